Background: an optimization exercise with open tools, aiming at small area. Do not read the settings as production practice.
Where RTL was checked, it was by simulation tests only, not by an equivalence proof against the original.
The runs stand in the order in which they began. Some may have run side by side, so a run need not build on the results above it, and the first need not be the original design.
The series may have gaps, and a smaller design here may also do less where the tests do not look.
The RTL of runs 3 to 7 and 9 was laid out without a check of its function.
Power and IR drop assume default switching activity.

`flow/config.mk`:
```
export PLATFORM = sky130hd
export DESIGN_NAME = dtmf_td
export DESIGN_NICKNAME = dtmf_td
export VERILOG_FILES = /design/flow/design.v
export SDC_FILE = /design/flow/constraint.sdc
export NUM_CORES = 4
export LEC_CHECK = 0
export CAP_MARGIN = 20
export CORE_MARGIN = 2
export CORE_UTILIZATION = 40
export SLEW_MARGIN = 20
```
`flow/constraint.sdc`:
```
create_clock -name core_clock -period 25.0 [get_ports {clk}]
set_input_delay 5.0000 -clock core_clock [delete_from_list [all_inputs] [get_ports {clk}]]
set_output_delay 5.0000 -clock core_clock [all_outputs]
set_load 0.01 [all_outputs]
```
`flow/design.v`:
```
module goertzel_res #(
    parameter signed [15:0] COEFF = 16'sd0
) (
    input  wire               clk,
    input  wire               en,       
    input  wire               first,    
    input  wire signed [15:0] x,
    output reg  signed [25:0] q1,
    output reg  signed [25:0] q2
);
    wire signed [25:0] q1_in = first ? 26'sd0 : q1;
    wire signed [25:0] q2_in = first ? 26'sd0 : q2;
    wire signed [41:0] prod  = COEFF * q1_in;
    wire signed [25:0] q0    = (prod >>> 14) - q2_in + x;
    always @(posedge clk) begin
        if (en) begin
            q2 <= q1_in;
            q1 <= q0;
        end
    end
endmodule
module dtmf_td (
    input  wire        clk,
    input  wire        rst,
    input  wire        s_valid,
    output wire        s_ready,
    input  wire [15:0] s_data,
    input  wire        s_last,
    input  wire [31:0] s_now,
    input  wire [63:0] cfg_thr,
    input  wire [31:0] cfg_min_hold,
    output reg         res_valid,
    output reg         res_hit,
    output reg  [3:0]  res_digit,
    output reg  [63:0] res_best,
    output reg         evt_valid,
    output reg  [31:0] evt_duration,
    output reg  [31:0] evt_timestamp
);
    localparam [1:0] S_RUN  = 2'd0,
                     S_PWR  = 2'd1,
                     S_PROD = 2'd2,
                     S_DONE = 2'd3;
    reg  [1:0]  state;
    reg         first;
    reg  [2:0]  k;           
    reg  [3:0]  d;           
    reg  [31:0] now_r;
    wire accept = s_valid && s_ready;
    assign s_ready = (state == S_RUN);
    wire signed [15:0] x = s_data;
    wire signed [25:0] q1 [0:6];
    wire signed [25:0] q2 [0:6];
    goertzel_res #(.COEFF(16'sd27980)) r0 (.clk(clk), .en(accept), .first(first), .x(x), .q1(q1[0]), .q2(q2[0]));
    goertzel_res #(.COEFF(16'sd26956)) r1 (.clk(clk), .en(accept), .first(first), .x(x), .q1(q1[1]), .q2(q2[1]));
    goertzel_res #(.COEFF(16'sd25701)) r2 (.clk(clk), .en(accept), .first(first), .x(x), .q1(q1[2]), .q2(q2[2]));
    goertzel_res #(.COEFF(16'sd24219)) r3 (.clk(clk), .en(accept), .first(first), .x(x), .q1(q1[3]), .q2(q2[3]));
    goertzel_res #(.COEFF(16'sd19073)) r4 (.clk(clk), .en(accept), .first(first), .x(x), .q1(q1[4]), .q2(q2[4]));
    goertzel_res #(.COEFF(16'sd16325)) r5 (.clk(clk), .en(accept), .first(first), .x(x), .q1(q1[5]), .q2(q2[5]));
    goertzel_res #(.COEFF(16'sd13085)) r6 (.clk(clk), .en(accept), .first(first), .x(x), .q1(q1[6]), .q2(q2[6]));
    reg  signed [15:0] coeff_sel_v;
    wire        [2:0]  coeff_sel;
    always @(*) begin
        case (coeff_sel)
            3'd0: coeff_sel_v = 16'sd27980;
            3'd1: coeff_sel_v = 16'sd26956;
            3'd2: coeff_sel_v = 16'sd25701;
            3'd3: coeff_sel_v = 16'sd24219;
            3'd4: coeff_sel_v = 16'sd19073;
            3'd5: coeff_sel_v = 16'sd16325;
            default: coeff_sel_v = 16'sd13085;
        endcase
    end
    wire signed [15:0] pa   = q1[k] >>> 10;
    wire signed [15:0] pb   = q2[k] >>> 10;
    assign coeff_sel = k;
    wire signed [15:0] pc   = coeff_sel_v;
    wire signed [31:0] ca   = pc * pa;
    wire signed [17:0] pu   = ca >>> 14;
    wire signed [33:0] paa  = pa * pa;
    wire signed [33:0] pbb  = pb * pb;
    wire signed [33:0] pub  = pu * pb;
    wire signed [33:0] psum = paa + pbb - pub;
    wire        [31:0] pw   = psum[33] ? 32'd0 : psum[31:0];
    reg [31:0] pwr [0:6];
    reg  [2:0]  lo_idx;
    reg  [2:0]  hi_idx;
    always @(*) begin
        case (d)
            4'd1, 4'd2, 4'd3:   lo_idx = 3'd0;    
            4'd4, 4'd5, 4'd6:   lo_idx = 3'd1;    
            4'd7, 4'd8, 4'd9:   lo_idx = 3'd2;    
            default:            lo_idx = 3'd3;    
        endcase
        case (d)
            4'd1, 4'd4, 4'd7, 4'd10: hi_idx = 3'd4;   
            4'd0, 4'd2, 4'd5, 4'd8:  hi_idx = 3'd5;   
            default:                 hi_idx = 3'd6;   
        endcase
    end
    wire [63:0] m = pwr[lo_idx] * pwr[hi_idx];
    reg  [63:0] best_m;
    reg  [3:0]  best_d;
    reg         cand_valid;
    reg  [3:0]  cand;
    reg  [31:0] cand_start;
    reg         reported;
    wire        hit     = best_m > cfg_thr;
    wire [32:0] diff    = {1'b0, now_r} - {1'b0, cand_start};
    wire        hold_ok = !diff[32] && (diff[31:0] >= cfg_min_hold);
    always @(posedge clk) begin
        if (rst) begin
            state      <= S_RUN;
            first      <= 1'b1;
            res_valid  <= 1'b0;
            evt_valid  <= 1'b0;
            cand_valid <= 1'b0;
            reported   <= 1'b0;
        end else begin
            res_valid <= 1'b0;
            evt_valid <= 1'b0;
            case (state)
                S_RUN: begin
                    if (accept) begin
                        first <= s_last;
                        if (s_last) begin
                            now_r <= s_now;
                            k     <= 3'd0;
                            state <= S_PWR;
                        end
                    end
                end
                S_PWR: begin
                    pwr[k] <= pw;
                    k      <= k + 3'd1;
                    if (k == 3'd6) begin
                        d      <= 4'd0;
                        best_m <= 64'd0;
                        best_d <= 4'd0;
                        state  <= S_PROD;
                    end
                end
                S_PROD: begin
                    if (m > best_m) begin
                        best_m <= m;
                        best_d <= d;
                    end
                    d <= d + 4'd1;
                    if (d == 4'd11)
                        state <= S_DONE;
                end
                S_DONE: begin
                    res_valid <= 1'b1;
                    res_hit   <= hit;
                    res_digit <= best_d;
                    res_best  <= best_m;
                    if (!hit) begin
                        cand_valid <= 1'b0;
                        reported   <= 1'b0;
                    end else if (!cand_valid || cand != best_d) begin
                        cand_valid <= 1'b1;
                        cand       <= best_d;
                        cand_start <= now_r;
                        reported   <= 1'b0;
                    end else if (hold_ok && !reported) begin
                        reported      <= 1'b1;
                        evt_valid     <= 1'b1;
                        evt_duration  <= diff[31:0];
                        evt_timestamp <= now_r;
                    end
                    state <= S_RUN;
                end
            endcase
        end
    end
endmodule
```
`flow/run.sh`:
```
#!/bin/bash
# synth_recipe.tcl (not shown) runs the flow's synth.tcl, then flattens the netlist and writes it again
# the make line also repeats each setting of config.mk as NAME=value (left out here)
make -C /OpenROAD-flow-scripts/flow DESIGN_CONFIG=/design/flow/config.mk WORK_HOME=/design/flow/orfs CLKGATE_MAP_FILE= SYNTH_SCRIPT=/design/flow/synth_recipe.tcl finish
```
==> metrics.yaml, run 1 <==
register_area_um2: 26200
num_io_pins: 284
cts_max_level: 3
synth_xor_area_share_pct: 3.15
period_share_pct: 75.7
maxCapViolCount: 0
grt.overflow.total: 0
cp.depth: 59
clockBufferDepth: 3
final_cell_mix: "4053 x inv_1, 3090 x fa_1, 1961 x ha_1"
cp_max_fo: 22
cts-root-buf: "clkbuf_16"
syn_to_final_growth_pct: 8.33
r2r_start: "k[0]$_SDFFCE_PN0P_"
netlist_area_um2: 160000
netlist-cell-type-count: 93
place_congestion: 0.960
cp_data_arrival_time_ns: 19.30
drt-pass1-iter-count: 6
clk_pin_slew_worst_paths_ns: 0.06
cts_buffers: 100
grt_pass1_vias: 117790
hold_viol: 0
die_y_um: 637
core_area_um2: 399000
slowest_delay_ns: 1.04
finalMaxSlewViolations: 0
cts_hold_buf: 0
synth_adder_area_share_pct: 53.9
fin_skew_ns: 0.0605
port_buffers: 283
r2r_end: "pwr[3][31]$_DFFE_PP_"
cp_top_family: "adder cells"
crit_type: "reg -> reg"
fp-row-count: 232
drive_gt1_share_pct: 3.57
vias: 108995
critPathBufInv: 16
routed_via_density: 5.08
grt_max_degree: 162
reg2reg_setup_slack_ns: 6.08
synthSimpleGateAreaFrac_pct: 9.54
synthCells: 15920
cp_slowest_cell: "nor4_1"
crit_start: "k[0]$_SDFFCE_PN0P_"
synth_comb_area_leader: "adder cells"
final_antenna_net_count: 0
fin_crit_ns: 18.92
grt_pass1_wl_um: 710000
dp.cells: 21274
finalWirelength_um: 454000
cts_resized: 0
antenna_found_initial: 14
die_w_um: 637
crit_top_cell: "fa_1"
crit_path_end: "pwr[3][31]$_DFFE_PP_"
synth_nets: 21121
rr_worst_depth: 59
wl_per_cell_um: 21.2
grt_setup_unrepaired: "no"
hold_class: "reg -> reg"
cp-end-kind: "register"
drtIter0Drc: 7051
slew_headroom_pct: 17.5
ys.warnings.count: 8
setup_violations: 0
cts.sinks: 875
required_ns: 25.38
cts_setup_buffers: 0
yosys_register_bits: 875
synth_area_per_cell_um2: 10.1
n_fill_cell: 38447
dieArea_um2: 406000
cts_tree: "built"
synth-edff-count: 864
hpwl_um: 366000
synth_ff_type: "edfxtp_1"
multi_input_area_um2: 118000
fmax_mhz: 52.9
grt_usage_pct: 22.9
layout_commonest_cell: "inv_1"
worst_skew_pair.late_latency_ns: 0.81
outcome: "timing/DRC/antenna clean"
drc_errors: 0
synth.mux.area_fraction_pct: 0.920
synth-async-reset-ratio_pct: 0
critPathLaunchType: "register"
synth_compound_area_share_pct: 5.66
fin_nets: 21312
final_cells: 21474
yosysSeqAreaShare_pct: 16.3
setup_tns_ns: 0
worst_slew_pin_slew_ns: 1.23
start_util_pct: 40.2
-- routing by layer --
metal / GRT usage [%] / up-vias / share of wire, %
met5: 0 / - / 0
met3: 3.21 / 803 / 5.8
met1: 29.5 / 55704 / 41
li1: - / 49353 / -
met4: 9.33 / 0 / 4.9
met2: 38.8 / 3135 / 48
-- sequential cells by signal (all words and copies together) (netlist names), 26 cells and up --
| signal | flops |
|---|---|
| best_m | 64 |
| cand_start | 32 |
| evt_duration | 32 |
| evt_timestamp | 32 |
| now_r | 32 |
| pwr | 224 |
| r0.q1 | 26 |
| r0.q2 | 26 |
| r1.q1 | 26 |
| r1.q2 | 26 |
| r2.q1 | 26 |
| r2.q2 | 26 |
| r3.q1 | 26 |
| r3.q2 | 26 |
| r4.q1 | 26 |
| r4.q2 | 26 |
| r5.q1 | 26 |
| r5.q2 | 26 |
| r6.q1 | 26 |
| r6.q2 | 26 |
| res_best | 64 |
-- worst register-to-register path: cells and delay by family (launching register included) --
family	cells	cell delay, ns
compound gates	16	3.78
xor+xnor	1	0.64
fa+ha+maj	18	8.85
buf+inv	16	1.92
flops	1	0.52
simple gates	8	2.82
-- through the flow --
step           hold slack, ns  setup slack (ns)  cell area (um2)  utilization, %
3_3_place_gp            0.466              6.44           170000            42.7
3_5_place_dp            0.470              6.14           170000            42.7
6_report                0.486              6.08           174000            43.5
5_1_grt                 0.493              5.11           174000            43.5
4_1_cts                 0.466              6.07           174000            43.5
2_1_floorplan           0.422              8.69           160000               -
-- logic make-up after synthesis --
group           count (synthesis)
compound gates               1387
simple gates                 3426
flops                         875
mux                           110
xor+xnor                      569
fa+ha+maj                    5053
buf+inv                      4500
-- worst min path at each step --
| stage | from | to | slack [ns] | cells past startpoint |
|---|---|---|---|---|
| floorplan | reported$_SDFFE_PP0P_ | evt_valid$_SDFF_PP0_ | 0.42 | 1 |
| global placement | now_r[10]$_DFFE_PP_ | evt_timestamp[10]$_DFFE_PP_ | 0.47 | 0 |
| detailed placement | now_r[10]$_DFFE_PP_ | evt_timestamp[10]$_DFFE_PP_ | 0.47 | 0 |
| CTS | now_r[8]$_DFFE_PP_ | evt_timestamp[8]$_DFFE_PP_ | 0.47 | 0 |
| global route | now_r[10]$_DFFE_PP_ | evt_timestamp[10]$_DFFE_PP_ | 0.49 | 0 |
| finish | now_r[14]$_DFFE_PP_ | evt_timestamp[14]$_DFFE_PP_ | 0.49 | 0 |
-- synthesized netlist by cell type, drive strengths merged (8+ instances only) --
cell type | instances | area share, %
mux4 | 28 | 0.39
o31ai | 17 | 0.088
or3 | 28 | 0.11
o21ai | 279 | 0.87
o21bai | 50 | 0.24
o2111ai | 19 | 0.11
xnor2 | 401 | 2.2
and2 | 218 | 0.85
ha | 1963 | 15
nand2b | 82 | 0.32
nor4 | 34 | 0.13
mux2 | 20 | 0.14
inv | 4056 | 9.5
a21boi | 25 | 0.12
a21o | 234 | 1.1
and3 | 39 | 0.15
a31oi | 29 | 0.11
a22oi | 70 | 0.33
o211ai | 29 | 0.14
dfxtp | 11 | 0.14
nor2 | 687 | 1.6
buf | 22 | 0.069
nand2 | 1702 | 4.0
xor2 | 166 | 0.92
a211o | 8 | 0.044
clkbuf | 411 | 0.96
a41oi | 10 | 0.066
a221o | 10 | 0.062
or2 | 22 | 0.086
o21a | 116 | 0.54
a21oi | 366 | 1.1
nand3 | 100 | 0.31
edfxtp | 864 | 16
and4 | 12 | 0.066
clkinv | 11 | 0.026
nor3 | 86 | 0.27
nand4 | 78 | 0.30
mux2i | 62 | 0.39
fa | 3090 | 39
a211oi | 29 | 0.14
nor2b | 314 | 1.2
-- area by class of cell --
| cell class | count | share of cell area, % |
|---|---|---|
| Multi-Input combinational cell | 10545 | 67.8 |
| Inverter | 4067 | 8.79 |
| Clock buffer | 112 | 1.48 |
| Antenna cell | 11 | 0.0158 |
| Clock inverter | 77 | 0.423 |
| Tap cell | 5265 | 3.79 |
| Timing Repair Buffer | 522 | 2.67 |
| Sequential cell | 875 | 15.1 |
Power of run 1 is not shown: default switching activity piles up to over one toggle a cycle in this logic, so the estimate is an artifact.
==> inputs of run 2 (changes only) <==
==> flow/design.v (replaced) <==
module goertzel_res (
    input  wire [15:0] a,
    input  wire        negm,
    input  wire [25:0] b,
    input  wire [39:0] z1,
    input  wire [39:0] z2,
    input  wire        c14,
    output wire [39:0] r
);
    wire one0 = a[0] ^ 1'b0;
    wire two0 = (a[1] & ~a[0] & ~1'b0) | (~a[1] & a[0] & 1'b0);
    wire neg0 = a[1] ^ negm;
    wire pp0_0 = ((one0 & b[0]) | (two0 & 1'b0)) ^ neg0;
    wire pp0_1 = ((one0 & b[1]) | (two0 & b[0])) ^ neg0;
    wire pp0_2 = ((one0 & b[2]) | (two0 & b[1])) ^ neg0;
    wire pp0_3 = ((one0 & b[3]) | (two0 & b[2])) ^ neg0;
    wire pp0_4 = ((one0 & b[4]) | (two0 & b[3])) ^ neg0;
    wire pp0_5 = ((one0 & b[5]) | (two0 & b[4])) ^ neg0;
    wire pp0_6 = ((one0 & b[6]) | (two0 & b[5])) ^ neg0;
    wire pp0_7 = ((one0 & b[7]) | (two0 & b[6])) ^ neg0;
    wire pp0_8 = ((one0 & b[8]) | (two0 & b[7])) ^ neg0;
    wire pp0_9 = ((one0 & b[9]) | (two0 & b[8])) ^ neg0;
    wire pp0_10 = ((one0 & b[10]) | (two0 & b[9])) ^ neg0;
    wire pp0_11 = ((one0 & b[11]) | (two0 & b[10])) ^ neg0;
    wire pp0_12 = ((one0 & b[12]) | (two0 & b[11])) ^ neg0;
    wire pp0_13 = ((one0 & b[13]) | (two0 & b[12])) ^ neg0;
    wire pp0_14 = ((one0 & b[14]) | (two0 & b[13])) ^ neg0;
    wire pp0_15 = ((one0 & b[15]) | (two0 & b[14])) ^ neg0;
    wire pp0_16 = ((one0 & b[16]) | (two0 & b[15])) ^ neg0;
    wire pp0_17 = ((one0 & b[17]) | (two0 & b[16])) ^ neg0;
    wire pp0_18 = ((one0 & b[18]) | (two0 & b[17])) ^ neg0;
    wire pp0_19 = ((one0 & b[19]) | (two0 & b[18])) ^ neg0;
    wire pp0_20 = ((one0 & b[20]) | (two0 & b[19])) ^ neg0;
    wire pp0_21 = ((one0 & b[21]) | (two0 & b[20])) ^ neg0;
    wire pp0_22 = ((one0 & b[22]) | (two0 & b[21])) ^ neg0;
    wire pp0_23 = ((one0 & b[23]) | (two0 & b[22])) ^ neg0;
    wire pp0_24 = ((one0 & b[24]) | (two0 & b[23])) ^ neg0;
    wire pp0_25 = ((one0 & b[25]) | (two0 & b[24])) ^ neg0;
    wire pp0_26 = ~(((one0 & b[25]) | (two0 & b[25])) ^ neg0);
    wire one1 = a[2] ^ a[1];
    wire two1 = (a[3] & ~a[2] & ~a[1]) | (~a[3] & a[2] & a[1]);
    wire neg1 = a[3] ^ negm;
    wire pp1_0 = ((one1 & b[0]) | (two1 & 1'b0)) ^ neg1;
    wire pp1_1 = ((one1 & b[1]) | (two1 & b[0])) ^ neg1;
    wire pp1_2 = ((one1 & b[2]) | (two1 & b[1])) ^ neg1;
    wire pp1_3 = ((one1 & b[3]) | (two1 & b[2])) ^ neg1;
    wire pp1_4 = ((one1 & b[4]) | (two1 & b[3])) ^ neg1;
    wire pp1_5 = ((one1 & b[5]) | (two1 & b[4])) ^ neg1;
    wire pp1_6 = ((one1 & b[6]) | (two1 & b[5])) ^ neg1;
    wire pp1_7 = ((one1 & b[7]) | (two1 & b[6])) ^ neg1;
    wire pp1_8 = ((one1 & b[8]) | (two1 & b[7])) ^ neg1;
    wire pp1_9 = ((one1 & b[9]) | (two1 & b[8])) ^ neg1;
    wire pp1_10 = ((one1 & b[10]) | (two1 & b[9])) ^ neg1;
    wire pp1_11 = ((one1 & b[11]) | (two1 & b[10])) ^ neg1;
    wire pp1_12 = ((one1 & b[12]) | (two1 & b[11])) ^ neg1;
    wire pp1_13 = ((one1 & b[13]) | (two1 & b[12])) ^ neg1;
    wire pp1_14 = ((one1 & b[14]) | (two1 & b[13])) ^ neg1;
    wire pp1_15 = ((one1 & b[15]) | (two1 & b[14])) ^ neg1;
    wire pp1_16 = ((one1 & b[16]) | (two1 & b[15])) ^ neg1;
    wire pp1_17 = ((one1 & b[17]) | (two1 & b[16])) ^ neg1;
    wire pp1_18 = ((one1 & b[18]) | (two1 & b[17])) ^ neg1;
    wire pp1_19 = ((one1 & b[19]) | (two1 & b[18])) ^ neg1;
    wire pp1_20 = ((one1 & b[20]) | (two1 & b[19])) ^ neg1;
    wire pp1_21 = ((one1 & b[21]) | (two1 & b[20])) ^ neg1;
    wire pp1_22 = ((one1 & b[22]) | (two1 & b[21])) ^ neg1;
    wire pp1_23 = ((one1 & b[23]) | (two1 & b[22])) ^ neg1;
    wire pp1_24 = ((one1 & b[24]) | (two1 & b[23])) ^ neg1;
    wire pp1_25 = ((one1 & b[25]) | (two1 & b[24])) ^ neg1;
    wire pp1_26 = ~(((one1 & b[25]) | (two1 & b[25])) ^ neg1);
    wire one2 = a[4] ^ a[3];
    wire two2 = (a[5] & ~a[4] & ~a[3]) | (~a[5] & a[4] & a[3]);
    wire neg2 = a[5] ^ negm;
    wire pp2_0 = ((one2 & b[0]) | (two2 & 1'b0)) ^ neg2;
    wire pp2_1 = ((one2 & b[1]) | (two2 & b[0])) ^ neg2;
    wire pp2_2 = ((one2 & b[2]) | (two2 & b[1])) ^ neg2;
    wire pp2_3 = ((one2 & b[3]) | (two2 & b[2])) ^ neg2;
    wire pp2_4 = ((one2 & b[4]) | (two2 & b[3])) ^ neg2;
    wire pp2_5 = ((one2 & b[5]) | (two2 & b[4])) ^ neg2;
    wire pp2_6 = ((one2 & b[6]) | (two2 & b[5])) ^ neg2;
    wire pp2_7 = ((one2 & b[7]) | (two2 & b[6])) ^ neg2;
    wire pp2_8 = ((one2 & b[8]) | (two2 & b[7])) ^ neg2;
    wire pp2_9 = ((one2 & b[9]) | (two2 & b[8])) ^ neg2;
    wire pp2_10 = ((one2 & b[10]) | (two2 & b[9])) ^ neg2;
    wire pp2_11 = ((one2 & b[11]) | (two2 & b[10])) ^ neg2;
    wire pp2_12 = ((one2 & b[12]) | (two2 & b[11])) ^ neg2;
    wire pp2_13 = ((one2 & b[13]) | (two2 & b[12])) ^ neg2;
    wire pp2_14 = ((one2 & b[14]) | (two2 & b[13])) ^ neg2;
    wire pp2_15 = ((one2 & b[15]) | (two2 & b[14])) ^ neg2;
    wire pp2_16 = ((one2 & b[16]) | (two2 & b[15])) ^ neg2;
    wire pp2_17 = ((one2 & b[17]) | (two2 & b[16])) ^ neg2;
    wire pp2_18 = ((one2 & b[18]) | (two2 & b[17])) ^ neg2;
    wire pp2_19 = ((one2 & b[19]) | (two2 & b[18])) ^ neg2;
    wire pp2_20 = ((one2 & b[20]) | (two2 & b[19])) ^ neg2;
    wire pp2_21 = ((one2 & b[21]) | (two2 & b[20])) ^ neg2;
    wire pp2_22 = ((one2 & b[22]) | (two2 & b[21])) ^ neg2;
    wire pp2_23 = ((one2 & b[23]) | (two2 & b[22])) ^ neg2;
    wire pp2_24 = ((one2 & b[24]) | (two2 & b[23])) ^ neg2;
    wire pp2_25 = ((one2 & b[25]) | (two2 & b[24])) ^ neg2;
    wire pp2_26 = ~(((one2 & b[25]) | (two2 & b[25])) ^ neg2);
    wire one3 = a[6] ^ a[5];
    wire two3 = (a[7] & ~a[6] & ~a[5]) | (~a[7] & a[6] & a[5]);
    wire neg3 = a[7] ^ negm;
    wire pp3_0 = ((one3 & b[0]) | (two3 & 1'b0)) ^ neg3;
    wire pp3_1 = ((one3 & b[1]) | (two3 & b[0])) ^ neg3;
    wire pp3_2 = ((one3 & b[2]) | (two3 & b[1])) ^ neg3;
    wire pp3_3 = ((one3 & b[3]) | (two3 & b[2])) ^ neg3;
    wire pp3_4 = ((one3 & b[4]) | (two3 & b[3])) ^ neg3;
    wire pp3_5 = ((one3 & b[5]) | (two3 & b[4])) ^ neg3;
    wire pp3_6 = ((one3 & b[6]) | (two3 & b[5])) ^ neg3;
    wire pp3_7 = ((one3 & b[7]) | (two3 & b[6])) ^ neg3;
    wire pp3_8 = ((one3 & b[8]) | (two3 & b[7])) ^ neg3;
    wire pp3_9 = ((one3 & b[9]) | (two3 & b[8])) ^ neg3;
    wire pp3_10 = ((one3 & b[10]) | (two3 & b[9])) ^ neg3;
    wire pp3_11 = ((one3 & b[11]) | (two3 & b[10])) ^ neg3;
    wire pp3_12 = ((one3 & b[12]) | (two3 & b[11])) ^ neg3;
    wire pp3_13 = ((one3 & b[13]) | (two3 & b[12])) ^ neg3;
    wire pp3_14 = ((one3 & b[14]) | (two3 & b[13])) ^ neg3;
    wire pp3_15 = ((one3 & b[15]) | (two3 & b[14])) ^ neg3;
    wire pp3_16 = ((one3 & b[16]) | (two3 & b[15])) ^ neg3;
    wire pp3_17 = ((one3 & b[17]) | (two3 & b[16])) ^ neg3;
    wire pp3_18 = ((one3 & b[18]) | (two3 & b[17])) ^ neg3;
    wire pp3_19 = ((one3 & b[19]) | (two3 & b[18])) ^ neg3;
    wire pp3_20 = ((one3 & b[20]) | (two3 & b[19])) ^ neg3;
    wire pp3_21 = ((one3 & b[21]) | (two3 & b[20])) ^ neg3;
    wire pp3_22 = ((one3 & b[22]) | (two3 & b[21])) ^ neg3;
    wire pp3_23 = ((one3 & b[23]) | (two3 & b[22])) ^ neg3;
    wire pp3_24 = ((one3 & b[24]) | (two3 & b[23])) ^ neg3;
    wire pp3_25 = ((one3 & b[25]) | (two3 & b[24])) ^ neg3;
    wire pp3_26 = ~(((one3 & b[25]) | (two3 & b[25])) ^ neg3);
    wire one4 = a[8] ^ a[7];
    wire two4 = (a[9] & ~a[8] & ~a[7]) | (~a[9] & a[8] & a[7]);
    wire neg4 = a[9] ^ negm;
    wire pp4_0 = ((one4 & b[0]) | (two4 & 1'b0)) ^ neg4;
    wire pp4_1 = ((one4 & b[1]) | (two4 & b[0])) ^ neg4;
    wire pp4_2 = ((one4 & b[2]) | (two4 & b[1])) ^ neg4;
    wire pp4_3 = ((one4 & b[3]) | (two4 & b[2])) ^ neg4;
    wire pp4_4 = ((one4 & b[4]) | (two4 & b[3])) ^ neg4;
    wire pp4_5 = ((one4 & b[5]) | (two4 & b[4])) ^ neg4;
    wire pp4_6 = ((one4 & b[6]) | (two4 & b[5])) ^ neg4;
    wire pp4_7 = ((one4 & b[7]) | (two4 & b[6])) ^ neg4;
    wire pp4_8 = ((one4 & b[8]) | (two4 & b[7])) ^ neg4;
    wire pp4_9 = ((one4 & b[9]) | (two4 & b[8])) ^ neg4;
    wire pp4_10 = ((one4 & b[10]) | (two4 & b[9])) ^ neg4;
    wire pp4_11 = ((one4 & b[11]) | (two4 & b[10])) ^ neg4;
    wire pp4_12 = ((one4 & b[12]) | (two4 & b[11])) ^ neg4;
    wire pp4_13 = ((one4 & b[13]) | (two4 & b[12])) ^ neg4;
    wire pp4_14 = ((one4 & b[14]) | (two4 & b[13])) ^ neg4;
    wire pp4_15 = ((one4 & b[15]) | (two4 & b[14])) ^ neg4;
    wire pp4_16 = ((one4 & b[16]) | (two4 & b[15])) ^ neg4;
    wire pp4_17 = ((one4 & b[17]) | (two4 & b[16])) ^ neg4;
    wire pp4_18 = ((one4 & b[18]) | (two4 & b[17])) ^ neg4;
    wire pp4_19 = ((one4 & b[19]) | (two4 & b[18])) ^ neg4;
    wire pp4_20 = ((one4 & b[20]) | (two4 & b[19])) ^ neg4;
    wire pp4_21 = ((one4 & b[21]) | (two4 & b[20])) ^ neg4;
    wire pp4_22 = ((one4 & b[22]) | (two4 & b[21])) ^ neg4;
    wire pp4_23 = ((one4 & b[23]) | (two4 & b[22])) ^ neg4;
    wire pp4_24 = ((one4 & b[24]) | (two4 & b[23])) ^ neg4;
    wire pp4_25 = ((one4 & b[25]) | (two4 & b[24])) ^ neg4;
    wire pp4_26 = ~(((one4 & b[25]) | (two4 & b[25])) ^ neg4);
    wire one5 = a[10] ^ a[9];
    wire two5 = (a[11] & ~a[10] & ~a[9]) | (~a[11] & a[10] & a[9]);
    wire neg5 = a[11] ^ negm;
    wire pp5_0 = ((one5 & b[0]) | (two5 & 1'b0)) ^ neg5;
    wire pp5_1 = ((one5 & b[1]) | (two5 & b[0])) ^ neg5;
    wire pp5_2 = ((one5 & b[2]) | (two5 & b[1])) ^ neg5;
    wire pp5_3 = ((one5 & b[3]) | (two5 & b[2])) ^ neg5;
    wire pp5_4 = ((one5 & b[4]) | (two5 & b[3])) ^ neg5;
    wire pp5_5 = ((one5 & b[5]) | (two5 & b[4])) ^ neg5;
    wire pp5_6 = ((one5 & b[6]) | (two5 & b[5])) ^ neg5;
    wire pp5_7 = ((one5 & b[7]) | (two5 & b[6])) ^ neg5;
    wire pp5_8 = ((one5 & b[8]) | (two5 & b[7])) ^ neg5;
    wire pp5_9 = ((one5 & b[9]) | (two5 & b[8])) ^ neg5;
    wire pp5_10 = ((one5 & b[10]) | (two5 & b[9])) ^ neg5;
    wire pp5_11 = ((one5 & b[11]) | (two5 & b[10])) ^ neg5;
    wire pp5_12 = ((one5 & b[12]) | (two5 & b[11])) ^ neg5;
    wire pp5_13 = ((one5 & b[13]) | (two5 & b[12])) ^ neg5;
    wire pp5_14 = ((one5 & b[14]) | (two5 & b[13])) ^ neg5;
    wire pp5_15 = ((one5 & b[15]) | (two5 & b[14])) ^ neg5;
    wire pp5_16 = ((one5 & b[16]) | (two5 & b[15])) ^ neg5;
    wire pp5_17 = ((one5 & b[17]) | (two5 & b[16])) ^ neg5;
    wire pp5_18 = ((one5 & b[18]) | (two5 & b[17])) ^ neg5;
    wire pp5_19 = ((one5 & b[19]) | (two5 & b[18])) ^ neg5;
    wire pp5_20 = ((one5 & b[20]) | (two5 & b[19])) ^ neg5;
    wire pp5_21 = ((one5 & b[21]) | (two5 & b[20])) ^ neg5;
    wire pp5_22 = ((one5 & b[22]) | (two5 & b[21])) ^ neg5;
    wire pp5_23 = ((one5 & b[23]) | (two5 & b[22])) ^ neg5;
    wire pp5_24 = ((one5 & b[24]) | (two5 & b[23])) ^ neg5;
    wire pp5_25 = ((one5 & b[25]) | (two5 & b[24])) ^ neg5;
    wire pp5_26 = ~(((one5 & b[25]) | (two5 & b[25])) ^ neg5);
    wire one6 = a[12] ^ a[11];
    wire two6 = (a[13] & ~a[12] & ~a[11]) | (~a[13] & a[12] & a[11]);
    wire neg6 = a[13] ^ negm;
    wire pp6_0 = ((one6 & b[0]) | (two6 & 1'b0)) ^ neg6;
    wire pp6_1 = ((one6 & b[1]) | (two6 & b[0])) ^ neg6;
    wire pp6_2 = ((one6 & b[2]) | (two6 & b[1])) ^ neg6;
    wire pp6_3 = ((one6 & b[3]) | (two6 & b[2])) ^ neg6;
    wire pp6_4 = ((one6 & b[4]) | (two6 & b[3])) ^ neg6;
    wire pp6_5 = ((one6 & b[5]) | (two6 & b[4])) ^ neg6;
    wire pp6_6 = ((one6 & b[6]) | (two6 & b[5])) ^ neg6;
    wire pp6_7 = ((one6 & b[7]) | (two6 & b[6])) ^ neg6;
    wire pp6_8 = ((one6 & b[8]) | (two6 & b[7])) ^ neg6;
    wire pp6_9 = ((one6 & b[9]) | (two6 & b[8])) ^ neg6;
    wire pp6_10 = ((one6 & b[10]) | (two6 & b[9])) ^ neg6;
    wire pp6_11 = ((one6 & b[11]) | (two6 & b[10])) ^ neg6;
    wire pp6_12 = ((one6 & b[12]) | (two6 & b[11])) ^ neg6;
    wire pp6_13 = ((one6 & b[13]) | (two6 & b[12])) ^ neg6;
    wire pp6_14 = ((one6 & b[14]) | (two6 & b[13])) ^ neg6;
    wire pp6_15 = ((one6 & b[15]) | (two6 & b[14])) ^ neg6;
    wire pp6_16 = ((one6 & b[16]) | (two6 & b[15])) ^ neg6;
    wire pp6_17 = ((one6 & b[17]) | (two6 & b[16])) ^ neg6;
    wire pp6_18 = ((one6 & b[18]) | (two6 & b[17])) ^ neg6;
    wire pp6_19 = ((one6 & b[19]) | (two6 & b[18])) ^ neg6;
    wire pp6_20 = ((one6 & b[20]) | (two6 & b[19])) ^ neg6;
    wire pp6_21 = ((one6 & b[21]) | (two6 & b[20])) ^ neg6;
    wire pp6_22 = ((one6 & b[22]) | (two6 & b[21])) ^ neg6;
    wire pp6_23 = ((one6 & b[23]) | (two6 & b[22])) ^ neg6;
    wire pp6_24 = ((one6 & b[24]) | (two6 & b[23])) ^ neg6;
    wire pp6_25 = ((one6 & b[25]) | (two6 & b[24])) ^ neg6;
    wire pp6_26 = ~(((one6 & b[25]) | (two6 & b[25])) ^ neg6);
    wire one7 = a[14] ^ a[13];
    wire two7 = (a[15] & ~a[14] & ~a[13]) | (~a[15] & a[14] & a[13]);
    wire neg7 = a[15] ^ negm;
    wire pp7_0 = ((one7 & b[0]) | (two7 & 1'b0)) ^ neg7;
    wire pp7_1 = ((one7 & b[1]) | (two7 & b[0])) ^ neg7;
    wire pp7_2 = ((one7 & b[2]) | (two7 & b[1])) ^ neg7;
    wire pp7_3 = ((one7 & b[3]) | (two7 & b[2])) ^ neg7;
    wire pp7_4 = ((one7 & b[4]) | (two7 & b[3])) ^ neg7;
    wire pp7_5 = ((one7 & b[5]) | (two7 & b[4])) ^ neg7;
    wire pp7_6 = ((one7 & b[6]) | (two7 & b[5])) ^ neg7;
    wire pp7_7 = ((one7 & b[7]) | (two7 & b[6])) ^ neg7;
    wire pp7_8 = ((one7 & b[8]) | (two7 & b[7])) ^ neg7;
    wire pp7_9 = ((one7 & b[9]) | (two7 & b[8])) ^ neg7;
    wire pp7_10 = ((one7 & b[10]) | (two7 & b[9])) ^ neg7;
    wire pp7_11 = ((one7 & b[11]) | (two7 & b[10])) ^ neg7;
    wire pp7_12 = ((one7 & b[12]) | (two7 & b[11])) ^ neg7;
    wire pp7_13 = ((one7 & b[13]) | (two7 & b[12])) ^ neg7;
    wire pp7_14 = ((one7 & b[14]) | (two7 & b[13])) ^ neg7;
    wire pp7_15 = ((one7 & b[15]) | (two7 & b[14])) ^ neg7;
    wire pp7_16 = ((one7 & b[16]) | (two7 & b[15])) ^ neg7;
    wire pp7_17 = ((one7 & b[17]) | (two7 & b[16])) ^ neg7;
    wire pp7_18 = ((one7 & b[18]) | (two7 & b[17])) ^ neg7;
    wire pp7_19 = ((one7 & b[19]) | (two7 & b[18])) ^ neg7;
    wire pp7_20 = ((one7 & b[20]) | (two7 & b[19])) ^ neg7;
    wire pp7_21 = ((one7 & b[21]) | (two7 & b[20])) ^ neg7;
    wire pp7_22 = ((one7 & b[22]) | (two7 & b[21])) ^ neg7;
    wire pp7_23 = ((one7 & b[23]) | (two7 & b[22])) ^ neg7;
    wire pp7_24 = ((one7 & b[24]) | (two7 & b[23])) ^ neg7;
    wire pp7_25 = ((one7 & b[25]) | (two7 & b[24])) ^ neg7;
    wire t_s1 = pp0_14 ^ pp1_12 ^ pp2_10;
    wire t_c2 = (pp0_14 & pp1_12) | (pp0_14 & pp2_10) | (pp1_12 & pp2_10);
    wire t_s3 = pp3_8 ^ pp4_6;
    wire t_c4 = pp3_8 & pp4_6;
    wire t_s5 = pp0_15 ^ pp1_13 ^ pp2_11;
    wire t_c6 = (pp0_15 & pp1_13) | (pp0_15 & pp2_11) | (pp1_13 & pp2_11);
    wire t_s7 = pp3_9 ^ pp4_7;
    wire t_c8 = pp3_9 & pp4_7;
    wire t_s9 = pp0_16 ^ pp1_14 ^ pp2_12;
    wire t_c10 = (pp0_16 & pp1_14) | (pp0_16 & pp2_12) | (pp1_14 & pp2_12);
    wire t_s11 = pp3_10 ^ pp4_8;
    wire t_c12 = pp3_10 & pp4_8;
    wire t_s13 = pp0_17 ^ pp1_15 ^ pp2_13;
    wire t_c14 = (pp0_17 & pp1_15) | (pp0_17 & pp2_13) | (pp1_15 & pp2_13);
    wire t_s15 = pp3_11 ^ pp4_9;
    wire t_c16 = pp3_11 & pp4_9;
    wire t_s17 = pp0_18 ^ pp1_16 ^ pp2_14;
    wire t_c18 = (pp0_18 & pp1_16) | (pp0_18 & pp2_14) | (pp1_16 & pp2_14);
    wire t_s19 = pp3_12 ^ pp4_10;
    wire t_c20 = pp3_12 & pp4_10;
    wire t_s21 = pp0_19 ^ pp1_17 ^ pp2_15;
    wire t_c22 = (pp0_19 & pp1_17) | (pp0_19 & pp2_15) | (pp1_17 & pp2_15);
    wire t_s23 = pp3_13 ^ pp4_11;
    wire t_c24 = pp3_13 & pp4_11;
    wire t_s25 = pp0_20 ^ pp1_18 ^ pp2_16;
    wire t_c26 = (pp0_20 & pp1_18) | (pp0_20 & pp2_16) | (pp1_18 & pp2_16);
    wire t_s27 = pp3_14 ^ pp4_12;
    wire t_c28 = pp3_14 & pp4_12;
    wire t_s29 = pp0_21 ^ pp1_19 ^ pp2_17;
    wire t_c30 = (pp0_21 & pp1_19) | (pp0_21 & pp2_17) | (pp1_19 & pp2_17);
    wire t_s31 = pp3_15 ^ pp4_13;
    wire t_c32 = pp3_15 & pp4_13;
    wire t_s33 = pp0_22 ^ pp1_20 ^ pp2_18;
    wire t_c34 = (pp0_22 & pp1_20) | (pp0_22 & pp2_18) | (pp1_20 & pp2_18);
    wire t_s35 = pp3_16 ^ pp4_14;
    wire t_c36 = pp3_16 & pp4_14;
    wire t_s37 = pp0_23 ^ pp1_21 ^ pp2_19;
    wire t_c38 = (pp0_23 & pp1_21) | (pp0_23 & pp2_19) | (pp1_21 & pp2_19);
    wire t_s39 = pp3_17 ^ pp4_15;
    wire t_c40 = pp3_17 & pp4_15;
    wire t_s41 = pp0_24 ^ pp1_22 ^ pp2_20;
    wire t_c42 = (pp0_24 & pp1_22) | (pp0_24 & pp2_20) | (pp1_22 & pp2_20);
    wire t_s43 = pp3_18 ^ pp4_16;
    wire t_c44 = pp3_18 & pp4_16;
    wire t_s45 = pp0_25 ^ pp1_23 ^ pp2_21;
    wire t_c46 = (pp0_25 & pp1_23) | (pp0_25 & pp2_21) | (pp1_23 & pp2_21);
    wire t_s47 = pp3_19 ^ pp4_17;
    wire t_c48 = pp3_19 & pp4_17;
    wire t_s49 = pp0_26 ^ pp1_24 ^ pp2_22;
    wire t_c50 = (pp0_26 & pp1_24) | (pp0_26 & pp2_22) | (pp1_24 & pp2_22);
    wire t_s51 = pp3_20 ^ pp4_18 ^ pp5_16;
    wire t_c52 = (pp3_20 & pp4_18) | (pp3_20 & pp5_16) | (pp4_18 & pp5_16);
    wire t_s53 = pp1_25 ^ pp2_23 ^ pp3_21;
    wire t_c54 = (pp1_25 & pp2_23) | (pp1_25 & pp3_21) | (pp2_23 & pp3_21);
    wire t_s55 = pp4_19 ^ pp5_17;
    wire t_c56 = pp4_19 & pp5_17;
    wire t_s57 = pp1_26 ^ pp2_24 ^ pp3_22;
    wire t_c58 = (pp1_26 & pp2_24) | (pp1_26 & pp3_22) | (pp2_24 & pp3_22);
    wire t_s59 = pp2_25 ^ pp3_23;
    wire t_c60 = pp2_25 & pp3_23;
    wire t_s61 = pp0_8 ^ pp1_6;
    wire t_c62 = pp0_8 & pp1_6;
    wire t_s63 = pp0_9 ^ pp1_7;
    wire t_c64 = pp0_9 & pp1_7;
    wire t_s65 = pp0_10 ^ pp1_8 ^ pp2_6;
    wire t_c66 = (pp0_10 & pp1_8) | (pp0_10 & pp2_6) | (pp1_8 & pp2_6);
    wire t_s67 = pp3_4 ^ pp4_2;
    wire t_c68 = pp3_4 & pp4_2;
    wire t_s69 = pp0_11 ^ pp1_9 ^ pp2_7;
    wire t_c70 = (pp0_11 & pp1_9) | (pp0_11 & pp2_7) | (pp1_9 & pp2_7);
    wire t_s71 = pp3_5 ^ pp4_3;
    wire t_c72 = pp3_5 & pp4_3;
    wire t_s73 = pp0_12 ^ pp1_10 ^ pp2_8;
    wire t_c74 = (pp0_12 & pp1_10) | (pp0_12 & pp2_8) | (pp1_10 & pp2_8);
    wire t_s75 = pp3_6 ^ pp4_4 ^ pp5_2;
    wire t_c76 = (pp3_6 & pp4_4) | (pp3_6 & pp5_2) | (pp4_4 & pp5_2);
    wire t_s77 = pp6_0 ^ neg6;
    wire t_c78 = pp6_0 & neg6;
    wire t_s79 = pp0_13 ^ pp1_11 ^ pp2_9;
    wire t_c80 = (pp0_13 & pp1_11) | (pp0_13 & pp2_9) | (pp1_11 & pp2_9);
    wire t_s81 = pp3_7 ^ pp4_5 ^ pp5_3;
    wire t_c82 = (pp3_7 & pp4_5) | (pp3_7 & pp5_3) | (pp4_5 & pp5_3);
    wire t_s83 = pp6_1 ^ z1[13];
    wire t_c84 = pp6_1 & z1[13];
    wire t_s85 = t_s1 ^ t_s3 ^ pp5_4;
    wire t_c86 = (t_s1 & t_s3) | (t_s1 & pp5_4) | (t_s3 & pp5_4);
    wire t_s87 = pp6_2 ^ pp7_0 ^ neg7;
    wire t_c88 = (pp6_2 & pp7_0) | (pp6_2 & neg7) | (pp7_0 & neg7);
    wire t_s89 = z1[14] ^ z2[14] ^ c14;
    wire t_c90 = (z1[14] & z2[14]) | (z1[14] & c14) | (z2[14] & c14);
    wire t_s91 = t_c2 ^ t_c4 ^ t_s5;
    wire t_c92 = (t_c2 & t_c4) | (t_c2 & t_s5) | (t_c4 & t_s5);
    wire t_s93 = t_s7 ^ pp5_5 ^ pp6_3;
    wire t_c94 = (t_s7 & pp5_5) | (t_s7 & pp6_3) | (pp5_5 & pp6_3);
    wire t_s95 = pp7_1 ^ z1[15] ^ z2[15];
    wire t_c96 = (pp7_1 & z1[15]) | (pp7_1 & z2[15]) | (z1[15] & z2[15]);
    wire t_s97 = t_c6 ^ t_c8 ^ t_s9;
    wire t_c98 = (t_c6 & t_c8) | (t_c6 & t_s9) | (t_c8 & t_s9);
    wire t_s99 = t_s11 ^ pp5_6 ^ pp6_4;
    wire t_c100 = (t_s11 & pp5_6) | (t_s11 & pp6_4) | (pp5_6 & pp6_4);
    wire t_s101 = pp7_2 ^ z1[16] ^ z2[16];
    wire t_c102 = (pp7_2 & z1[16]) | (pp7_2 & z2[16]) | (z1[16] & z2[16]);
    wire t_s103 = t_c10 ^ t_c12 ^ t_s13;
    wire t_c104 = (t_c10 & t_c12) | (t_c10 & t_s13) | (t_c12 & t_s13);
    wire t_s105 = t_s15 ^ pp5_7 ^ pp6_5;
    wire t_c106 = (t_s15 & pp5_7) | (t_s15 & pp6_5) | (pp5_7 & pp6_5);
    wire t_s107 = pp7_3 ^ z1[17] ^ z2[17];
    wire t_c108 = (pp7_3 & z1[17]) | (pp7_3 & z2[17]) | (z1[17] & z2[17]);
    wire t_s109 = t_c14 ^ t_c16 ^ t_s17;
    wire t_c110 = (t_c14 & t_c16) | (t_c14 & t_s17) | (t_c16 & t_s17);
    wire t_s111 = t_s19 ^ pp5_8 ^ pp6_6;
    wire t_c112 = (t_s19 & pp5_8) | (t_s19 & pp6_6) | (pp5_8 & pp6_6);
    wire t_s113 = pp7_4 ^ z1[18] ^ z2[18];
    wire t_c114 = (pp7_4 & z1[18]) | (pp7_4 & z2[18]) | (z1[18] & z2[18]);
    wire t_s115 = t_c18 ^ t_c20 ^ t_s21;
    wire t_c116 = (t_c18 & t_c20) | (t_c18 & t_s21) | (t_c20 & t_s21);
    wire t_s117 = t_s23 ^ pp5_9 ^ pp6_7;
    wire t_c118 = (t_s23 & pp5_9) | (t_s23 & pp6_7) | (pp5_9 & pp6_7);
    wire t_s119 = pp7_5 ^ z1[19] ^ z2[19];
    wire t_c120 = (pp7_5 & z1[19]) | (pp7_5 & z2[19]) | (z1[19] & z2[19]);
    wire t_s121 = t_c22 ^ t_c24 ^ t_s25;
    wire t_c122 = (t_c22 & t_c24) | (t_c22 & t_s25) | (t_c24 & t_s25);
    wire t_s123 = t_s27 ^ pp5_10 ^ pp6_8;
    wire t_c124 = (t_s27 & pp5_10) | (t_s27 & pp6_8) | (pp5_10 & pp6_8);
    wire t_s125 = pp7_6 ^ z1[20] ^ z2[20];
    wire t_c126 = (pp7_6 & z1[20]) | (pp7_6 & z2[20]) | (z1[20] & z2[20]);
    wire t_s127 = t_c26 ^ t_c28 ^ t_s29;
    wire t_c128 = (t_c26 & t_c28) | (t_c26 & t_s29) | (t_c28 & t_s29);
    wire t_s129 = t_s31 ^ pp5_11 ^ pp6_9;
    wire t_c130 = (t_s31 & pp5_11) | (t_s31 & pp6_9) | (pp5_11 & pp6_9);
    wire t_s131 = pp7_7 ^ z1[21] ^ z2[21];
    wire t_c132 = (pp7_7 & z1[21]) | (pp7_7 & z2[21]) | (z1[21] & z2[21]);
    wire t_s133 = t_c30 ^ t_c32 ^ t_s33;
    wire t_c134 = (t_c30 & t_c32) | (t_c30 & t_s33) | (t_c32 & t_s33);
    wire t_s135 = t_s35 ^ pp5_12 ^ pp6_10;
    wire t_c136 = (t_s35 & pp5_12) | (t_s35 & pp6_10) | (pp5_12 & pp6_10);
    wire t_s137 = pp7_8 ^ z1[22] ^ z2[22];
    wire t_c138 = (pp7_8 & z1[22]) | (pp7_8 & z2[22]) | (z1[22] & z2[22]);
    wire t_s139 = t_c34 ^ t_c36 ^ t_s37;
    wire t_c140 = (t_c34 & t_c36) | (t_c34 & t_s37) | (t_c36 & t_s37);
    wire t_s141 = t_s39 ^ pp5_13 ^ pp6_11;
    wire t_c142 = (t_s39 & pp5_13) | (t_s39 & pp6_11) | (pp5_13 & pp6_11);
    wire t_s143 = pp7_9 ^ z1[23] ^ z2[23];
    wire t_c144 = (pp7_9 & z1[23]) | (pp7_9 & z2[23]) | (z1[23] & z2[23]);
    wire t_s145 = t_c38 ^ t_c40 ^ t_s41;
    wire t_c146 = (t_c38 & t_c40) | (t_c38 & t_s41) | (t_c40 & t_s41);
    wire t_s147 = t_s43 ^ pp5_14 ^ pp6_12;
    wire t_c148 = (t_s43 & pp5_14) | (t_s43 & pp6_12) | (pp5_14 & pp6_12);
    wire t_s149 = pp7_10 ^ z1[24] ^ z2[24];
    wire t_c150 = (pp7_10 & z1[24]) | (pp7_10 & z2[24]) | (z1[24] & z2[24]);
    wire t_s151 = t_c42 ^ t_c44 ^ t_s45;
    wire t_c152 = (t_c42 & t_c44) | (t_c42 & t_s45) | (t_c44 & t_s45);
    wire t_s153 = t_s47 ^ pp5_15 ^ pp6_13;
    wire t_c154 = (t_s47 & pp5_15) | (t_s47 & pp6_13) | (pp5_15 & pp6_13);
    wire t_s155 = pp7_11 ^ z1[25] ^ z2[25];
    wire t_c156 = (pp7_11 & z1[25]) | (pp7_11 & z2[25]) | (z1[25] & z2[25]);
    wire t_s157 = t_c46 ^ t_c48 ^ t_s49;
    wire t_c158 = (t_c46 & t_c48) | (t_c46 & t_s49) | (t_c48 & t_s49);
    wire t_s159 = t_s51 ^ pp6_14 ^ pp7_12;
    wire t_c160 = (t_s51 & pp6_14) | (t_s51 & pp7_12) | (pp6_14 & pp7_12);
    wire t_s161 = z1[26] ^ z2[26] ^ 1'b1;
    wire t_c162 = (z1[26] & z2[26]) | (z1[26] & 1'b1) | (z2[26] & 1'b1);
    wire t_s163 = t_c50 ^ t_c52 ^ t_s53;
    wire t_c164 = (t_c50 & t_c52) | (t_c50 & t_s53) | (t_c52 & t_s53);
    wire t_s165 = t_s55 ^ pp6_15 ^ pp7_13;
    wire t_c166 = (t_s55 & pp6_15) | (t_s55 & pp7_13) | (pp6_15 & pp7_13);
    wire t_s167 = z1[27] ^ z2[27] ^ 1'b1;
    wire t_c168 = (z1[27] & z2[27]) | (z1[27] & 1'b1) | (z2[27] & 1'b1);
    wire t_s169 = t_c54 ^ t_c56 ^ t_s57;
    wire t_c170 = (t_c54 & t_c56) | (t_c54 & t_s57) | (t_c56 & t_s57);
    wire t_s171 = pp4_20 ^ pp5_18 ^ pp6_16;
    wire t_c172 = (pp4_20 & pp5_18) | (pp4_20 & pp6_16) | (pp5_18 & pp6_16);
    wire t_s173 = pp7_14 ^ z1[28] ^ z2[28];
    wire t_c174 = (pp7_14 & z1[28]) | (pp7_14 & z2[28]) | (z1[28] & z2[28]);
    wire t_s175 = t_c58 ^ t_s59 ^ pp4_21;
    wire t_c176 = (t_c58 & t_s59) | (t_c58 & pp4_21) | (t_s59 & pp4_21);
    wire t_s177 = pp5_19 ^ pp6_17 ^ pp7_15;
    wire t_c178 = (pp5_19 & pp6_17) | (pp5_19 & pp7_15) | (pp6_17 & pp7_15);
    wire t_s179 = z1[29] ^ z2[29] ^ 1'b1;
    wire t_c180 = (z1[29] & z2[29]) | (z1[29] & 1'b1) | (z2[29] & 1'b1);
    wire t_s181 = t_c60 ^ pp2_26 ^ pp3_24;
    wire t_c182 = (t_c60 & pp2_26) | (t_c60 & pp3_24) | (pp2_26 & pp3_24);
    wire t_s183 = pp4_22 ^ pp5_20 ^ pp6_18;
    wire t_c184 = (pp4_22 & pp5_20) | (pp4_22 & pp6_18) | (pp5_20 & pp6_18);
    wire t_s185 = pp7_16 ^ z1[30] ^ z2[30];
    wire t_c186 = (pp7_16 & z1[30]) | (pp7_16 & z2[30]) | (z1[30] & z2[30]);
    wire t_s187 = pp3_25 ^ pp4_23 ^ pp5_21;
    wire t_c188 = (pp3_25 & pp4_23) | (pp3_25 & pp5_21) | (pp4_23 & pp5_21);
    wire t_s189 = pp6_19 ^ pp7_17 ^ z1[31];
    wire t_c190 = (pp6_19 & pp7_17) | (pp6_19 & z1[31]) | (pp7_17 & z1[31]);
    wire t_s191 = z2[31] ^ 1'b1;
    wire t_c192 = z2[31] & 1'b1;
    wire t_s193 = pp3_26 ^ pp4_24 ^ pp5_22;
    wire t_c194 = (pp3_26 & pp4_24) | (pp3_26 & pp5_22) | (pp4_24 & pp5_22);
    wire t_s195 = pp6_20 ^ pp7_18 ^ z1[32];
    wire t_c196 = (pp6_20 & pp7_18) | (pp6_20 & z1[32]) | (pp7_18 & z1[32]);
    wire t_s197 = pp4_25 ^ pp5_23 ^ pp6_21;
    wire t_c198 = (pp4_25 & pp5_23) | (pp4_25 & pp6_21) | (pp5_23 & pp6_21);
    wire t_s199 = pp7_19 ^ z1[33];
    wire t_c200 = pp7_19 & z1[33];
    wire t_s201 = pp4_26 ^ pp5_24 ^ pp6_22;
    wire t_c202 = (pp4_26 & pp5_24) | (pp4_26 & pp6_22) | (pp5_24 & pp6_22);
    wire t_s203 = pp5_25 ^ pp6_23;
    wire t_c204 = pp5_25 & pp6_23;
    wire t_s205 = pp0_4 ^ pp1_2;
    wire t_c206 = pp0_4 & pp1_2;
    wire t_s207 = pp0_5 ^ pp1_3;
    wire t_c208 = pp0_5 & pp1_3;
    wire t_s209 = pp0_6 ^ pp1_4 ^ pp2_2;
    wire t_c210 = (pp0_6 & pp1_4) | (pp0_6 & pp2_2) | (pp1_4 & pp2_2);
    wire t_s211 = pp3_0 ^ neg3;
    wire t_c212 = pp3_0 & neg3;
    wire t_s213 = pp0_7 ^ pp1_5 ^ pp2_3;
    wire t_c214 = (pp0_7 & pp1_5) | (pp0_7 & pp2_3) | (pp1_5 & pp2_3);
    wire t_s215 = pp3_1 ^ z1[7];
    wire t_c216 = pp3_1 & z1[7];
    wire t_s217 = t_s61 ^ pp2_4 ^ pp3_2;
    wire t_c218 = (t_s61 & pp2_4) | (t_s61 & pp3_2) | (pp2_4 & pp3_2);
    wire t_s219 = pp4_0 ^ neg4 ^ z1[8];
    wire t_c220 = (pp4_0 & neg4) | (pp4_0 & z1[8]) | (neg4 & z1[8]);
    wire t_s221 = t_c62 ^ t_s63 ^ pp2_5;
    wire t_c222 = (t_c62 & t_s63) | (t_c62 & pp2_5) | (t_s63 & pp2_5);
    wire t_s223 = pp3_3 ^ pp4_1 ^ z1[9];
    wire t_c224 = (pp3_3 & pp4_1) | (pp3_3 & z1[9]) | (pp4_1 & z1[9]);
    wire t_s225 = t_c64 ^ t_s65 ^ t_s67;
    wire t_c226 = (t_c64 & t_s65) | (t_c64 & t_s67) | (t_s65 & t_s67);
    wire t_s227 = pp5_0 ^ neg5 ^ z1[10];
    wire t_c228 = (pp5_0 & neg5) | (pp5_0 & z1[10]) | (neg5 & z1[10]);
    wire t_s229 = t_c66 ^ t_c68 ^ t_s69;
    wire t_c230 = (t_c66 & t_c68) | (t_c66 & t_s69) | (t_c68 & t_s69);
    wire t_s231 = t_s71 ^ pp5_1 ^ z1[11];
    wire t_c232 = (t_s71 & pp5_1) | (t_s71 & z1[11]) | (pp5_1 & z1[11]);
    wire t_s233 = t_c70 ^ t_c72 ^ t_s73;
    wire t_c234 = (t_c70 & t_c72) | (t_c70 & t_s73) | (t_c72 & t_s73);
    wire t_s235 = t_s75 ^ t_s77 ^ z1[12];
    wire t_c236 = (t_s75 & t_s77) | (t_s75 & z1[12]) | (t_s77 & z1[12]);
    wire t_s237 = t_c74 ^ t_c76 ^ t_c78;
    wire t_c238 = (t_c74 & t_c76) | (t_c74 & t_c78) | (t_c76 & t_c78);
    wire t_s239 = t_s79 ^ t_s81 ^ t_s83;
    wire t_c240 = (t_s79 & t_s81) | (t_s79 & t_s83) | (t_s81 & t_s83);
    wire t_s241 = t_c80 ^ t_c82 ^ t_c84;
    wire t_c242 = (t_c80 & t_c82) | (t_c80 & t_c84) | (t_c82 & t_c84);
    wire t_s243 = t_s85 ^ t_s87 ^ t_s89;
    wire t_c244 = (t_s85 & t_s87) | (t_s85 & t_s89) | (t_s87 & t_s89);
    wire t_s245 = t_c86 ^ t_c88 ^ t_c90;
    wire t_c246 = (t_c86 & t_c88) | (t_c86 & t_c90) | (t_c88 & t_c90);
    wire t_s247 = t_s91 ^ t_s93 ^ t_s95;
    wire t_c248 = (t_s91 & t_s93) | (t_s91 & t_s95) | (t_s93 & t_s95);
    wire t_s249 = t_c92 ^ t_c94 ^ t_c96;
    wire t_c250 = (t_c92 & t_c94) | (t_c92 & t_c96) | (t_c94 & t_c96);
    wire t_s251 = t_s97 ^ t_s99 ^ t_s101;
    wire t_c252 = (t_s97 & t_s99) | (t_s97 & t_s101) | (t_s99 & t_s101);
    wire t_s253 = t_c98 ^ t_c100 ^ t_c102;
    wire t_c254 = (t_c98 & t_c100) | (t_c98 & t_c102) | (t_c100 & t_c102);
    wire t_s255 = t_s103 ^ t_s105 ^ t_s107;
    wire t_c256 = (t_s103 & t_s105) | (t_s103 & t_s107) | (t_s105 & t_s107);
    wire t_s257 = t_c104 ^ t_c106 ^ t_c108;
    wire t_c258 = (t_c104 & t_c106) | (t_c104 & t_c108) | (t_c106 & t_c108);
    wire t_s259 = t_s109 ^ t_s111 ^ t_s113;
    wire t_c260 = (t_s109 & t_s111) | (t_s109 & t_s113) | (t_s111 & t_s113);
    wire t_s261 = t_c110 ^ t_c112 ^ t_c114;
    wire t_c262 = (t_c110 & t_c112) | (t_c110 & t_c114) | (t_c112 & t_c114);
    wire t_s263 = t_s115 ^ t_s117 ^ t_s119;
    wire t_c264 = (t_s115 & t_s117) | (t_s115 & t_s119) | (t_s117 & t_s119);
    wire t_s265 = t_c116 ^ t_c118 ^ t_c120;
    wire t_c266 = (t_c116 & t_c118) | (t_c116 & t_c120) | (t_c118 & t_c120);
    wire t_s267 = t_s121 ^ t_s123 ^ t_s125;
    wire t_c268 = (t_s121 & t_s123) | (t_s121 & t_s125) | (t_s123 & t_s125);
    wire t_s269 = t_c122 ^ t_c124 ^ t_c126;
    wire t_c270 = (t_c122 & t_c124) | (t_c122 & t_c126) | (t_c124 & t_c126);
    wire t_s271 = t_s127 ^ t_s129 ^ t_s131;
    wire t_c272 = (t_s127 & t_s129) | (t_s127 & t_s131) | (t_s129 & t_s131);
    wire t_s273 = t_c128 ^ t_c130 ^ t_c132;
    wire t_c274 = (t_c128 & t_c130) | (t_c128 & t_c132) | (t_c130 & t_c132);
    wire t_s275 = t_s133 ^ t_s135 ^ t_s137;
    wire t_c276 = (t_s133 & t_s135) | (t_s133 & t_s137) | (t_s135 & t_s137);
    wire t_s277 = t_c134 ^ t_c136 ^ t_c138;
    wire t_c278 = (t_c134 & t_c136) | (t_c134 & t_c138) | (t_c136 & t_c138);
    wire t_s279 = t_s139 ^ t_s141 ^ t_s143;
    wire t_c280 = (t_s139 & t_s141) | (t_s139 & t_s143) | (t_s141 & t_s143);
    wire t_s281 = t_c140 ^ t_c142 ^ t_c144;
    wire t_c282 = (t_c140 & t_c142) | (t_c140 & t_c144) | (t_c142 & t_c144);
    wire t_s283 = t_s145 ^ t_s147 ^ t_s149;
    wire t_c284 = (t_s145 & t_s147) | (t_s145 & t_s149) | (t_s147 & t_s149);
    wire t_s285 = t_c146 ^ t_c148 ^ t_c150;
    wire t_c286 = (t_c146 & t_c148) | (t_c146 & t_c150) | (t_c148 & t_c150);
    wire t_s287 = t_s151 ^ t_s153 ^ t_s155;
    wire t_c288 = (t_s151 & t_s153) | (t_s151 & t_s155) | (t_s153 & t_s155);
    wire t_s289 = t_c152 ^ t_c154 ^ t_c156;
    wire t_c290 = (t_c152 & t_c154) | (t_c152 & t_c156) | (t_c154 & t_c156);
    wire t_s291 = t_s157 ^ t_s159 ^ t_s161;
    wire t_c292 = (t_s157 & t_s159) | (t_s157 & t_s161) | (t_s159 & t_s161);
    wire t_s293 = t_c158 ^ t_c160 ^ t_c162;
    wire t_c294 = (t_c158 & t_c160) | (t_c158 & t_c162) | (t_c160 & t_c162);
    wire t_s295 = t_s163 ^ t_s165 ^ t_s167;
    wire t_c296 = (t_s163 & t_s165) | (t_s163 & t_s167) | (t_s165 & t_s167);
    wire t_s297 = t_c164 ^ t_c166 ^ t_c168;
    wire t_c298 = (t_c164 & t_c166) | (t_c164 & t_c168) | (t_c166 & t_c168);
    wire t_s299 = t_s169 ^ t_s171 ^ t_s173;
    wire t_c300 = (t_s169 & t_s171) | (t_s169 & t_s173) | (t_s171 & t_s173);
    wire t_s301 = t_c170 ^ t_c172 ^ t_c174;
    wire t_c302 = (t_c170 & t_c172) | (t_c170 & t_c174) | (t_c172 & t_c174);
    wire t_s303 = t_s175 ^ t_s177 ^ t_s179;
    wire t_c304 = (t_s175 & t_s177) | (t_s175 & t_s179) | (t_s177 & t_s179);
    wire t_s305 = t_c176 ^ t_c178 ^ t_c180;
    wire t_c306 = (t_c176 & t_c178) | (t_c176 & t_c180) | (t_c178 & t_c180);
    wire t_s307 = t_s181 ^ t_s183 ^ t_s185;
    wire t_c308 = (t_s181 & t_s183) | (t_s181 & t_s185) | (t_s183 & t_s185);
    wire t_s309 = t_c182 ^ t_c184 ^ t_c186;
    wire t_c310 = (t_c182 & t_c184) | (t_c182 & t_c186) | (t_c184 & t_c186);
    wire t_s311 = t_s187 ^ t_s189 ^ t_s191;
    wire t_c312 = (t_s187 & t_s189) | (t_s187 & t_s191) | (t_s189 & t_s191);
    wire t_s313 = t_c188 ^ t_c190 ^ t_c192;
    wire t_c314 = (t_c188 & t_c190) | (t_c188 & t_c192) | (t_c190 & t_c192);
    wire t_s315 = t_s193 ^ t_s195 ^ z2[32];
    wire t_c316 = (t_s193 & t_s195) | (t_s193 & z2[32]) | (t_s195 & z2[32]);
    wire t_s317 = t_c194 ^ t_c196 ^ t_s197;
    wire t_c318 = (t_c194 & t_c196) | (t_c194 & t_s197) | (t_c196 & t_s197);
    wire t_s319 = t_s199 ^ z2[33] ^ 1'b1;
    wire t_c320 = (t_s199 & z2[33]) | (t_s199 & 1'b1) | (z2[33] & 1'b1);
    wire t_s321 = t_c198 ^ t_c200 ^ t_s201;
    wire t_c322 = (t_c198 & t_c200) | (t_c198 & t_s201) | (t_c200 & t_s201);
    wire t_s323 = pp7_20 ^ z1[34] ^ z2[34];
    wire t_c324 = (pp7_20 & z1[34]) | (pp7_20 & z2[34]) | (z1[34] & z2[34]);
    wire t_s325 = t_c202 ^ t_s203 ^ pp7_21;
    wire t_c326 = (t_c202 & t_s203) | (t_c202 & pp7_21) | (t_s203 & pp7_21);
    wire t_s327 = z1[35] ^ z2[35] ^ 1'b1;
    wire t_c328 = (z1[35] & z2[35]) | (z1[35] & 1'b1) | (z2[35] & 1'b1);
    wire t_s329 = t_c204 ^ pp5_26 ^ pp6_24;
    wire t_c330 = (t_c204 & pp5_26) | (t_c204 & pp6_24) | (pp5_26 & pp6_24);
    wire t_s331 = pp7_22 ^ z1[36] ^ z2[36];
    wire t_c332 = (pp7_22 & z1[36]) | (pp7_22 & z2[36]) | (z1[36] & z2[36]);
    wire t_s333 = pp6_25 ^ pp7_23 ^ z1[37];
    wire t_c334 = (pp6_25 & pp7_23) | (pp6_25 & z1[37]) | (pp7_23 & z1[37]);
    wire t_s335 = z2[37] ^ 1'b1;
    wire t_c336 = z2[37] & 1'b1;
    wire t_s337 = pp6_26 ^ pp7_24 ^ z1[38];
    wire t_c338 = (pp6_26 & pp7_24) | (pp6_26 & z1[38]) | (pp7_24 & z1[38]);
    wire t_s339 = pp7_25 ^ z1[39];
    wire t_c340 = pp7_25 & z1[39];
    wire t_s341 = pp0_2 ^ pp1_0;
    wire t_c342 = pp0_2 & pp1_0;
    wire t_s343 = pp0_3 ^ pp1_1;
    wire t_c344 = pp0_3 & pp1_1;
    wire t_s345 = t_s205 ^ pp2_0 ^ neg2;
    wire t_c346 = (t_s205 & pp2_0) | (t_s205 & neg2) | (pp2_0 & neg2);
    wire t_s347 = t_c206 ^ t_s207 ^ pp2_1;
    wire t_c348 = (t_c206 & t_s207) | (t_c206 & pp2_1) | (t_s207 & pp2_1);
    wire t_s349 = t_c208 ^ t_s209 ^ t_s211;
    wire t_c350 = (t_c208 & t_s209) | (t_c208 & t_s211) | (t_s209 & t_s211);
    wire t_s351 = t_c210 ^ t_c212 ^ t_s213;
    wire t_c352 = (t_c210 & t_c212) | (t_c210 & t_s213) | (t_c212 & t_s213);
    wire t_s353 = t_c214 ^ t_c216 ^ t_s217;
    wire t_c354 = (t_c214 & t_c216) | (t_c214 & t_s217) | (t_c216 & t_s217);
    wire t_s355 = t_c218 ^ t_c220 ^ t_s221;
    wire t_c356 = (t_c218 & t_c220) | (t_c218 & t_s221) | (t_c220 & t_s221);
    wire t_s357 = t_c222 ^ t_c224 ^ t_s225;
    wire t_c358 = (t_c222 & t_c224) | (t_c222 & t_s225) | (t_c224 & t_s225);
    wire t_s359 = t_c226 ^ t_c228 ^ t_s229;
    wire t_c360 = (t_c226 & t_c228) | (t_c226 & t_s229) | (t_c228 & t_s229);
    wire t_s361 = t_c230 ^ t_c232 ^ t_s233;
    wire t_c362 = (t_c230 & t_c232) | (t_c230 & t_s233) | (t_c232 & t_s233);
    wire t_s363 = t_c234 ^ t_c236 ^ t_s237;
    wire t_c364 = (t_c234 & t_c236) | (t_c234 & t_s237) | (t_c236 & t_s237);
    wire t_s365 = t_c238 ^ t_c240 ^ t_s241;
    wire t_c366 = (t_c238 & t_c240) | (t_c238 & t_s241) | (t_c240 & t_s241);
    wire t_s367 = t_c242 ^ t_c244 ^ t_s245;
    wire t_c368 = (t_c242 & t_c244) | (t_c242 & t_s245) | (t_c244 & t_s245);
    wire t_s369 = t_c246 ^ t_c248 ^ t_s249;
    wire t_c370 = (t_c246 & t_c248) | (t_c246 & t_s249) | (t_c248 & t_s249);
    wire t_s371 = t_c250 ^ t_c252 ^ t_s253;
    wire t_c372 = (t_c250 & t_c252) | (t_c250 & t_s253) | (t_c252 & t_s253);
    wire t_s373 = t_c254 ^ t_c256 ^ t_s257;
    wire t_c374 = (t_c254 & t_c256) | (t_c254 & t_s257) | (t_c256 & t_s257);
    wire t_s375 = t_c258 ^ t_c260 ^ t_s261;
    wire t_c376 = (t_c258 & t_c260) | (t_c258 & t_s261) | (t_c260 & t_s261);
    wire t_s377 = t_c262 ^ t_c264 ^ t_s265;
    wire t_c378 = (t_c262 & t_c264) | (t_c262 & t_s265) | (t_c264 & t_s265);
    wire t_s379 = t_c266 ^ t_c268 ^ t_s269;
    wire t_c380 = (t_c266 & t_c268) | (t_c266 & t_s269) | (t_c268 & t_s269);
    wire t_s381 = t_c270 ^ t_c272 ^ t_s273;
    wire t_c382 = (t_c270 & t_c272) | (t_c270 & t_s273) | (t_c272 & t_s273);
    wire t_s383 = t_c274 ^ t_c276 ^ t_s277;
    wire t_c384 = (t_c274 & t_c276) | (t_c274 & t_s277) | (t_c276 & t_s277);
    wire t_s385 = t_c278 ^ t_c280 ^ t_s281;
    wire t_c386 = (t_c278 & t_c280) | (t_c278 & t_s281) | (t_c280 & t_s281);
    wire t_s387 = t_c282 ^ t_c284 ^ t_s285;
    wire t_c388 = (t_c282 & t_c284) | (t_c282 & t_s285) | (t_c284 & t_s285);
    wire t_s389 = t_c286 ^ t_c288 ^ t_s289;
    wire t_c390 = (t_c286 & t_c288) | (t_c286 & t_s289) | (t_c288 & t_s289);
    wire t_s391 = t_c290 ^ t_c292 ^ t_s293;
    wire t_c392 = (t_c290 & t_c292) | (t_c290 & t_s293) | (t_c292 & t_s293);
    wire t_s393 = t_c294 ^ t_c296 ^ t_s297;
    wire t_c394 = (t_c294 & t_c296) | (t_c294 & t_s297) | (t_c296 & t_s297);
    wire t_s395 = t_c298 ^ t_c300 ^ t_s301;
    wire t_c396 = (t_c298 & t_c300) | (t_c298 & t_s301) | (t_c300 & t_s301);
    wire t_s397 = t_c302 ^ t_c304 ^ t_s305;
    wire t_c398 = (t_c302 & t_c304) | (t_c302 & t_s305) | (t_c304 & t_s305);
    wire t_s399 = t_c306 ^ t_c308 ^ t_s309;
    wire t_c400 = (t_c306 & t_c308) | (t_c306 & t_s309) | (t_c308 & t_s309);
    wire t_s401 = t_c310 ^ t_c312 ^ t_s313;
    wire t_c402 = (t_c310 & t_c312) | (t_c310 & t_s313) | (t_c312 & t_s313);
    wire t_s403 = t_c314 ^ t_c316 ^ t_s317;
    wire t_c404 = (t_c314 & t_c316) | (t_c314 & t_s317) | (t_c316 & t_s317);
    wire t_s405 = t_c318 ^ t_c320 ^ t_s321;
    wire t_c406 = (t_c318 & t_c320) | (t_c318 & t_s321) | (t_c320 & t_s321);
    wire t_s407 = t_c322 ^ t_c324 ^ t_s325;
    wire t_c408 = (t_c322 & t_c324) | (t_c322 & t_s325) | (t_c324 & t_s325);
    wire t_s409 = t_c326 ^ t_c328 ^ t_s329;
    wire t_c410 = (t_c326 & t_c328) | (t_c326 & t_s329) | (t_c328 & t_s329);
    wire t_s411 = t_c330 ^ t_c332 ^ t_s333;
    wire t_c412 = (t_c330 & t_c332) | (t_c330 & t_s333) | (t_c332 & t_s333);
    wire t_s413 = t_c334 ^ t_c336 ^ t_s337;
    wire t_c414 = (t_c334 & t_c336) | (t_c334 & t_s337) | (t_c336 & t_s337);
    wire t_s415 = t_c338 ^ t_s339 ^ z2[39];
    wire t_c416 = (t_c338 & t_s339) | (t_c338 & z2[39]) | (t_s339 & z2[39]);
    wire t_s417 = pp0_0 ^ neg0;
    wire t_c418 = pp0_0 & neg0;
    wire t_s419 = pp0_1 ^ z1[1];
    wire t_c420 = pp0_1 & z1[1];
    wire t_s421 = t_s341 ^ neg1 ^ z1[2];
    wire t_c422 = (t_s341 & neg1) | (t_s341 & z1[2]) | (neg1 & z1[2]);
    wire t_s423 = t_c342 ^ t_s343 ^ z1[3];
    wire t_c424 = (t_c342 & t_s343) | (t_c342 & z1[3]) | (t_s343 & z1[3]);
    wire t_s425 = t_c344 ^ t_s345 ^ z1[4];
    wire t_c426 = (t_c344 & t_s345) | (t_c344 & z1[4]) | (t_s345 & z1[4]);
    wire t_s427 = t_c346 ^ t_s347 ^ z1[5];
    wire t_c428 = (t_c346 & t_s347) | (t_c346 & z1[5]) | (t_s347 & z1[5]);
    wire t_s429 = t_c348 ^ t_s349 ^ z1[6];
    wire t_c430 = (t_c348 & t_s349) | (t_c348 & z1[6]) | (t_s349 & z1[6]);
    wire t_s431 = t_c350 ^ t_s351 ^ t_s215;
    wire t_c432 = (t_c350 & t_s351) | (t_c350 & t_s215) | (t_s351 & t_s215);
    wire t_s433 = t_c352 ^ t_s353 ^ t_s219;
    wire t_c434 = (t_c352 & t_s353) | (t_c352 & t_s219) | (t_s353 & t_s219);
    wire t_s435 = t_c354 ^ t_s355 ^ t_s223;
    wire t_c436 = (t_c354 & t_s355) | (t_c354 & t_s223) | (t_s355 & t_s223);
    wire t_s437 = t_c356 ^ t_s357 ^ t_s227;
    wire t_c438 = (t_c356 & t_s357) | (t_c356 & t_s227) | (t_s357 & t_s227);
    wire t_s439 = t_c358 ^ t_s359 ^ t_s231;
    wire t_c440 = (t_c358 & t_s359) | (t_c358 & t_s231) | (t_s359 & t_s231);
    wire t_s441 = t_c360 ^ t_s361 ^ t_s235;
    wire t_c442 = (t_c360 & t_s361) | (t_c360 & t_s235) | (t_s361 & t_s235);
    wire t_s443 = t_c362 ^ t_s363 ^ t_s239;
    wire t_c444 = (t_c362 & t_s363) | (t_c362 & t_s239) | (t_s363 & t_s239);
    wire t_s445 = t_c364 ^ t_s365 ^ t_s243;
    wire t_c446 = (t_c364 & t_s365) | (t_c364 & t_s243) | (t_s365 & t_s243);
    wire t_s447 = t_c366 ^ t_s367 ^ t_s247;
    wire t_c448 = (t_c366 & t_s367) | (t_c366 & t_s247) | (t_s367 & t_s247);
    wire t_s449 = t_c368 ^ t_s369 ^ t_s251;
    wire t_c450 = (t_c368 & t_s369) | (t_c368 & t_s251) | (t_s369 & t_s251);
    wire t_s451 = t_c370 ^ t_s371 ^ t_s255;
    wire t_c452 = (t_c370 & t_s371) | (t_c370 & t_s255) | (t_s371 & t_s255);
    wire t_s453 = t_c372 ^ t_s373 ^ t_s259;
    wire t_c454 = (t_c372 & t_s373) | (t_c372 & t_s259) | (t_s373 & t_s259);
    wire t_s455 = t_c374 ^ t_s375 ^ t_s263;
    wire t_c456 = (t_c374 & t_s375) | (t_c374 & t_s263) | (t_s375 & t_s263);
    wire t_s457 = t_c376 ^ t_s377 ^ t_s267;
    wire t_c458 = (t_c376 & t_s377) | (t_c376 & t_s267) | (t_s377 & t_s267);
    wire t_s459 = t_c378 ^ t_s379 ^ t_s271;
    wire t_c460 = (t_c378 & t_s379) | (t_c378 & t_s271) | (t_s379 & t_s271);
    wire t_s461 = t_c380 ^ t_s381 ^ t_s275;
    wire t_c462 = (t_c380 & t_s381) | (t_c380 & t_s275) | (t_s381 & t_s275);
    wire t_s463 = t_c382 ^ t_s383 ^ t_s279;
    wire t_c464 = (t_c382 & t_s383) | (t_c382 & t_s279) | (t_s383 & t_s279);
    wire t_s465 = t_c384 ^ t_s385 ^ t_s283;
    wire t_c466 = (t_c384 & t_s385) | (t_c384 & t_s283) | (t_s385 & t_s283);
    wire t_s467 = t_c386 ^ t_s387 ^ t_s287;
    wire t_c468 = (t_c386 & t_s387) | (t_c386 & t_s287) | (t_s387 & t_s287);
    wire t_s469 = t_c388 ^ t_s389 ^ t_s291;
    wire t_c470 = (t_c388 & t_s389) | (t_c388 & t_s291) | (t_s389 & t_s291);
    wire t_s471 = t_c390 ^ t_s391 ^ t_s295;
    wire t_c472 = (t_c390 & t_s391) | (t_c390 & t_s295) | (t_s391 & t_s295);
    wire t_s473 = t_c392 ^ t_s393 ^ t_s299;
    wire t_c474 = (t_c392 & t_s393) | (t_c392 & t_s299) | (t_s393 & t_s299);
    wire t_s475 = t_c394 ^ t_s395 ^ t_s303;
    wire t_c476 = (t_c394 & t_s395) | (t_c394 & t_s303) | (t_s395 & t_s303);
    wire t_s477 = t_c396 ^ t_s397 ^ t_s307;
    wire t_c478 = (t_c396 & t_s397) | (t_c396 & t_s307) | (t_s397 & t_s307);
    wire t_s479 = t_c398 ^ t_s399 ^ t_s311;
    wire t_c480 = (t_c398 & t_s399) | (t_c398 & t_s311) | (t_s399 & t_s311);
    wire t_s481 = t_c400 ^ t_s401 ^ t_s315;
    wire t_c482 = (t_c400 & t_s401) | (t_c400 & t_s315) | (t_s401 & t_s315);
    wire t_s483 = t_c402 ^ t_s403 ^ t_s319;
    wire t_c484 = (t_c402 & t_s403) | (t_c402 & t_s319) | (t_s403 & t_s319);
    wire t_s485 = t_c404 ^ t_s405 ^ t_s323;
    wire t_c486 = (t_c404 & t_s405) | (t_c404 & t_s323) | (t_s405 & t_s323);
    wire t_s487 = t_c406 ^ t_s407 ^ t_s327;
    wire t_c488 = (t_c406 & t_s407) | (t_c406 & t_s327) | (t_s407 & t_s327);
    wire t_s489 = t_c408 ^ t_s409 ^ t_s331;
    wire t_c490 = (t_c408 & t_s409) | (t_c408 & t_s331) | (t_s409 & t_s331);
    wire t_s491 = t_c410 ^ t_s411 ^ t_s335;
    wire t_c492 = (t_c410 & t_s411) | (t_c410 & t_s335) | (t_s411 & t_s335);
    wire t_s493 = t_c412 ^ t_s413 ^ z2[38];
    wire t_c494 = (t_c412 & t_s413) | (t_c412 & z2[38]) | (t_s413 & z2[38]);
    wire t_s495 = t_c414 ^ t_s415 ^ 1'b1;
    wire t_c496 = (t_c414 & t_s415) | (t_c414 & 1'b1) | (t_s415 & 1'b1);
    wire t_s497 = t_s417 ^ z1[0];
    wire t_c498 = t_s417 & z1[0];
    wire t_s499 = t_c418 ^ t_s419 ^ t_c498;
    wire t_c500 = (t_c418 & t_s419) | (t_c418 & t_c498) | (t_s419 & t_c498);
    wire t_s501 = t_c420 ^ t_s421 ^ t_c500;
    wire t_c502 = (t_c420 & t_s421) | (t_c420 & t_c500) | (t_s421 & t_c500);
    wire t_s503 = t_c422 ^ t_s423 ^ t_c502;
    wire t_c504 = (t_c422 & t_s423) | (t_c422 & t_c502) | (t_s423 & t_c502);
    wire t_s505 = t_c424 ^ t_s425 ^ t_c504;
    wire t_c506 = (t_c424 & t_s425) | (t_c424 & t_c504) | (t_s425 & t_c504);
    wire t_s507 = t_c426 ^ t_s427 ^ t_c506;
    wire t_c508 = (t_c426 & t_s427) | (t_c426 & t_c506) | (t_s427 & t_c506);
    wire t_s509 = t_c428 ^ t_s429 ^ t_c508;
    wire t_c510 = (t_c428 & t_s429) | (t_c428 & t_c508) | (t_s429 & t_c508);
    wire t_s511 = t_c430 ^ t_s431 ^ t_c510;
    wire t_c512 = (t_c430 & t_s431) | (t_c430 & t_c510) | (t_s431 & t_c510);
    wire t_s513 = t_c432 ^ t_s433 ^ t_c512;
    wire t_c514 = (t_c432 & t_s433) | (t_c432 & t_c512) | (t_s433 & t_c512);
    wire t_s515 = t_c434 ^ t_s435 ^ t_c514;
    wire t_c516 = (t_c434 & t_s435) | (t_c434 & t_c514) | (t_s435 & t_c514);
    wire t_s517 = t_c436 ^ t_s437 ^ t_c516;
    wire t_c518 = (t_c436 & t_s437) | (t_c436 & t_c516) | (t_s437 & t_c516);
    wire t_s519 = t_c438 ^ t_s439 ^ t_c518;
    wire t_c520 = (t_c438 & t_s439) | (t_c438 & t_c518) | (t_s439 & t_c518);
    wire t_s521 = t_c440 ^ t_s441 ^ t_c520;
    wire t_c522 = (t_c440 & t_s441) | (t_c440 & t_c520) | (t_s441 & t_c520);
    wire t_s523 = t_c442 ^ t_s443 ^ t_c522;
    wire t_c524 = (t_c442 & t_s443) | (t_c442 & t_c522) | (t_s443 & t_c522);
    wire t_s525 = t_c444 ^ t_s445 ^ t_c524;
    wire t_c526 = (t_c444 & t_s445) | (t_c444 & t_c524) | (t_s445 & t_c524);
    wire t_s527 = t_c446 ^ t_s447 ^ t_c526;
    wire t_c528 = (t_c446 & t_s447) | (t_c446 & t_c526) | (t_s447 & t_c526);
    wire t_s529 = t_c448 ^ t_s449 ^ t_c528;
    wire t_c530 = (t_c448 & t_s449) | (t_c448 & t_c528) | (t_s449 & t_c528);
    wire t_s531 = t_c450 ^ t_s451 ^ t_c530;
    wire t_c532 = (t_c450 & t_s451) | (t_c450 & t_c530) | (t_s451 & t_c530);
    wire t_s533 = t_c452 ^ t_s453 ^ t_c532;
    wire t_c534 = (t_c452 & t_s453) | (t_c452 & t_c532) | (t_s453 & t_c532);
    wire t_s535 = t_c454 ^ t_s455 ^ t_c534;
    wire t_c536 = (t_c454 & t_s455) | (t_c454 & t_c534) | (t_s455 & t_c534);
    wire t_s537 = t_c456 ^ t_s457 ^ t_c536;
    wire t_c538 = (t_c456 & t_s457) | (t_c456 & t_c536) | (t_s457 & t_c536);
    wire t_s539 = t_c458 ^ t_s459 ^ t_c538;
    wire t_c540 = (t_c458 & t_s459) | (t_c458 & t_c538) | (t_s459 & t_c538);
    wire t_s541 = t_c460 ^ t_s461 ^ t_c540;
    wire t_c542 = (t_c460 & t_s461) | (t_c460 & t_c540) | (t_s461 & t_c540);
    wire t_s543 = t_c462 ^ t_s463 ^ t_c542;
    wire t_c544 = (t_c462 & t_s463) | (t_c462 & t_c542) | (t_s463 & t_c542);
    wire t_s545 = t_c464 ^ t_s465 ^ t_c544;
    wire t_c546 = (t_c464 & t_s465) | (t_c464 & t_c544) | (t_s465 & t_c544);
    wire t_s547 = t_c466 ^ t_s467 ^ t_c546;
    wire t_c548 = (t_c466 & t_s467) | (t_c466 & t_c546) | (t_s467 & t_c546);
    wire t_s549 = t_c468 ^ t_s469 ^ t_c548;
    wire t_c550 = (t_c468 & t_s469) | (t_c468 & t_c548) | (t_s469 & t_c548);
    wire t_s551 = t_c470 ^ t_s471 ^ t_c550;
    wire t_c552 = (t_c470 & t_s471) | (t_c470 & t_c550) | (t_s471 & t_c550);
    wire t_s553 = t_c472 ^ t_s473 ^ t_c552;
    wire t_c554 = (t_c472 & t_s473) | (t_c472 & t_c552) | (t_s473 & t_c552);
    wire t_s555 = t_c474 ^ t_s475 ^ t_c554;
    wire t_c556 = (t_c474 & t_s475) | (t_c474 & t_c554) | (t_s475 & t_c554);
    wire t_s557 = t_c476 ^ t_s477 ^ t_c556;
    wire t_c558 = (t_c476 & t_s477) | (t_c476 & t_c556) | (t_s477 & t_c556);
    wire t_s559 = t_c478 ^ t_s479 ^ t_c558;
    wire t_c560 = (t_c478 & t_s479) | (t_c478 & t_c558) | (t_s479 & t_c558);
    wire t_s561 = t_c480 ^ t_s481 ^ t_c560;
    wire t_c562 = (t_c480 & t_s481) | (t_c480 & t_c560) | (t_s481 & t_c560);
    wire t_s563 = t_c482 ^ t_s483 ^ t_c562;
    wire t_c564 = (t_c482 & t_s483) | (t_c482 & t_c562) | (t_s483 & t_c562);
    wire t_s565 = t_c484 ^ t_s485 ^ t_c564;
    wire t_c566 = (t_c484 & t_s485) | (t_c484 & t_c564) | (t_s485 & t_c564);
    wire t_s567 = t_c486 ^ t_s487 ^ t_c566;
    wire t_c568 = (t_c486 & t_s487) | (t_c486 & t_c566) | (t_s487 & t_c566);
    wire t_s569 = t_c488 ^ t_s489 ^ t_c568;
    wire t_c570 = (t_c488 & t_s489) | (t_c488 & t_c568) | (t_s489 & t_c568);
    wire t_s571 = t_c490 ^ t_s491 ^ t_c570;
    wire t_c572 = (t_c490 & t_s491) | (t_c490 & t_c570) | (t_s491 & t_c570);
    wire t_s573 = t_c492 ^ t_s493 ^ t_c572;
    wire t_c574 = (t_c492 & t_s493) | (t_c492 & t_c572) | (t_s493 & t_c572);
    wire t_s575 = t_c494 ^ t_s495 ^ t_c574;
    wire t_c576 = (t_c494 & t_s495) | (t_c494 & t_c574) | (t_s495 & t_c574);
    assign r = {t_s575, t_s573, t_s571, t_s569, t_s567, t_s565, t_s563, t_s561, t_s559, t_s557, t_s555, t_s553, t_s551, t_s549, t_s547, t_s545, t_s543, t_s541, t_s539, t_s537, t_s535, t_s533, t_s531, t_s529, t_s527, t_s525, t_s523, t_s521, t_s519, t_s517, t_s515, t_s513, t_s511, t_s509, t_s507, t_s505, t_s503, t_s501, t_s499, t_s497};
endmodule
module dtmf_td (
    input  wire        clk,
    input  wire        rst,
    input  wire        s_valid,
    output wire        s_ready,
    input  wire [15:0] s_data,
    input  wire        s_last,
    input  wire [31:0] s_now,
    input  wire [63:0] cfg_thr,
    input  wire [31:0] cfg_min_hold,
    output wire        res_valid,
    output wire        res_hit,
    output wire [3:0]  res_digit,
    output reg  [63:0] res_best,
    output wire        evt_valid,
    output wire [31:0] evt_duration,
    output wire [31:0] evt_timestamp
);
    localparam [1:0] S_RUN = 2'd0, S_POST = 2'd1, S_MUL = 2'd2, S_DONE = 2'd3;
    reg  [1:0]   state;
    reg  [2:0]   cnt;      
    reg  [2:0]   ph;       
    reg          first;    
    reg  [5:0]   pc;       
    reg  [363:0] ring;     
    reg  [31:0]  now_r;
    reg  [31:0]  ml;       
    reg  [3:0]   mkl;      
    reg  [2:0]   mkh;      
    wire run  = (state == S_RUN);
    wire en   = run & s_valid;
    assign s_ready = run & (cnt == 3'd6);
    wire take = s_valid & s_ready;
    reg signed [15:0] coef;
    always @(*) begin
        case (ph)
            3'd0: coef = 16'sd27980;
            3'd1: coef = 16'sd26956;
            3'd2: coef = 16'sd25701;
            3'd3: coef = 16'sd24219;
            3'd4: coef = 16'sd19073;
            3'd5: coef = 16'sd16325;
            default: coef = 16'sd13085;
        endcase
    end
    wire [51:0] head = ring[51:0];
    wire r1 = (state == S_POST) && (pc < 6'd7);
    wire r2 = (state == S_POST) && (pc >= 6'd7) && (pc < 6'd14);
    wire r3 = (state == S_POST) && (pc >= 6'd14) && (pc < 6'd21);
    wire r4 = (state == S_POST) && (pc >= 6'd21);
    wire signed [25:0] q1_in = first ? 26'sd0 : head[51:26];
    wire signed [25:0] q2_in = first ? 26'sd0 : head[25:0];
    reg         [15:0] ma;
    reg                ng;
    reg         [25:0] mb;
    reg         [39:0] z1;
    wire        [39:0] z2 = {~q2_in, 14'd0};
    wire               c14 = en;
    wire        [39:0] mr;
    goertzel_res mac (.a(ma), .negm(ng), .b(mb), .z1(z1), .z2(en ? z2 : 40'd0), .c14(c14), .r(mr));
    always @(*) begin
        ng = 1'b0;
        if (r1) begin
            ma = coef;
            ng = 1'b1;
            mb = {{10{head[51]}}, head[51:36]};
            z1 = {{10{head[25]}}, head[25:10], 14'h3fff};
        end else if (r2) begin
            ma = head[35:20];
            mb = {{8{head[19]}}, head[19:2]};
            z1 = 40'd0;
        end else if (r3) begin
            ma = head[51:36];
            mb = {{10{head[51]}}, head[51:36]};
            z1 = {{6{head[35]}}, head[35:2]};
        end else begin
            ma = coef;
            mb = q1_in;
            z1 = {{10{s_data[15]}}, s_data, 14'd0};
        end
    end
    reg [51:0] nhead;
    always @(*) begin
        if (r1)      nhead = {head[51:36], head[25:10], mr[31:14], 2'b00};
        else if (r2) nhead = {head[51:36], mr[33:0], 2'b00};
        else if (r3) nhead = {mr[33] ? 32'd0 : mr[31:0], 20'd0};
        else if (en) nhead = {mr[39:14], q1_in};
        else         nhead = head;
    end
    wire [31:0] pw  = head[51:20];
    wire        grp = (ph >= 3'd4);
    wire [31:0] cur = grp ? res_best[31:0] : ml;
    wire [32:0] gch;
    assign gch[0] = 1'b0;
    genvar gi;
    generate for (gi = 0; gi < 32; gi = gi + 1) begin : g_gt
        assign gch[gi+1] = (pw[gi] & ~cur[gi]) | (pw[gi] & gch[gi]) | (~cur[gi] & gch[gi]);
    end endgenerate
    wire        gt  = gch[32];
    wire        eq  = &(pw ~^ cur);
    wire [31:0] madd = res_best[0] ? ml : 32'd0;
    wire [32:0] mch;
    wire [32:0] msum;
    assign mch[0] = 1'b0;
    generate for (gi = 0; gi < 32; gi = gi + 1) begin : g_msum
        assign msum[gi]  = res_best[32+gi] ^ madd[gi] ^ mch[gi];
        assign mch[gi+1] = (res_best[32+gi] & madd[gi]) | (res_best[32+gi] & mch[gi]) | (madd[gi] & mch[gi]);
    end endgenerate
    assign msum[32] = mch[32];
    reg [3:0] bd;
    always @(*) begin
        if      (mkl[3] & mkh[1]) bd = 4'd0;
        else if (mkl[0] & mkh[0]) bd = 4'd1;
        else if (mkl[0] & mkh[1]) bd = 4'd2;
        else if (mkl[0] & mkh[2]) bd = 4'd3;
        else if (mkl[1] & mkh[0]) bd = 4'd4;
        else if (mkl[1] & mkh[1]) bd = 4'd5;
        else if (mkl[1] & mkh[2]) bd = 4'd6;
        else if (mkl[2] & mkh[0]) bd = 4'd7;
        else if (mkl[2] & mkh[1]) bd = 4'd8;
        else if (mkl[2] & mkh[2]) bd = 4'd9;
        else if (mkl[3] & mkh[0]) bd = 4'd10;
        else                      bd = 4'd11;
    end
    reg         cand_valid;
    reg  [3:0]  cand;
    reg  [31:0] cand_start;
    reg         reported;
    wire [64:0] hch;
    assign hch[0] = 1'b0;
    generate for (gi = 0; gi < 64; gi = gi + 1) begin : g_hit
        assign hch[gi+1] = (res_best[gi] & ~cfg_thr[gi]) | (res_best[gi] & hch[gi]) | (~cfg_thr[gi] & hch[gi]);
    end endgenerate
    wire        hit = hch[64];
    wire [32:0] dch;
    wire [32:0] diff;
    assign dch[0] = 1'b1;
    generate for (gi = 0; gi < 32; gi = gi + 1) begin : g_diff
        assign diff[gi]  = now_r[gi] ^ ~cand_start[gi] ^ dch[gi];
        assign dch[gi+1] = (now_r[gi] & ~cand_start[gi]) | (now_r[gi] & dch[gi]) | (~cand_start[gi] & dch[gi]);
    end endgenerate
    assign diff[32] = ~dch[32];
    wire [32:0] kch;
    assign kch[0] = 1'b1;
    generate for (gi = 0; gi < 32; gi = gi + 1) begin : g_hold
        assign kch[gi+1] = (diff[gi] & ~cfg_min_hold[gi]) | (diff[gi] & kch[gi]) | (~cfg_min_hold[gi] & kch[gi]);
    end endgenerate
    wire        hold_ok = dch[32] & kch[32];
    wire        done    = (state == S_DONE);
    assign res_valid     = done;
    assign res_hit       = hit;
    assign res_digit     = bd;
    assign evt_valid     = done & hit & cand_valid & (cand == bd) & hold_ok & ~reported;
    assign evt_duration  = diff[31:0];
    assign evt_timestamp = now_r;
    always @(posedge clk) begin
        ring <= {nhead, ring[363:52]};
        ph   <= (ph == 3'd6) ? 3'd0 : ph + 3'd1;
        if (en)
            cnt <= (cnt == 3'd6) ? 3'd0 : cnt + 3'd1;
        if (take) begin
            first <= s_last;
            now_r <= s_now;
        end
        pc <= pc + 6'd1;
        if (state == S_MUL)
            res_best <= {msum, res_best[31:1]};
        else begin
            res_best[63:32] <= 32'd0;
            if (run)
                res_best[31:0] <= 32'd0;
            else if (r4 & grp & gt)
                res_best[31:0] <= pw;
        end
        if (run) begin
            ml  <= 32'd0;
            mkl <= 4'd0;
            mkh <= 3'd0;
        end else if (r4) begin
            if (grp) begin
                if (gt)      mkh <= 3'd1 << (ph - 3'd4);
                else if (eq) mkh <= mkh | (3'd1 << (ph - 3'd4));
            end else begin
                if (gt) begin
                    ml  <= pw;
                    mkl <= 4'd1 << ph;
                end else if (eq)
                    mkl <= mkl | (4'd1 << ph);
            end
        end
        case (state)
            S_RUN:  if (take & s_last) begin state <= S_POST; pc <= 6'd0; end
            S_POST: if (pc == 6'd27) begin state <= S_MUL; pc <= 6'd0; end
            S_MUL:  if (pc == 6'd31) state <= S_DONE;
            S_DONE: begin
                state <= S_RUN;
                if (!hit) begin
                    cand_valid <= 1'b0;
                    reported   <= 1'b0;
                end else if (!cand_valid || cand != bd) begin
                    cand_valid <= 1'b1;
                    cand       <= bd;
                    cand_start <= now_r;
                    reported   <= 1'b0;
                end else if (hold_ok && !reported)
                    reported <= 1'b1;
            end
        endcase
        if (rst) begin
            state      <= S_RUN;
            cnt        <= 3'd0;
            ph         <= 3'd0;
            first      <= 1'b1;
            cand_valid <= 1'b0;
            reported   <= 1'b0;
        end
    end
endmodule
==> run 2 against run 1 <==
Effect of this change: clock-buffer cell count is 41 lower; worst setup slack worse by 1.1 ns; global-route usage is 1.6 points higher; register-to-register slack better by 1.5 ns; first-iteration DRC count is 68% lower; clock skew is 0.037 ns lower; non-clock buffer count is 147 lower; sequential cell count is 323 lower; maximum frequency is 5.6% lower; cell area is 78% lower; critical path depth is 19 lower; critical path type is now reg -> out.
==> metrics.yaml, run 2 <==
slew_headroom_pct: 23.0  # +5.5 points
synth_ff_type: "dfxtp_1"
cp_data_arrival_time_ns: 15.05  # -4.25 ns
synthTopCellsByArea: "dfxtp_1 28%, fa_1 19%, edfxtp_1 9.3%, inv_1 4.1%, xnor2_1 3.8%"
regMostFlops: "ring"
setup_tns_ns: 0  # unchanged
hold_depth: 0  # unchanged
netlist-cell-type-count: 102  # +9.7%
vias: 24490  # -78%
ys.warnings.count: 1  # -7
fin_skew_ns: 0.0235  # -0.0370 ns
finalMaxSlewViolations: 0  # unchanged
hold_class: "reg -> reg"
routed_via_density: 5.49  # +8.2%
required_ns: 20.00  # -5.38 ns
synth-edff-count: 100  # -88%
synthCells: 3125  # -80%
place_congestion: 0.953  # -0.80%
clk_pin_slew_worst_paths_ns: 0.07  # about the same
worst_skew_pair.late_latency_ns: 0.59  # -0.22 ns
outcome: "timing/DRC/antenna clean"
cts_setup_buffers: 0  # unchanged
start_util_pct: 40.4  # +0.20 points
yosysSeqAreaShare_pct: 37.1  # +21 points
core_area_um2: 80400  # -80%
finalWirelength_um: 104000  # -77%
synth_nets: 3659  # -83%
crit_type: "reg -> out"
period_share_pct: 80.2  # +4.5 points
cp-end-kind: "output pin"
cts_buffers: 53  # -47%
cp_slowest_cell: "clkdlybuf4s50_1"
port_buffers: 283  # unchanged
drc_errors: 0  # unchanged
antenna_found_initial: 2  # -12
drt-pass1-iter-count: 7  # +1
largest_register_ffs: 364  # +63%
fin_nets: 3892  # -82%
slowest_delay_ns: 0.57  # -0.47 ns
clockBufferDepth: 3  # unchanged
grt_setup_unrepaired: "no"
fin_crit_ns: 20.05  # +1.13 ns
die_w_um: 289  # -55%
wl_per_cell_um: 23.2  # +9.8%
cp_max_fo: 3  # -86%
cts_hold_buf: 0  # unchanged
drtIter0Drc: 2252  # -68%
hpwl_um: 75200  # -79%
num_io_pins: 284  # unchanged
netlist_area_um2: 32500  # -80%
yosysMostFrequentCell: "dfxtp_1"
rr_worst_depth: 62  # +5.1%
grt.overflow.total: 0  # unchanged
dieArea_um2: 83400  # -79%
largestRegisters: "ring (364), res_best (64)"
grt_pass1_wl_um: 154000  # -78%
yosys.area.top_type: "dfxtp_1"
fmax_mhz: 49.9  # -5.6%
layout_commonest_cell: "dfxtp_1"
worst_slew_pin_slew_ns: 1.15  # -0.0798 ns
cts_max_level: 2  # -1
critPathLaunchType: "register"
die_y_um: 289  # -55%
cts_resized: 0  # unchanged
fp-row-count: 104  # -55%
synth-async-reset-ratio_pct: 0  # unchanged
synth_area_per_cell_um2: 10.4  # +3.1%
syn_to_final_growth_pct: 18.0
hold_viol: 0  # unchanged
grt_pass1_vias: 24084  # -80%
cts.sinks: 552  # -37%
yosys_register_bits: 552  # -37%
reg2reg_setup_slack_ns: 7.57  # +1.49 ns
netlist.area_leader.share_pct: 27.9  # -11 points
grt_max_degree: 98  # -40%
synth.top_cells.by_count: "452 x dfxtp_1, 354 x inv_1, 303 x fa_1"
setup_violations: 0  # unchanged
final_antenna_net_count: 0  # unchanged
grt_usage_pct: 24.5  # +1.6 points
crit_top_cell: "fa_1"
cts-root-buf: "clkbuf_16"
drive_gt1_share_pct: 8.03  # +4.5 points
maxCapViolCount: 0  # unchanged
cts_tree: "built"
final_cell_mix: "451 x dfxtp_1, 354 x inv_1, 303 x fa_1"
==> run 2: metal layers <==
metal	global-route usage, %	vias up	share of wire (%)
li1	-	11097	-
met1	33.8	11894	43
met4	10.0	0	4.4
met2	38.4	1228	44
met3	4.05	271	8.5
met5	0	-	0
==> run 2: cell type report <==
class	count	area, um2
Fill cell	7494	42100
Clock inverter	24	211
Tap cell	1060	1330
Antenna cell	1	2.50
Clock buffer	71	1560
Timing Repair Buffer	375	3520
Multi-Input combinational cell	2021	18300
Sequential cell	552	12100
Inverter	355	1330
==> run 2: worst max-delay path: cells and delay by family, from the launching register on <==
kind,cells,cell delay [ns]
buf+inv,3,0.70
compound gates,2,0.40
fa+ha+maj,33,12.74
simple gates,2,0.18
flops,1,0.41
==> run 2: kinds of logic after synthesis <==
logic type | count (synthesis) | synth area share, %
buf+inv | 552 | 6.89
flops | 552 | 37.1
compound gates | 720 | 15.6
mux | 85 | 2.66
xor+xnor | 225 | 6.16
fa+ha+maj | 417 | 22.8
simple gates | 574 | 8.72
==> run 2: stage by stage <==
step / instance area, um2 / util (%) / std cells / hold slack [ns] / worst slack (ns)
after floorplan: 32500 / - / 3125 / 0.310 / 6.62
after global placement: 36500 / 45.4 / 4363 / 0.310 / 5.75
after detailed placement: 36500 / 45.4 / 4363 / 0.312 / 5.57
after CTS: 38300 / 47.6 / 4458 / 0.304 / 4.91
after global routing: 38300 / 47.6 / 4458 / 0.301 / 4.32
final: 38300 / 47.6 / 4459 / 0.311 / 4.95
==> run 2: path summary, 6_finish.rpt <==
path,startpoint,to
setup reg to reg,state[1]$_SDFFE_PP0P_,ring[363]$_DFF_P_
hold / removal,ring[135]$_DFF_P_,ring[83]$_DFF_P_
setup / recovery,now_r[0]$_DFFE_PP_,evt_valid
hold reg to reg,ring[135]$_DFF_P_,ring[83]$_DFF_P_
Power of run 2 is left out for the same reason.
==> inputs of run 3 (changes only) <==
--- a/flow/design.v
+++ b/flow/design.v
@@ -848,82 +848,76 @@
     reg  [2:0]   ph;       
     reg          first;    
-    reg  [5:0]   pc;       
+    reg  [4:0]   pc;       
     reg  [363:0] ring;     
     reg  [31:0]  now_r;
-    reg  [31:0]  ml;       
     reg  [3:0]   mkl;      
     reg  [2:0]   mkh;      
     wire run  = (state == S_RUN);
+    wire post = (state == S_POST);
+    wire mul  = (state == S_MUL);
+    wire done = (state == S_DONE);
     wire en   = run & s_valid;
     assign s_ready = run & (cnt == 3'd6);
     wire take = s_valid & s_ready;
-    reg signed [15:0] coef;
+    reg [15:0] coef;
     always @(*) begin
         case (ph)
-            3'd0: coef = 16'sd27980;
-            3'd1: coef = 16'sd26956;
-            3'd2: coef = 16'sd25701;
-            3'd3: coef = 16'sd24219;
-            3'd4: coef = 16'sd19073;
-            3'd5: coef = 16'sd16325;
-            default: coef = 16'sd13085;
+            3'd0: coef = 16'd27980;
+            3'd1: coef = 16'd26956;
+            3'd2: coef = 16'd25701;
+            3'd3: coef = 16'd24219;
+            3'd4: coef = 16'd19073;
+            3'd5: coef = 16'd16325;
+            default: coef = 16'd13085;
         endcase
     end
     wire [51:0] head = ring[51:0];
-    wire r1 = (state == S_POST) && (pc < 6'd7);
-    wire r2 = (state == S_POST) && (pc >= 6'd7) && (pc < 6'd14);
-    wire r3 = (state == S_POST) && (pc >= 6'd14) && (pc < 6'd21);
-    wire r4 = (state == S_POST) && (pc >= 6'd21);
-    wire signed [25:0] q1_in = first ? 26'sd0 : head[51:26];
-    wire signed [25:0] q2_in = first ? 26'sd0 : head[25:0];
-    reg         [15:0] ma;
-    reg                ng;
-    reg         [25:0] mb;
-    reg         [39:0] z1;
-    wire        [39:0] z2 = {~q2_in, 14'd0};
-    wire               c14 = en;
-    wire        [39:0] mr;
-    goertzel_res mac (.a(ma), .negm(ng), .b(mb), .z1(z1), .z2(en ? z2 : 40'd0), .c14(c14), .r(mr));
+    wire [51:0] tail = ring[363:312];
+    wire r1 = post & (cnt == 3'd1);
+    wire r2 = post & (cnt == 3'd2);
+    wire r3 = post & (cnt == 3'd3);
+    wire r4 = post & (cnt == 3'd4);
+    wire hold_tail = (post & (cnt == 3'd5)) | mul | done;
+    wire        live = en & ~first;            
+    wire [25:0] q1_in = head[51:26] & {26{~first}};
+    wire [25:0] q2_in = head[25:0] & {26{~first}};
+    reg  [15:0] ma;
+    reg  [25:0] mb;
+    reg  [39:0] z1;
+    wire [39:0] z2 = {~head[25:0] & {26{live}}, 14'd0};
+    wire [39:0] mr;
+    goertzel_res mac (.a(ma), .negm(r1), .b(mb), .z1(z1), .z2(z2), .c14(live), .r(mr));
     always @(*) begin
-        ng = 1'b0;
-        if (r1) begin
-            ma = coef;
-            ng = 1'b1;
-            mb = {{10{head[51]}}, head[51:36]};
-            z1 = {{10{head[25]}}, head[25:10], 14'h3fff};
-        end else if (r2) begin
-            ma = head[35:20];
-            mb = {{8{head[19]}}, head[19:2]};
-            z1 = 40'd0;
-        end else if (r3) begin
-            ma = head[51:36];
-            mb = {{10{head[51]}}, head[51:36]};
-            z1 = {{6{head[35]}}, head[35:2]};
-        end else begin
-            ma = coef;
-            mb = q1_in;
-            z1 = {{10{s_data[15]}}, s_data, 14'd0};
-        end
+        ma = (r2 | r3) ? head[51:36] : coef;
+        if (r1 | r3)  mb = {{10{head[51]}}, head[51:36]};
+        else if (r2)  mb = {{8{head[35]}}, head[35:18]};
+        else          mb = q1_in;
+        if (r1)       z1 = {{10{head[25]}}, head[25:10], 14'h3fff};    
+        else if (r3)  z1 = {{6{head[35]}}, head[35:2]};              
+        else if (r2)  z1 = 40'd0;
+        else          z1 = {{10{s_data[15]}}, s_data, 14'd0};        
     end
-    reg [51:0] nhead;
-    always @(*) begin
-        if (r1)      nhead = {head[51:36], head[25:10], mr[31:14], 2'b00};
-        else if (r2) nhead = {head[51:36], mr[33:0], 2'b00};
-        else if (r3) nhead = {mr[33] ? 32'd0 : mr[31:0], 20'd0};
-        else if (en) nhead = {mr[39:14], q1_in};
-        else         nhead = head;
-    end
-    wire [31:0] pw  = head[51:20];
-    wire        grp = (ph >= 3'd4);
-    wire [31:0] cur = grp ? res_best[31:0] : ml;
+    wire [31:0] pw   = head[51:20];                
+    wire [31:0] tpw  = tail[51:20];                
+    wire        tinit = r4 & ((ph == 3'd4) | (ph == 3'd0));
     wire [32:0] gch;
     assign gch[0] = 1'b0;
     genvar gi;
     generate for (gi = 0; gi < 32; gi = gi + 1) begin : g_gt
-        assign gch[gi+1] = (pw[gi] & ~cur[gi]) | (pw[gi] & gch[gi]) | (~cur[gi] & gch[gi]);
+        assign gch[gi+1] = (pw[gi] & ~tpw[gi]) | (pw[gi] & gch[gi]) | (~tpw[gi] & gch[gi]);
     end endgenerate
-    wire        gt  = gch[32];
-    wire        eq  = &(pw ~^ cur);
-    wire [31:0] madd = res_best[0] ? ml : 32'd0;
+    wire gt = gch[32];
+    wire eq = &(pw ~^ tpw);
+    reg [51:0] nhead;
+    always @(*) begin
+        if (r1)                     nhead = {head[25:10], mr[31:14], head[51:36], 2'b00};   
+        else if (r2)                nhead = {head[17:2], mr[33:0], 2'b00};                  
+        else if (r3)                nhead = {mr[33] ? 32'd0 : mr[31:0], mr[17:0], 2'b00};   
+        else if (r4)                nhead = (tinit | gt) ? head : tail;
+        else if (hold_tail)         nhead = tail;
+        else if (en)                nhead = {mr[39:14], q1_in};
+        else                        nhead = head;
+    end
+    wire [31:0] madd = res_best[0] ? tpw : 32'd0;
     wire [32:0] mch;
     wire [32:0] msum;
@@ -958,7 +952,7 @@
         assign hch[gi+1] = (res_best[gi] & ~cfg_thr[gi]) | (res_best[gi] & hch[gi]) | (~cfg_thr[gi] & hch[gi]);
     end endgenerate
-    wire        hit = hch[64];
+    wire hit = hch[64];
     wire [32:0] dch;
-    wire [32:0] diff;
+    wire [31:0] diff;
     assign dch[0] = 1'b1;
     generate for (gi = 0; gi < 32; gi = gi + 1) begin : g_diff
@@ -966,5 +960,4 @@
         assign dch[gi+1] = (now_r[gi] & ~cand_start[gi]) | (now_r[gi] & dch[gi]) | (~cand_start[gi] & dch[gi]);
     end endgenerate
-    assign diff[32] = ~dch[32];
     wire [32:0] kch;
     assign kch[0] = 1'b1;
@@ -972,51 +965,50 @@
         assign kch[gi+1] = (diff[gi] & ~cfg_min_hold[gi]) | (diff[gi] & kch[gi]) | (~cfg_min_hold[gi] & kch[gi]);
     end endgenerate
-    wire        hold_ok = dch[32] & kch[32];
-    wire        done    = (state == S_DONE);
+    wire hold_ok = dch[32] & kch[32];
     assign res_valid     = done;
     assign res_hit       = hit;
     assign res_digit     = bd;
     assign evt_valid     = done & hit & cand_valid & (cand == bd) & hold_ok & ~reported;
-    assign evt_duration  = diff[31:0];
+    assign evt_duration  = diff;
     assign evt_timestamp = now_r;
     always @(posedge clk) begin
         ring <= {nhead, ring[363:52]};
         ph   <= (ph == 3'd6) ? 3'd0 : ph + 3'd1;
-        if (en)
-            cnt <= (cnt == 3'd6) ? 3'd0 : cnt + 3'd1;
         if (take) begin
             first <= s_last;
             now_r <= s_now;
         end
-        pc <= pc + 6'd1;
-        if (state == S_MUL)
+        if (mul)
             res_best <= {msum, res_best[31:1]};
-        else begin
-            res_best[63:32] <= 32'd0;
-            if (run)
-                res_best[31:0] <= 32'd0;
-            else if (r4 & grp & gt)
-                res_best[31:0] <= pw;
-        end
-        if (run) begin
-            ml  <= 32'd0;
-            mkl <= 4'd0;
-            mkh <= 3'd0;
-        end else if (r4) begin
-            if (grp) begin
-                if (gt)      mkh <= 3'd1 << (ph - 3'd4);
+        else
+            res_best <= {32'd0, pw};
+        pc <= mul ? pc + 5'd1 : 5'd0;
+        if (r4) begin
+            if (ph >= 3'd4) begin
+                if (tinit)   mkh <= 3'b001;
+                else if (gt) mkh <= 3'd1 << (ph - 3'd4);
                 else if (eq) mkh <= mkh | (3'd1 << (ph - 3'd4));
             end else begin
-                if (gt) begin
-                    ml  <= pw;
-                    mkl <= 4'd1 << ph;
-                end else if (eq)
-                    mkl <= mkl | (4'd1 << ph);
+                if (tinit)   mkl <= 4'b0001;
+                else if (gt) mkl <= 4'd1 << ph;
+                else if (eq) mkl <= mkl | (4'd1 << ph);
             end
         end
         case (state)
-            S_RUN:  if (take & s_last) begin state <= S_POST; pc <= 6'd0; end
-            S_POST: if (pc == 6'd27) begin state <= S_MUL; pc <= 6'd0; end
-            S_MUL:  if (pc == 6'd31) state <= S_DONE;
+            S_RUN: begin
+                if (en)
+                    cnt <= (cnt == 3'd6) ? 3'd0 : cnt + 3'd1;
+                if (take & s_last)
+                    state <= S_POST;
+            end
+            S_POST: begin
+                if (ph == 3'd3 && cnt != 3'd5)
+                    cnt <= cnt + 3'd1;
+                if (cnt == 3'd5 && ph == 3'd6) begin
+                    state <= S_MUL;
+                    cnt   <= 3'd0;
+                end
+            end
+            S_MUL:  if (pc == 5'd31) state <= S_DONE;
             S_DONE: begin
                 state <= S_RUN;
==> run 3 against run 2 <==
Effect of this change: clock skew shrank 0.0012 ns; worst hold slack gained 0.0067 ns; first-iteration DRC count grew 15%; worst setup slack gained 0.33 ns; non-clock buffer count shrank 13; cell area shrank 2.7%; largest cell class unchanged.
==> metrics.yaml, run 3 <==
outcome: "timing/DRC/antenna clean"
grt_setup_unrepaired: "no"
slew_headroom_pct: 28.4  # +5.3 points
r2r_start: "state[1]$_SDFFE_PP0P_"
largest_register_ffs: 364  # unchanged
routed_via_density: 5.43  # -1.0%
place_congestion: 0.944  # -0.93%
fin_nets: 3868  # -0.62%
core_area_um2: 78600  # -2.2%
hold_depth: 0  # unchanged
crit_top_cell: "fa_1"
worst_slew_pin_slew_ns: 1.07  # -0.0827 ns
netlist-cell-type-count: 94  # -7.8%
critPathLaunchType: "register"
fmax_mhz: 50.7  # +1.7%
synth_ff_type: "dfxtp_1"
ys.warnings.count: 1  # unchanged
die_w_um: 285  # -1.3%
cts_resized: 0  # unchanged
drc_errors: 0  # unchanged
setup_violations: 0  # unchanged
synthSimpleGateAreaFrac_pct: 10.2  # +1.5 points
final_cell_mix: "394 x dfxtp_1, 365 x inv_1, 303 x fa_1"
port_buffers: 283  # unchanged
cp_slowest_cell: "clkdlybuf4s50_1"
fin_crit_ns: 19.72  # -0.330 ns
syn_to_final_growth_pct: 17.9  # about the same
synth_nets: 3640  # -0.52%
yosysMostFrequentCell: "dfxtp_1"
dieArea_um2: 81300  # -2.6%
yosysSeqAreaShare_pct: 36.8  # -0.30 points
antenna_found_initial: 2  # unchanged
cts_setup_buffers: 0  # unchanged
rr_worst_depth: 66  # +6.5%
netlist_area_um2: 31600  # -2.6%
synth_area_per_cell_um2: 10.2  # -1.9%
synth_adder_area_share_pct: 23.9  # +1.0 points
hp-start: "ring[298]$_DFF_P_"
cp-end-kind: "output pin"
vias: 24000  # -2.0%
synthCells: 3102  # -0.74%
cts-root-buf: "clkbuf_16"
synth.top_cells.by_count: "394 x dfxtp_1, 365 x inv_1, 303 x fa_1"
cts_tree: "built"
synth_compound_area_share_pct: 14.0  # -1.6 points
drtIter0Drc: 2600  # +15%
hold_path_end: "ring[246]$_DFF_P_"
grt.overflow.total: 0  # unchanged
clk_pin_slew_worst_paths_ns: 0.06  # about the same
grt_max_degree: 75  # -23%
cts_buffers: 46  # -13%
slowest_delay_ns: 0.56  # about the same
reg2reg_setup_slack_ns: 5.95  # -1.62 ns
synthTopCellsByArea: "dfxtp_1 25%, fa_1 19%, edfxtp_1 12%, xnor2_1 4.4%, inv_1 4.3%"
hpwl_um: 75500  # +0.32%
synth-edff-count: 125  # +25%
maxCapViolCount: 0  # unchanged
drt-pass1-iter-count: 5  # -2
finalMaxSlewViolations: 0  # unchanged
drive_gt1_share_pct: 8.20  # +0.17 points
cts_max_level: 2  # unchanged
required_ns: 20.00  # about the same
cp_data_arrival_time_ns: 14.72  # -0.33 ns
setup_tns_ns: 0  # unchanged
die_y_um: 285  # -1.3%
synth.mux.area_fraction_pct: 1.56  # -1.1 points
cts.sinks: 519  # -6.0%
grt_pass1_wl_um: 151000  # -1.7%
r2r_end: "ring[363]$_DFFE_PP_"
yosys.area.top_type: "dfxtp_1"
num_io_pins: 284  # unchanged
final_antenna_net_count: 0  # unchanged
regMostFlops: "ring"
fin_skew_ns: 0.0223  # -0.00118 ns
crit_start: "now_r[0]$_DFFE_PP_"
largestRegisters: "ring (364), res_best (64)"
synth_xor_area_share_pct: 6.64  # +0.47 points
netlist.area_leader.share_pct: 25.0  # -2.9 points
grt_usage_pct: 24.6  # +0.065 points
synth-async-reset-ratio_pct: 0  # unchanged
synth_comb_area_leader: "adder cells"
finalWirelength_um: 101000  # -2.7%
crit_type: "reg -> out"
yosys_register_bits: 519  # -6.0%
hold_viol: 0  # unchanged
wl_per_cell_um: 22.8  # -1.8%
cts_hold_buf: 0  # unchanged
layout_commonest_cell: "dfxtp_1"
num_antenna_cells: 0  # -1
cp_max_fo: 4  # +1
clockBufferDepth: 3  # unchanged
fp-row-count: 103  # -0.96%
hold_class: "reg -> reg"
worst_skew_pair.late_latency_ns: 0.58  # about the same
grt_pass1_vias: 23636  # -1.9%
start_util_pct: 40.2  # -0.16 points
period_share_pct: 78.9  # -1.3 points
## run 3: cell types whose count changed after synthesis, moves of 30 or more
cell      change
a21oi_1      +80
mux2i_1      -68
dfxtp_1      -58
nand2_1      -43
nor2_1       +40
nand3b_1     +33
mux2_2       +30
## run 3: critical path: cells and delay by family, from the launching register on
kind,cells,cell delay (ns)
compound gates,1,0.10
buf+inv,3,0.69
fa+ha+maj,32,12.48
flops,1,0.41
simple gates,4,0.48
## run 3: stage by stage
| stage | cell area (um2) | std cells | worst slack, ns | hold slack (ns) | util, % |
|---|---|---|---|---|---|
| floorplan | 31600 | 3102 | 6.77 | 0.310 | - |
| global placement | 35700 | 4332 | 6.01 | 0.310 | 45.4 |
| detailed placement | 35700 | 4332 | 5.88 | 0.312 | 45.4 |
| CTS | 37300 | 4416 | 5.24 | 0.310 | 47.4 |
| global route | 37300 | 4416 | 4.67 | 0.315 | 47.4 |
| finish | 37300 | 4416 | 5.28 | 0.318 | 47.4 |
## run 3: cells by family (layout without fill, tap and decap cells)
logic type,count (synthesis),count (layout)
AOI/OAI and AO/OA,696,696
xor gates and xnor gates,230,230
adders and majority gates,428,428
buffers and inverters,548,812
DFF,519,519
muxes,44,44
and+or+nand+nor,637,637
## run 3: worst max-delay path by stage
stage,to,slack (ns),cells after the start
floorplan,evt_valid,6.77,39
global placement,evt_valid,6.01,40
detailed placement,evt_valid,5.88,40
CTS,evt_valid,5.24,40
global route,evt_valid,4.67,40
finish,evt_valid,5.28,40
## run 3: area by class of cell
type	count	area, um2
tap	1050	1310
inverter	366	1370
timing repair buffer	362	3430
clock buffer	60	1230
sequential	519	11600
clock inverter	24	322
multi-input combinational	2035	18000
fill	7384	41300
## run 3: layer usage
layer,global-route usage (%),part of all wire (%)
met5,0,0
met4,9.65,4.2
met3,2.94,7.7
met2,39.6,46
met1,33.8,42
Power of run 3 is left out for the same reason.
==> inputs of run 4 (changes only) <==
==> flow/flow/run.sh (new file) <==
#!/bin/bash
# The standard layout, with two changes to how it is made:
#  - ports are buffered with the smallest buffer (sky130_fd_sc_hd__buf_1);
#  - clock tree synthesis inserts no dummy loads.
set -euo pipefail
export BUFFER_PORTS_ARGS="-buffer_cell sky130_fd_sc_hd__buf_1"
export CTS_ARGS="-sink_clustering_enable -repair_clock_nets -dont_use_dummy_load"
bash standard.sh > standard.log 2>&1
==> flow/standard.sh (new file) <==
#!/bin/bash
# synth_recipe.tcl (not shown) runs the flow's synth.tcl, then flattens the netlist and writes it again
# the make line also repeats each setting of config.mk as NAME=value (left out here)
make -C /OpenROAD-flow-scripts/flow DESIGN_CONFIG=/design/flow/config.mk WORK_HOME=/design/flow/orfs CLKGATE_MAP_FILE= SYNTH_SCRIPT=/design/flow/synth_recipe.tcl "${@:-finish}"
removed: flow/run.sh
==> run 4 against run 3 <==
Effect of this change: clock skew up 0.035 ns; critical path depth unchanged; routed wire length shrank 1.4%; utilization is 2.8 points lower; maximum frequency increased by 1.9%; sequential cell count is the same; sequential share of layout area increased by 2.0 points; synthesized area unchanged; worst setup slack better by 0.37 ns; synthesized cell count stayed put; highest routed layer unchanged.
==> metrics.yaml, run 4 <==
outcome: "timing/DRC/antenna clean"
wl_per_cell_um: 22.7  # -0.50%
slew_headroom_pct: 26.7  # -1.7 points
fin_crit_ns: 19.35  # -0.373 ns
yosys_register_bits: 519  # unchanged
synth-async-reset-ratio_pct: 0  # unchanged
synth_ff_type: "dfxtp_1"
grt_usage_pct: 24.1  # -0.49 points
register_area_um2: 11600  # unchanged
synth_nets: 3640  # unchanged
required_ns: 20.00  # about the same
hold_viol: 0  # unchanged
hold_depth: 0  # unchanged
dieArea_um2: 81300  # unchanged
synth.top_cells.by_count: "394 x dfxtp_1, 365 x inv_1, 303 x fa_1"
placed_cell_area_um2: 33900  # -5.0%
critPathLaunchType: "register"
yosys.area.top_type: "dfxtp_1"
cp-end-kind: "output pin"
reg2reg_setup_slack_ns: 5.93  # -0.02 ns
rr_worst_depth: 66  # unchanged
die_w_um: 285  # unchanged
start_util_pct: 40.2  # unchanged
grt.overflow.total: 0  # unchanged
fin_skew_ns: 0.0576  # +0.0353 ns
r2r_start: "state[1]$_SDFFE_PP0P_"
yosysMostFrequentCell: "dfxtp_1"
grt_setup_unrepaired: "no"
netlist.area_leader.share_pct: 25.0  # unchanged
multi_input_area_um2: 18000  # about the same
netlist-cell-type-count: 94  # unchanged
final_antenna_net_count: 0  # unchanged
finalMaxSlewViolations: 0  # unchanged
synthSimpleGateAreaFrac_pct: 10.2  # unchanged
setup_violations: 0  # unchanged
yosysSeqAreaShare_pct: 36.8  # unchanged
crit_top_cell: "fa_1"
slowest_delay_ns: 0.57  # about the same
synth_area_per_cell_um2: 10.2  # unchanged
fmax_mhz: 51.7  # +1.9%
clockBufferDepth: 3  # unchanged
worst_slew_pin_slew_ns: 1.09  # +0.0225 ns
die_y_um: 285  # unchanged
crit_start: "now_r[0]$_DFFE_PP_"
synth-edff-count: 125  # unchanged
hold_path_end: "ring[250]$_DFF_P_"
cts_resized: 0  # unchanged
cp_max_fo: 4  # unchanged
setup_tns_ns: 0  # unchanged
netlist_area_um2: 31600  # unchanged
final_cell_mix: "394 x dfxtp_1, 365 x inv_1, 303 x fa_1"
n_fill_cell: 7508  # +1.7%
synth_xor_area_share_pct: 6.64  # unchanged
layout_commonest_cell: "dfxtp_1"
cp_data_arrival_time_ns: 14.35  # -0.37 ns
hp-start: "ring[302]$_DFF_P_"
core_area_um2: 78600  # unchanged
cts_setup_buffers: 0  # unchanged
drt-pass1-iter-count: 6  # +1
cts.sinks: 519  # unchanged
period_share_pct: 77.4  # -1.5 points
ys.warnings.count: 1  # unchanged
crit_type: "reg -> out"
cts_buffers: 46  # unchanged
cts_hold_buf: 0  # unchanged
grt_pass1_vias: 23210  # -1.8%
port_buffers: 283  # unchanged
r2r_end: "ring[363]$_DFFE_PP_"
maxCapViolCount: 0  # unchanged
synthCells: 3102  # unchanged
drive_gt1_share_pct: 7.40  # -0.80 points
hold_class: "reg -> reg"
cts-root-buf: "clkbuf_16"
syn_to_final_growth_pct: 11.0
synth_compound_area_share_pct: 14.0  # unchanged
worst_skew_pair.late_latency_ns: 0.57  # about the same
clk_pin_slew_worst_paths_ns: 0.06  # about the same
grt_pass1_wl_um: 148000  # -2.0%
routed_via_density: 5.42  # -0.26%
drc_errors: 0  # unchanged
largest_register_ffs: 364  # unchanged
cts_tree: "built"
antenna_found_initial: 1  # -1
cts_max_level: 2  # unchanged
largestRegisters: "ring (364), res_best (64)"
hpwl_um: 74900  # -0.81%
synth_comb_area_leader: "adder cells"
fin_nets: 3866  # -0.052%
vias: 23726  # -1.1%
fp-row-count: 103  # unchanged
place_congestion: 0.937  # -0.70%
finalWirelength_um: 99400  # -1.4%
drtIter0Drc: 2203  # -15%
regMostFlops: "ring"
synthTopCellsByArea: "dfxtp_1 25%, fa_1 19%, edfxtp_1 12%, xnor2_1 4.4%, inv_1 4.3%"
final_cell_area_um2: 35100  # -5.9%
synth.mux.area_fraction_pct: 1.56  # unchanged
grt_max_degree: 74  # -1.3%
cp_slowest_cell: "fa_1"
num_io_pins: 284  # unchanged
synth_adder_area_share_pct: 23.9  # unchanged
## run 4: metrics by stage
stage / util [%] / setup slack [ns] / hold WS [ns] / instances
detailed placement: 43.2 / 6.08 / 0.312 / 4330
CTS: 44.6 / 5.62 / 0.274 / 4376
global route: 44.6 / 5.02 / 0.276 / 4376
global placement: 43.2 / 6.23 / 0.310 / 4330
floorplan: - / 6.77 / 0.310 / 3102
finish: 44.6 / 5.65 / 0.276 / 4377
## run 4: how the worst max path moves through the flow
stage | to | slack [ns] | cells past startpoint
after floorplan | evt_valid | 6.77 | 39
after global placement | ring[363]$_DFFE_PP_ | 6.23 | 66
after detailed placement | ring[363]$_DFFE_PP_ | 6.08 | 66
after CTS | evt_valid | 5.62 | 40
after global routing | ring[363]$_DFFE_PP_ | 5.02 | 66
final | evt_valid | 5.65 | 40
## run 4: routing by layer
metal | GRT usage (%) | up-vias | routed length, um
met5 | 0 | - | 0
met4 | 8.95 | 0 | 3660
met3 | 4.88 | 201 | 8840
met2 | 38.3 | 1031 | 45800
met1 | 32.5 | 11652 | 41200
li1 | - | 10842 | -
## run 4: cell families after synthesis
family                   count (synthesis)
AND/OR/NAND/NOR                        637
flip-flops                             519
AO/OA/AOI/OAI                          696
multiplexers                            44
XOR/XNOR                               230
adder cells (fa/ha/maj)                428
buffers and inverters                  548
## run 4: layout make-up
class | count | area share [%]
multi-input cells | 2035 | 51.2
diodes | 1 | 0.00713
clock buffers | 46 | 3.28
well taps | 1050 | 3.75
inverters | 366 | 3.92
repair buffers | 360 | 4.68
flip-flops and latches | 519 | 33.2
## run 4: critical path: cells and delay by family, from the launching register on
family | cells | cell delay [ns]
buffers and inverters | 3 | 0.31
and+or+nand+nor | 4 | 0.43
AOI/OAI and AO/OA | 1 | 0.10
DFF | 1 | 0.41
adders and majority gates | 32 | 12.50
Power of run 4 is left out for the same reason.
==> inputs of run 5 (changes only) <==
--- a/flow/config.mk
+++ b/flow/config.mk
@@ -9,3 +9,4 @@
 export CORE_MARGIN = 2
 export CORE_UTILIZATION = 40
+export CTS_BUF_LIST = sky130_fd_sc_hd__clkbuf_4
 export SLEW_MARGIN = 20
==> run 5 against run 4 <==
Effect of this change: synthesized cell count did not move; clock-buffer cell count unchanged; synthesized area unchanged; critical path type unchanged; critical endpoint unchanged; largest cell class unchanged.
==> metrics.yaml, run 5 <==
outcome: "timing/DRC/antenna clean"
grt_pass1_vias: 23210  # unchanged
dieArea_um2: 81300  # unchanged
clk_pin_slew_worst_paths_ns: 0.06  # about the same
worst_slew_pin_slew_ns: 1.09  # unchanged
netlist_area_um2: 31600  # unchanged
synth_nets: 3640  # unchanged
final_cell_mix: "394 x dfxtp_1, 365 x inv_1, 303 x fa_1"
grt_max_degree: 74  # unchanged
grt_pass1_wl_um: 148000  # unchanged
setup_slack_ns: 5.65  # unchanged
synthCells: 3102  # unchanged
cts_tree: "built"
hold_class: "reg -> reg"
finalWirelength_um: 99400  # unchanged
port_buffers: 283  # unchanged
worst_skew_pair.late_latency_ns: 0.57  # about the same
netlist.area_leader.share_pct: 25.0  # unchanged
final_antenna_net_count: 0  # unchanged
regMostFlops: "ring"
slowest_delay_ns: 0.57  # about the same
core_area_um2: 78600  # unchanged
drt-pass1-iter-count: 6  # unchanged
multi_input_area_um2: 18000  # unchanged
num_io_pins: 284  # unchanged
yosys.area.top_type: "dfxtp_1"
grt_setup_unrepaired: "no"
synth-async-reset-ratio_pct: 0  # unchanged
hold_depth: 0  # unchanged
die_w_um: 285  # unchanged
yosysSeqAreaShare_pct: 36.8  # unchanged
drtIter0Drc: 2203  # unchanged
place_congestion: 0.937  # unchanged
largest_register_ffs: 364  # unchanged
synth_area_per_cell_um2: 10.2  # unchanged
yosysMostFrequentCell: "dfxtp_1"
synth-edff-count: 125  # unchanged
setup_tns_ns: 0  # unchanged
clockBufferDepth: 3  # unchanged
grt_usage_pct: 24.1  # unchanged
die_y_um: 285  # unchanged
synth.top_cells.by_count: "394 x dfxtp_1, 365 x inv_1, 303 x fa_1"
grt.overflow.total: 0  # unchanged
antenna_found_initial: 1  # unchanged
drive_gt1_share_pct: 7.40  # unchanged
rr_worst_depth: 66  # unchanged
hold_viol: 0  # unchanged
ys.warnings.count: 1  # unchanged
wl_per_cell_um: 22.7  # unchanged
maxCapViolCount: 0  # unchanged
fin_nets: 3866  # unchanged
period_share_pct: 77.4  # unchanged
cts_setup_buffers: 0  # unchanged
cts_max_level: 2  # unchanged
slew_headroom_pct: 26.7  # unchanged
cts_hold_buf: 0  # unchanged
cp_max_fo: 4  # unchanged
drc_errors: 0  # unchanged
fp-row-count: 103  # unchanged
start_util_pct: 40.2  # unchanged
cts_resized: 0  # unchanged
synthTopCellsByArea: "dfxtp_1 25%, fa_1 19%, edfxtp_1 12%, xnor2_1 4.4%, inv_1 4.3%"
fin_skew_ns: 0.0576  # unchanged
layout_commonest_cell: "dfxtp_1"
netlist-cell-type-count: 94  # unchanged
synth_ff_type: "dfxtp_1"
cts-root-buf: "clkbuf_16"
syn_to_final_growth_pct: 11.0  # unchanged
finalMaxSlewViolations: 0  # unchanged
pre_cts_slack_ns: 6.08  # unchanged
largestRegisters: "ring (364), res_best (64)"
cp_data_arrival_time_ns: 14.35  # about the same
cp_slowest_cell: "fa_1"
yosys_register_bits: 519  # unchanged
setup_violations: 0  # unchanged
register_area_um2: 11600  # unchanged
routed_via_density: 5.42  # unchanged
cts.sinks: 519  # unchanged
cts_buffers: 46  # unchanged
required_ns: 20.00  # about the same
cp-end-kind: "output pin"
hpwl_um: 74900  # unchanged
vias: 23726  # unchanged
fmax_mhz: 51.7  # unchanged
critPathLaunchType: "register"
crit_top_cell: "fa_1"
fin_crit_ns: 19.35  # unchanged
n_fill_cell: 7508  # unchanged
crit_type: "reg -> out"
run 5: cell counts in the layout (fill, tap and decap cells not counted):
Identical to the previous run, type by type.
run 5: through the flow:
step           instance area, um2  hold WS [ns]  utilization (%)  std cells
2_1_floorplan               31600         0.310                -       3102
3_3_place_gp                33900         0.310             43.2       4330
3_5_place_dp                33900         0.312             43.2       4330
4_1_cts                     35100         0.274             44.6       4376
5_1_grt                     35100         0.276             44.6       4376
6_report                    35100         0.276             44.6       4377
run 5: final cells by class:
class                   count  share of cell area, %
flip-flops and latches    519                   33.2
inverters                 366                   3.92
repair buffers            360                   4.68
well taps                1050                   3.75
diodes                      1                0.00713
multi-input cells        2035                   51.2
clock buffers              46                   3.28
run 5: path summary, 6_finish.rpt:
check	from	endpoint	slack [ns]
max	now_r[0]$_DFFE_PP_	evt_valid	5.65
min	ring[302]$_DFF_P_	ring[250]$_DFF_P_	0.28
max reg2reg	state[1]$_SDFFE_PP0P_	ring[363]$_DFFE_PP_	5.93
min reg2reg	ring[302]$_DFF_P_	ring[250]$_DFF_P_	0.28
run 5: routing by layer:
| layer | vias up | part of all wire (%) | track usage, % |
|---|---|---|---|
| met5 | - | 0 | 0 |
| met4 | 0 | 3.7 | 8.95 |
| met3 | 201 | 8.9 | 4.88 |
| met2 | 1031 | 46 | 38.3 |
| met1 | 11652 | 41 | 32.5 |
| li1 | 10842 | - | - |
run 5: critical path, delay by kind of cell (launching register included):
family	cells	cell delay, ns
adders and majority gates	32	12.50
DFF	1	0.41
buffers and inverters	3	0.31
AOI/OAI and AO/OA	1	0.10
and+or+nand+nor	4	0.43
run 5: cells by family after synthesis:
logic type	share of synthesized area [%]
XOR/XNOR	6.64
adder cells (fa/ha/maj)	23.9
multiplexers	1.56
AO/OA/AOI/OAI	14.0
flip-flops	36.8
buffers and inverters	6.92
AND/OR/NAND/NOR	10.2
Power of run 5 is left out for the same reason.
==> inputs of run 6 (changes only) <==
--- a/flow/config.mk
+++ b/flow/config.mk
@@ -8,5 +8,5 @@
 export CAP_MARGIN = 20
 export CORE_MARGIN = 2
-export CORE_UTILIZATION = 40
-export CTS_BUF_LIST = sky130_fd_sc_hd__clkbuf_4
+export CORE_UTILIZATION = 60
+export CTS_BUF_LIST = sky130_fd_sc_hd__clkbuf_2 sky130_fd_sc_hd__clkbuf_4 sky130_fd_sc_hd__clkbuf_8
 export SLEW_MARGIN = 20
==> run 6 against run 5 <==
Effect of this change: worst hold slack gained 0.019 ns; via count grew 3.7%; synthesized area is the same; sequential share of layout area grew 0.43 points; critical endpoint unchanged.
==> metrics.yaml, run 6 <==
outcome: "timing/DRC/antenna clean"
netlist.area_leader.share_pct: 25.0  # unchanged
crit_type: "reg -> out"
syn_to_final_growth_pct: 9.57
regMostFlops: "ring"
dieArea_um2: 54500  # -33%
cp_slowest_cell: "fa_1"
drc_errors: 0  # unchanged
ys.warnings.count: 1  # unchanged
synth_ff_type: "dfxtp_1"
rr_worst_depth: 64  # -3.0%
netlist_area_um2: 31600  # unchanged
yosys_register_bits: 519  # unchanged
required_ns: 20.00  # about the same
cp_data_arrival_time_ns: 14.45  # +0.10 ns
critPathLaunchType: "register"
cts_resized: 0  # unchanged
die_w_um: 234  # -18%
cts_tree: "built"
cts_buffers: 49  # +6.5%
netlist-cell-type-count: 94  # unchanged
cts_hold_buf: 0  # unchanged
layout_commonest_cell: "dfxtp_1"
cp-end-kind: "output pin"
maxCapViolCount: 0  # unchanged
grt_usage_pct: 37.2  # +13 points
finalMaxSlewViolations: 0  # unchanged
cts.sinks: 519  # unchanged
hold_class: "reg -> reg"
synth_area_per_cell_um2: 10.2  # unchanged
setup_tns_ns: 0  # unchanged
num_io_pins: 284  # unchanged
synth_nets: 3640  # unchanged
grt_pass1_vias: 24249  # +4.5%
start_util_pct: 60.4  # +20 points
grt_pass1_wl_um: 149000  # +0.22%
hold_viol: 0  # unchanged
die_y_um: 234  # -18%
r2r_start: "state[1]$_SDFFE_PP0P_"
synthTopCellsByArea: "dfxtp_1 25%, fa_1 19%, edfxtp_1 12%, xnor2_1 4.4%, inv_1 4.3%"
hold_depth: 0  # unchanged
final_cell_mix: "394 x dfxtp_1, 365 x inv_1, 303 x fa_1"
routed_via_density: 6.13  # +13%
cp_max_fo: 4  # unchanged
largest_register_ffs: 364  # unchanged
multi_input_area_um2: 17900  # -0.16%
clockBufferDepth: 3  # unchanged
hold_path_end: "ring[206]$_DFF_P_"
antenna_found_initial: 5  # +4
final_antenna_net_count: 0  # unchanged
finalWirelength_um: 101000  # +1.9%
cp_top_family: "adder cells"
fin_nets: 3859  # -0.18%
slew_headroom_pct: 22.7  # -3.9 points
cts_setup_buffers: 0  # unchanged
hpwl_um: 75400  # +0.68%
fin_crit_ns: 19.45  # +0.101 ns
yosysMostFrequentCell: "dfxtp_1"
drive_gt1_share_pct: 7.23  # -0.17 points
grt.overflow.total: 0  # unchanged
hp-start: "ring[258]$_DFF_P_"
worst_slew_pin_slew_ns: 1.16  # +0.0642 ns
yosysSeqAreaShare_pct: 36.8  # unchanged
crit_top_cell: "fa_1"
synth.top_cells.by_count: "394 x dfxtp_1, 365 x inv_1, 303 x fa_1"
cts-root-buf: "clkbuf_16"
register_area_um2: 11600  # unchanged
wl_per_cell_um: 25.2  # +11%
setup_violations: 0  # unchanged
port_buffers: 283  # unchanged
place_congestion: 1.03  # +10%
critPathBufInv: 3  # unchanged
n_fill_cell: 4154  # -45%
fp-row-count: 84  # -18%
yosys.area.top_type: "dfxtp_1"
synth-async-reset-ratio_pct: 0  # unchanged
worst_skew_pair.late_latency_ns: 0.59  # +0.02 ns
largestRegisters: "ring (364), res_best (64)"
grt_setup_unrepaired: "no"
slowest_delay_ns: 0.55  # -0.02 ns
synthCells: 3102  # unchanged
period_share_pct: 77.8  # +0.41 points
synth-edff-count: 125  # unchanged
reg2reg_setup_slack_ns: 5.68  # -0.25 ns
drt-pass1-iter-count: 7  # +1
drtIter0Drc: 2488  # +13%
cts_max_level: 2  # unchanged
fin_skew_ns: 0.0609  # +0.00327 ns
fmax_mhz: 51.4  # -0.52%
grt_max_degree: 75  # +1.4%
r2r_end: "ring[363]$_DFFE_PP_"
core_area_um2: 52300  # -33%
vias: 24602  # +3.7%
clk_pin_slew_worst_paths_ns: 0.06  # about the same
-- run 6: worst max path at each step --
stage                                startpoint             endpoint  slack (ns)  cells after the start
after floorplan              now_r[0]$_DFFE_PP_            evt_valid        6.77                     39
after global placement    state[1]$_SDFFE_PP0P_  ring[363]$_DFFE_PP_        6.11                     64
after detailed placement  state[1]$_SDFFE_PP0P_  ring[363]$_DFFE_PP_        5.77                     64
after CTS                    now_r[0]$_DFFE_PP_            evt_valid        5.51                     40
after global routing      state[1]$_SDFFE_PP0P_  ring[363]$_DFFE_PP_        4.79                     64
final                        now_r[0]$_DFFE_PP_            evt_valid        5.55                     40
-- run 6: per-layer routing --
| metal | vias to the layer above | share of wire, % | track usage, % | wire length, um |
|---|---|---|---|---|
| li1 | 10838 | - | - | - |
| met5 | - | 0 | 0 | 0 |
| met2 | 1389 | 44 | 56.6 | 44800 |
| met3 | 343 | 9.6 | 7.56 | 9730 |
| met4 | 0 | 6.1 | 20.9 | 6210 |
| met1 | 12032 | 40 | 49.8 | 40500 |
-- run 6: worst register-to-register path: cells and delay by family, from the launching register on --
family / cells / cell delay [ns]
AND/OR/NAND/NOR: 4 / 1.90
flip-flops: 1 / 0.38
XOR/XNOR: 7 / 1.07
multiplexers: 1 / 0.96
buffers and inverters: 10 / 0.97
adder cells (fa/ha/maj): 38 / 13.12
AO/OA/AOI/OAI: 4 / 0.67
-- run 6: cells by family after synthesis --
family | count (synthesis) | share of synthesized area, %
xor+xnor | 230 | 6.64
buf+inv | 548 | 6.92
mux | 44 | 1.56
flops | 519 | 36.8
simple gates | 637 | 10.2
compound gates | 696 | 14.0
fa+ha+maj | 428 | 23.9
-- run 6: final cells by class --
cell class                      instances  share of cell area, %
Clock buffer                           49                   3.54
Sequential cell                       519                   33.6
Timing Repair Buffer                  350                   4.58
Multi-Input combinational cell       2035                   51.8
Antenna cell                            5                 0.0361
Inverter                              366                   3.97
Tap cell                              688                   2.49
-- run 6: per-stage QoR --
stage	cells	instance area (um2)	setup slack (ns)	utilization (%)	hold WS [ns]
global placement	3955	33300	6.11	63.7	0.310
finish	4012	34600	5.55	66.2	0.295
global route	4009	34600	4.79	66.1	0.306
CTS	4005	34600	5.51	66.1	0.287
detailed placement	3956	33400	5.77	63.7	0.312
floorplan	3102	31600	6.77	-	0.310
Power of run 6 is left out for the same reason.
==> inputs of run 7 (changes only) <==
--- a/flow/design.v
+++ b/flow/design.v
@@ -3,5 +3,5 @@
     input  wire        negm,
     input  wire [25:0] b,
-    input  wire [39:0] z1,
+    input  wire [32:0] z1,
     input  wire [39:0] z2,
     input  wire        c14,
@@ -247,4 +247,5 @@
     wire pp7_24 = ((one7 & b[24]) | (two7 & b[23])) ^ neg7;
     wire pp7_25 = ((one7 & b[25]) | (two7 & b[24])) ^ neg7;
+    wire z1s = ~z1[32];
     wire t_s1 = pp0_14 ^ pp1_12 ^ pp2_10;
     wire t_c2 = (pp0_14 & pp1_12) | (pp0_14 & pp2_10) | (pp1_12 & pp2_10);
@@ -441,308 +442,308 @@
     wire t_s193 = pp3_26 ^ pp4_24 ^ pp5_22;
     wire t_c194 = (pp3_26 & pp4_24) | (pp3_26 & pp5_22) | (pp4_24 & pp5_22);
-    wire t_s195 = pp6_20 ^ pp7_18 ^ z1[32];
-    wire t_c196 = (pp6_20 & pp7_18) | (pp6_20 & z1[32]) | (pp7_18 & z1[32]);
-    wire t_s197 = pp4_25 ^ pp5_23 ^ pp6_21;
-    wire t_c198 = (pp4_25 & pp5_23) | (pp4_25 & pp6_21) | (pp5_23 & pp6_21);
-    wire t_s199 = pp7_19 ^ z1[33];
-    wire t_c200 = pp7_19 & z1[33];
-    wire t_s201 = pp4_26 ^ pp5_24 ^ pp6_22;
-    wire t_c202 = (pp4_26 & pp5_24) | (pp4_26 & pp6_22) | (pp5_24 & pp6_22);
-    wire t_s203 = pp5_25 ^ pp6_23;
-    wire t_c204 = pp5_25 & pp6_23;
-    wire t_s205 = pp0_4 ^ pp1_2;
-    wire t_c206 = pp0_4 & pp1_2;
-    wire t_s207 = pp0_5 ^ pp1_3;
-    wire t_c208 = pp0_5 & pp1_3;
-    wire t_s209 = pp0_6 ^ pp1_4 ^ pp2_2;
-    wire t_c210 = (pp0_6 & pp1_4) | (pp0_6 & pp2_2) | (pp1_4 & pp2_2);
-    wire t_s211 = pp3_0 ^ neg3;
-    wire t_c212 = pp3_0 & neg3;
-    wire t_s213 = pp0_7 ^ pp1_5 ^ pp2_3;
-    wire t_c214 = (pp0_7 & pp1_5) | (pp0_7 & pp2_3) | (pp1_5 & pp2_3);
-    wire t_s215 = pp3_1 ^ z1[7];
-    wire t_c216 = pp3_1 & z1[7];
-    wire t_s217 = t_s61 ^ pp2_4 ^ pp3_2;
-    wire t_c218 = (t_s61 & pp2_4) | (t_s61 & pp3_2) | (pp2_4 & pp3_2);
-    wire t_s219 = pp4_0 ^ neg4 ^ z1[8];
-    wire t_c220 = (pp4_0 & neg4) | (pp4_0 & z1[8]) | (neg4 & z1[8]);
-    wire t_s221 = t_c62 ^ t_s63 ^ pp2_5;
-    wire t_c222 = (t_c62 & t_s63) | (t_c62 & pp2_5) | (t_s63 & pp2_5);
-    wire t_s223 = pp3_3 ^ pp4_1 ^ z1[9];
-    wire t_c224 = (pp3_3 & pp4_1) | (pp3_3 & z1[9]) | (pp4_1 & z1[9]);
-    wire t_s225 = t_c64 ^ t_s65 ^ t_s67;
-    wire t_c226 = (t_c64 & t_s65) | (t_c64 & t_s67) | (t_s65 & t_s67);
-    wire t_s227 = pp5_0 ^ neg5 ^ z1[10];
-    wire t_c228 = (pp5_0 & neg5) | (pp5_0 & z1[10]) | (neg5 & z1[10]);
-    wire t_s229 = t_c66 ^ t_c68 ^ t_s69;
-    wire t_c230 = (t_c66 & t_c68) | (t_c66 & t_s69) | (t_c68 & t_s69);
-    wire t_s231 = t_s71 ^ pp5_1 ^ z1[11];
-    wire t_c232 = (t_s71 & pp5_1) | (t_s71 & z1[11]) | (pp5_1 & z1[11]);
-    wire t_s233 = t_c70 ^ t_c72 ^ t_s73;
-    wire t_c234 = (t_c70 & t_c72) | (t_c70 & t_s73) | (t_c72 & t_s73);
-    wire t_s235 = t_s75 ^ t_s77 ^ z1[12];
-    wire t_c236 = (t_s75 & t_s77) | (t_s75 & z1[12]) | (t_s77 & z1[12]);
-    wire t_s237 = t_c74 ^ t_c76 ^ t_c78;
-    wire t_c238 = (t_c74 & t_c76) | (t_c74 & t_c78) | (t_c76 & t_c78);
-    wire t_s239 = t_s79 ^ t_s81 ^ t_s83;
-    wire t_c240 = (t_s79 & t_s81) | (t_s79 & t_s83) | (t_s81 & t_s83);
-    wire t_s241 = t_c80 ^ t_c82 ^ t_c84;
-    wire t_c242 = (t_c80 & t_c82) | (t_c80 & t_c84) | (t_c82 & t_c84);
-    wire t_s243 = t_s85 ^ t_s87 ^ t_s89;
-    wire t_c244 = (t_s85 & t_s87) | (t_s85 & t_s89) | (t_s87 & t_s89);
-    wire t_s245 = t_c86 ^ t_c88 ^ t_c90;
-    wire t_c246 = (t_c86 & t_c88) | (t_c86 & t_c90) | (t_c88 & t_c90);
-    wire t_s247 = t_s91 ^ t_s93 ^ t_s95;
-    wire t_c248 = (t_s91 & t_s93) | (t_s91 & t_s95) | (t_s93 & t_s95);
-    wire t_s249 = t_c92 ^ t_c94 ^ t_c96;
-    wire t_c250 = (t_c92 & t_c94) | (t_c92 & t_c96) | (t_c94 & t_c96);
-    wire t_s251 = t_s97 ^ t_s99 ^ t_s101;
-    wire t_c252 = (t_s97 & t_s99) | (t_s97 & t_s101) | (t_s99 & t_s101);
-    wire t_s253 = t_c98 ^ t_c100 ^ t_c102;
-    wire t_c254 = (t_c98 & t_c100) | (t_c98 & t_c102) | (t_c100 & t_c102);
-    wire t_s255 = t_s103 ^ t_s105 ^ t_s107;
-    wire t_c256 = (t_s103 & t_s105) | (t_s103 & t_s107) | (t_s105 & t_s107);
-    wire t_s257 = t_c104 ^ t_c106 ^ t_c108;
-    wire t_c258 = (t_c104 & t_c106) | (t_c104 & t_c108) | (t_c106 & t_c108);
-    wire t_s259 = t_s109 ^ t_s111 ^ t_s113;
-    wire t_c260 = (t_s109 & t_s111) | (t_s109 & t_s113) | (t_s111 & t_s113);
-    wire t_s261 = t_c110 ^ t_c112 ^ t_c114;
-    wire t_c262 = (t_c110 & t_c112) | (t_c110 & t_c114) | (t_c112 & t_c114);
-    wire t_s263 = t_s115 ^ t_s117 ^ t_s119;
-    wire t_c264 = (t_s115 & t_s117) | (t_s115 & t_s119) | (t_s117 & t_s119);
-    wire t_s265 = t_c116 ^ t_c118 ^ t_c120;
-    wire t_c266 = (t_c116 & t_c118) | (t_c116 & t_c120) | (t_c118 & t_c120);
-    wire t_s267 = t_s121 ^ t_s123 ^ t_s125;
-    wire t_c268 = (t_s121 & t_s123) | (t_s121 & t_s125) | (t_s123 & t_s125);
-    wire t_s269 = t_c122 ^ t_c124 ^ t_c126;
-    wire t_c270 = (t_c122 & t_c124) | (t_c122 & t_c126) | (t_c124 & t_c126);
-    wire t_s271 = t_s127 ^ t_s129 ^ t_s131;
-    wire t_c272 = (t_s127 & t_s129) | (t_s127 & t_s131) | (t_s129 & t_s131);
-    wire t_s273 = t_c128 ^ t_c130 ^ t_c132;
-    wire t_c274 = (t_c128 & t_c130) | (t_c128 & t_c132) | (t_c130 & t_c132);
-    wire t_s275 = t_s133 ^ t_s135 ^ t_s137;
-    wire t_c276 = (t_s133 & t_s135) | (t_s133 & t_s137) | (t_s135 & t_s137);
-    wire t_s277 = t_c134 ^ t_c136 ^ t_c138;
-    wire t_c278 = (t_c134 & t_c136) | (t_c134 & t_c138) | (t_c136 & t_c138);
-    wire t_s279 = t_s139 ^ t_s141 ^ t_s143;
-    wire t_c280 = (t_s139 & t_s141) | (t_s139 & t_s143) | (t_s141 & t_s143);
-    wire t_s281 = t_c140 ^ t_c142 ^ t_c144;
-    wire t_c282 = (t_c140 & t_c142) | (t_c140 & t_c144) | (t_c142 & t_c144);
-    wire t_s283 = t_s145 ^ t_s147 ^ t_s149;
-    wire t_c284 = (t_s145 & t_s147) | (t_s145 & t_s149) | (t_s147 & t_s149);
-    wire t_s285 = t_c146 ^ t_c148 ^ t_c150;
-    wire t_c286 = (t_c146 & t_c148) | (t_c146 & t_c150) | (t_c148 & t_c150);
-    wire t_s287 = t_s151 ^ t_s153 ^ t_s155;
-    wire t_c288 = (t_s151 & t_s153) | (t_s151 & t_s155) | (t_s153 & t_s155);
-    wire t_s289 = t_c152 ^ t_c154 ^ t_c156;
-    wire t_c290 = (t_c152 & t_c154) | (t_c152 & t_c156) | (t_c154 & t_c156);
-    wire t_s291 = t_s157 ^ t_s159 ^ t_s161;
-    wire t_c292 = (t_s157 & t_s159) | (t_s157 & t_s161) | (t_s159 & t_s161);
-    wire t_s293 = t_c158 ^ t_c160 ^ t_c162;
-    wire t_c294 = (t_c158 & t_c160) | (t_c158 & t_c162) | (t_c160 & t_c162);
-    wire t_s295 = t_s163 ^ t_s165 ^ t_s167;
-    wire t_c296 = (t_s163 & t_s165) | (t_s163 & t_s167) | (t_s165 & t_s167);
-    wire t_s297 = t_c164 ^ t_c166 ^ t_c168;
-    wire t_c298 = (t_c164 & t_c166) | (t_c164 & t_c168) | (t_c166 & t_c168);
-    wire t_s299 = t_s169 ^ t_s171 ^ t_s173;
-    wire t_c300 = (t_s169 & t_s171) | (t_s169 & t_s173) | (t_s171 & t_s173);
-    wire t_s301 = t_c170 ^ t_c172 ^ t_c174;
-    wire t_c302 = (t_c170 & t_c172) | (t_c170 & t_c174) | (t_c172 & t_c174);
-    wire t_s303 = t_s175 ^ t_s177 ^ t_s179;
-    wire t_c304 = (t_s175 & t_s177) | (t_s175 & t_s179) | (t_s177 & t_s179);
-    wire t_s305 = t_c176 ^ t_c178 ^ t_c180;
-    wire t_c306 = (t_c176 & t_c178) | (t_c176 & t_c180) | (t_c178 & t_c180);
-    wire t_s307 = t_s181 ^ t_s183 ^ t_s185;
-    wire t_c308 = (t_s181 & t_s183) | (t_s181 & t_s185) | (t_s183 & t_s185);
-    wire t_s309 = t_c182 ^ t_c184 ^ t_c186;
-    wire t_c310 = (t_c182 & t_c184) | (t_c182 & t_c186) | (t_c184 & t_c186);
-    wire t_s311 = t_s187 ^ t_s189 ^ t_s191;
-    wire t_c312 = (t_s187 & t_s189) | (t_s187 & t_s191) | (t_s189 & t_s191);
-    wire t_s313 = t_c188 ^ t_c190 ^ t_c192;
-    wire t_c314 = (t_c188 & t_c190) | (t_c188 & t_c192) | (t_c190 & t_c192);
-    wire t_s315 = t_s193 ^ t_s195 ^ z2[32];
-    wire t_c316 = (t_s193 & t_s195) | (t_s193 & z2[32]) | (t_s195 & z2[32]);
-    wire t_s317 = t_c194 ^ t_c196 ^ t_s197;
-    wire t_c318 = (t_c194 & t_c196) | (t_c194 & t_s197) | (t_c196 & t_s197);
-    wire t_s319 = t_s199 ^ z2[33] ^ 1'b1;
-    wire t_c320 = (t_s199 & z2[33]) | (t_s199 & 1'b1) | (z2[33] & 1'b1);
-    wire t_s321 = t_c198 ^ t_c200 ^ t_s201;
-    wire t_c322 = (t_c198 & t_c200) | (t_c198 & t_s201) | (t_c200 & t_s201);
-    wire t_s323 = pp7_20 ^ z1[34] ^ z2[34];
-    wire t_c324 = (pp7_20 & z1[34]) | (pp7_20 & z2[34]) | (z1[34] & z2[34]);
-    wire t_s325 = t_c202 ^ t_s203 ^ pp7_21;
-    wire t_c326 = (t_c202 & t_s203) | (t_c202 & pp7_21) | (t_s203 & pp7_21);
-    wire t_s327 = z1[35] ^ z2[35] ^ 1'b1;
-    wire t_c328 = (z1[35] & z2[35]) | (z1[35] & 1'b1) | (z2[35] & 1'b1);
-    wire t_s329 = t_c204 ^ pp5_26 ^ pp6_24;
-    wire t_c330 = (t_c204 & pp5_26) | (t_c204 & pp6_24) | (pp5_26 & pp6_24);
-    wire t_s331 = pp7_22 ^ z1[36] ^ z2[36];
-    wire t_c332 = (pp7_22 & z1[36]) | (pp7_22 & z2[36]) | (z1[36] & z2[36]);
-    wire t_s333 = pp6_25 ^ pp7_23 ^ z1[37];
-    wire t_c334 = (pp6_25 & pp7_23) | (pp6_25 & z1[37]) | (pp7_23 & z1[37]);
-    wire t_s335 = z2[37] ^ 1'b1;
-    wire t_c336 = z2[37] & 1'b1;
-    wire t_s337 = pp6_26 ^ pp7_24 ^ z1[38];
-    wire t_c338 = (pp6_26 & pp7_24) | (pp6_26 & z1[38]) | (pp7_24 & z1[38]);
-    wire t_s339 = pp7_25 ^ z1[39];
-    wire t_c340 = pp7_25 & z1[39];
-    wire t_s341 = pp0_2 ^ pp1_0;
-    wire t_c342 = pp0_2 & pp1_0;
-    wire t_s343 = pp0_3 ^ pp1_1;
-    wire t_c344 = pp0_3 & pp1_1;
-    wire t_s345 = t_s205 ^ pp2_0 ^ neg2;
-    wire t_c346 = (t_s205 & pp2_0) | (t_s205 & neg2) | (pp2_0 & neg2);
-    wire t_s347 = t_c206 ^ t_s207 ^ pp2_1;
-    wire t_c348 = (t_c206 & t_s207) | (t_c206 & pp2_1) | (t_s207 & pp2_1);
-    wire t_s349 = t_c208 ^ t_s209 ^ t_s211;
-    wire t_c350 = (t_c208 & t_s209) | (t_c208 & t_s211) | (t_s209 & t_s211);
-    wire t_s351 = t_c210 ^ t_c212 ^ t_s213;
-    wire t_c352 = (t_c210 & t_c212) | (t_c210 & t_s213) | (t_c212 & t_s213);
-    wire t_s353 = t_c214 ^ t_c216 ^ t_s217;
-    wire t_c354 = (t_c214 & t_c216) | (t_c214 & t_s217) | (t_c216 & t_s217);
-    wire t_s355 = t_c218 ^ t_c220 ^ t_s221;
-    wire t_c356 = (t_c218 & t_c220) | (t_c218 & t_s221) | (t_c220 & t_s221);
-    wire t_s357 = t_c222 ^ t_c224 ^ t_s225;
-    wire t_c358 = (t_c222 & t_c224) | (t_c222 & t_s225) | (t_c224 & t_s225);
-    wire t_s359 = t_c226 ^ t_c228 ^ t_s229;
-    wire t_c360 = (t_c226 & t_c228) | (t_c226 & t_s229) | (t_c228 & t_s229);
-    wire t_s361 = t_c230 ^ t_c232 ^ t_s233;
-    wire t_c362 = (t_c230 & t_c232) | (t_c230 & t_s233) | (t_c232 & t_s233);
-    wire t_s363 = t_c234 ^ t_c236 ^ t_s237;
-    wire t_c364 = (t_c234 & t_c236) | (t_c234 & t_s237) | (t_c236 & t_s237);
-    wire t_s365 = t_c238 ^ t_c240 ^ t_s241;
-    wire t_c366 = (t_c238 & t_c240) | (t_c238 & t_s241) | (t_c240 & t_s241);
-    wire t_s367 = t_c242 ^ t_c244 ^ t_s245;
-    wire t_c368 = (t_c242 & t_c244) | (t_c242 & t_s245) | (t_c244 & t_s245);
-    wire t_s369 = t_c246 ^ t_c248 ^ t_s249;
-    wire t_c370 = (t_c246 & t_c248) | (t_c246 & t_s249) | (t_c248 & t_s249);
-    wire t_s371 = t_c250 ^ t_c252 ^ t_s253;
-    wire t_c372 = (t_c250 & t_c252) | (t_c250 & t_s253) | (t_c252 & t_s253);
-    wire t_s373 = t_c254 ^ t_c256 ^ t_s257;
-    wire t_c374 = (t_c254 & t_c256) | (t_c254 & t_s257) | (t_c256 & t_s257);
-    wire t_s375 = t_c258 ^ t_c260 ^ t_s261;
-    wire t_c376 = (t_c258 & t_c260) | (t_c258 & t_s261) | (t_c260 & t_s261);
-    wire t_s377 = t_c262 ^ t_c264 ^ t_s265;
-    wire t_c378 = (t_c262 & t_c264) | (t_c262 & t_s265) | (t_c264 & t_s265);
-    wire t_s379 = t_c266 ^ t_c268 ^ t_s269;
-    wire t_c380 = (t_c266 & t_c268) | (t_c266 & t_s269) | (t_c268 & t_s269);
-    wire t_s381 = t_c270 ^ t_c272 ^ t_s273;
-    wire t_c382 = (t_c270 & t_c272) | (t_c270 & t_s273) | (t_c272 & t_s273);
-    wire t_s383 = t_c274 ^ t_c276 ^ t_s277;
-    wire t_c384 = (t_c274 & t_c276) | (t_c274 & t_s277) | (t_c276 & t_s277);
-    wire t_s385 = t_c278 ^ t_c280 ^ t_s281;
-    wire t_c386 = (t_c278 & t_c280) | (t_c278 & t_s281) | (t_c280 & t_s281);
-    wire t_s387 = t_c282 ^ t_c284 ^ t_s285;
-    wire t_c388 = (t_c282 & t_c284) | (t_c282 & t_s285) | (t_c284 & t_s285);
-    wire t_s389 = t_c286 ^ t_c288 ^ t_s289;
-    wire t_c390 = (t_c286 & t_c288) | (t_c286 & t_s289) | (t_c288 & t_s289);
-    wire t_s391 = t_c290 ^ t_c292 ^ t_s293;
-    wire t_c392 = (t_c290 & t_c292) | (t_c290 & t_s293) | (t_c292 & t_s293);
-    wire t_s393 = t_c294 ^ t_c296 ^ t_s297;
-    wire t_c394 = (t_c294 & t_c296) | (t_c294 & t_s297) | (t_c296 & t_s297);
-    wire t_s395 = t_c298 ^ t_c300 ^ t_s301;
-    wire t_c396 = (t_c298 & t_c300) | (t_c298 & t_s301) | (t_c300 & t_s301);
-    wire t_s397 = t_c302 ^ t_c304 ^ t_s305;
-    wire t_c398 = (t_c302 & t_c304) | (t_c302 & t_s305) | (t_c304 & t_s305);
-    wire t_s399 = t_c306 ^ t_c308 ^ t_s309;
-    wire t_c400 = (t_c306 & t_c308) | (t_c306 & t_s309) | (t_c308 & t_s309);
-    wire t_s401 = t_c310 ^ t_c312 ^ t_s313;
-    wire t_c402 = (t_c310 & t_c312) | (t_c310 & t_s313) | (t_c312 & t_s313);
-    wire t_s403 = t_c314 ^ t_c316 ^ t_s317;
-    wire t_c404 = (t_c314 & t_c316) | (t_c314 & t_s317) | (t_c316 & t_s317);
-    wire t_s405 = t_c318 ^ t_c320 ^ t_s321;
-    wire t_c406 = (t_c318 & t_c320) | (t_c318 & t_s321) | (t_c320 & t_s321);
-    wire t_s407 = t_c322 ^ t_c324 ^ t_s325;
-    wire t_c408 = (t_c322 & t_c324) | (t_c322 & t_s325) | (t_c324 & t_s325);
-    wire t_s409 = t_c326 ^ t_c328 ^ t_s329;
-    wire t_c410 = (t_c326 & t_c328) | (t_c326 & t_s329) | (t_c328 & t_s329);
-    wire t_s411 = t_c330 ^ t_c332 ^ t_s333;
-    wire t_c412 = (t_c330 & t_c332) | (t_c330 & t_s333) | (t_c332 & t_s333);
-    wire t_s413 = t_c334 ^ t_c336 ^ t_s337;
-    wire t_c414 = (t_c334 & t_c336) | (t_c334 & t_s337) | (t_c336 & t_s337);
-    wire t_s415 = t_c338 ^ t_s339 ^ z2[39];
-    wire t_c416 = (t_c338 & t_s339) | (t_c338 & z2[39]) | (t_s339 & z2[39]);
-    wire t_s417 = pp0_0 ^ neg0;
-    wire t_c418 = pp0_0 & neg0;
-    wire t_s419 = pp0_1 ^ z1[1];
-    wire t_c420 = pp0_1 & z1[1];
-    wire t_s421 = t_s341 ^ neg1 ^ z1[2];
-    wire t_c422 = (t_s341 & neg1) | (t_s341 & z1[2]) | (neg1 & z1[2]);
-    wire t_s423 = t_c342 ^ t_s343 ^ z1[3];
-    wire t_c424 = (t_c342 & t_s343) | (t_c342 & z1[3]) | (t_s343 & z1[3]);
-    wire t_s425 = t_c344 ^ t_s345 ^ z1[4];
-    wire t_c426 = (t_c344 & t_s345) | (t_c344 & z1[4]) | (t_s345 & z1[4]);
-    wire t_s427 = t_c346 ^ t_s347 ^ z1[5];
-    wire t_c428 = (t_c346 & t_s347) | (t_c346 & z1[5]) | (t_s347 & z1[5]);
-    wire t_s429 = t_c348 ^ t_s349 ^ z1[6];
-    wire t_c430 = (t_c348 & t_s349) | (t_c348 & z1[6]) | (t_s349 & z1[6]);
-    wire t_s431 = t_c350 ^ t_s351 ^ t_s215;
-    wire t_c432 = (t_c350 & t_s351) | (t_c350 & t_s215) | (t_s351 & t_s215);
-    wire t_s433 = t_c352 ^ t_s353 ^ t_s219;
-    wire t_c434 = (t_c352 & t_s353) | (t_c352 & t_s219) | (t_s353 & t_s219);
-    wire t_s435 = t_c354 ^ t_s355 ^ t_s223;
-    wire t_c436 = (t_c354 & t_s355) | (t_c354 & t_s223) | (t_s355 & t_s223);
-    wire t_s437 = t_c356 ^ t_s357 ^ t_s227;
-    wire t_c438 = (t_c356 & t_s357) | (t_c356 & t_s227) | (t_s357 & t_s227);
-    wire t_s439 = t_c358 ^ t_s359 ^ t_s231;
-    wire t_c440 = (t_c358 & t_s359) | (t_c358 & t_s231) | (t_s359 & t_s231);
-    wire t_s441 = t_c360 ^ t_s361 ^ t_s235;
-    wire t_c442 = (t_c360 & t_s361) | (t_c360 & t_s235) | (t_s361 & t_s235);
-    wire t_s443 = t_c362 ^ t_s363 ^ t_s239;
-    wire t_c444 = (t_c362 & t_s363) | (t_c362 & t_s239) | (t_s363 & t_s239);
-    wire t_s445 = t_c364 ^ t_s365 ^ t_s243;
-    wire t_c446 = (t_c364 & t_s365) | (t_c364 & t_s243) | (t_s365 & t_s243);
-    wire t_s447 = t_c366 ^ t_s367 ^ t_s247;
-    wire t_c448 = (t_c366 & t_s367) | (t_c366 & t_s247) | (t_s367 & t_s247);
-    wire t_s449 = t_c368 ^ t_s369 ^ t_s251;
-    wire t_c450 = (t_c368 & t_s369) | (t_c368 & t_s251) | (t_s369 & t_s251);
-    wire t_s451 = t_c370 ^ t_s371 ^ t_s255;
-    wire t_c452 = (t_c370 & t_s371) | (t_c370 & t_s255) | (t_s371 & t_s255);
-    wire t_s453 = t_c372 ^ t_s373 ^ t_s259;
-    wire t_c454 = (t_c372 & t_s373) | (t_c372 & t_s259) | (t_s373 & t_s259);
-    wire t_s455 = t_c374 ^ t_s375 ^ t_s263;
-    wire t_c456 = (t_c374 & t_s375) | (t_c374 & t_s263) | (t_s375 & t_s263);
-    wire t_s457 = t_c376 ^ t_s377 ^ t_s267;
-    wire t_c458 = (t_c376 & t_s377) | (t_c376 & t_s267) | (t_s377 & t_s267);
-    wire t_s459 = t_c378 ^ t_s379 ^ t_s271;
-    wire t_c460 = (t_c378 & t_s379) | (t_c378 & t_s271) | (t_s379 & t_s271);
-    wire t_s461 = t_c380 ^ t_s381 ^ t_s275;
-    wire t_c462 = (t_c380 & t_s381) | (t_c380 & t_s275) | (t_s381 & t_s275);
-    wire t_s463 = t_c382 ^ t_s383 ^ t_s279;
-    wire t_c464 = (t_c382 & t_s383) | (t_c382 & t_s279) | (t_s383 & t_s279);
-    wire t_s465 = t_c384 ^ t_s385 ^ t_s283;
-    wire t_c466 = (t_c384 & t_s385) | (t_c384 & t_s283) | (t_s385 & t_s283);
-    wire t_s467 = t_c386 ^ t_s387 ^ t_s287;
-    wire t_c468 = (t_c386 & t_s387) | (t_c386 & t_s287) | (t_s387 & t_s287);
-    wire t_s469 = t_c388 ^ t_s389 ^ t_s291;
-    wire t_c470 = (t_c388 & t_s389) | (t_c388 & t_s291) | (t_s389 & t_s291);
-    wire t_s471 = t_c390 ^ t_s391 ^ t_s295;
-    wire t_c472 = (t_c390 & t_s391) | (t_c390 & t_s295) | (t_s391 & t_s295);
-    wire t_s473 = t_c392 ^ t_s393 ^ t_s299;
-    wire t_c474 = (t_c392 & t_s393) | (t_c392 & t_s299) | (t_s393 & t_s299);
-    wire t_s475 = t_c394 ^ t_s395 ^ t_s303;
-    wire t_c476 = (t_c394 & t_s395) | (t_c394 & t_s303) | (t_s395 & t_s303);
-    wire t_s477 = t_c396 ^ t_s397 ^ t_s307;
-    wire t_c478 = (t_c396 & t_s397) | (t_c396 & t_s307) | (t_s397 & t_s307);
-    wire t_s479 = t_c398 ^ t_s399 ^ t_s311;
-    wire t_c480 = (t_c398 & t_s399) | (t_c398 & t_s311) | (t_s399 & t_s311);
-    wire t_s481 = t_c400 ^ t_s401 ^ t_s315;
-    wire t_c482 = (t_c400 & t_s401) | (t_c400 & t_s315) | (t_s401 & t_s315);
-    wire t_s483 = t_c402 ^ t_s403 ^ t_s319;
-    wire t_c484 = (t_c402 & t_s403) | (t_c402 & t_s319) | (t_s403 & t_s319);
-    wire t_s485 = t_c404 ^ t_s405 ^ t_s323;
-    wire t_c486 = (t_c404 & t_s405) | (t_c404 & t_s323) | (t_s405 & t_s323);
-    wire t_s487 = t_c406 ^ t_s407 ^ t_s327;
-    wire t_c488 = (t_c406 & t_s407) | (t_c406 & t_s327) | (t_s407 & t_s327);
-    wire t_s489 = t_c408 ^ t_s409 ^ t_s331;
-    wire t_c490 = (t_c408 & t_s409) | (t_c408 & t_s331) | (t_s409 & t_s331);
-    wire t_s491 = t_c410 ^ t_s411 ^ t_s335;
-    wire t_c492 = (t_c410 & t_s411) | (t_c410 & t_s335) | (t_s411 & t_s335);
-    wire t_s493 = t_c412 ^ t_s413 ^ z2[38];
-    wire t_c494 = (t_c412 & t_s413) | (t_c412 & z2[38]) | (t_s413 & z2[38]);
-    wire t_s495 = t_c414 ^ t_s415 ^ 1'b1;
-    wire t_c496 = (t_c414 & t_s415) | (t_c414 & 1'b1) | (t_s415 & 1'b1);
-    wire t_s497 = t_s417 ^ z1[0];
-    wire t_c498 = t_s417 & z1[0];
+    wire t_s195 = pp6_20 ^ pp7_18 ^ z1s;
+    wire t_c196 = (pp6_20 & pp7_18) | (pp6_20 & z1s) | (pp7_18 & z1s);
+    wire t_s197 = z2[32] ^ 1'b1;
+    wire t_c198 = z2[32] & 1'b1;
+    wire t_s199 = pp4_25 ^ pp5_23 ^ pp6_21;
+    wire t_c200 = (pp4_25 & pp5_23) | (pp4_25 & pp6_21) | (pp5_23 & pp6_21);
+    wire t_s201 = pp0_4 ^ pp1_2;
+    wire t_c202 = pp0_4 & pp1_2;
+    wire t_s203 = pp0_5 ^ pp1_3;
+    wire t_c204 = pp0_5 & pp1_3;
+    wire t_s205 = pp0_6 ^ pp1_4 ^ pp2_2;
+    wire t_c206 = (pp0_6 & pp1_4) | (pp0_6 & pp2_2) | (pp1_4 & pp2_2);
+    wire t_s207 = pp3_0 ^ neg3;
+    wire t_c208 = pp3_0 & neg3;
+    wire t_s209 = pp0_7 ^ pp1_5 ^ pp2_3;
+    wire t_c210 = (pp0_7 & pp1_5) | (pp0_7 & pp2_3) | (pp1_5 & pp2_3);
+    wire t_s211 = pp3_1 ^ z1[7];
+    wire t_c212 = pp3_1 & z1[7];
+    wire t_s213 = t_s61 ^ pp2_4 ^ pp3_2;
+    wire t_c214 = (t_s61 & pp2_4) | (t_s61 & pp3_2) | (pp2_4 & pp3_2);
+    wire t_s215 = pp4_0 ^ neg4 ^ z1[8];
+    wire t_c216 = (pp4_0 & neg4) | (pp4_0 & z1[8]) | (neg4 & z1[8]);
+    wire t_s217 = t_c62 ^ t_s63 ^ pp2_5;
+    wire t_c218 = (t_c62 & t_s63) | (t_c62 & pp2_5) | (t_s63 & pp2_5);
+    wire t_s219 = pp3_3 ^ pp4_1 ^ z1[9];
+    wire t_c220 = (pp3_3 & pp4_1) | (pp3_3 & z1[9]) | (pp4_1 & z1[9]);
+    wire t_s221 = t_c64 ^ t_s65 ^ t_s67;
+    wire t_c222 = (t_c64 & t_s65) | (t_c64 & t_s67) | (t_s65 & t_s67);
+    wire t_s223 = pp5_0 ^ neg5 ^ z1[10];
+    wire t_c224 = (pp5_0 & neg5) | (pp5_0 & z1[10]) | (neg5 & z1[10]);
+    wire t_s225 = t_c66 ^ t_c68 ^ t_s69;
+    wire t_c226 = (t_c66 & t_c68) | (t_c66 & t_s69) | (t_c68 & t_s69);
+    wire t_s227 = t_s71 ^ pp5_1 ^ z1[11];
+    wire t_c228 = (t_s71 & pp5_1) | (t_s71 & z1[11]) | (pp5_1 & z1[11]);
+    wire t_s229 = t_c70 ^ t_c72 ^ t_s73;
+    wire t_c230 = (t_c70 & t_c72) | (t_c70 & t_s73) | (t_c72 & t_s73);
+    wire t_s231 = t_s75 ^ t_s77 ^ z1[12];
+    wire t_c232 = (t_s75 & t_s77) | (t_s75 & z1[12]) | (t_s77 & z1[12]);
+    wire t_s233 = t_c74 ^ t_c76 ^ t_c78;
+    wire t_c234 = (t_c74 & t_c76) | (t_c74 & t_c78) | (t_c76 & t_c78);
+    wire t_s235 = t_s79 ^ t_s81 ^ t_s83;
+    wire t_c236 = (t_s79 & t_s81) | (t_s79 & t_s83) | (t_s81 & t_s83);
+    wire t_s237 = t_c80 ^ t_c82 ^ t_c84;
+    wire t_c238 = (t_c80 & t_c82) | (t_c80 & t_c84) | (t_c82 & t_c84);
+    wire t_s239 = t_s85 ^ t_s87 ^ t_s89;
+    wire t_c240 = (t_s85 & t_s87) | (t_s85 & t_s89) | (t_s87 & t_s89);
+    wire t_s241 = t_c86 ^ t_c88 ^ t_c90;
+    wire t_c242 = (t_c86 & t_c88) | (t_c86 & t_c90) | (t_c88 & t_c90);
+    wire t_s243 = t_s91 ^ t_s93 ^ t_s95;
+    wire t_c244 = (t_s91 & t_s93) | (t_s91 & t_s95) | (t_s93 & t_s95);
+    wire t_s245 = t_c92 ^ t_c94 ^ t_c96;
+    wire t_c246 = (t_c92 & t_c94) | (t_c92 & t_c96) | (t_c94 & t_c96);
+    wire t_s247 = t_s97 ^ t_s99 ^ t_s101;
+    wire t_c248 = (t_s97 & t_s99) | (t_s97 & t_s101) | (t_s99 & t_s101);
+    wire t_s249 = t_c98 ^ t_c100 ^ t_c102;
+    wire t_c250 = (t_c98 & t_c100) | (t_c98 & t_c102) | (t_c100 & t_c102);
+    wire t_s251 = t_s103 ^ t_s105 ^ t_s107;
+    wire t_c252 = (t_s103 & t_s105) | (t_s103 & t_s107) | (t_s105 & t_s107);
+    wire t_s253 = t_c104 ^ t_c106 ^ t_c108;
+    wire t_c254 = (t_c104 & t_c106) | (t_c104 & t_c108) | (t_c106 & t_c108);
+    wire t_s255 = t_s109 ^ t_s111 ^ t_s113;
+    wire t_c256 = (t_s109 & t_s111) | (t_s109 & t_s113) | (t_s111 & t_s113);
+    wire t_s257 = t_c110 ^ t_c112 ^ t_c114;
+    wire t_c258 = (t_c110 & t_c112) | (t_c110 & t_c114) | (t_c112 & t_c114);
+    wire t_s259 = t_s115 ^ t_s117 ^ t_s119;
+    wire t_c260 = (t_s115 & t_s117) | (t_s115 & t_s119) | (t_s117 & t_s119);
+    wire t_s261 = t_c116 ^ t_c118 ^ t_c120;
+    wire t_c262 = (t_c116 & t_c118) | (t_c116 & t_c120) | (t_c118 & t_c120);
+    wire t_s263 = t_s121 ^ t_s123 ^ t_s125;
+    wire t_c264 = (t_s121 & t_s123) | (t_s121 & t_s125) | (t_s123 & t_s125);
+    wire t_s265 = t_c122 ^ t_c124 ^ t_c126;
+    wire t_c266 = (t_c122 & t_c124) | (t_c122 & t_c126) | (t_c124 & t_c126);
+    wire t_s267 = t_s127 ^ t_s129 ^ t_s131;
+    wire t_c268 = (t_s127 & t_s129) | (t_s127 & t_s131) | (t_s129 & t_s131);
+    wire t_s269 = t_c128 ^ t_c130 ^ t_c132;
+    wire t_c270 = (t_c128 & t_c130) | (t_c128 & t_c132) | (t_c130 & t_c132);
+    wire t_s271 = t_s133 ^ t_s135 ^ t_s137;
+    wire t_c272 = (t_s133 & t_s135) | (t_s133 & t_s137) | (t_s135 & t_s137);
+    wire t_s273 = t_c134 ^ t_c136 ^ t_c138;
+    wire t_c274 = (t_c134 & t_c136) | (t_c134 & t_c138) | (t_c136 & t_c138);
+    wire t_s275 = t_s139 ^ t_s141 ^ t_s143;
+    wire t_c276 = (t_s139 & t_s141) | (t_s139 & t_s143) | (t_s141 & t_s143);
+    wire t_s277 = t_c140 ^ t_c142 ^ t_c144;
+    wire t_c278 = (t_c140 & t_c142) | (t_c140 & t_c144) | (t_c142 & t_c144);
+    wire t_s279 = t_s145 ^ t_s147 ^ t_s149;
+    wire t_c280 = (t_s145 & t_s147) | (t_s145 & t_s149) | (t_s147 & t_s149);
+    wire t_s281 = t_c146 ^ t_c148 ^ t_c150;
+    wire t_c282 = (t_c146 & t_c148) | (t_c146 & t_c150) | (t_c148 & t_c150);
+    wire t_s283 = t_s151 ^ t_s153 ^ t_s155;
+    wire t_c284 = (t_s151 & t_s153) | (t_s151 & t_s155) | (t_s153 & t_s155);
+    wire t_s285 = t_c152 ^ t_c154 ^ t_c156;
+    wire t_c286 = (t_c152 & t_c154) | (t_c152 & t_c156) | (t_c154 & t_c156);
+    wire t_s287 = t_s157 ^ t_s159 ^ t_s161;
+    wire t_c288 = (t_s157 & t_s159) | (t_s157 & t_s161) | (t_s159 & t_s161);
+    wire t_s289 = t_c158 ^ t_c160 ^ t_c162;
+    wire t_c290 = (t_c158 & t_c160) | (t_c158 & t_c162) | (t_c160 & t_c162);
+    wire t_s291 = t_s163 ^ t_s165 ^ t_s167;
+    wire t_c292 = (t_s163 & t_s165) | (t_s163 & t_s167) | (t_s165 & t_s167);
+    wire t_s293 = t_c164 ^ t_c166 ^ t_c168;
+    wire t_c294 = (t_c164 & t_c166) | (t_c164 & t_c168) | (t_c166 & t_c168);
+    wire t_s295 = t_s169 ^ t_s171 ^ t_s173;
+    wire t_c296 = (t_s169 & t_s171) | (t_s169 & t_s173) | (t_s171 & t_s173);
+    wire t_s297 = t_c170 ^ t_c172 ^ t_c174;
+    wire t_c298 = (t_c170 & t_c172) | (t_c170 & t_c174) | (t_c172 & t_c174);
+    wire t_s299 = t_s175 ^ t_s177 ^ t_s179;
+    wire t_c300 = (t_s175 & t_s177) | (t_s175 & t_s179) | (t_s177 & t_s179);
+    wire t_s301 = t_c176 ^ t_c178 ^ t_c180;
+    wire t_c302 = (t_c176 & t_c178) | (t_c176 & t_c180) | (t_c178 & t_c180);
+    wire t_s303 = t_s181 ^ t_s183 ^ t_s185;
+    wire t_c304 = (t_s181 & t_s183) | (t_s181 & t_s185) | (t_s183 & t_s185);
+    wire t_s305 = t_c182 ^ t_c184 ^ t_c186;
+    wire t_c306 = (t_c182 & t_c184) | (t_c182 & t_c186) | (t_c184 & t_c186);
+    wire t_s307 = t_s187 ^ t_s189 ^ t_s191;
+    wire t_c308 = (t_s187 & t_s189) | (t_s187 & t_s191) | (t_s189 & t_s191);
+    wire t_s309 = t_c188 ^ t_c190 ^ t_c192;
+    wire t_c310 = (t_c188 & t_c190) | (t_c188 & t_c192) | (t_c190 & t_c192);
+    wire t_s311 = t_s193 ^ t_s195 ^ t_s197;
+    wire t_c312 = (t_s193 & t_s195) | (t_s193 & t_s197) | (t_s195 & t_s197);
+    wire t_s313 = t_c194 ^ t_c196 ^ t_c198;
+    wire t_c314 = (t_c194 & t_c196) | (t_c194 & t_c198) | (t_c196 & t_c198);
+    wire t_s315 = t_s199 ^ pp7_19 ^ z2[33];
+    wire t_c316 = (t_s199 & pp7_19) | (t_s199 & z2[33]) | (pp7_19 & z2[33]);
+    wire t_s317 = t_c200 ^ pp4_26 ^ pp5_24;
+    wire t_c318 = (t_c200 & pp4_26) | (t_c200 & pp5_24) | (pp4_26 & pp5_24);
+    wire t_s319 = pp6_22 ^ pp7_20 ^ z2[34];
+    wire t_c320 = (pp6_22 & pp7_20) | (pp6_22 & z2[34]) | (pp7_20 & z2[34]);
+    wire t_s321 = pp5_25 ^ pp6_23 ^ pp7_21;
+    wire t_c322 = (pp5_25 & pp6_23) | (pp5_25 & pp7_21) | (pp6_23 & pp7_21);
+    wire t_s323 = z2[35] ^ 1'b1;
+    wire t_c324 = z2[35] & 1'b1;
+    wire t_s325 = pp5_26 ^ pp6_24 ^ pp7_22;
+    wire t_c326 = (pp5_26 & pp6_24) | (pp5_26 & pp7_22) | (pp6_24 & pp7_22);
+    wire t_s327 = pp6_25 ^ pp7_23;
+    wire t_c328 = pp6_25 & pp7_23;
+    wire t_s329 = pp0_2 ^ pp1_0;
+    wire t_c330 = pp0_2 & pp1_0;
+    wire t_s331 = pp0_3 ^ pp1_1;
+    wire t_c332 = pp0_3 & pp1_1;
+    wire t_s333 = t_s201 ^ pp2_0 ^ neg2;
+    wire t_c334 = (t_s201 & pp2_0) | (t_s201 & neg2) | (pp2_0 & neg2);
+    wire t_s335 = t_c202 ^ t_s203 ^ pp2_1;
+    wire t_c336 = (t_c202 & t_s203) | (t_c202 & pp2_1) | (t_s203 & pp2_1);
+    wire t_s337 = t_c204 ^ t_s205 ^ t_s207;
+    wire t_c338 = (t_c204 & t_s205) | (t_c204 & t_s207) | (t_s205 & t_s207);
+    wire t_s339 = t_c206 ^ t_c208 ^ t_s209;
+    wire t_c340 = (t_c206 & t_c208) | (t_c206 & t_s209) | (t_c208 & t_s209);
+    wire t_s341 = t_c210 ^ t_c212 ^ t_s213;
+    wire t_c342 = (t_c210 & t_c212) | (t_c210 & t_s213) | (t_c212 & t_s213);
+    wire t_s343 = t_c214 ^ t_c216 ^ t_s217;
+    wire t_c344 = (t_c214 & t_c216) | (t_c214 & t_s217) | (t_c216 & t_s217);
+    wire t_s345 = t_c218 ^ t_c220 ^ t_s221;
+    wire t_c346 = (t_c218 & t_c220) | (t_c218 & t_s221) | (t_c220 & t_s221);
+    wire t_s347 = t_c222 ^ t_c224 ^ t_s225;
+    wire t_c348 = (t_c222 & t_c224) | (t_c222 & t_s225) | (t_c224 & t_s225);
+    wire t_s349 = t_c226 ^ t_c228 ^ t_s229;
+    wire t_c350 = (t_c226 & t_c228) | (t_c226 & t_s229) | (t_c228 & t_s229);
+    wire t_s351 = t_c230 ^ t_c232 ^ t_s233;
+    wire t_c352 = (t_c230 & t_c232) | (t_c230 & t_s233) | (t_c232 & t_s233);
+    wire t_s353 = t_c234 ^ t_c236 ^ t_s237;
+    wire t_c354 = (t_c234 & t_c236) | (t_c234 & t_s237) | (t_c236 & t_s237);
+    wire t_s355 = t_c238 ^ t_c240 ^ t_s241;
+    wire t_c356 = (t_c238 & t_c240) | (t_c238 & t_s241) | (t_c240 & t_s241);
+    wire t_s357 = t_c242 ^ t_c244 ^ t_s245;
+    wire t_c358 = (t_c242 & t_c244) | (t_c242 & t_s245) | (t_c244 & t_s245);
+    wire t_s359 = t_c246 ^ t_c248 ^ t_s249;
+    wire t_c360 = (t_c246 & t_c248) | (t_c246 & t_s249) | (t_c248 & t_s249);
+    wire t_s361 = t_c250 ^ t_c252 ^ t_s253;
+    wire t_c362 = (t_c250 & t_c252) | (t_c250 & t_s253) | (t_c252 & t_s253);
+    wire t_s363 = t_c254 ^ t_c256 ^ t_s257;
+    wire t_c364 = (t_c254 & t_c256) | (t_c254 & t_s257) | (t_c256 & t_s257);
+    wire t_s365 = t_c258 ^ t_c260 ^ t_s261;
+    wire t_c366 = (t_c258 & t_c260) | (t_c258 & t_s261) | (t_c260 & t_s261);
+    wire t_s367 = t_c262 ^ t_c264 ^ t_s265;
+    wire t_c368 = (t_c262 & t_c264) | (t_c262 & t_s265) | (t_c264 & t_s265);
+    wire t_s369 = t_c266 ^ t_c268 ^ t_s269;
+    wire t_c370 = (t_c266 & t_c268) | (t_c266 & t_s269) | (t_c268 & t_s269);
+    wire t_s371 = t_c270 ^ t_c272 ^ t_s273;
+    wire t_c372 = (t_c270 & t_c272) | (t_c270 & t_s273) | (t_c272 & t_s273);
+    wire t_s373 = t_c274 ^ t_c276 ^ t_s277;
+    wire t_c374 = (t_c274 & t_c276) | (t_c274 & t_s277) | (t_c276 & t_s277);
+    wire t_s375 = t_c278 ^ t_c280 ^ t_s281;
+    wire t_c376 = (t_c278 & t_c280) | (t_c278 & t_s281) | (t_c280 & t_s281);
+    wire t_s377 = t_c282 ^ t_c284 ^ t_s285;
+    wire t_c378 = (t_c282 & t_c284) | (t_c282 & t_s285) | (t_c284 & t_s285);
+    wire t_s379 = t_c286 ^ t_c288 ^ t_s289;
+    wire t_c380 = (t_c286 & t_c288) | (t_c286 & t_s289) | (t_c288 & t_s289);
+    wire t_s381 = t_c290 ^ t_c292 ^ t_s293;
+    wire t_c382 = (t_c290 & t_c292) | (t_c290 & t_s293) | (t_c292 & t_s293);
+    wire t_s383 = t_c294 ^ t_c296 ^ t_s297;
+    wire t_c384 = (t_c294 & t_c296) | (t_c294 & t_s297) | (t_c296 & t_s297);
+    wire t_s385 = t_c298 ^ t_c300 ^ t_s301;
+    wire t_c386 = (t_c298 & t_c300) | (t_c298 & t_s301) | (t_c300 & t_s301);
+    wire t_s387 = t_c302 ^ t_c304 ^ t_s305;
+    wire t_c388 = (t_c302 & t_c304) | (t_c302 & t_s305) | (t_c304 & t_s305);
+    wire t_s389 = t_c306 ^ t_c308 ^ t_s309;
+    wire t_c390 = (t_c306 & t_c308) | (t_c306 & t_s309) | (t_c308 & t_s309);
+    wire t_s391 = t_c310 ^ t_c312 ^ t_s313;
+    wire t_c392 = (t_c310 & t_c312) | (t_c310 & t_s313) | (t_c312 & t_s313);
+    wire t_s393 = t_c314 ^ t_c316 ^ t_s317;
+    wire t_c394 = (t_c314 & t_c316) | (t_c314 & t_s317) | (t_c316 & t_s317);
+    wire t_s395 = t_c318 ^ t_c320 ^ t_s321;
+    wire t_c396 = (t_c318 & t_c320) | (t_c318 & t_s321) | (t_c320 & t_s321);
+    wire t_s397 = t_c322 ^ t_c324 ^ t_s325;
+    wire t_c398 = (t_c322 & t_c324) | (t_c322 & t_s325) | (t_c324 & t_s325);
+    wire t_s399 = t_c326 ^ t_s327 ^ z2[37];
+    wire t_c400 = (t_c326 & t_s327) | (t_c326 & z2[37]) | (t_s327 & z2[37]);
+    wire t_s401 = t_c328 ^ pp6_26 ^ pp7_24;
+    wire t_c402 = (t_c328 & pp6_26) | (t_c328 & pp7_24) | (pp6_26 & pp7_24);
+    wire t_s403 = pp7_25 ^ z2[39];
+    wire t_c404 = pp7_25 & z2[39];
+    wire t_s405 = pp0_0 ^ neg0;
+    wire t_c406 = pp0_0 & neg0;
+    wire t_s407 = pp0_1 ^ z1[1];
+    wire t_c408 = pp0_1 & z1[1];
+    wire t_s409 = t_s329 ^ neg1 ^ z1[2];
+    wire t_c410 = (t_s329 & neg1) | (t_s329 & z1[2]) | (neg1 & z1[2]);
+    wire t_s411 = t_c330 ^ t_s331 ^ z1[3];
+    wire t_c412 = (t_c330 & t_s331) | (t_c330 & z1[3]) | (t_s331 & z1[3]);
+    wire t_s413 = t_c332 ^ t_s333 ^ z1[4];
+    wire t_c414 = (t_c332 & t_s333) | (t_c332 & z1[4]) | (t_s333 & z1[4]);
+    wire t_s415 = t_c334 ^ t_s335 ^ z1[5];
+    wire t_c416 = (t_c334 & t_s335) | (t_c334 & z1[5]) | (t_s335 & z1[5]);
+    wire t_s417 = t_c336 ^ t_s337 ^ z1[6];
+    wire t_c418 = (t_c336 & t_s337) | (t_c336 & z1[6]) | (t_s337 & z1[6]);
+    wire t_s419 = t_c338 ^ t_s339 ^ t_s211;
+    wire t_c420 = (t_c338 & t_s339) | (t_c338 & t_s211) | (t_s339 & t_s211);
+    wire t_s421 = t_c340 ^ t_s341 ^ t_s215;
+    wire t_c422 = (t_c340 & t_s341) | (t_c340 & t_s215) | (t_s341 & t_s215);
+    wire t_s423 = t_c342 ^ t_s343 ^ t_s219;
+    wire t_c424 = (t_c342 & t_s343) | (t_c342 & t_s219) | (t_s343 & t_s219);
+    wire t_s425 = t_c344 ^ t_s345 ^ t_s223;
+    wire t_c426 = (t_c344 & t_s345) | (t_c344 & t_s223) | (t_s345 & t_s223);
+    wire t_s427 = t_c346 ^ t_s347 ^ t_s227;
+    wire t_c428 = (t_c346 & t_s347) | (t_c346 & t_s227) | (t_s347 & t_s227);
+    wire t_s429 = t_c348 ^ t_s349 ^ t_s231;
+    wire t_c430 = (t_c348 & t_s349) | (t_c348 & t_s231) | (t_s349 & t_s231);
+    wire t_s431 = t_c350 ^ t_s351 ^ t_s235;
+    wire t_c432 = (t_c350 & t_s351) | (t_c350 & t_s235) | (t_s351 & t_s235);
+    wire t_s433 = t_c352 ^ t_s353 ^ t_s239;
+    wire t_c434 = (t_c352 & t_s353) | (t_c352 & t_s239) | (t_s353 & t_s239);
+    wire t_s435 = t_c354 ^ t_s355 ^ t_s243;
+    wire t_c436 = (t_c354 & t_s355) | (t_c354 & t_s243) | (t_s355 & t_s243);
+    wire t_s437 = t_c356 ^ t_s357 ^ t_s247;
+    wire t_c438 = (t_c356 & t_s357) | (t_c356 & t_s247) | (t_s357 & t_s247);
+    wire t_s439 = t_c358 ^ t_s359 ^ t_s251;
+    wire t_c440 = (t_c358 & t_s359) | (t_c358 & t_s251) | (t_s359 & t_s251);
+    wire t_s441 = t_c360 ^ t_s361 ^ t_s255;
+    wire t_c442 = (t_c360 & t_s361) | (t_c360 & t_s255) | (t_s361 & t_s255);
+    wire t_s443 = t_c362 ^ t_s363 ^ t_s259;
+    wire t_c444 = (t_c362 & t_s363) | (t_c362 & t_s259) | (t_s363 & t_s259);
+    wire t_s445 = t_c364 ^ t_s365 ^ t_s263;
+    wire t_c446 = (t_c364 & t_s365) | (t_c364 & t_s263) | (t_s365 & t_s263);
+    wire t_s447 = t_c366 ^ t_s367 ^ t_s267;
+    wire t_c448 = (t_c366 & t_s367) | (t_c366 & t_s267) | (t_s367 & t_s267);
+    wire t_s449 = t_c368 ^ t_s369 ^ t_s271;
+    wire t_c450 = (t_c368 & t_s369) | (t_c368 & t_s271) | (t_s369 & t_s271);
+    wire t_s451 = t_c370 ^ t_s371 ^ t_s275;
+    wire t_c452 = (t_c370 & t_s371) | (t_c370 & t_s275) | (t_s371 & t_s275);
+    wire t_s453 = t_c372 ^ t_s373 ^ t_s279;
+    wire t_c454 = (t_c372 & t_s373) | (t_c372 & t_s279) | (t_s373 & t_s279);
+    wire t_s455 = t_c374 ^ t_s375 ^ t_s283;
+    wire t_c456 = (t_c374 & t_s375) | (t_c374 & t_s283) | (t_s375 & t_s283);
+    wire t_s457 = t_c376 ^ t_s377 ^ t_s287;
+    wire t_c458 = (t_c376 & t_s377) | (t_c376 & t_s287) | (t_s377 & t_s287);
+    wire t_s459 = t_c378 ^ t_s379 ^ t_s291;
+    wire t_c460 = (t_c378 & t_s379) | (t_c378 & t_s291) | (t_s379 & t_s291);
+    wire t_s461 = t_c380 ^ t_s381 ^ t_s295;
+    wire t_c462 = (t_c380 & t_s381) | (t_c380 & t_s295) | (t_s381 & t_s295);
+    wire t_s463 = t_c382 ^ t_s383 ^ t_s299;
+    wire t_c464 = (t_c382 & t_s383) | (t_c382 & t_s299) | (t_s383 & t_s299);
+    wire t_s465 = t_c384 ^ t_s385 ^ t_s303;
+    wire t_c466 = (t_c384 & t_s385) | (t_c384 & t_s303) | (t_s385 & t_s303);
+    wire t_s467 = t_c386 ^ t_s387 ^ t_s307;
+    wire t_c468 = (t_c386 & t_s387) | (t_c386 & t_s307) | (t_s387 & t_s307);
+    wire t_s469 = t_c388 ^ t_s389 ^ t_s311;
+    wire t_c470 = (t_c388 & t_s389) | (t_c388 & t_s311) | (t_s389 & t_s311);
+    wire t_s471 = t_c390 ^ t_s391 ^ t_s315;
+    wire t_c472 = (t_c390 & t_s391) | (t_c390 & t_s315) | (t_s391 & t_s315);
+    wire t_s473 = t_c392 ^ t_s393 ^ t_s319;
+    wire t_c474 = (t_c392 & t_s393) | (t_c392 & t_s319) | (t_s393 & t_s319);
+    wire t_s475 = t_c394 ^ t_s395 ^ t_s323;
+    wire t_c476 = (t_c394 & t_s395) | (t_c394 & t_s323) | (t_s395 & t_s323);
+    wire t_s477 = t_c396 ^ t_s397 ^ z2[36];
+    wire t_c478 = (t_c396 & t_s397) | (t_c396 & z2[36]) | (t_s397 & z2[36]);
+    wire t_s479 = t_c398 ^ t_s399 ^ 1'b1;
+    wire t_c480 = (t_c398 & t_s399) | (t_c398 & 1'b1) | (t_s399 & 1'b1);
+    wire t_s481 = t_c400 ^ t_s401 ^ z2[38];
+    wire t_c482 = (t_c400 & t_s401) | (t_c400 & z2[38]) | (t_s401 & z2[38]);
+    wire t_s483 = t_c402 ^ t_s403 ^ 1'b1;
+    wire t_c484 = (t_c402 & t_s403) | (t_c402 & 1'b1) | (t_s403 & 1'b1);
+    wire t_s485 = t_s405 ^ z1[0];
+    wire t_c486 = t_s405 & z1[0];
+    wire t_s487 = t_c406 ^ t_s407 ^ t_c486;
+    wire t_c488 = (t_c406 & t_s407) | (t_c406 & t_c486) | (t_s407 & t_c486);
+    wire t_s489 = t_c408 ^ t_s409 ^ t_c488;
+    wire t_c490 = (t_c408 & t_s409) | (t_c408 & t_c488) | (t_s409 & t_c488);
+    wire t_s491 = t_c410 ^ t_s411 ^ t_c490;
+    wire t_c492 = (t_c410 & t_s411) | (t_c410 & t_c490) | (t_s411 & t_c490);
+    wire t_s493 = t_c412 ^ t_s413 ^ t_c492;
+    wire t_c494 = (t_c412 & t_s413) | (t_c412 & t_c492) | (t_s413 & t_c492);
+    wire t_s495 = t_c414 ^ t_s415 ^ t_c494;
+    wire t_c496 = (t_c414 & t_s415) | (t_c414 & t_c494) | (t_s415 & t_c494);
+    wire t_s497 = t_c416 ^ t_s417 ^ t_c496;
+    wire t_c498 = (t_c416 & t_s417) | (t_c416 & t_c496) | (t_s417 & t_c496);
     wire t_s499 = t_c418 ^ t_s419 ^ t_c498;
     wire t_c500 = (t_c418 & t_s419) | (t_c418 & t_c498) | (t_s419 & t_c498);
@@ -811,17 +812,5 @@
     wire t_s563 = t_c482 ^ t_s483 ^ t_c562;
     wire t_c564 = (t_c482 & t_s483) | (t_c482 & t_c562) | (t_s483 & t_c562);
-    wire t_s565 = t_c484 ^ t_s485 ^ t_c564;
-    wire t_c566 = (t_c484 & t_s485) | (t_c484 & t_c564) | (t_s485 & t_c564);
-    wire t_s567 = t_c486 ^ t_s487 ^ t_c566;
-    wire t_c568 = (t_c486 & t_s487) | (t_c486 & t_c566) | (t_s487 & t_c566);
-    wire t_s569 = t_c488 ^ t_s489 ^ t_c568;
-    wire t_c570 = (t_c488 & t_s489) | (t_c488 & t_c568) | (t_s489 & t_c568);
-    wire t_s571 = t_c490 ^ t_s491 ^ t_c570;
-    wire t_c572 = (t_c490 & t_s491) | (t_c490 & t_c570) | (t_s491 & t_c570);
-    wire t_s573 = t_c492 ^ t_s493 ^ t_c572;
-    wire t_c574 = (t_c492 & t_s493) | (t_c492 & t_c572) | (t_s493 & t_c572);
-    wire t_s575 = t_c494 ^ t_s495 ^ t_c574;
-    wire t_c576 = (t_c494 & t_s495) | (t_c494 & t_c574) | (t_s495 & t_c574);
-    assign r = {t_s575, t_s573, t_s571, t_s569, t_s567, t_s565, t_s563, t_s561, t_s559, t_s557, t_s555, t_s553, t_s551, t_s549, t_s547, t_s545, t_s543, t_s541, t_s539, t_s537, t_s535, t_s533, t_s531, t_s529, t_s527, t_s525, t_s523, t_s521, t_s519, t_s517, t_s515, t_s513, t_s511, t_s509, t_s507, t_s505, t_s503, t_s501, t_s499, t_s497};
+    assign r = {t_s563, t_s561, t_s559, t_s557, t_s555, t_s553, t_s551, t_s549, t_s547, t_s545, t_s543, t_s541, t_s539, t_s537, t_s535, t_s533, t_s531, t_s529, t_s527, t_s525, t_s523, t_s521, t_s519, t_s517, t_s515, t_s513, t_s511, t_s509, t_s507, t_s505, t_s503, t_s501, t_s499, t_s497, t_s495, t_s493, t_s491, t_s489, t_s487, t_s485};
 endmodule
 module dtmf_td (
@@ -848,5 +837,4 @@
     reg  [2:0]   ph;       
     reg          first;    
-    reg  [4:0]   pc;       
     reg  [363:0] ring;     
     reg  [31:0]  now_r;
@@ -881,23 +869,25 @@
     wire        live = en & ~first;            
     wire [25:0] q1_in = head[51:26] & {26{~first}};
-    wire [25:0] q2_in = head[25:0] & {26{~first}};
     reg  [15:0] ma;
     reg  [25:0] mb;
-    reg  [39:0] z1;
+    reg  [32:0] z1;
     wire [39:0] z2 = {~head[25:0] & {26{live}}, 14'd0};
     wire [39:0] mr;
     goertzel_res mac (.a(ma), .negm(r1), .b(mb), .z1(z1), .z2(z2), .c14(live), .r(mr));
+    wire [17:0] v_f = {head[35:26], head[9:2]};
     always @(*) begin
-        ma = (r2 | r3) ? head[51:36] : coef;
-        if (r1 | r3)  mb = {{10{head[51]}}, head[51:36]};
-        else if (r2)  mb = {{8{head[35]}}, head[35:18]};
+        if (r2)       ma = head[25:10];                              
+        else if (r3)  ma = head[51:36];                              
+        else          ma = coef;
+        if (r1 | r3)  mb = {{10{head[51]}}, head[51:36]};            
+        else if (r2)  mb = {{8{v_f[17]}}, v_f};                      
         else          mb = q1_in;
-        if (r1)       z1 = {{10{head[25]}}, head[25:10], 14'h3fff};    
-        else if (r3)  z1 = {{6{head[35]}}, head[35:2]};              
-        else if (r2)  z1 = 40'd0;
-        else          z1 = {{10{s_data[15]}}, s_data, 14'd0};        
+        if (r1)       z1 = {{3{head[25]}}, head[25:10], 14'h3fff};  
+        else if (r3)  z1 = head[34:2];              
+        else if (r2)  z1 = 33'd0;
+        else          z1 = {{3{s_data[15]}}, s_data, 14'd0};        
     end
-    wire [31:0] pw   = head[51:20];                
-    wire [31:0] tpw  = tail[51:20];                
+    wire [31:0] pw   = head[33:2];                 
+    wire [31:0] tpw  = tail[33:2];                 
     wire        tinit = r4 & ((ph == 3'd4) | (ph == 3'd0));
     wire [32:0] gch;
@@ -909,9 +899,9 @@
     wire gt = gch[32];
     wire eq = &(pw ~^ tpw);
+    wire [33:0] s_or_p = {mr[33:32] & {2{~r3}}, mr[31:0] & {32{~(r3 & mr[33])}}};
     reg [51:0] nhead;
     always @(*) begin
-        if (r1)                     nhead = {head[25:10], mr[31:14], head[51:36], 2'b00};   
-        else if (r2)                nhead = {head[17:2], mr[33:0], 2'b00};                  
-        else if (r3)                nhead = {mr[33] ? 32'd0 : mr[31:0], mr[17:0], 2'b00};   
+        if (r1)                     nhead = {head[51:36], mr[31:22], head[25:10], mr[21:14], head[1:0]};
+        else if (r2 | r3)           nhead = {head[51:36], s_or_p, head[1:0]};
         else if (r4)                nhead = (tinit | gt) ? head : tail;
         else if (hold_tail)         nhead = tail;
@@ -983,5 +973,4 @@
         else
             res_best <= {32'd0, pw};
-        pc <= mul ? pc + 5'd1 : 5'd0;
         if (r4) begin
             if (ph >= 3'd4) begin
@@ -1010,5 +999,12 @@
                 end
             end
-            S_MUL:  if (pc == 5'd31) state <= S_DONE;
+            S_MUL: begin
+                if (ph == 3'd6)
+                    cnt <= cnt + 3'd1;
+                if (cnt == 3'd4 && ph == 3'd3) begin
+                    state <= S_DONE;
+                    cnt   <= 3'd0;
+                end
+            end
             S_DONE: begin
                 state <= S_RUN;
==> flow/flow/run.sh (replaced) <==
#!/bin/bash
# The standard layout, with changes to how it is made:
#  - ports are buffered with the smallest buffer (sky130_fd_sc_hd__buf_1);
#  - clock tree synthesis uses sky130_fd_sc_hd__clkbuf_4 and inserts no dummy loads.
set -euo pipefail
export BUFFER_PORTS_ARGS="-buffer_cell sky130_fd_sc_hd__buf_1"
export CTS_ARGS="-sink_clustering_enable -repair_clock_nets -dont_use_dummy_load -buf_list sky130_fd_sc_hd__clkbuf_4"
bash standard.sh > standard.log 2>&1
--- a/flow/config.mk
+++ b/flow/config.mk
@@ -8,5 +8,4 @@
 export CAP_MARGIN = 20
 export CORE_MARGIN = 2
-export CORE_UTILIZATION = 60
-export CTS_BUF_LIST = sky130_fd_sc_hd__clkbuf_2 sky130_fd_sc_hd__clkbuf_4 sky130_fd_sc_hd__clkbuf_8
+export CORE_UTILIZATION = 40
 export SLEW_MARGIN = 20
==> run 7 against run 6 <==
Effect of this change: routed wire length down 8.1%; maximum frequency decreased by 0.48%; synthesized area fell by 3.9%; cell area is 2.5% lower; sequential share of layout area up 0.63 points; final cell count grew 5.3%; clock skew up 0.044 ns; global-route usage shrank 14 points; clock-buffer cell count increased by 71; sequential cell count down 5; critical path depth down 1; worst setup slack got worse by 0.095 ns; largest cell class unchanged.
==> metrics.yaml, run 7 <==
vias: 23099  # -6.1%
wl_met3_um: 8200  # -16%
synthTopCellsByArea: "dfxtp_1 26%, fa_1 20%, edfxtp_1 13%, inv_1 4.3%, xnor2_1 4.2%"
crit_type: "reg -> out"
hpwl_um: 66400  # -12%
cp_slowest_cell: "fa_1"
clockBufferDepth: 3  # unchanged
clk_pin_slew_worst_paths_ns: 0.06  # about the same
grt.overflow.total: 0  # unchanged
fin_crit_ns: 19.54  # +0.0947 ns
layout_commonest_cell: "dfxtp_1"
finalMaxSlewViolations: 0  # unchanged
drtIter0Drc: 1936  # -22%
period_share_pct: 78.2  # +0.38 points
fp-row-count: 101  # +20%
crit_top_cell: "fa_1"
power.density_nw_per_um2: 116
vdd_drop_max_mv: 0.247
finalWirelength_um: 93100  # -8.1%
met2_wirelength_um: 42300  # -5.6%
yosysMostFrequentCell: "dfxtp_1"
grt_setup_unrepaired: "no"
netlist-cell-type-count: 86  # -8.5%
setup_tns_ns: 0  # unchanged
ys.warnings.count: 1  # unchanged
slowest_delay_ns: 0.54  # about the same
worst_skew_pair.late_latency_ns: 0.88  # +0.29 ns
cp_max_fo: 3  # -1
yosysSeqAreaShare_pct: 38.1  # +1.2 points
netlist.area_leader.share_pct: 25.5  # +0.55 points
required_ns: 20.00  # about the same
cp-end-kind: "output pin"
cp_data_arrival_time_ns: 14.54  # +0.09 ns
cts_resized: 0  # unchanged
synth.top_cells.by_count: "387 x dfxtp_1, 344 x inv_1, 299 x fa_1"
top_layer_used: "met4"
final_cells: 4223  # +5.3%
power_leakage_nw: 13.5
start_util_pct: 40.2  # -20 points
cts.sinks: 514  # -0.96%
holdWs_ns: 0.272  # -0.0232 ns
place_congestion: 0.910  # -12%
synth-async-reset-ratio_pct: 0  # unchanged
drt-pass1-iter-count: 6  # -1
outcome: "timing/DRC/antenna clean"
antenna_found_initial: 2  # -3
final_antenna_net_count: 0  # unchanged
dp.cells: 4098  # +3.6%
synthCells: 2921  # -5.8%
fin_nets: 3772  # -2.3%
grt_usage_pct: 23.6  # -14 points
wl_per_cell_um: 22.0  # -13%
yosys_register_bits: 514  # -0.96%
num_io_pins: 284  # unchanged
placed_cell_area_um2: 32800  # -1.5%
cts_max_level: 3  # +1
grt_max_degree: 71  # -5.3%
yosys.area.top_type: "dfxtp_1"
worst_slew_pin_slew_ns: 1.05  # -0.113 ns
dieArea_um2: 78200  # +43%
cts_hold_buf: 0  # unchanged
cts_tree: "built"
port_buffers: 283  # unchanged
critPathLaunchType: "register"
cts_setup_buffers: 0  # unchanged
hold_class: "reg -> reg"
largest_register_ffs: 364  # unchanged
routed_via_density: 5.47  # -11%
synth_area_per_cell_um2: 10.4  # +2.1%
maxCapViolCount: 0  # unchanged
cts-root-buf: "clkbuf_4"
netlist_area_um2: 30400  # -3.9%
syn_to_final_growth_pct: 11.2
core_area_um2: 75600  # +44%
cts_buffers: 120  # +140%
drive_gt1_share_pct: 9.20  # +2.0 points
largestRegisters: "ring (364), res_best (64)"
fin_skew_ns: 0.105  # +0.0438 ns
slew_headroom_pct: 29.8  # +7.0 points
grt_pass1_wl_um: 139000  # -6.2%
synth_ff_type: "dfxtp_1"
setup_violations: 0  # unchanged
die_w_um: 280  # +20%
drc_errors: 0  # unchanged
synth_nets: 3451  # -5.2%
fmax_mhz: 51.2  # -0.48%
hold_viol: 0  # unchanged
final_cell_area_um2: 33800  # -2.5%
regMostFlops: "ring"
met1_length_um: 38700  # -4.4%
grt_pass1_vias: 22793  # -6.0%
die_y_um: 280  # +20%
synth-edff-count: 127  # +1.6%
final_cell_mix: "387 x dfxtp_1, 344 x inv_1, 299 x fa_1"
## run 7: cell types whose count changed after synthesis, moves of 16 or more
cell / delta
clkbuf_1: +23
nand2_1: -43
and3_1: +28
o21a_1: +18
nand3b_1: -35
a21oi_1: -44
xor2_1: +25
or2_2: -17
o211ai_1: -16
o21ai_0: +20
or3_1: +19
nor2_1: -29
inv_1: -21
nor2b_1: +26
## run 7: worst paths after layout
check / cells past startpoint / start / slack, ns / end
worst max-delay path: 39 / now_r[0]$_DFFE_PP_ / 5.46 / evt_valid
worst min-delay path: 0 / ring[220]$_DFF_P_ / 0.27 / ring[168]$_DFF_P_
worst max register to register: 65 / state[1]$_SDFFE_PP0P_ / 8.00 / ring[363]$_DFFE_PP_
worst min register to register: 0 / ring[220]$_DFF_P_ / 0.27 / ring[168]$_DFF_P_
## run 7: routing by layer
layer / global-route usage [%] / up-vias
met2: 37.3 / 1173
met1: 31.4 / 11262
met3: 4.73 / 215
met4: 10.9 / 0
li1: - / 10449
met5: 0 / -
## run 7: cell type report
class | instances | area (um2)
sequential | 514 | 11600
timing repair buffer | 367 | 1690
multi-input combinational | 1895 | 17100
antenna | 5 | 12.5
inverter | 344 | 1290
tap | 978 | 1220
clock buffer | 120 | 901
fill | 7224 | 41800
## run 7: where the power goes
group / internal (W) / switching [W] / total [W]
combinational: 0.000846 / 0.00140 / 0.00225
clock: 0.000216 / 0.000272 / 0.000488
sequential: 0.00106 / 0.000105 / 0.00117
total: 0.00213 / 0.00178 / 0.00390
## run 7: per-stage QoR
stage	setup WS (ns)	total power, W	util (%)
after floorplan	6.70	0.00238	-
after global placement	6.46	0.00332	43.5
after detailed placement	6.34	0.00335	43.5
after CTS	5.36	0.00385	44.6
after global routing	4.90	0.00411	44.7
final	5.46	0.00390	44.7
## run 7: kinds of logic after synthesis
family                     after synthesis  share of synthesized area, %
xor gates and xnor gates               236                          6.90
muxes                                   48                          1.75
AOI/OAI and AO/OA                      636                          13.1
adders and majority gates              416                          24.3
and+or+nand+nor                        559                          9.39
DFF                                    514                          38.1
buffers and inverters                  512                          6.49
## run 7: critical path: cells and delay by family (launching register included)
kind	cells	cell delay [ns]
buffers and inverters	4	0.37
AND/OR/NAND/NOR	2	0.34
adder cells (fa/ha/maj)	32	12.42
flip-flops	1	0.42
AO/OA/AOI/OAI	1	0.17
==> inputs of run 8 (changes only) <==
--- a/flow/design.v
+++ b/flow/design.v
@@ -869,4 +869,5 @@
     wire        live = en & ~first;            
     wire [25:0] q1_in = head[51:26] & {26{~first}};
+    wire        zc    = en & first;            
     reg  [15:0] ma;
     reg  [25:0] mb;
@@ -879,8 +880,8 @@
         if (r2)       ma = head[25:10];                              
         else if (r3)  ma = head[51:36];                              
-        else          ma = coef;
+        else          ma = coef & {16{~zc}};
         if (r1 | r3)  mb = {{10{head[51]}}, head[51:36]};            
         else if (r2)  mb = {{8{v_f[17]}}, v_f};                      
-        else          mb = q1_in;
+        else          mb = head[51:26];
         if (r1)       z1 = {{3{head[25]}}, head[25:10], 14'h3fff};  
         else if (r3)  z1 = head[34:2];              
==> run 8 against run 7 <==
Effect of this change: die area decreased by 0.24%; routed wire length up 3.7%; clock-buffer cell count down 3; highest routed layer is now met5; global-route usage increased by 0.98 points.
==> metrics.yaml, run 8 <==
outcome: "timing/DRC/antenna clean"
synth-async-reset-ratio_pct: 0  # unchanged
cp_slowest_cell: "fa_1"
die_y_um: 279  # -0.12%
largest_register_ffs: 364  # unchanged
place_congestion: 0.951  # +4.6%
hpwl_um: 71400  # +7.4%
synth_area_per_cell_um2: 10.3  # -0.55%
hold_class: "reg -> reg"
crit_top_cell: "fa_1"
wl_per_cell_um: 22.8  # +3.6%
layout_commonest_cell: "dfxtp_1"
final_cell_area_um2: 33700  # -0.30%
synth_ff_type: "dfxtp_1"
largestRegisters: "ring (364), res_best (64)"
port_buffers: 283  # unchanged
vias: 23415  # +1.4%
synth.top_cells.by_count: "387 x dfxtp_1, 340 x inv_1, 299 x fa_1"
critPathBufInv: 3  # -1
maxCapViolCount: 0  # unchanged
pre_cts_slack_ns: 4.09  # -2.25 ns
regMostFlops: "ring"
cts_tree: "built"
core_area_um2: 74700  # -1.2%
final_cells: 4226  # +0.071%
finalWirelength_um: 96500  # +3.7%
setup_violations: 0  # unchanged
clockBufferDepth: 3  # unchanged
routed_via_density: 5.54  # +1.3%
slowest_delay_ns: 0.56  # +0.02 ns
num_io_pins: 284  # unchanged
hold_viol: 0  # unchanged
cp_data_arrival_time_ns: 15.30  # +0.76 ns
netlist.area_leader.share_pct: 25.6  # +0.062 points
grt_pass1_vias: 22927  # +0.59%
netlist-cell-type-count: 75  # -13%
worst_skew_pair.late_latency_ns: 0.82  # -0.06 ns
setup_tns_ns: 0  # unchanged
yosysSeqAreaShare_pct: 38.2  # +0.093 points
placed_cell_area_um2: 32800  # -0.22%
cts_resized: 0  # unchanged
drc_errors: 0  # unchanged
cts_buffers: 117  # -2.5%
drt-pass1-iter-count: 5  # -1
worst_slew_pin_slew_ns: 1.15  # +0.108 ns
cp-end-kind: "output pin"
ys.warnings.count: 1  # unchanged
grt_setup_unrepaired: "no"
grt_pass1_wl_um: 144000  # +3.3%
cts_hold_buf: 0  # unchanged
final_antenna_net_count: 0  # unchanged
synthCells: 2930  # +0.31%
antenna_found_initial: 5  # +3
drtIter0Drc: 2293  # +18%
crit_type: "reg -> out"
cts_setup_buffers: 0  # unchanged
fin_skew_ns: 0.116  # +0.0115 ns
yosysMostFrequentCell: "dfxtp_1"
grt_max_degree: 73  # +2.8%
fin_crit_ns: 20.30  # +0.760 ns
required_ns: 20.00  # about the same
cp_top_family: "adder cells"
drive_gt1_share_pct: 8.45  # -0.75 points
grt.overflow.total: 0  # unchanged
netlist_area_um2: 30300  # -0.24%
fmax_mhz: 49.3  # -3.7%
synth_nets: 3460  # +0.26%
finalMaxSlewViolations: 0  # unchanged
synthTopCellsByArea: "dfxtp_1 26%, fa_1 20%, edfxtp_1 13%, xnor2_1 5.6%, inv_1 4.2%"
dieArea_um2: 78000  # -0.24%
dp.cells: 4106  # +0.20%
cp_max_fo: 4  # +1
die_w_um: 279  # -0.12%
synth-edff-count: 127  # unchanged
final_cell_mix: "387 x dfxtp_1, 340 x inv_1, 299 x fa_1"
yosys.area.top_type: "dfxtp_1"
yosys_register_bits: 514  # unchanged
cts.sinks: 514  # unchanged
fp-row-count: 100  # -0.99%
cts-root-buf: "clkbuf_4"
start_util_pct: 40.6  # +0.37 points
clk_pin_slew_worst_paths_ns: 0.06  # about the same
fin_nets: 3787  # +0.40%
setup_slack_ns: 4.70  # -0.760 ns
cts_max_level: 3  # unchanged
syn_to_final_growth_pct: 11.1  # about the same
critPathLaunchType: "register"
period_share_pct: 81.2  # +3.0 points
slew_headroom_pct: 23.1  # -6.7 points
grt_usage_pct: 24.6  # +0.98 points
==> run 8: logic make-up (layout without fill, tap and decap cells) <==
family / count (synthesis) / in the layout / synth area share [%]
muxes: 35 / 35 / 1.29
DFF: 514 / 514 / 38.2
xor gates and xnor gates: 224 / 224 / 6.48
AOI/OAI and AO/OA: 620 / 620 / 13.7
adders and majority gates: 411 / 411 / 24.1
and+or+nand+nor: 623 / 623 / 9.92
other: 0 / 2 / 0
buffers and inverters: 503 / 828 / 6.32
==> run 8: worst register-to-register path, delay by kind of cell (launching register included) <==
family                     cells  cell delay, ns
adders and majority gates     39           11.78
and+or+nand+nor                4            1.63
AOI/OAI and AO/OA              4            0.98
buffers and inverters         10            0.97
xor gates and xnor gates       6            0.94
DFF                            1            0.33
==> run 8: worst paths after layout <==
path / startpoint / to / slack, ns / cells after the start
min: ring[146]$_DFF_P_ / ring[94]$_DFF_P_ / 0.25 / 0
max reg2reg: state[1]$_SDFFE_PP0P_ / ring[363]$_DFFE_PP_ / 8.04 / 63
max: now_r[0]$_DFFE_PP_ / evt_valid / 4.70 / 40
min reg2reg: ring[146]$_DFF_P_ / ring[94]$_DFF_P_ / 0.25 / 0
==> run 8: through the flow <==
stage                     util [%]  hold WS [ns]
after floorplan                  -         0.310
after global placement        43.9         0.310
after detailed placement      43.9         0.312
after CTS                     45.0         0.239
after global routing          45.1         0.240
final                         45.1         0.251
==> run 8: cell type report <==
type / count / area [um2]
Clock buffer: 117 / 878
Antenna cell: 2 / 5.00
Sequential cell: 514 / 11600
Multi-Input combinational cell: 1913 / 17000
Inverter: 343 / 1290
Timing Repair Buffer: 368 / 1700
Fill cell: 7193 / 41000
Tap cell: 969 / 1210
==> run 8: layer usage <==
| layer | track usage, % | vias up | part of all wire, % |
|---|---|---|---|
| li1 | - | 10510 | - |
| met1 | 33.4 | 11551 | 42 |
| met2 | 38.8 | 1175 | 46 |
| met3 | 4.91 | 177 | 9.0 |
| met4 | 9.58 | 2 | 3.3 |
| met5 | 0 | - | 0.016 |
Power of run 8 is not shown: default switching activity piles up to over one toggle a cycle in this logic, so the estimate is an artifact.
==> inputs of run 9 (changes only) <==
--- a/flow/design.v
+++ b/flow/design.v
@@ -869,5 +869,4 @@
     wire        live = en & ~first;            
     wire [25:0] q1_in = head[51:26] & {26{~first}};
-    wire        zc    = en & first;            
     reg  [15:0] ma;
     reg  [25:0] mb;
@@ -880,8 +879,8 @@
         if (r2)       ma = head[25:10];                              
         else if (r3)  ma = head[51:36];                              
-        else          ma = coef & {16{~zc}};
+        else          ma = coef;
         if (r1 | r3)  mb = {{10{head[51]}}, head[51:36]};            
         else if (r2)  mb = {{8{v_f[17]}}, v_f};                      
-        else          mb = head[51:26];
+        else          mb = q1_in;
         if (r1)       z1 = {{3{head[25]}}, head[25:10], 14'h3fff};  
         else if (r3)  z1 = head[34:2];              
--- a/flow/flow/run.sh
+++ b/flow/flow/run.sh
@@ -5,4 +5,4 @@
 set -euo pipefail
 export BUFFER_PORTS_ARGS="-buffer_cell sky130_fd_sc_hd__buf_1"
-export CTS_ARGS="-sink_clustering_enable -repair_clock_nets -dont_use_dummy_load -buf_list sky130_fd_sc_hd__clkbuf_4"
+export CTS_ARGS="-sink_clustering_enable -repair_clock_nets -dont_use_dummy_load -buf_list sky130_fd_sc_hd__clkbuf_8 -sink_clustering_size 16 -sink_clustering_max_diameter 60"
 bash standard.sh > standard.log 2>&1
==> run 9 against run 8 <==
Effect of this change: still clean; utilization is 0.85 points lower; global-route usage down 1.2 points; non-clock buffer count fell by 1; cell area fell by 0.73%; sequential share of layout area is 0.25 points higher; first-iteration DRC count decreased by 9.5%; worst setup slack better by 0.95 ns; sequential cell count unchanged; final cell count decreased by 2.0%.
==> metrics.yaml, run 9 <==
cp_data_arrival_time_ns: 14.35  # -0.95 ns
period_share_pct: 77.4  # -3.8 points
yosys_register_bits: 514  # unchanged
multi_input_area_um2: 17100  # +0.37%
worst_slew_pin_slew_ns: 1.07  # -0.0855 ns
place_congestion: 0.910  # -4.4%
routed_via_density: 5.48  # -1.1%
finalMaxSlewViolations: 0  # unchanged
fmax_mhz: 51.7  # +4.9%
largestRegisters: "ring (364), res_best (64)"
cp-end-kind: "output pin"
drive_gt1_share_pct: 6.93  # -1.5 points
die_w_um: 280  # +0.12%
hpwl_um: 66400  # -6.9%
register_area_um2: 11600  # unchanged
vias: 22688  # -3.1%
fin_crit_ns: 19.35  # -0.950 ns
cp_slowest_cell: "fa_1"
grt_max_degree: 71  # -2.7%
n_fill_cell: 7227  # +0.47%
final_cell_mix: "387 x dfxtp_1, 344 x inv_1, 299 x fa_1"
netlist.area_leader.share_pct: 25.5  # -0.062 points
regMostFlops: "ring"
synthCells: 2921  # -0.31%
cts_hold_buf: 0  # unchanged
largest_register_ffs: 364  # unchanged
grt_usage_pct: 23.4  # -1.2 points
cts_setup_buffers: 0  # unchanged
synth_ff_type: "dfxtp_1"
crit_top_cell: "fa_1"
fp-row-count: 101  # +1.0%
outcome: "timing/DRC/antenna clean"
yosysMostFrequentCell: "dfxtp_1"
fin_nets: 3693  # -2.5%
clk_pin_slew_worst_paths_ns: 0.10  # +0.04 ns
vdd_drop_max_mv: 0.247
syn_to_final_growth_pct: 10.0
power_leakage_nw: 13.3
maxCapViolCount: 0  # unchanged
drc_errors: 0  # unchanged
drtIter0Drc: 2076  # -9.5%
hold_viol: 0  # unchanged
start_util_pct: 40.2  # -0.37 points
die_y_um: 280  # +0.12%
final_antenna_net_count: 0  # unchanged
cts_tree: "built"
slew_headroom_pct: 28.3  # +5.2 points
drt-pass1-iter-count: 6  # +1
cts.sinks: 514  # unchanged
wl_per_cell_um: 22.4  # -2.1%
fin_skew_ns: 0.0588  # -0.0574 ns
synth_nets: 3451  # -0.26%
cts_resized: 0  # unchanged
antenna_found_initial: 1  # -4
setup_tns_ns: 0  # unchanged
grt_pass1_vias: 22146  # -3.4%
synthTopCellsByArea: "dfxtp_1 26%, fa_1 20%, edfxtp_1 13%, inv_1 4.3%, xnor2_1 4.2%"
crit_type: "reg -> out"
slowest_delay_ns: 0.54  # -0.02 ns
grt_pass1_wl_um: 138000  # -4.0%
cts_buffers: 41  # -65%
yosys.area.top_type: "dfxtp_1"
synth-async-reset-ratio_pct: 0  # unchanged
power.density_nw_per_um2: 114
cts_max_level: 2  # -1
ys.warnings.count: 1  # unchanged
grt_setup_unrepaired: "no"
synth-edff-count: 127  # unchanged
netlist-cell-type-count: 86  # +15%
setup_violations: 0  # unchanged
netlist_area_um2: 30400  # +0.24%
cts-root-buf: "clkbuf_8"
synth.top_cells.by_count: "387 x dfxtp_1, 344 x inv_1, 299 x fa_1"
required_ns: 20.00  # about the same
hold_class: "reg -> reg"
finalPower_w: 0.00381
clockBufferDepth: 3  # unchanged
critPathLaunchType: "register"
critPathBufInv: 4  # +1
layout_commonest_cell: "dfxtp_1"
cp_max_fo: 3  # -1
port_buffers: 283  # unchanged
grt.overflow.total: 0  # unchanged
core_area_um2: 75600  # +1.2%
dieArea_um2: 78200  # +0.24%
yosysSeqAreaShare_pct: 38.1  # -0.093 points
synth_area_per_cell_um2: 10.4  # +0.55%
worst_skew_pair.late_latency_ns: 0.63  # -0.19 ns
finalWirelength_um: 92600  # -4.1%
cp_top_family: "adder cells"
num_io_pins: 284  # unchanged
[run 9: changes by cell type after synthesis, sizes merged, moves of 26 or more]
cell and change:
a221oi -28, a22oi -160, and3 +29, nand2 -113
o21ai +26, o22ai +150, xnor2 -44, xor2 +56
[run 9: logic make-up after synthesis]
kind of cell,synth area share (%)
compound gates,13.1
xor+xnor,6.90
fa+ha+maj,24.3
buf+inv,6.49
flops,38.1
mux,1.75
simple gates,9.39
[run 9: metrics by stage]
stage | instances | hold slack (ns) | util [%] | instance area (um2) | setup WS (ns)
detailed placement | 4098 | 0.312 | 43.5 | 32800 | 6.34
floorplan | 2921 | 0.310 | - | 30400 | 6.70
global route | 4140 | 0.276 | 44.2 | 33400 | 5.10
CTS | 4139 | 0.284 | 44.2 | 33400 | 5.59
global placement | 4098 | 0.310 | 43.5 | 32800 | 6.46
finish | 4140 | 0.285 | 44.2 | 33400 | 5.65
[run 9: power by group]
group          switching, W  internal [W]  total [W]  leakage (nW)
combinational       0.00140      0.000845    0.00224          8.55
sequential         0.000105       0.00106    0.00117          4.45
clock              0.000250      0.000147   0.000397         0.295
total               0.00175       0.00206    0.00381          13.3
[run 9: layer usage]
metal	GRT usage [%]	routed length, um	vias up
li1	-	-	10247
met1	31.6	38700	11109
met2	37.0	41900	1118
met3	4.25	8220	214
met4	9.82	3840	0
met5	0	0	-
[run 9: cell type report]
type,instances,share of cell area (%)
multi-input cells,1895,51.1
clock buffers,41,1.69
inverters,344,3.86
diodes,1,0.00749
repair buffers,367,5.07
flip-flops and latches,514,34.6
well taps,978,3.66
[run 9: worst paths after layout]
check                             end  slack (ns)             startpoint  depth (start not counted)
setup / recovery            evt_valid        5.65     now_r[0]$_DFFE_PP_                         39
hold / removal        ring[0]$_DFF_P_        0.29       ring[52]$_DFF_P_                          0
setup reg to reg  ring[363]$_DFFE_PP_        7.98  state[1]$_SDFFE_PP0P_                         65
hold reg to reg       ring[0]$_DFF_P_        0.29       ring[52]$_DFF_P_                          0
[run 9: worst reg2reg max path: cells and delay by family (launching register included)]
kind / cells / cell delay [ns]
buffers and inverters: 12 / 1.99
AND/OR/NAND/NOR: 5 / 1.01
adder cells (fa/ha/maj): 39 / 11.93
AO/OA/AOI/OAI: 3 / 0.43
XOR/XNOR: 6 / 0.97
flip-flops: 1 / 0.40

[afterwards: timing with drivers on the ports]
The results above use ideal ports. As a check the final layouts listed here were re-extracted and re-timed, cells and wires unchanged.
Step 1 sets driving cells, clkbuf_16 on the clock port and buf_2 on the other inputs (assumed; they add their load-dependent delay and slew).
Step 2 moves the port delays by t, midway between the first and last clock arrival at a register: inputs arrive t later, outputs are due t later. That takes back most of the time a late clock gives input paths.
Three values: no drivers, after step 1, after step 2; two values: the first two.
run	t, ns	setup slack, ns	slew at the worst register clock pin (ns)
run 1	0.872	6.081 / 6.081 / 6.081	0.10 / 0.10
run 2	0.639	4.952 / 4.892 / 5.531	0.08 / 0.08
run 3	0.631	5.282 / 5.221 / 5.851	0.08 / 0.08
run 4	0.603	5.655 / 5.597 / 5.929	0.07 / 0.07
run 5	0.603	5.655 / 5.597 / 5.929	0.07 / 0.07
run 6	0.625	5.553 / 5.488 / 5.682	0.07 / 0.07
run 7	0.886	5.459 / 5.396 / 6.282	0.08 / 0.08
run 8	0.818	4.698 / 4.642 / 3.974	0.07 / 0.07
run 9	0.664	5.648 / 5.585 / 6.249	0.11 / 0.11
After both steps every run listed still meets setup and hold. The setup slack of run 8, which loses most, moves by -0.056 ns with the drivers and by -0.724 ns with both steps.
